Source: an optimization exercise on an open RTL-to-GDS flow (aim: small area). Production flows keep margins and buffers that such runs may drop. RTL that was checked went through simulation tests only; none was proved equivalent to the original. The runs stand in the order in which they began. Some may have run side by side, so a run need not build on the results above it, and the first need not be the original design. Not every run is shown, and edits may drop behaviour that the tests do not exercise. For runs 3, 4 and 18, only the layout was checked, not whether the RTL still works. No driver is modelled on the clock port, so clocking that relies on it looks cheaper here than on a real chip. Power figures rest on the tool's default switching activity, not on a simulated workload.

File: flow/run.sh
#!/bin/bash
# synth_recipe.tcl (not shown) runs the flow's synth.tcl, then flattens the netlist and writes it again
# the make line also repeats each setting of config.mk as NAME=value (left out here)
make -C /OpenROAD-flow-scripts/flow DESIGN_CONFIG=/design/flow/config.mk WORK_HOME=/design/flow/orfs CLKGATE_MAP_FILE= SYNTH_SCRIPT=/design/flow/synth_recipe.tcl finish
File: flow/config.mk
export PLATFORM = sky130hd
export DESIGN_NAME = mc3_engine
export DESIGN_NICKNAME = mc3_engine
export VERILOG_FILES = /design/flow/design.v
export SDC_FILE = /design/flow/constraint.sdc
export NUM_CORES = 4
export LEC_CHECK = 0
export CAP_MARGIN = 20
export CORE_MARGIN = 2
export CORE_UTILIZATION = 40
export SLEW_MARGIN = 20
File: flow/constraint.sdc
create_clock -name core_clock -period 8.0 [get_ports {clk}]
set_input_delay 1.6000 -clock core_clock [delete_from_list [all_inputs] [get_ports {clk}]]
set_output_delay 1.6000 -clock core_clock [all_outputs]
set_load 0.01 [all_outputs]
File: flow/design.v
module mc3_engine (
    input  wire        clk,
    input  wire        rst,           
    input  wire        start,         
    input  wire [15:0] prog_len,      
    output wire [15:0] prog_addr,
    input  wire [7:0]  prog_rdata,
    output reg         mem_en,
    output reg         mem_we,
    output wire [24:0] mem_addr,
    output wire [23:0] mem_wdata,
    input  wire [23:0] mem_rdata,
    output wire        done,
    output wire [1:0]  fault,
    output wire [15:0] pc,
    output wire [24:0] mem_len
);
    localparam [1:0] OC_LC = 2'd0, OC_LM = 2'd1, OC_ST = 2'd2, OC_SQ = 2'd3;
    localparam [1:0] S_IDLE = 2'd0, S_F1 = 2'd1, S_TR = 2'd2, S_EX = 2'd3;
    reg [24:0] q1, q2, q3;
    reg [15:0] pc_r;
    reg [24:0] mlen_r;
    reg [1:0]  fault_r;
    reg        done_r;
    reg        f0;            
    reg [1:0]  st;
    reg [1:0]  oc;
    reg [1:0]  ph;
    reg [4:0]  cnt;
    assign mem_addr = q1;
    assign done     = done_r;
    assign fault    = fault_r;
    assign pc       = pc_r;
    assign mem_len  = mlen_r;
    reg  [3:0] f;
    wire [16:0] pa = {1'b0, pc_r} + {13'd0, f};
    wire        pa_ge = pa >= {1'b0, prog_len};
    assign prog_addr = pa[15:0];
    wire load = (st == S_EX) && (cnt[4:2] == 3'd0) && (cnt[1:0] != 2'd3);
    always @(*) begin
        f = 4'd0;
        case (st)
            S_TR: case (oc)                   
                OC_LC: f = 4'd5;
                OC_ST: f = 4'd4;
                default: f = 4'd8;
            endcase
            S_EX: begin
                if (load) begin
                    case (ph)
                        2'd0: f = ((oc == OC_SQ) ? 4'd8 : 4'd5) - {2'd0, cnt[1:0]};
                        2'd1: f = 4'd8 - {2'd0, cnt[1:0]};
                        default: f = 4'd2 - {2'd0, cnt[1:0]};
                    endcase
                end else begin                  
                    case (oc)
                        OC_LC: f = 4'd6;
                        OC_ST: f = 4'd5;
                        default: f = 4'd9;
                    endcase
                end
            end
            default: f = 4'd0;
        endcase
    end
    reg       op_ok;
    reg [1:0] op_c;
    always @(*) begin
        op_ok = 1'b1;
        op_c  = OC_LC;
        case (prog_rdata)
            8'd28: op_c = OC_LC;
            8'd24: op_c = OC_LM;
            8'd17: op_c = OC_ST;
            8'd19: op_c = OC_SQ;
            default: op_ok = 1'b0;
        endcase
    end
    reg [1:0] sq_bits;
    always @(*) begin
        case (cnt[3:0])
            4'd3:  sq_bits = mem_rdata[23:22];
            4'd4:  sq_bits = mem_rdata[21:20];
            4'd5:  sq_bits = mem_rdata[19:18];
            4'd6:  sq_bits = mem_rdata[17:16];
            4'd7:  sq_bits = mem_rdata[15:14];
            4'd8:  sq_bits = mem_rdata[13:12];
            4'd9:  sq_bits = mem_rdata[11:10];
            4'd10: sq_bits = mem_rdata[9:8];
            4'd11: sq_bits = mem_rdata[7:6];
            4'd12: sq_bits = mem_rdata[5:4];
            4'd13: sq_bits = mem_rdata[3:2];
            default: sq_bits = mem_rdata[1:0];
        endcase
    end
    wire [13:0] sq_rem_sh = {q3[23:12], sq_bits};
    wire [13:0] sq_trial  = {q3[11:0], 2'b01};
    wire [14:0] sq_diff   = {1'b0, sq_rem_sh} - {1'b0, sq_trial};
    wire        sq_ge     = ~sq_diff[14];
    wire [11:0] sq_rem_n  = sq_ge ? sq_diff[11:0] : sq_rem_sh[11:0];
    wire [24:0] sq_next   = {q3[24], sq_rem_n, q3[10:0], sq_ge};
    wire in_ex = (st == S_EX);
    wire k_end = &q1[23:0];       
    reg inc, upd, sqstep, fin, wsel_rd, wmask;
    reg [1:0] ph_n;
    reg [4:0] cnt_n;
    always @(*) begin
        mem_en  = 1'b0;
        mem_we  = 1'b0;
        inc     = 1'b0;
        upd     = 1'b0;
        sqstep  = 1'b0;
        fin     = 1'b0;
        wsel_rd = 1'b0;
        wmask   = 1'b0;
        ph_n    = (ph == 2'd2) ? 2'd0 : ph + 2'd1;
        cnt_n   = (ph == 2'd2) ? cnt + 5'd1 : cnt;
        if (in_ex && !load) begin
            case (oc)
                OC_LC: begin
                    if (cnt == 5'd3 && ph == 2'd1) begin mem_en = 1'b1; mem_we = 1'b1; end
                    if (cnt == 5'd4 && ph == 2'd0) inc = 1'b1;
                    if (cnt == 5'd4 && ph == 2'd1) begin upd = 1'b1; fin = 1'b1; end
                end
                OC_ST: begin
                    if (cnt == 5'd3 && ph == 2'd1) mem_en = 1'b1;
                    if (cnt == 5'd3 && ph == 2'd2) begin
                        mem_en = 1'b1; mem_we = 1'b1; wsel_rd = 1'b1;
                    end
                    if (cnt == 5'd4 && ph != 2'd2) inc = 1'b1;
                    if (cnt == 5'd4 && ph != 2'd0) upd = 1'b1;
                    if (cnt == 5'd4 && ph == 2'd2) fin = 1'b1;
                end
                OC_SQ: begin
                    if (cnt != 5'd15 && cnt != 5'd16) begin
                        if (ph == 2'd1) mem_en = 1'b1;
                        if (ph == 2'd2) sqstep = 1'b1;
                    end else if (cnt == 5'd15) begin
                        if (ph == 2'd0) inc = 1'b1;
                        if (ph == 2'd1) upd = 1'b1;
                        if (ph == 2'd2) begin
                            mem_en = 1'b1; mem_we = 1'b1; wmask = 1'b1;
                        end
                    end else begin
                        if (ph == 2'd1) inc = 1'b1;
                        if (ph == 2'd2) begin upd = 1'b1; fin = 1'b1; end
                    end
                end
                default: begin   
                    case (cnt)
                        5'd3: if (ph == 2'd2 && k_end) fin = 1'b1;
                        5'd4, 5'd5: begin
                            case (ph)
                                2'd0: begin
                                    mem_en = 1'b1;
                                    inc = cnt[0]; upd = cnt[0];
                                end
                                2'd1: begin
                                    mem_en = 1'b1; mem_we = 1'b1; wsel_rd = 1'b1;
                                    inc = 1'b1; upd = cnt[0];
                                end
                                default: begin
                                    inc = 1'b1;
                                    cnt_n = k_end ? 5'd6 : 5'd5;
                                end
                            endcase
                        end
                        default: begin   
                            if (ph == 2'd0) begin inc = 1'b1; upd = 1'b1; end
                            if (ph == 2'd1) begin upd = 1'b1; fin = 1'b1; end
                        end
                    endcase
                end
            endcase
        end
    end
    assign mem_wdata = wsel_rd ? mem_rdata : {q3[23:12] & {12{~wmask}}, q3[11:0]};
    wire       bmask = (ph == 2'd0 && cnt[1:0] == 2'd0) ||
                       (ph == 2'd1 && cnt[1:0] == 2'd0 && oc == OC_ST) ||
                       (ph == 2'd2 && oc == OC_SQ);
    wire       binv  = (ph == 2'd1) && (oc == OC_LM);
    wire [7:0] bval  = bmask ? 8'd0 : (prog_rdata ^ {8{binv}});
    always @(posedge clk) begin
        if (load)
            q1 <= {1'b0, q3[15:0], bval};
        else if (sqstep)
            q1 <= sq_next;
        else
            q1 <= q3 + {24'd0, inc};
        q2 <= q1;
        q3 <= q2;
    end
    always @(posedge clk) begin
        if (rst) begin
            st     <= S_IDLE;
            done_r <= 1'b0;
            f0     <= 1'b0;
        end else begin
            if (start && st == S_IDLE && !f0) begin
                pc_r    <= 16'd0;
                mlen_r  <= 25'd0;
                fault_r <= 2'd0;
                done_r  <= 1'b0;
                f0      <= 1'b1;
            end else begin
                if (upd && (q1 > mlen_r))
                    mlen_r <= q1;
                if (f0) begin
                    f0 <= 1'b0;
                    if (pa_ge) done_r <= 1'b1;
                    else       st <= S_F1;
                end else begin
                    case (st)
                        S_F1: begin
                            if (!op_ok) begin
                                fault_r <= 2'd1;
                                done_r  <= 1'b1;
                                st      <= S_IDLE;
                            end else begin
                                oc <= op_c;
                                st <= S_TR;
                            end
                        end
                        S_TR: begin
                            if (pa_ge) begin
                                fault_r <= 2'd2;
                                done_r  <= 1'b1;
                                st      <= S_IDLE;
                            end else begin
                                st  <= S_EX;
                                ph  <= 2'd0;
                                cnt <= 5'd0;
                            end
                        end
                        S_EX: begin
                            ph  <= ph_n;
                            cnt <= cnt_n;
                            if (fin) begin
                                pc_r <= pa[15:0];
                                st   <= S_IDLE;
                                f0   <= 1'b1;
                            end
                        end
                        default: ;
                    endcase
                end
            end
        end
    end
endmodule
==> results_dict.tcl, run 1 <==
set metrics [dict create \
    status "finished clean" \
    synth_comb_area_leader "compound AO/OA/AOI/OAI gates" \
    syn_avg_cell_area_sq_um 9.19 \
    cts_setup_buffers 0 \
    cts_made_buffers 17 \
    fin_tns_setup_ns 0 \
    r2r_slack_ns 1.45 \
    die_h_microns 147 \
    drcViolationCount 0 \
    gr-usage-met3_pct 5.40 \
    critPathSlowestCell "clkdlybuf4s50_1" \
    clock_skew_ns 0.0123 \
    dr_total_vias 7137 \
    hold_path.class "reg2reg" \
    r2r-end "cnt[1]" \
    antenna_found_initial 0 \
    fmax_mhz 141 \
    cts_sinks 131 \
    path_cells "ha_1 -> or3_4 -> or3_1 -> buf_4 -> a21oi_1 -> o21ai_0 -> a21oi_1 -> nor2_1 -> a31o_2 -> ha_1 -> nor2b_1 -> o21ai_1 -> nand2b_1 -> nor3b_1 -> and3_1 -> xor2_1 -> clkdlybuf4s50_1" \
    post-route-min-period_ns 7.07 \
    clk_pin_slew_ns 0.06 \
    ff2ff_path_depth 24 \
    holdBufCountCts 0 \
    pin_count 162 \
    path_max_fanout 32 \
    finalCritPeriodShare_pct 88.4 \
    htreeDepth 4 \
    crit_arrival_ns 5.47 \
    grtUsageMet1_pct 31.9 \
    yosysUniqueCellTypes 79 \
    grt.met2_usage_pct 32.3 \
    grt_pass1_vias 6708 \
    cp-end-kind "output pin" \
    rows 52 \
    grt.busiest_layer "met2" \
    grt_pass1_wl_microns 36800 \
    place_hpwl_microns 17800 \
    initial_core_util_pct 40.5 \
    wire_per_inst_microns 17.7 \
    peakVddDrop_mv 0.142 \
    drive_gt1_share_pct 6.36 \
    cp_slowest_stage_delay_ns 0.58 \
    start_kind "flop" \
    antenna-diode-count 0 \
    drt-initial-drc-count 519 \
    power_leakage_nw 4.29 \
    r2r-start "cnt[0]" \
    synthSimpleGateAreaFrac_pct 17.8 \
    timing.slew.headroom_pct 42.2 \
    synth_seq_area_share_pct 38.6 \
    cts_root_buffer "clkbuf_16" \
    ys_warn_count 1 \
    cts_buffer_depth 2 \
    routed_wl_microns 23400 \
    synthAdderAreaFrac_pct 11.8 \
    whs_endpoint "q3[6]" \
    synthesis.nets 1013 \
    synthMuxAreaShare_pct 1.12 \
    routed_via_density 5.39 \
    cellPowerDensity_nw_per_um2 157 \
    slew_violations 0 \
    syn_area_sq_um 8150 \
    num-nets-final 1167 \
    synthCells 886 \
    drtAntennaViolNets 0 \
    core-area_sq_um 20100 \
    die_area_sq_um 21500 \
    synthFlopType "dfxtp_1" \
    hold_viol_final 0 \
    worstSkewPairLatency_ns 0.42 \
    synth-edff-count 52 \
    setup_violations 0 \
    crit_type "reg2out" \
    place.gp.congestion 0.874 \
    portBuffers 161 \
    die_w_microns 147 \
    synth_compound_gate_area_share_pct 19.5 \
    cts_tree "done" \
    max_slew.worst_pin.slew_ns 0.859 \
    syn2layout_area_growth_pct 30.3 \
    drt_pass1_iterations 5 \
    ys_ff_latch 131 \
    critPathRequiredTime_ns 6.40 \
    holdPathStages 0 \
    synth-xor-area-share_pct 5.16 \
    drv_cap 0 \
    grt.overflow.total 0 \
    grt_max_degree 37 \
    grtUsageTotal_pct 21.7 \
    rsz0062_at_grt "no" \
    min_from "q2[6]" \
    ys_async_sr_fraction_pct 0 \
    post_cts_resize_count 0 \
    utilization_pct 52.8 \
]
cells in the mapped netlist, drive strengths merged, types with 16 or more instances:
| master | count | area share, % |
|---|---|---|
| nor2 | 48 | 2.2 |
| o21ai | 61 | 3.7 |
| dfxtp | 79 | 19 |
| ha | 75 | 12 |
| inv | 82 | 3.8 |
| o211ai | 17 | 1.6 |
| clkbuf | 20 | 0.92 |
| nor2b | 34 | 2.6 |
| nand2 | 67 | 3.2 |
| nand4 | 16 | 1.3 |
| a21oi | 46 | 2.9 |
| nand3 | 33 | 2.1 |
| edfxtp | 52 | 19 |
| xnor2 | 27 | 2.9 |
| and3 | 16 | 1.2 |
| o21a | 18 | 1.7 |
| xor2 | 21 | 2.3 |
critical path, delay by kind of cell, from the launching register on:
family | cells | cell delay [ns]
buffers and inverters | 2 | 0.82
XOR/XNOR | 1 | 0.25
flip-flops | 1 | 0.54
adder cells (fa/ha/maj) | 2 | 0.72
AND/OR/NAND/NOR | 7 | 1.87
AO/OA/AOI/OAI | 5 | 0.84
where the power goes:
| part | switching [mW] | total (mW) | leakage (nW) | internal [mW] |
|---|---|---|---|---|
| Clock | 0.314 | 0.801 | 0.304 | 0.487 |
| Sequential | 0.00950 | 0.716 | 1.14 | 0.706 |
| Combinational | 0.0701 | 0.148 | 2.84 | 0.0778 |
| Total | 0.394 | 1.66 | 4.29 | 1.27 |
registers in the layout (all words and copies together), names as in the netlist, 2 cells and up:
signal and cells:
fault_r 2, q3 25, q2 25, q1 25, ph 2, oc 2, pc_r 16, cnt 5
st 2, mlen_r 25
layer usage:
metal  vias up  wire [microns]
met4         0             229
met3        18            1650
met1      3352           11500
li1       3512               -
met5         -               0
met2       255            9970
metrics by stage:
stage	instances	hold slack [ns]	power, mW	setup WS [ns]	area, sq um
2_1_floorplan	886	0.310	0.798	2.47	8150
3_3_place_gp	1291	0.310	0.879	1.52	10000
3_5_place_dp	1291	0.312	0.878	1.39	10000
4_1_cts	1323	0.323	1.68	0.914	10600
5_1_grt	1323	0.330	1.72	0.573	10600
6_report	1323	0.324	1.66	0.932	10600
layout make-up:
cell class,count,area [sq um]
clock buffers,18,450
clock inverters,14,163
fillers,1867,9490
inverters,82,308
multi-input cells,638,4530
flip-flops and latches,131,3140
well taps,270,338
repair buffers,170,1680
cell usage in the layout (no fill, tap or decap), types with 6 or more instances in the layout:
master / Yosys / layout
nand4_1: 15 / 15
o21ai_0: 58 / 58
a22oi_1: 7 / 7
nor3_1: 14 / 14
nand2_1: 66 / 66
mux2i_1: 8 / 8
clkdlybuf4s50_1: 0 / 161
ha_1: 75 / 75
o21a_1: 18 / 18
nor2b_1: 34 / 34
edfxtp_1: 52 / 52
buf_4: 2 / 9
a22o_1: 12 / 12
dfxtp_1: 79 / 79
nand3_1: 32 / 32
clkbuf_16: 0 / 18
a211oi_1: 6 / 6
inv_1: 82 / 82
and3_1: 15 / 15
a21o_1: 11 / 11
a31oi_1: 8 / 8
o211ai_1: 17 / 17
nand2b_1: 10 / 10
xor2_1: 21 / 21
nor2_1: 47 / 45
o22ai_1: 10 / 10
xnor2_1: 27 / 27
a21oi_1: 44 / 44
logic make-up (layout without fill, tap and decap cells):
group / after synthesis / in the layout
xor+xnor: 48 / 48
compound gates: 234 / 234
fa+ha+maj: 76 / 76
flops: 131 / 131
simple gates: 271 / 271
mux: 9 / 9
buf+inv: 117 / 284
how the worst max path moves through the flow:
stage	start	to	depth (start not counted)
CTS	cnt[0]	prog_addr[12]	17
global placement	cnt[0]	prog_addr[12]	17
global route	cnt[0]	prog_addr[12]	17
floorplan	cnt[0]	cnt[0]	24
detailed placement	cnt[0]	prog_addr[12]	17
finish	cnt[0]	prog_addr[12]	17
==> inputs of run 2 (changes only) <==
--- a/flow/config.mk
+++ b/flow/config.mk
@@ -8,4 +8,6 @@
 export CAP_MARGIN = 20
 export CORE_MARGIN = 2
-export CORE_UTILIZATION = 40
+export CORE_UTILIZATION = 85
+export CTS_BUF_LIST = sky130_fd_sc_hd__clkbuf_2 sky130_fd_sc_hd__clkbuf_4
+export PLACE_DENSITY = 0.9
 export SLEW_MARGIN = 20
==> run 2 against run 1 <==
The flow now stops in global placement (3_3_place_gp); synthesized cell count did not move; area after synthesis did not move.
==> results_dict.tcl, run 2 <==
set metrics [dict create \
    stop_stage "global placement (3_3_place_gp)" \
    synthMuxAreaShare_pct 1.12 \
    synth_largest_area_cell "dfxtp_1" \
    yosys.area.top_type_share_pct 19.4 \
    synthCells 886 \
    die_w_microns 102 \
    synthesis.nets 1013 \
    synth.top_cells.by_count "inv_1, dfxtp_1, ha_1" \
    synth_area_leaders "dfxtp_1, edfxtp_1, ha_1, inv_1, o21ai_0" \
    yosysUniqueCellTypes 79 \
    synth-edff-count 52 \
    synth_seq_area_share_pct 38.6 \
    syn_avg_cell_area_sq_um 9.19 \
    portBuffers 161 \
    synthSimpleGateAreaFrac_pct 17.8 \
    rows 35 \
    syn_area_sq_um 8150 \
    pin_count 162 \
    synthAdderAreaFrac_pct 11.8 \
    initial_core_util_pct 87.7 \
    firstError "[ERROR GPL-0301] Utilization 113.516 % exceeds 100%." \
    synth-xor-area-share_pct 5.16 \
    synth_compound_gate_area_share_pct 19.5 \
    synth_comb_area_leader "compound AO/OA/AOI/OAI gates" \
    ys_async_sr_fraction_pct 0 \
    status "aborted with a tool error" \
    ys_warn_count 1 \
    synthFlopType "dfxtp_1" \
    ys_ff_latch 131 \
    yosysMostFrequentCell "inv_1" \
    die_h_microns 102 \
]
==> run 2: cell counts after synthesis <==
No cell type changed its count.
==> run 2: cell families after synthesis <==
kind of cell,count (synthesis)
fa+ha+maj,76
buf+inv,117
xor+xnor,48
flops,131
simple gates,271
mux,9
compound gates,234
==> inputs of run 3 (changes only) <==
--- a/flow/design.v
+++ b/flow/design.v
@@ -34,6 +34,25 @@
     assign mem_len  = mlen_r;
     reg  [3:0] f;
-    wire [16:0] pa = {1'b0, pc_r} + {13'd0, f};
-    wire        pa_ge = pa >= {1'b0, prog_len};
+    reg  [16:0] pa;
+    reg         pa_ge;
+    reg         pa_c;
+    integer     i;
+    always @(*) begin
+        pa_c = 1'b0;
+        for (i = 0; i < 16; i = i + 1) begin
+            if (i < 4) begin
+                pa[i] = pc_r[i] ^ f[i] ^ pa_c;
+                pa_c  = (pc_r[i] & f[i]) | (pa_c & (pc_r[i] ^ f[i]));
+            end else begin
+                pa[i] = pc_r[i] ^ pa_c;
+                pa_c  = pc_r[i] & pa_c;
+            end
+        end
+        pa[16] = pa_c;
+        pa_ge = 1'b1;
+        for (i = 0; i < 16; i = i + 1)
+            pa_ge = prog_len[i] ? (pa[i] & pa_ge) : (pa[i] | pa_ge);
+        pa_ge = pa_ge | pa[16];
+    end
     assign prog_addr = pa[15:0];
     wire load = (st == S_EX) && (cnt[4:2] == 3'd0) && (cnt[1:0] != 2'd3);
@@ -96,6 +115,14 @@
     wire [13:0] sq_rem_sh = {q3[23:12], sq_bits};
     wire [13:0] sq_trial  = {q3[11:0], 2'b01};
-    wire [14:0] sq_diff   = {1'b0, sq_rem_sh} - {1'b0, sq_trial};
-    wire        sq_ge     = ~sq_diff[14];
+    reg  [13:0] sq_diff;
+    reg         sq_ge;
+    integer     j;
+    always @(*) begin
+        sq_ge = 1'b1;
+        for (j = 0; j < 14; j = j + 1) begin
+            sq_diff[j] = sq_rem_sh[j] ^ ~sq_trial[j] ^ sq_ge;
+            sq_ge      = (sq_rem_sh[j] & ~sq_trial[j]) | (sq_ge & (sq_rem_sh[j] ^ ~sq_trial[j]));
+        end
+    end
     wire [11:0] sq_rem_n  = sq_ge ? sq_diff[11:0] : sq_rem_sh[11:0];
     wire [24:0] sq_next   = {q3[24], sq_rem_n, q3[10:0], sq_ge};
@@ -181,4 +208,18 @@
     wire       binv  = (ph == 2'd1) && (oc == OC_LM);
     wire [7:0] bval  = bmask ? 8'd0 : (prog_rdata ^ {8{binv}});
+    reg [24:0] q_inc;
+    reg        q_c;
+    reg        m_gt;
+    integer    k;
+    always @(*) begin
+        q_c = inc;
+        for (k = 0; k < 25; k = k + 1) begin
+            q_inc[k] = q3[k] ^ q_c;
+            q_c      = q3[k] & q_c;
+        end
+        m_gt = 1'b0;
+        for (k = 0; k < 25; k = k + 1)
+            m_gt = mlen_r[k] ? (q1[k] & m_gt) : (q1[k] | m_gt);
+    end
     always @(posedge clk) begin
         if (load)
@@ -187,5 +228,5 @@
             q1 <= sq_next;
         else
-            q1 <= q3 + {24'd0, inc};
+            q1 <= q_inc;
         q2 <= q1;
         q3 <= q2;
@@ -204,5 +245,5 @@
                 f0      <= 1'b1;
             end else begin
-                if (upd && (q1 > mlen_r))
+                if (upd && m_gt)
                     mlen_r <= q1;
                 if (f0) begin
--- a/flow/config.mk
+++ b/flow/config.mk
@@ -8,6 +8,5 @@
 export CAP_MARGIN = 20
 export CORE_MARGIN = 2
-export CORE_UTILIZATION = 85
-export CTS_BUF_LIST = sky130_fd_sc_hd__clkbuf_2 sky130_fd_sc_hd__clkbuf_4
-export PLACE_DENSITY = 0.9
+export CORE_UTILIZATION = 40
+export CTS_BUF_LIST = sky130_fd_sc_hd__clkbuf_8
 export SLEW_MARGIN = 20
==> run 3 against run 2 <==
Synthesized cell count is 17% lower; area after synthesis down 10%; the run now finishes clean.
==> results_dict.tcl, run 3 <==
set metrics [dict create \
    path_max_fanout 8 \
    drt-initial-drc-count 520 \
    cp_slowest_stage_delay_ns 0.51 \
    synth.top_cells.by_count "dfxtp_1, inv_1, nor2_1" \
    antenna-diode-count 0 \
    timing.slew.headroom_pct 36.8 \
    cp-end-kind "output pin" \
    grt_pass1_vias 6222 \
    layout_common_cells "clkdlybuf4s50_1, dfxtp_1, inv_1" \
    synth-edff-count 52 \
    initial_core_util_pct 40.7 \
    routed_via_density 5.44 \
    clk_pin_slew_ns 0.09 \
    post-route-min-period_ns 7.65 \
    crit_arrival_ns 6.05 \
    pin_count 162 \
    synthCells 737 \
    multi_input_comb_area_sq_um 3800 \
    antenna_found_initial 0 \
    cts_root_buffer "clkbuf_8" \
    clock_skew_ns 0.0173 \
    seq_area_sq_um 3140 \
    cts_sinks 131 \
    die_area_sq_um 19400 \
    synthesis.nets 856 \
    hold_viol_final 0 \
    max_slew.worst_pin.slew_ns 0.946 \
    cts_made_buffers 17 \
    grt_max_degree 36 \
    cellPowerDensity_nw_per_um2 153 \
    place_hpwl_microns 16800 \
    slew_violations 0 \
    htreeDepth 4 \
    yosys.area.top_type_share_pct 21.6 \
    crit_type "reg2out" \
    wire_per_inst_microns 19.4 \
    cp_common_cell "ha_1" \
    syn_area_sq_um 7310 \
    drive_gt1_share_pct 8.79 \
    final_common_cell "clkdlybuf4s50_1" \
    critPathSlowestCell "clkdlybuf4s50_1" \
    cts_tree "done" \
    synth_largest_area_cell "dfxtp_1" \
    finalCritPeriodShare_pct 95.6 \
    die_w_microns 139 \
    start_kind "flop" \
    place.gp.congestion 0.879 \
    yosysMostFrequentCell "dfxtp_1" \
    ys_ff_latch 131 \
    fin_tns_setup_ns 0 \
    rows 49 \
    grt.overflow.total 0 \
    synthFlopType "dfxtp_1" \
    nFillCells 1593 \
    drt_pass1_iterations 4 \
    dr_total_vias 6194 \
    drv_cap 0 \
    routed_wl_microns 22100 \
    drtAntennaViolNets 0 \
    critPathRequiredTime_ns 6.40 \
    syn2layout_area_growth_pct 31.4 \
    setup_violations 0 \
    fmax_mhz 131 \
    core-area_sq_um 18000 \
    rsz0062_at_grt "no" \
    synth_seq_area_share_pct 43.0 \
    portBuffers 161 \
    num-nets-final 1016 \
    synth_area_leaders "dfxtp_1, edfxtp_1, ha_1, fa_1, inv_1" \
    power_leakage_nw 3.74 \
    status "finished clean" \
    stdcell_count 1139 \
    die_h_microns 139 \
    grt_pass1_wl_microns 35100 \
    ys_warn_count 1 \
    drcViolationCount 0 \
    yosysUniqueCellTypes 75 \
    cts_buffer_depth 2 \
    syn_avg_cell_area_sq_um 9.92 \
    dp.cells 1105 \
    ys_async_sr_fraction_pct 0 \
    grtUsageTotal_pct 23.0 \
    holdBufCountCts 0 \
    hold_path.class "reg2reg" \
    peakVddDrop_mv 0.129 \
    worstSkewPairLatency_ns 0.45 \
]
==> run 3: worst max-delay path, delay by kind of cell (launching register included) <==
kind	cells	cell delay, ns
adder cells (fa/ha/maj)	18	3.75
AND/OR/NAND/NOR	2	0.18
buffers and inverters	4	0.70
flip-flops	1	0.46
AO/OA/AOI/OAI	4	0.50
==> run 3: worst paths after layout <==
| path | cells after the start | end | start | slack, ns |
|---|---|---|---|---|
| max | 28 | prog_addr[15] | ph[0] | 0.35 |
| max reg2reg | 34 | q1[23] | cnt[0] | 0.77 |
| min | 0 | q3[10] | q2[10] | 0.33 |
| min reg2reg | 0 | q3[10] | q2[10] | 0.33 |
==> run 3: cell families (layout without fill, tap and decap cells) <==
family | Yosys count | in the layout | share of synthesized area [%]
xor gates and xnor gates | 14 | 14 | 1.68
adders and majority gates | 80 | 80 | 14.6
DFF | 131 | 131 | 43.0
muxes | 14 | 14 | 2.12
and+or+nand+nor | 220 | 220 | 15.4
AOI/OAI and AO/OA | 176 | 176 | 17.5
buffers and inverters | 102 | 275 | 5.70
==> run 3: cell type report <==
type / instances / area share (%)
multi-input cells: 504 / 39.6
flip-flops and latches: 131 / 32.7
repair buffers: 175 / 18.0
well taps: 229 / 2.98
inverters: 68 / 2.66
clock buffers: 17 / 2.44
clock inverters: 15 / 1.64
==> run 3: through the flow <==
step           utilization [%]  hold slack, ns  setup slack, ns  power (mW)  area, sq um
6_report                  53.5           0.326            0.353        1.47         9610
5_1_grt                   53.5           0.330          0.00909        1.52         9610
4_1_cts                   53.2           0.329            0.113        1.48         9560
3_5_place_dp              51.0           0.312            0.189       0.917         9170
3_3_place_gp              51.0           0.310            0.293       0.913         9170
2_1_floorplan                -           0.310            0.914       0.818         7310
==> run 3: metal layers <==
layer  global-route usage (%)  up-vias  part of all wire, %
met5                        0        -                    0
met4                     5.53        0                  1.3
met3                     4.83       22                  5.2
met2                     36.6      194                   45
met1                     32.3     3009                   48
li1                         -     2969                    -
==> run 3: timing repair <==
action                                  CTS  global route
setup buffers                             0             2
hold endpoints to repair                  0             0
gates resized for setup                   1             5
endpoints found under the setup margin    1             2
==> run 3: where the power goes <==
part / switching (mW) / internal, mW / leakage, nW / total, mW
Combinational: 0.0844 / 0.0909 / 2.39 / 0.175
Sequential: 0.0142 / 0.711 / 1.15 / 0.725
Clock: 0.287 / 0.281 / 0.206 / 0.568
Total: 0.386 / 1.08 / 3.74 / 1.47
==> inputs of run 4 (changes only) <==
==> flow/flow/run.sh (new file) <==
#!/bin/bash
set -euo pipefail
bash standard.sh "BUFFER_PORTS_ARGS=-buffer_cell sky130_fd_sc_hd__buf_1" finish > flow_standard.log 2>&1
==> flow/standard.sh (new file) <==
#!/bin/bash
# synth_recipe.tcl (not shown) runs the flow's synth.tcl, then flattens the netlist and writes it again
# the make line also repeats each setting of config.mk as NAME=value (left out here)
make -C /OpenROAD-flow-scripts/flow DESIGN_CONFIG=/design/flow/config.mk WORK_HOME=/design/flow/orfs CLKGATE_MAP_FILE= SYNTH_SCRIPT=/design/flow/synth_recipe.tcl "${@:-finish}"
removed: flow/run.sh
==> run 4 against run 3 <==
Still clean on timing, DRC and antenna; sequential power hardly changed; setup slack better by 0.24 ns; routed wire length is 9.6% lower; clock-buffer cell count stayed put; largest power group unchanged.
==> results_dict.tcl, run 4 <==
set metrics [dict create \
    cts_buffer_depth 2 \
    synth_seq_area_share_pct 43.0 \
    yosys.area.top_type_share_pct 21.6 \
    die_w_microns 139 \
    rows 49 \
    place_hpwl_microns 15200 \
    critPathSlowestCell "edfxtp_1" \
    pin_count 162 \
    drv_cap 0 \
    syn_avg_cell_area_sq_um 9.92 \
    path_max_fanout 8 \
    clock_skew_ns 0.0149 \
    drive_gt1_share_pct 8.49 \
    cts_tree "done" \
    crit_arrival_ns 5.81 \
    peakVddDrop_mv 0.103 \
    power_leakage_nw 3.30 \
    hold_path.class "reg2reg" \
    core-area_sq_um 18000 \
    synth_area_leaders "dfxtp_1, edfxtp_1, ha_1, fa_1, inv_1" \
    timing.slew.headroom_pct 43.8 \
    synthFlopType "dfxtp_1" \
    finalCritPeriodShare_pct 92.6 \
    portBuffers 161 \
    antenna_found_initial 0 \
    clk_pin_slew_ns 0.08 \
    max_slew.worst_pin.slew_ns 0.843 \
    cp_slowest_stage_delay_ns 0.43 \
    synth_largest_area_cell "dfxtp_1" \
    cp_common_cell "ha_1" \
    num-nets-final 1013 \
    drtAntennaViolNets 0 \
    fin_tns_setup_ns 0 \
    hold_viol_final 0 \
    grt_pass1_wl_microns 31800 \
    place.gp.congestion 0.900 \
    final_common_cell "buf_1" \
    critPathRequiredTime_ns 6.40 \
    syn2layout_area_growth_pct 16.6 \
    grt.busiest_layer "met2" \
    drt_pass1_iterations 8 \
    wire_per_inst_microns 17.6 \
    syn_area_sq_um 7310 \
    layout_common_cells "buf_1, dfxtp_1, inv_1" \
    cp-end-kind "output pin" \
    cellPowerDensity_nw_per_um2 167 \
    ys_ff_latch 131 \
    r2r_slack_ns 0.86 \
    crit_type "reg2out" \
    gr-usage-met3_pct 4.97 \
    holdBufCountCts 0 \
    cts_made_buffers 17 \
    grt.met2_usage_pct 32.1 \
    post_cts_resize_count 0 \
    ys_warn_count 1 \
    routed_via_density 5.31 \
    fmax_mhz 135 \
    die_area_sq_um 19400 \
    grtUsageTotal_pct 20.7 \
    status "finished clean" \
    drcViolationCount 0 \
    grtUsageMet1_pct 29.2 \
    post-route-min-period_ns 7.41 \
    die_h_microns 139 \
    dr_total_vias 6027 \
    antenna-diode-count 0 \
    grt_max_degree 36 \
    synthesis.nets 856 \
    synth-edff-count 52 \
    initial_core_util_pct 40.7 \
    ys_async_sr_fraction_pct 0 \
    synth.top_cells.by_count "dfxtp_1, inv_1, nor2_1" \
    routed_wl_microns 20000 \
    slew_violations 0 \
    cts_setup_buffers 0 \
    yosysUniqueCellTypes 75 \
    htreeDepth 4 \
    yosysMostFrequentCell "dfxtp_1" \
    worstSkewPairLatency_ns 0.45 \
    cts_sinks 131 \
    drt-initial-drc-count 395 \
    synthCells 737 \
    power.total_mw 1.42 \
    grt.overflow.total 0 \
    grt_pass1_vias 5772 \
    cts_root_buffer "clkbuf_8" \
    setup_violations 0 \
    rsz0062_at_grt "no" \
    start_kind "flop" \
]
-- run 4: cell counts after synthesis --
Identical to the previous run, type by type.
-- run 4: cell families (layout without fill, tap and decap cells) --
kind of cell    Yosys count  in the layout  share of synthesized area, %
buf+inv                 102            272                          5.70
compound gates          176            176                          17.5
simple gates            220            220                          15.4
fa+ha+maj                80             80                          14.6
flops                   131            131                          43.0
mux                      14             14                          2.12
xor+xnor                 14             14                          1.68
-- run 4: final timing paths --
path               start            end  cells after the start
setup / recovery   ph[0]  prog_addr[15]                     28
hold / removal     q2[2]          q3[2]                      0
setup reg to reg  cnt[0]         q1[23]                     34
hold reg to reg    q2[2]          q3[2]                      0
-- run 4: through the flow --
stage | instance area (sq um) | hold slack [ns] | setup WS (ns) | cells | utilization (%)
after CTS | 8530 | 0.326 | 0.399 | 1136 | 47.5
final | 8530 | 0.326 | 0.592 | 1136 | 47.5
after global placement | 8140 | 0.310 | 0.752 | 1104 | 45.3
after floorplan | 7310 | 0.310 | 0.914 | 737 | -
after global routing | 8530 | 0.334 | 0.112 | 1136 | 47.5
after detailed placement | 8140 | 0.312 | 0.666 | 1104 | 45.3
-- run 4: worst max-delay path: cells and delay by family (launching register included) --
family	cells	cell delay, ns
AO/OA/AOI/OAI	4	0.55
adder cells (fa/ha/maj)	18	3.85
buffers and inverters	4	0.35
flip-flops	1	0.43
AND/OR/NAND/NOR	2	0.17
-- run 4: metal layers --
| metal | share of wire (%) | vias up |
|---|---|---|
| met5 | 0 | - |
| met4 | 1.3 | 0 |
| met3 | 6.8 | 18 |
| met2 | 44 | 221 |
| met1 | 48 | 2803 |
| li1 | - | 2985 |
-- run 4: power breakdown --
part	leakage [nW]	internal (mW)	switching [mW]	total, mW
registers	1.15	0.711	0.0142	0.725
logic	1.95	0.0504	0.0816	0.132
clock network	0.201	0.260	0.303	0.563
total	3.30	1.02	0.399	1.42
-- run 4: layout make-up --
| type | instances | area (sq um) |
|---|---|---|
| fill | 1740 | 9430 |
| multi-input combinational | 504 | 3770 |
| sequential | 131 | 3140 |
| timing repair buffer | 172 | 687 |
| tap | 229 | 287 |
| inverter | 68 | 255 |
| clock buffer | 17 | 234 |
| clock inverter | 15 | 156 |
==> inputs of run 5 (changes only) <==
--- a/flow/design.v
+++ b/flow/design.v
@@ -56,4 +56,5 @@
     end
     assign prog_addr = pa[15:0];
+    wire mclr = f0 && (cnt[1:0] == 2'd2) && (ph == 2'd1);    
     wire load = (st == S_EX) && (cnt[4:2] == 3'd0) && (cnt[1:0] != 2'd3);
     always @(*) begin
@@ -203,5 +204,5 @@
     end
     assign mem_wdata = wsel_rd ? mem_rdata : {q3[23:12] & {12{~wmask}}, q3[11:0]};
-    wire       bmask = (ph == 2'd0 && cnt[1:0] == 2'd0) ||
+    wire       bmask = f0 || (ph == 2'd0 && cnt[1:0] == 2'd0) ||
                        (ph == 2'd1 && cnt[1:0] == 2'd0 && oc == OC_ST) ||
                        (ph == 2'd2 && oc == OC_SQ);
@@ -223,5 +224,5 @@
     end
     always @(posedge clk) begin
-        if (load)
+        if (load || f0)
             q1 <= {1'b0, q3[15:0], bval};
         else if (sqstep)
@@ -240,15 +241,20 @@
             if (start && st == S_IDLE && !f0) begin
                 pc_r    <= 16'd0;
-                mlen_r  <= 25'd0;
+                ph      <= 2'd0;
+                cnt     <= 5'd0;
                 fault_r <= 2'd0;
                 done_r  <= 1'b0;
                 f0      <= 1'b1;
             end else begin
-                if (upd && m_gt)
+                if ((upd && m_gt) || mclr)
                     mlen_r <= q1;
                 if (f0) begin
-                    f0 <= 1'b0;
-                    if (pa_ge) done_r <= 1'b1;
-                    else       st <= S_F1;
+                    ph  <= ph_n;
+                    cnt <= cnt_n;
+                    if (mclr) begin
+                        f0 <= 1'b0;
+                        if (pa_ge) done_r <= 1'b1;
+                        else       st <= S_F1;
+                    end
                 end else begin
                     case (st)
@@ -279,6 +285,9 @@
                             if (fin) begin
                                 pc_r <= pa[15:0];
-                                st   <= S_IDLE;
-                                f0   <= 1'b1;
+                                if (pa_ge) begin
+                                    done_r <= 1'b1;
+                                    st     <= S_IDLE;
+                                end else
+                                    st <= S_F1;
                             end
                         end
==> flow/run.sh (new file) <==
#!/bin/bash
# synth_recipe.tcl (not shown) runs the flow's synth.tcl, then flattens the netlist and writes it again
# the make line also repeats each setting of config.mk as NAME=value (left out here)
make -C /OpenROAD-flow-scripts/flow DESIGN_CONFIG=/design/flow/config.mk WORK_HOME=/design/flow/orfs CLKGATE_MAP_FILE= SYNTH_SCRIPT=/design/flow/synth_recipe.tcl finish
--- a/flow/config.mk
+++ b/flow/config.mk
@@ -10,3 +10,5 @@
 export CORE_UTILIZATION = 40
 export CTS_BUF_LIST = sky130_fd_sc_hd__clkbuf_8
+export CTS_CLUSTER_DIAMETER = 100
+export CTS_CLUSTER_SIZE = 24
 export SLEW_MARGIN = 20
removed: flow/flow/run.sh
removed: flow/standard.sh
==> run 5 against run 4 <==
Still clean; highest routed layer unchanged; clock power fell by 5.9%; first-iteration DRC count grew 9.4%; clock-buffer cell count is the same; cell count unchanged; routed wire length up 9.4%.
==> results_dict.tcl, run 5 <==
set metrics [dict create \
    status "finished clean" \
    cts_root_buffer "clkbuf_8" \
    cp_slowest_stage_delay_ns 0.64 \
    crit_arrival_ns 6.03 \
    timing.slew.headroom_pct 36.6 \
    crit_family "adder cells" \
    place_hpwl_microns 16700 \
    cellPowerDensity_nw_per_um2 167 \
    clock_skew_ns 0.0155 \
    worstSkewPairLatency_ns 0.46 \
    post-route-min-period_ns 7.63 \
    core-area_sq_um 17800 \
    rsz0062_at_grt "no" \
    nFillCells 1568 \
    cts_sinks 131 \
    yosys.area.top_type_share_pct 21.9 \
    grt.overflow.total 0 \
    hold_viol_final 0 \
    wire_per_inst_microns 19.2 \
    synth_seq_area_share_pct 43.5 \
    cp-end-kind "output pin" \
    antenna_found_initial 1 \
    synth.top_cells.by_count "dfxtp_1, nor2_1, inv_1" \
    path_cells "nor3_1 -> nand3b_1 -> o21ai_0 -> o21ai_0 -> a22o_1 -> ha_1 -> inv_1 -> fa_1 -> fa_1 -> fa_1 -> inv_1 -> ha_1 -> ha_1 -> ha_1 -> ha_1 -> ha_1 -> ha_1 -> ha_1 -> ha_1 -> ha_1 -> ha_1 -> ha_1 -> ha_1 -> clkdlybuf4s50_1" \
    cts_buffer_depth 2 \
    pin_count 162 \
    syn_avg_cell_area_sq_um 9.87 \
    drtAntennaViolNets 0 \
    grt_pass1_vias 6292 \
    fin_tns_setup_ns 0 \
    syn_area_sq_um 7230 \
    cts_made_buffers 17 \
    setup_violations 0 \
    grt_max_degree 35 \
    portBuffers 161 \
    yosysMostFrequentCell "dfxtp_1" \
    rows 49 \
    ys_ff_latch 131 \
    utilization_pct 53.2 \
    final_common_cell "clkdlybuf4s50_1" \
    drv_cap 0 \
    routed_via_density 5.47 \
    grt_pass1_wl_microns 34800 \
    syn2layout_area_growth_pct 31.2 \
    drt-initial-drc-count 432 \
    synth_largest_area_cell "dfxtp_1" \
    htreeDepth 4 \
    initial_core_util_pct 40.5 \
    synthesis.nets 850 \
    cts_tree "done" \
    cp_common_cell "ha_1" \
    yosysUniqueCellTypes 69 \
    holdBufCountCts 0 \
    start_kind "flop" \
    routed_wl_microns 21800 \
    peakVddDrop_mv 0.108 \
    synthCells 733 \
    place.gp.congestion 0.994 \
    critPathRequiredTime_ns 6.40 \
    crit_type "reg2out" \
    critPathBufInv 3 \
    num-nets-final 1010 \
    max_slew.worst_pin.slew_ns 0.947 \
    die_w_microns 138 \
    die_area_sq_um 19200 \
    drt_pass1_iterations 5 \
    ys_async_sr_fraction_pct 0 \
    dr_total_vias 6218 \
    power_leakage_nw 3.76 \
    layout_common_cells "clkdlybuf4s50_1, dfxtp_1, nor2_1" \
    slew_violations 0 \
    fmax_mhz 131 \
    hold_path.class "reg2reg" \
    drive_gt1_share_pct 7.17 \
    multi_input_comb_area_sq_um 3770 \
    finalCritPeriodShare_pct 95.4 \
    cts_setup_buffers 0 \
    synthFlopType "dfxtp_1" \
    ys_warn_count 1 \
    path_max_fanout 16 \
    grtUsageTotal_pct 23.1 \
    clk_pin_slew_ns 0.08 \
    synth_area_leaders "dfxtp_1, edfxtp_1, ha_1, fa_1, nor2_1" \
    critPathSlowestCell "edfxtp_1" \
    die_h_microns 138 \
    drcViolationCount 0 \
    synth-edff-count 52 \
    seq_area_sq_um 3140 \
]
run 5: changes by cell type after synthesis, sizes merged, moves of 8 or more:
cell    change
a21oi      +10
nor2b      +11
and2       -19
inv        -10
mux2i       +9
a211oi     -10
buf        -10
nand2b      +8
nand3      -10
run 5: worst paths after layout:
path / from / to / slack (ns) / cells after the start
max reg2reg: cnt[1] / q1[18] / 0.88 / 24
max: cnt[2] / prog_addr[15] / 0.37 / 24
min reg2reg: q2[18] / q3[18] / 0.32 / 0
min: q2[18] / q3[18] / 0.32 / 0
run 5: per-stage QoR:
step                power (mW)  instance area [sq um]  hold slack (ns)  setup WS [ns]  cells
floorplan                0.926                   7230            0.310          0.940    733
global placement          1.07                   9100            0.310          0.289   1102
detailed placement        1.07                   9100            0.312          0.112   1102
CTS                       1.60                   9470            0.321          0.229   1134
global route              1.67                   9490            0.320        0.00934   1135
finish                    1.59                   9490            0.322          0.366   1136
run 5: area by class of cell:
class,instances,share of cell area (%)
antenna,1,0.0264
timing repair buffer,172,17.9
tap,229,3.02
multi-input combinational,513,39.8
inverter,58,2.29
clock buffer,17,2.46
sequential,131,33.1
clock inverter,15,1.40
run 5: power breakdown:
group / leakage, nW / total [mW] / switching [mW] / internal, mW
registers: 1.14 / 0.777 / 0.0455 / 0.732
clock network: 0.182 / 0.530 / 0.282 / 0.248
logic: 2.44 / 0.281 / 0.140 / 0.141
run 5: routing by layer:
layer  routed length [microns]  global-route usage (%)  vias up
met1                     10300                    31.2     3012
li1                          -                       -     2980
met5                         0                       0        -
met2                      9880                    36.4      202
met4                       441                    7.79        0
met3                      1230                    5.54       24
run 5: cell families (layout without fill, tap and decap cells):
| group | Yosys count | in the layout | synth area share (%) |
|---|---|---|---|
| other cells | 0 | 1 | 0 |
| mux | 21 | 21 | 3.23 |
| compound gates | 187 | 187 | 17.9 |
| flops | 131 | 131 | 43.5 |
| fa+ha+maj | 76 | 76 | 14.1 |
| xor+xnor | 14 | 14 | 1.70 |
| buf+inv | 89 | 262 | 4.65 |
| simple gates | 215 | 215 | 14.9 |
run 5: timing repair:
action                                 in CTS  in global routing
setup endpoints to repair                   0                  1
resized for setup                           0                  1
endpoints found under the hold margin       0                  0
==> inputs of run 6 (changes only) <==
==> flow/flow/run.sh (new file) <==
#!/bin/bash
set -euo pipefail
bash standard.sh "BUFFER_PORTS_ARGS=-buffer_cell sky130_fd_sc_hd__buf_1" finish > flow_standard.log 2>&1
==> flow/standard.sh (new file) <==
#!/bin/bash
# synth_recipe.tcl (not shown) runs the flow's synth.tcl, then flattens the netlist and writes it again
# the make line also repeats each setting of config.mk as NAME=value (left out here)
make -C /OpenROAD-flow-scripts/flow DESIGN_CONFIG=/design/flow/config.mk WORK_HOME=/design/flow/orfs CLKGATE_MAP_FILE= SYNTH_SCRIPT=/design/flow/synth_recipe.tcl "${@:-finish}"
--- a/flow/config.mk
+++ b/flow/config.mk
@@ -10,5 +10,3 @@
 export CORE_UTILIZATION = 40
 export CTS_BUF_LIST = sky130_fd_sc_hd__clkbuf_8
-export CTS_CLUSTER_DIAMETER = 100
-export CTS_CLUSTER_SIZE = 24
 export SLEW_MARGIN = 20
removed: flow/run.sh
==> run 6 against run 5 <==
Cell count fell by 0.35%; clock skew is 0.0018 ns higher; critical path type unchanged; worst hold slack lost 0.0092 ns; global-route usage fell by 2.2 points; critical endpoint unchanged; total power fell by 1.7%; critical path depth stayed put.
==> results_dict.tcl, run 6 <==
set metrics [dict create \
    synthesis.nets 850 \
    synthCells 733 \
    die_area_sq_um 19200 \
    drtAntennaViolNets 0 \
    hold_viol_final 0 \
    peakVddDrop_mv 0.102 \
    portBuffers 161 \
    rsz0062_at_grt "no" \
    path_max_fanout 14 \
    cts_sinks 131 \
    syn_area_sq_um 7230 \
    cts_tree "done" \
    final_common_cell "buf_1" \
    grt_pass1_vias 5889 \
    critPathRequiredTime_ns 6.40 \
    cts_made_buffers 17 \
    drcViolationCount 0 \
    synth_area_leaders "dfxtp_1, edfxtp_1, ha_1, fa_1, nor2_1" \
    clock_skew_ns 0.0173 \
    ys_warn_count 1 \
    synth_largest_area_cell "dfxtp_1" \
    crit_arrival_ns 5.84 \
    dr_total_vias 6129 \
    clk_pin_slew_ns 0.10 \
    top_layer "met4" \
    status "finished clean" \
    dr_wl_met3_microns 1330 \
    slew_violations 0 \
    start_kind "flop" \
    grt_pass1_wl_microns 31500 \
    place_ws_ns 0.537 \
    setup_slack_ns 0.556 \
    rows 49 \
    worstSkewPairLatency_ns 0.46 \
    post-route-min-period_ns 7.44 \
    crit_type "reg2out" \
    cts_buffer_depth 2 \
    core-area_sq_um 17800 \
    routed_wl_microns 19900 \
    pin_count 162 \
    holdBufCountCts 0 \
    cp-end-kind "output pin" \
    max_slew.worst_pin.slew_ns 1.01 \
    dr_wl_met2_microns 8610 \
    ys_async_sr_fraction_pct 0 \
    layout_common_cells "buf_1, dfxtp_1, nor2_1" \
    syn2layout_area_growth_pct 17.2 \
    drv_cap 0 \
    htreeDepth 4 \
    synth_seq_area_share_pct 43.5 \
    yosysMostFrequentCell "dfxtp_1" \
    num-nets-final 1007 \
    yosys.area.top_type_share_pct 21.9 \
    antenna-diode-count 0 \
    synth.top_cells.by_count "dfxtp_1, nor2_1, inv_1" \
    yosysUniqueCellTypes 69 \
    synth-edff-count 52 \
    place_hpwl_microns 15100 \
    power_leakage_nw 3.34 \
    die_w_microns 138 \
    fmax_mhz 134 \
    routed_via_density 5.41 \
    grt.overflow.total 0 \
    ys_ff_latch 131 \
    drive_gt1_share_pct 7.09 \
    initial_core_util_pct 40.5 \
    cts_setup_buffers 0 \
    nFillCells 1756 \
    cellPowerDensity_nw_per_um2 184 \
    fin_tns_setup_ns 0 \
    synthFlopType "dfxtp_1" \
    multi_input_comb_area_sq_um 3770 \
    syn_avg_cell_area_sq_um 9.87 \
    post_cts_resize_count 0 \
    place.gp.congestion 0.911 \
    wire_per_inst_microns 17.6 \
    timing.slew.headroom_pct 32.2 \
    cts_root_buffer "clkbuf_8" \
    drt_pass1_iterations 5 \
    m1WireLength_microns 9460 \
    setup_violations 0 \
    grtUsageTotal_pct 20.9 \
    drt-initial-drc-count 488 \
    seq_area_sq_um 3140 \
    hold_path.class "reg2reg" \
    antenna_found_initial 0 \
    die_h_microns 138 \
    grt_max_degree 35 \
    finalCritPeriodShare_pct 93.0 \
]
==> run 6: layer usage <==
| layer | up-vias | global-route usage, % |
|---|---|---|
| li1 | 2974 | - |
| met1 | 2913 | 29.3 |
| met2 | 209 | 30.9 |
| met3 | 33 | 5.54 |
| met4 | 0 | 7.84 |
| met5 | - | 0 |
==> run 6: through the flow <==
step | cells | area, sq um | utilization [%] | power, mW | hold slack (ns)
global route | 1132 | 8480 | 47.5 | 1.64 | 0.324
detailed placement | 1100 | 8080 | 45.3 | 1.01 | 0.312
global placement | 1100 | 8080 | 45.3 | 1.01 | 0.310
finish | 1132 | 8480 | 47.5 | 1.56 | 0.313
CTS | 1132 | 8480 | 47.5 | 1.58 | 0.325
floorplan | 733 | 7230 | - | 0.926 | 0.310
==> run 6: logic make-up after synthesis <==
group                    count (synthesis)  share of synthesized area (%)
AND/OR/NAND/NOR                        215                           14.9
AO/OA/AOI/OAI                          187                           17.9
flip-flops                             131                           43.5
buffers and inverters                   89                           4.65
adder cells (fa/ha/maj)                 76                           14.1
multiplexers                            21                           3.23
XOR/XNOR                                14                           1.70
==> run 6: final cells by class <==
type / instances / share of cell area [%]
clock buffer: 17 / 2.76
clock inverter: 15 / 1.87
inverter: 58 / 2.57
multi-input combinational: 513 / 44.5
sequential: 131 / 37.1
tap: 229 / 3.38
timing repair buffer: 169 / 7.84
==> run 6: critical path, cell delays in order (launching register included) <==
cell	delay, ns
edfxtp_1	0.59
ha_1	0.55
nand3b_1	0.40
o21ai_0	0.19
o21ai_0	0.12
a22o_1	0.16
ha_1	0.13
inv_1	0.04
fa_1	0.38
fa_1	0.39
fa_1	0.37
inv_1	0.07
ha_1	0.15
ha_1	0.15
ha_1	0.15
ha_1	0.15
ha_1	0.16
ha_1	0.15
ha_1	0.15
ha_1	0.14
ha_1	0.14
ha_1	0.14
ha_1	0.14
ha_1	0.24
buf_1	0.14
==> run 6: report_power, final <==
part	leakage, nW	switching, mW	internal (mW)
Sequential	1.14	0.0447	0.732
Clock	0.195	0.324	0.235
Combinational	2.01	0.134	0.0912
Total	3.34	0.503	1.06
==> run 6: final timing paths <==
check	startpoint	end	slack, ns	cells past startpoint
max reg2reg	cnt[0]	ph[1]	0.82	29
min	q2[21]	q3[21]	0.31	0
max	cnt[0]	prog_addr[15]	0.56	24
min reg2reg	q2[21]	q3[21]	0.31	0
==> inputs of run 7 (changes only) <==
--- a/flow/config.mk
+++ b/flow/config.mk
@@ -6,7 +6,7 @@
 export NUM_CORES = 4
 export LEC_CHECK = 0
-export CAP_MARGIN = 20
+export CAP_MARGIN = 0
 export CORE_MARGIN = 2
 export CORE_UTILIZATION = 40
 export CTS_BUF_LIST = sky130_fd_sc_hd__clkbuf_8
-export SLEW_MARGIN = 20
+export SLEW_MARGIN = 0
==> run 7 against run 6 <==
Critical path depth unchanged; global-route usage stayed put; combinational power is essentially flat; critical path type unchanged.
==> results_dict.tcl, run 7 <==
set metrics [dict create \
    dp.cells 1100 \
    critPathRequiredTime_ns 6.40 \
    synthFlopType "dfxtp_1" \
    grtUsageTotal_pct 20.9 \
    portBuffers 161 \
    hold_viol_final 0 \
    fin_tns_setup_ns 0 \
    cts_tree "done" \
    max_slew.worst_pin.slew_ns 1.01 \
    die_h_microns 138 \
    wire_per_inst_microns 17.6 \
    drtAntennaViolNets 0 \
    yosysUniqueCellTypes 69 \
    drive_gt1_share_pct 7.09 \
    layout_common_cells "buf_1, dfxtp_1, nor2_1" \
    yosys.area.top_type_share_pct 21.9 \
    die_w_microns 138 \
    timing.slew.headroom_pct 32.2 \
    nFillCells 1756 \
    r2r_slack_ns 0.82 \
    synth-xor-area-share_pct 1.70 \
    clock_skew_ns 0.0173 \
    grt.overflow.total 0 \
    cts_made_buffers 17 \
    final_common_cell "buf_1" \
    fmax_mhz 134 \
    synthAdderAreaFrac_pct 14.1 \
    synthSimpleGateAreaFrac_pct 14.9 \
    setup_violations 0 \
    grt_max_degree 35 \
    power.total_mw 1.56 \
    synth_area_leaders "dfxtp_1, edfxtp_1, ha_1, fa_1, nor2_1" \
    core-area_sq_um 17800 \
    min_from "q2[21]" \
    htreeDepth 4 \
    die_area_sq_um 19200 \
    rsz0062_at_grt "no" \
    crit_type "reg2out" \
    drt-initial-drc-count 488 \
    r2r-end "ph[1]" \
    initial_core_util_pct 40.5 \
    drcViolationCount 0 \
    cts_buffer_depth 2 \
    ys_warn_count 1 \
    syn2layout_area_growth_pct 17.2 \
    routed_wl_microns 19900 \
    antenna_found_initial 0 \
    drt_pass1_iterations 5 \
    synthCells 733 \
    clk_pin_slew_ns 0.10 \
    cts_sinks 131 \
    crit_arrival_ns 5.84 \
    routed_via_density 5.41 \
    post_cts_resize_count 0 \
    grt_pass1_vias 5889 \
    multi_input_comb_area_sq_um 3770 \
    grt_pass1_wl_microns 31500 \
    cts_root_buffer "clkbuf_8" \
    seq_area_sq_um 3140 \
    rows 49 \
    synthMuxAreaShare_pct 3.23 \
    slew_violations 0 \
    place_ws_ns 0.537 \
    drv_cap 0 \
    num-nets-final 1007 \
    dr_total_vias 6129 \
    place_hpwl_microns 15100 \
    synth_seq_area_share_pct 43.5 \
    worstSkewPairLatency_ns 0.46 \
    ys_async_sr_fraction_pct 0 \
    pin_count 162 \
    post-route-min-period_ns 7.44 \
    cellPowerDensity_nw_per_um2 184 \
    synth-edff-count 52 \
    setup_slack_ns 0.556 \
    holdBufCountCts 0 \
    syn_avg_cell_area_sq_um 9.87 \
    cp-end-kind "output pin" \
    place_area_sq_um 8080 \
    power_leakage_nw 3.34 \
    synth_compound_gate_area_share_pct 17.9 \
    synth_largest_area_cell "dfxtp_1" \
    start_kind "flop" \
    finalCritPeriodShare_pct 93.0 \
    hold_path.class "reg2reg" \
    place.gp.congestion 0.911 \
    ff2ff_path_depth 29 \
    whs_endpoint "q3[21]" \
    r2r-start "cnt[0]" \
    cts_setup_buffers 0 \
    synthesis.nets 850 \
    ys_ff_latch 131 \
    path_max_fanout 14 \
    timing.hold.ws_ns 0.313 \
    synth_comb_area_leader "compound AO/OA/AOI/OAI gates" \
    peakVddDrop_mv 0.102 \
    stdcell_count 1132 \
    finish.instance_area_sq_um 8480 \
    utilization_pct 47.5 \
    holdPathStages 0 \
    antenna-diode-count 0 \
    status "finished clean" \
    syn_area_sq_um 7230 \
    yosysMostFrequentCell "dfxtp_1" \
    synth.top_cells.by_count "dfxtp_1, nor2_1, inv_1" \
]
## run 7: where the power goes
group / internal (mW) / total [mW] / switching (mW) / leakage (nW)
registers: 0.732 / 0.776 / 0.0447 / 1.14
clock network: 0.235 / 0.560 / 0.324 / 0.195
logic: 0.0912 / 0.225 / 0.134 / 2.01
## run 7: cell type report
class | instances | area share [%]
Clock buffer | 17 | 2.76
Clock inverter | 15 | 1.87
Inverter | 58 | 2.57
Multi-Input combinational cell | 513 | 44.5
Sequential cell | 131 | 37.1
Tap cell | 229 | 3.38
Timing Repair Buffer | 169 | 7.84
## run 7: worst max-delay path by stage
stage / from / endpoint
2_1_floorplan: mem_rdata[19] / q1[20]
3_3_place_gp: mem_rdata[19] / q1[18]
3_5_place_dp: mem_rdata[19] / q1[17]
4_1_cts: cnt[0] / prog_addr[15]
5_1_grt: cnt[0] / prog_addr[15]
6_report: cnt[0] / prog_addr[15]
## run 7: layer usage
layer | GRT usage [%] | wire length (microns) | vias to the layer above
met5 | 0 | 0 | -
met2 | 30.9 | 8610 | 209
met3 | 5.54 | 1330 | 33
met4 | 7.84 | 506 | 0
li1 | - | - | 2974
met1 | 29.3 | 9460 | 2913
## run 7: kinds of logic (layout without fill, tap and decap cells)
group	Yosys count	count (layout)
compound gates	187	187
buf+inv	89	259
mux	21	21
fa+ha+maj	76	76
simple gates	215	215
flops	131	131
xor+xnor	14	14
## run 7: critical path: stages, from the launching register on
cell	delay, ns
edfxtp_1	0.59
ha_1	0.55
nand3b_1	0.40
o21ai_0	0.19
o21ai_0	0.12
a22o_1	0.16
ha_1	0.13
inv_1	0.04
fa_1	0.38
fa_1	0.39
fa_1	0.37
inv_1	0.07
ha_1	0.15
ha_1	0.15
ha_1	0.15
ha_1	0.15
ha_1	0.16
ha_1	0.15
ha_1	0.15
ha_1	0.14
ha_1	0.14
ha_1	0.14
ha_1	0.14
ha_1	0.24
buf_1	0.14
==> inputs of run 8 (changes only) <==
--- a/flow/design.v
+++ b/flow/design.v
@@ -130,73 +130,54 @@
     wire in_ex = (st == S_EX);
     wire k_end = &q1[23:0];       
-    reg inc, upd, sqstep, fin, wsel_rd, wmask;
-    reg [1:0] ph_n;
-    reg [4:0] cnt_n;
+    wire p0 = (ph == 2'd0), p1 = (ph == 2'd1), p2 = (ph == 2'd2);
+    wire c3 = (cnt == 5'd3), c4 = (cnt == 5'd4), c5 = (cnt == 5'd5);
+    wire c14 = (cnt == 5'd14), c15 = (cnt == 5'd15), c16 = (cnt == 5'd16);
+    reg  acc_d1, acc_d2, acc_d3;
+    reg  track, kinc, sqstep, fin, wsel_rd, wmask, hold;
+    wire inc = acc_d2 | kinc;
+    wire upd = acc_d3;
     always @(*) begin
         mem_en  = 1'b0;
         mem_we  = 1'b0;
-        inc     = 1'b0;
-        upd     = 1'b0;
+        track   = 1'b1;
+        kinc    = 1'b0;
         sqstep  = 1'b0;
         fin     = 1'b0;
         wsel_rd = 1'b0;
         wmask   = 1'b0;
-        ph_n    = (ph == 2'd2) ? 2'd0 : ph + 2'd1;
-        cnt_n   = (ph == 2'd2) ? cnt + 5'd1 : cnt;
+        hold    = 1'b0;
         if (in_ex && !load) begin
             case (oc)
                 OC_LC: begin
-                    if (cnt == 5'd3 && ph == 2'd1) begin mem_en = 1'b1; mem_we = 1'b1; end
-                    if (cnt == 5'd4 && ph == 2'd0) inc = 1'b1;
-                    if (cnt == 5'd4 && ph == 2'd1) begin upd = 1'b1; fin = 1'b1; end
+                    if (c3 && p1) begin mem_en = 1'b1; mem_we = 1'b1; end
+                    if (c4 && p1) fin = 1'b1;
                 end
                 OC_ST: begin
-                    if (cnt == 5'd3 && ph == 2'd1) mem_en = 1'b1;
-                    if (cnt == 5'd3 && ph == 2'd2) begin
-                        mem_en = 1'b1; mem_we = 1'b1; wsel_rd = 1'b1;
+                    if (c3 && p1) mem_en = 1'b1;
+                    if (c3 && p2) begin mem_en = 1'b1; mem_we = 1'b1; wsel_rd = 1'b1; end
+                    if (c4 && p2) fin = 1'b1;
+                end
+                OC_SQ: begin
+                    if (c15) begin
+                        if (p2) begin mem_en = 1'b1; mem_we = 1'b1; wmask = 1'b1; end
+                    end else if (c16) begin
+                        if (p2) fin = 1'b1;
+                    end else begin
+                        if (p1) begin mem_en = 1'b1; track = c14; end
+                        if (p2) sqstep = 1'b1;
                     end
-                    if (cnt == 5'd4 && ph != 2'd2) inc = 1'b1;
-                    if (cnt == 5'd4 && ph != 2'd0) upd = 1'b1;
-                    if (cnt == 5'd4 && ph == 2'd2) fin = 1'b1;
-                end
-                OC_SQ: begin
-                    if (cnt != 5'd15 && cnt != 5'd16) begin
-                        if (ph == 2'd1) mem_en = 1'b1;
-                        if (ph == 2'd2) sqstep = 1'b1;
-                    end else if (cnt == 5'd15) begin
-                        if (ph == 2'd0) inc = 1'b1;
-                        if (ph == 2'd1) upd = 1'b1;
-                        if (ph == 2'd2) begin
-                            mem_en = 1'b1; mem_we = 1'b1; wmask = 1'b1;
-                        end
+                end
+                default: begin   
+                    if (c3) begin
+                        if (p2) begin fin = k_end; end
+                    end else if (c4) begin
+                        if (p0) mem_en = 1'b1;
+                        if (p1) begin
+                            mem_en = 1'b1; mem_we = 1'b1; wsel_rd = 1'b1; kinc = 1'b1;
+                        end
+                        if (p2) hold = !k_end;
                     end else begin
-                        if (ph == 2'd1) inc = 1'b1;
-                        if (ph == 2'd2) begin upd = 1'b1; fin = 1'b1; end
+                        if (p1) fin = 1'b1;
                     end
-                end
-                default: begin   
-                    case (cnt)
-                        5'd3: if (ph == 2'd2 && k_end) fin = 1'b1;
-                        5'd4, 5'd5: begin
-                            case (ph)
-                                2'd0: begin
-                                    mem_en = 1'b1;
-                                    inc = cnt[0]; upd = cnt[0];
-                                end
-                                2'd1: begin
-                                    mem_en = 1'b1; mem_we = 1'b1; wsel_rd = 1'b1;
-                                    inc = 1'b1; upd = cnt[0];
-                                end
-                                default: begin
-                                    inc = 1'b1;
-                                    cnt_n = k_end ? 5'd6 : 5'd5;
-                                end
-                            endcase
-                        end
-                        default: begin   
-                            if (ph == 2'd0) begin inc = 1'b1; upd = 1'b1; end
-                            if (ph == 2'd1) begin upd = 1'b1; fin = 1'b1; end
-                        end
-                    endcase
                 end
             endcase
@@ -224,4 +205,7 @@
     end
     always @(posedge clk) begin
+        acc_d1 <= !rst && mem_en && track;
+        acc_d2 <= !rst && acc_d1;
+        acc_d3 <= !rst && acc_d2;
         if (load || f0)
             q1 <= {1'b0, q3[15:0], bval};
@@ -250,6 +234,7 @@
                     mlen_r <= q1;
                 if (f0) begin
-                    ph  <= ph_n;
-                    cnt <= cnt_n;
+                    ph  <= (ph == 2'd2) ? 2'd0 : ph + 2'd1;
+                    if (ph == 2'd2)
+                        cnt <= cnt + 5'd1;
                     if (mclr) begin
                         f0 <= 1'b0;
@@ -281,6 +266,7 @@
                         end
                         S_EX: begin
-                            ph  <= ph_n;
-                            cnt <= cnt_n;
+                            ph  <= (ph == 2'd2) ? 2'd0 : ph + 2'd1;
+                            if (ph == 2'd2 && !hold)
+                                cnt <= cnt + 5'd1;
                             if (fin) begin
                                 pc_r <= pa[15:0];
--- a/flow/config.mk
+++ b/flow/config.mk
@@ -10,3 +10,5 @@
 export CORE_UTILIZATION = 40
 export CTS_BUF_LIST = sky130_fd_sc_hd__clkbuf_8
+export CTS_CLUSTER_DIAMETER = 300
+export CTS_CLUSTER_SIZE = 50
 export SLEW_MARGIN = 0
==> run 8 against run 7 <==
Still clean on timing, DRC and antenna; total power up 19%; cell area shrank 2.9%; sequential share of layout area grew 1.9 points.
==> results_dict.tcl, run 8 <==
set metrics [dict create \
    utilization_pct 47.6 \
    crit_arrival_ns 5.87 \
    grt.met2_usage_pct 30.5 \
    final_common_cell "buf_1" \
    die_h_microns 137 \
    max_slew.worst_pin.slew_ns 1.12 \
    cts_tree "done" \
    gr-usage-met3_pct 5.19 \
    startpoint "cnt[0]" \
    fmax_mhz 134 \
    timing.slew.headroom_pct 25.2 \
    synthCells 703 \
    r2r-end "q1[23]" \
    rows 48 \
    core-area_sq_um 17300 \
    synth_area_leaders "dfxtp_1, edfxtp_1, ha_1, fa_1, nor2_1" \
    die_w_microns 137 \
    wire_per_inst_microns 17.3 \
    htreeDepth 4 \
    ys_warn_count 1 \
    cp_common_cell "ha_1" \
    grt_max_degree 43 \
    crit_family "adder cells" \
    crit_type "reg2out" \
    place.gp.congestion 0.882 \
    worstSkewPairLatency_ns 0.44 \
    path_max_fanout 12 \
    grt_pass1_wl_microns 29500 \
    cp.depth 24 \
    grtUsageMet1_pct 29.7 \
    dr_total_vias 5829 \
    r2r_slack_ns 0.99 \
    cts_sinks 134 \
    power_leakage_nw 3.28 \
    initial_core_util_pct 40.9 \
    portBuffers 161 \
    syn2layout_area_growth_pct 16.2 \
    cp-end-kind "output pin" \
    drcViolationCount 0 \
    hold_viol_final 0 \
    post_cts_resize_count 0 \
    yosysUniqueCellTypes 71 \
    finalCritPeriodShare_pct 93.4 \
    path_cells "ha_1 -> nor4_2 -> and2_1 -> o211ai_1 -> a32o_1 -> ha_1 -> inv_1 -> fa_1 -> fa_1 -> fa_1 -> inv_1 -> ha_1 -> ha_1 -> ha_1 -> ha_1 -> ha_1 -> ha_1 -> ha_1 -> ha_1 -> ha_1 -> ha_1 -> ha_1 -> ha_1 -> buf_1" \
    clk_pin_slew_ns 0.08 \
    rsz0062_at_grt "no" \
    syn_area_sq_um 7080 \
    ys_ff_latch 134 \
    drt-initial-drc-count 393 \
    yosysMostFrequentCell "dfxtp_1" \
    routed_via_density 5.32 \
    cellPowerDensity_nw_per_um2 226 \
    antenna-diode-count 0 \
    place_hpwl_microns 14400 \
    holdPathStages 0 \
    cts_buffer_depth 2 \
    cts_root_buffer "clkbuf_8" \
    layout_common_cells "buf_1, dfxtp_1, inv_1" \
    status "finished clean" \
    post-route-min-period_ns 7.47 \
    grt.busiest_layer "met2" \
    peakVddDrop_mv 0.120 \
    yosys.area.top_type_share_pct 23.2 \
    cts_setup_buffers 0 \
    drtAntennaViolNets 0 \
    ff2ff_path_depth 25 \
    cp-endpoint "prog_addr[15]" \
    synth_seq_area_share_pct 45.3 \
    fin_tns_setup_ns 0 \
    critPathBufInv 3 \
    grt.overflow.total 0 \
    ys_async_sr_fraction_pct 0 \
    num-nets-final 975 \
    setup_violations 0 \
    r2r-start "cnt[0]" \
    start_kind "flop" \
    critPathRequiredTime_ns 6.40 \
    slew_violations 0 \
    syn_avg_cell_area_sq_um 10.1 \
    synth.top_cells.by_count "dfxtp_1, nor2_1, inv_1" \
    pin_count 162 \
    antenna_found_initial 0 \
    synthesis.nets 820 \
    drive_gt1_share_pct 6.77 \
    grtUsageTotal_pct 20.7 \
    cp_slowest_stage_delay_ns 0.63 \
    clock_skew_ns 0.0111 \
    synth_largest_area_cell "dfxtp_1" \
    synth-edff-count 52 \
    grt_pass1_vias 5367 \
    cts_made_buffers 17 \
    drt_pass1_iterations 5 \
    drv_cap 0 \
    routed_wl_microns 18900 \
    critPathSlowestCell "nor4_2" \
    holdBufCountCts 0 \
    hold_path.class "reg2reg" \
    synthFlopType "dfxtp_1" \
    die_area_sq_um 18800 \
]
## run 8: changes by cell type after synthesis, moves of 5 or more
cell	change
nand2_1	-7
clkbuf_1	-11
a21o_1	-5
buf_2	+6
a211oi_1	-5
## run 8: cells by family (layout without fill, tap and decap cells)
logic type | Yosys count | after routing | share of synthesized area (%)
buffers and inverters | 93 | 261 | 5.39
AND/OR/NAND/NOR | 198 | 198 | 14.0
adder cells (fa/ha/maj) | 75 | 75 | 14.4
multiplexers | 23 | 23 | 3.45
flip-flops | 134 | 134 | 45.3
XOR/XNOR | 12 | 12 | 1.49
AO/OA/AOI/OAI | 168 | 168 | 16.0
## run 8: worst min-delay path by stage
stage	start	to	slack, ns
global placement	q2[18]	q3[18]	0.31
global route	q2[10]	q3[10]	0.34
detailed placement	q2[15]	q3[15]	0.31
finish	q2[10]	q3[10]	0.33
floorplan	q2[0]	q3[0]	0.31
CTS	q2[10]	q3[10]	0.32
## run 8: power by group
| part | internal [mW] | switching (mW) |
|---|---|---|
| registers | 0.799 | 0.110 |
| clock network | 0.247 | 0.280 |
| logic | 0.177 | 0.243 |
## run 8: layer usage
layer | up-vias | part of all wire [%] | wire, microns
met4 | 0 | 1.4 | 264
met1 | 2756 | 49 | 9190
met5 | - | 0 | 0
li1 | 2841 | - | -
met3 | 26 | 6.6 | 1250
met2 | 206 | 43 | 8210
## run 8: final cells by class
type,count,area (sq um)
Fill cell,1717,9070
Multi-Input combinational cell,476,3490
Sequential cell,134,3200
Tap cell,225,282
Clock buffer,17,234
Timing Repair Buffer,168,657
Clock inverter,15,128
Inverter,61,229
## run 8: metrics by stage
| stage | setup slack, ns | total power [mW] | hold WS [ns] | cell area, sq um | std cells |
|---|---|---|---|---|---|
| 2_1_floorplan | 1.14 | 1.17 | 0.310 | 7080 | 703 |
| 3_3_place_gp | 0.646 | 1.34 | 0.310 | 7870 | 1064 |
| 3_5_place_dp | 0.455 | 1.34 | 0.312 | 7870 | 1064 |
| 4_1_cts | 0.488 | 1.87 | 0.325 | 8230 | 1096 |
| 5_1_grt | 0.0443 | 1.97 | 0.336 | 8230 | 1096 |
| 6_report | 0.531 | 1.86 | 0.327 | 8230 | 1096 |
==> inputs of run 9 (changes only) <==
==> flow/flow/run.sh (replaced) <==
#!/bin/bash
set -euo pipefail
bash standard.sh \
  "BUFFER_PORTS_ARGS=-buffer_cell sky130_fd_sc_hd__buf_1" \
  "CTS_ARGS=-sink_clustering_enable -repair_clock_nets -dont_use_dummy_load -buf_list sky130_fd_sc_hd__clkbuf_8" \
  finish > flow_standard.log 2>&1
--- a/flow/config.mk
+++ b/flow/config.mk
@@ -9,6 +9,3 @@
 export CORE_MARGIN = 2
 export CORE_UTILIZATION = 40
-export CTS_BUF_LIST = sky130_fd_sc_hd__clkbuf_8
-export CTS_CLUSTER_DIAMETER = 300
-export CTS_CLUSTER_SIZE = 50
 export SLEW_MARGIN = 0
==> run 9 against run 8 <==
Still clean; clock skew up 0.016 ns; setup slack better by 0.031 ns; sequential cell count unchanged; combinational power barely moved; via count fell by 1.1%; area after synthesis unchanged; die area unchanged; sequential share of layout area increased by 0.61 points; synthesized cell count unchanged; critical endpoint unchanged; highest routed layer unchanged.
==> results_dict.tcl, run 9 <==
set metrics [dict create \
    synth_largest_area_cell "dfxtp_1" \
    timing.slew.headroom_pct 25.8 \
    synthFlopType "dfxtp_1" \
    cts_buffer_depth 2 \
    grt_pass1_vias 5363 \
    die_area_sq_um 18800 \
    drt-initial-drc-count 433 \
    die_w_microns 137 \
    p_int_mw 1.16 \
    cellPowerDensity_nw_per_um2 214 \
    final_common_cell "buf_1" \
    max_slew.worst_pin.slew_ns 1.11 \
    num-nets-final 975 \
    hold_path.class "reg2reg" \
    r2r_slack_ns 0.99 \
    post-route-min-period_ns 7.44 \
    drt_pass1_iterations 5 \
    cts_setup_buffers 0 \
    pwr-share-clk_pct 23.4 \
    critPathRequiredTime_ns 6.40 \
    synthesis.nets 820 \
    syn2layout_area_growth_pct 14.4 \
    start_kind "flop" \
    synth-edff-count 52 \
    holdPathStages 0 \
    antenna_found_initial 0 \
    nFillCells 1723 \
    cts_made_buffers 17 \
    rsz0062_at_grt "no" \
    layout_common_cells "buf_1, dfxtp_1, nor2_1" \
    status "finished clean" \
    grt.overflow.total 0 \
    yosysUniqueCellTypes 71 \
    grtUsageTotal_pct 20.6 \
    r2r-end "q1[23]" \
    dr_total_vias 5764 \
    grt_max_degree 43 \
    path_max_fanout 12 \
    cts_sinks 134 \
    fin_tns_setup_ns 0 \
    fmax_mhz 134 \
    pin_count 162 \
    finalCritPeriodShare_pct 93.0 \
    routed_via_density 5.33 \
    switchingPower_uw 571 \
    drv_cap 0 \
    yosysMostFrequentCell "dfxtp_1" \
    power.total_mw 1.73 \
    r2r-start "cnt[0]" \
    routed_wl_microns 18800 \
    seq_power_share_pct 52.4 \
    synth.top_cells.by_count "dfxtp_1, nor2_1, inv_1" \
    portBuffers 161 \
    ys_warn_count 1 \
    syn_area_sq_um 7080 \
    comb_power_share_pct 24.2 \
    synthCells 703 \
    cts_root_buffer "clkbuf_8" \
    synth_seq_area_share_pct 45.3 \
    drive_gt1_share_pct 5.37 \
    crit_type "reg2out" \
    initial_core_util_pct 40.9 \
    power.share.switching_pct 32.9 \
    ff2ff_path_depth 25 \
    min_from "q2[8]" \
    slew_violations 0 \
    clk_pin_slew_ns 0.07 \
    wire_per_inst_microns 17.4 \
    whs_endpoint "q3[8]" \
    place.gp.congestion 0.882 \
    antenna-diode-count 0 \
    die_h_microns 137 \
    clock_skew_ns 0.0274 \
    holdBufCountCts 0 \
    cts_tree "done" \
    peakVddDrop_mv 0.119 \
    ys_ff_latch 134 \
    hold_viol_final 0 \
    setup_violations 0 \
    cp-end-kind "output pin" \
    htreeDepth 4 \
    core-area_sq_um 17300 \
    grt_pass1_wl_microns 29300 \
    ys_async_sr_fraction_pct 0 \
    crit_arrival_ns 5.84 \
    rows 48 \
    syn_avg_cell_area_sq_um 10.1 \
    yosys.area.top_type_share_pct 23.2 \
    place_hpwl_microns 14400 \
    worstSkewPairLatency_ns 0.44 \
    drtAntennaViolNets 0 \
    power_leakage_nw 3.21 \
    post_cts_resize_count 0 \
    synth_area_leaders "dfxtp_1, edfxtp_1, ha_1, fa_1, nor2_1" \
    drcViolationCount 0 \
]
run 9: cell counts after synthesis:
No cell type changed its count.
run 9: cells by family (layout without fill, tap and decap cells):
logic type	Yosys count	after routing	synth area share, %
adders and majority gates	75	75	14.4
DFF	134	134	45.3
muxes	23	23	3.45
AOI/OAI and AO/OA	168	168	16.0
buffers and inverters	93	246	5.39
and+or+nand+nor	198	198	14.0
xor gates and xnor gates	12	12	1.49
run 9: power groups by stage:
stage / registers [mW] / logic, mW / clock network (mW)
floorplan: 0.883 / 0.283 / 0
global placement: 0.923 / 0.413 / 0
detailed placement: 0.924 / 0.415 / 0
CTS: 0.909 / 0.419 / 0.419
global route: 0.924 / 0.478 / 0.443
finish: 0.909 / 0.420 / 0.405
run 9: metrics by stage:
step | hold WS, ns | util, % | instances | setup WS (ns) | area [sq um]
after global routing | 0.321 | 46.8 | 1081 | 0.0813 | 8100
after global placement | 0.310 | 45.5 | 1064 | 0.646 | 7870
after detailed placement | 0.312 | 45.5 | 1064 | 0.455 | 7870
after CTS | 0.315 | 46.8 | 1081 | 0.518 | 8100
after floorplan | 0.310 | - | 703 | 1.14 | 7080
final | 0.317 | 46.8 | 1081 | 0.562 | 8100
run 9: area by class of cell:
cell class	count	area, sq um	area share, %
well taps	225	282	3.48
multi-input cells	476	3490	43.1
flip-flops and latches	134	3200	39.5
clock buffers	17	234	2.89
repair buffers	168	657	8.11
inverters	61	229	2.83
run 9: worst max-delay path, stage by stage, from the launching register on:
cell	delay, ns
edfxtp_1	0.52
ha_1	0.44
nor4_2	0.63
and2_1	0.23
o211ai_1	0.10
a32o_1	0.28
ha_1	0.17
inv_1	0.06
fa_1	0.17
fa_1	0.18
fa_1	0.16
inv_1	0.04
ha_1	0.17
ha_1	0.19
ha_1	0.19
ha_1	0.19
ha_1	0.18
ha_1	0.18
ha_1	0.18
ha_1	0.19
ha_1	0.18
ha_1	0.18
ha_1	0.18
ha_1	0.28
buf_1	0.15
run 9: worst max path at each step:
stage | endpoint | slack, ns | cells after the start | startpoint
2_1_floorplan | q1[17] | 1.14 | 24 | mem_rdata[15]
3_3_place_gp | q1[14] | 0.65 | 25 | mem_rdata[15]
3_5_place_dp | q1[23] | 0.45 | 25 | mem_rdata[15]
4_1_cts | prog_addr[15] | 0.52 | 24 | cnt[0]
5_1_grt | prog_addr[15] | 0.08 | 24 | cnt[0]
6_report | prog_addr[15] | 0.56 | 24 | cnt[0]
run 9: layer usage:
layer / vias to the layer above / part of all wire [%] / global-route usage [%]
li1: 2828 / - / -
met1: 2716 / 49 / 29.5
met2: 197 / 43 / 30.4
met3: 23 / 6.6 / 4.74
met4: 0 / 1.5 / 6.87
met5: - / 0 / 0
==> inputs of run 10 (changes only) <==
==> flow/flow/run.sh (replaced) <==
#!/bin/bash
set -euo pipefail
bash standard.sh \
  "BUFFER_PORTS_ARGS=-buffer_cell sky130_fd_sc_hd__buf_1" \
  "CTS_ARGS=-sink_clustering_enable -repair_clock_nets -dont_use_dummy_load -root_buf sky130_fd_sc_hd__clkbuf_16 -buf_list sky130_fd_sc_hd__clkbuf_4" \
  finish > flow_standard.log 2>&1
==> run 10 against run 9 <==
Critical endpoint unchanged; combinational power about the same; critical path depth unchanged; total power decreased by 4.7%; still clean; register-to-register slack improved by 0.02 ns; critical path type unchanged; setup slack improved by 0.065 ns; global-route usage about the same.
==> results_dict.tcl, run 10 <==
set metrics [dict create \
    drt-initial-drc-count 400 \
    synthFlopType "dfxtp_1" \
    switchingPower_uw 561 \
    drtAntennaViolNets 0 \
    post_cts_resize_count 0 \
    drt_pass1_iterations 7 \
    num-nets-final 975 \
    grt.overflow.total 0 \
    htreeDepth 4 \
    r2r-end "q1[23]" \
    rows 48 \
    routed_via_density 5.40 \
    die_area_sq_um 18800 \
    crit_type "reg2out" \
    synthesis.nets 820 \
    synth_seq_area_share_pct 45.3 \
    fmax_mhz 136 \
    dr_total_vias 5836 \
    crit_arrival_ns 5.77 \
    min_from "q2[8]" \
    cts_made_buffers 17 \
    seq_power_share_pct 55.0 \
    peakVddDrop_mv 0.110 \
    initial_core_util_pct 40.9 \
    portBuffers 161 \
    ys_warn_count 1 \
    power_leakage_nw 3.17 \
    cts_setup_buffers 0 \
    timing.hold.ws_ns 0.317 \
    die_h_microns 137 \
    power.share.switching_pct 33.9 \
    cts_tree "done" \
    ff2ff_path_depth 25 \
    wire_per_inst_microns 17.5 \
    p_int_mw 1.09 \
    pin_count 162 \
    ys_async_sr_fraction_pct 0 \
    drcViolationCount 0 \
    ys_ff_latch 134 \
    layout_common_cells "buf_1, dfxtp_1, nor2_1" \
    syn_avg_cell_area_sq_um 10.1 \
    synthCells 703 \
    grt_max_degree 43 \
    comb_power_share_pct 25.4 \
    grt_pass1_wl_microns 29300 \
    post-route-min-period_ns 7.37 \
    slew_violations 0 \
    hold_path.class "reg2reg" \
    cellPowerDensity_nw_per_um2 206 \
    cts_sinks 134 \
    clk_pin_slew_ns 0.11 \
    path_max_fanout 12 \
    timing.slew.headroom_pct 25.8 \
    core-area_sq_um 17300 \
    start_kind "flop" \
    cts_buffer_depth 2 \
    holdBufCountCts 0 \
    yosysUniqueCellTypes 71 \
    clock_skew_ns 0.0396 \
    place_hpwl_microns 14400 \
    r2r_slack_ns 1.01 \
    yosysMostFrequentCell "dfxtp_1" \
    synth.top_cells.by_count "dfxtp_1, nor2_1, inv_1" \
    antenna_found_initial 0 \
    die_w_microns 137 \
    drive_gt1_share_pct 5.37 \
    synth_largest_area_cell "dfxtp_1" \
    pwr-share-clk_pct 19.6 \
    worstSkewPairLatency_ns 0.38 \
    finalCritPeriodShare_pct 92.2 \
    routed_wl_microns 18900 \
    fin_tns_setup_ns 0 \
    max_slew.worst_pin.slew_ns 1.11 \
    antenna-diode-count 0 \
    holdPathStages 0 \
    grt_pass1_vias 5354 \
    rsz0062_at_grt "no" \
    drv_cap 0 \
    final_common_cell "buf_1" \
    grtUsageTotal_pct 20.6 \
    critPathRequiredTime_ns 6.40 \
    syn_area_sq_um 7080 \
    syn2layout_area_growth_pct 13.2 \
    setup_violations 0 \
    cts_root_buffer "clkbuf_16" \
    status "finished clean" \
    place.gp.congestion 0.882 \
    synth-edff-count 52 \
    cp-end-kind "output pin" \
    whs_endpoint "q3[8]" \
    synth_area_leaders "dfxtp_1, edfxtp_1, ha_1, fa_1, nor2_1" \
    r2r-start "cnt[0]" \
    hold_viol_final 0 \
    yosys.area.top_type_share_pct 23.2 \
]
[run 10: cell counts after synthesis]
Identical to the previous run, type by type.
[run 10: layout make-up]
cell class              instances  area (sq um)
clock buffers                  17           145
fillers                      1736          9290
inverters                      61           229
multi-input cells             476          3490
flip-flops and latches        134          3200
well taps                     225           282
repair buffers                168           657
[run 10: per-stage QoR]
step	instances	instance area [sq um]	total power [mW]	util (%)	setup WS, ns
2_1_floorplan	703	7080	1.17	-	1.14
3_3_place_gp	1064	7870	1.34	45.5	0.646
3_5_place_dp	1064	7870	1.34	45.5	0.455
4_1_cts	1081	8010	1.66	46.3	0.596
5_1_grt	1081	8010	1.76	46.3	0.149
6_report	1081	8010	1.65	46.3	0.628
[run 10: power groups by stage]
stage / clock network [mW] / logic [mW] / registers, mW
2_1_floorplan: 0 / 0.283 / 0.883
4_1_cts: 0.335 / 0.419 / 0.908
6_report: 0.324 / 0.420 / 0.908
3_3_place_gp: 0 / 0.413 / 0.923
5_1_grt: 0.363 / 0.478 / 0.923
3_5_place_dp: 0 / 0.415 / 0.924
[run 10: how the worst max path moves through the flow]
stage                    endpoint  slack (ns)          start  cells after the start
floorplan                  q1[17]        1.14  mem_rdata[15]                     24
global placement           q1[14]        0.65  mem_rdata[15]                     25
detailed placement         q1[23]        0.45  mem_rdata[15]                     25
CTS                 prog_addr[15]        0.60         cnt[0]                     24
global route        prog_addr[15]        0.15         cnt[0]                     24
finish              prog_addr[15]        0.63         cnt[0]                     24
[run 10: kinds of logic (layout without fill, tap and decap cells)]
family	count (synthesis)	count (layout)	synth area share (%)
simple gates	198	198	14.0
compound gates	168	168	16.0
flops	134	134	45.3
buf+inv	93	246	5.39
fa+ha+maj	75	75	14.4
mux	23	23	3.45
xor+xnor	12	12	1.49
[run 10: worst max-delay path: stages (launching register included)]
cell,delay [ns]
edfxtp_1,0.52
ha_1,0.43
nor4_2,0.63
and2_1,0.23
o211ai_1,0.10
a32o_1,0.28
ha_1,0.17
inv_1,0.06
fa_1,0.17
fa_1,0.18
fa_1,0.16
inv_1,0.04
ha_1,0.17
ha_1,0.19
ha_1,0.19
ha_1,0.19
ha_1,0.18
ha_1,0.18
ha_1,0.18
ha_1,0.19
ha_1,0.18
ha_1,0.18
ha_1,0.18
ha_1,0.28
buf_1,0.15
[run 10: layer usage]
metal,share of wire (%),vias up,GRT usage [%]
met2,43,229,30.4
met1,47,2751,29.5
met4,1.6,0,6.36
met5,0,-,0
met3,7.9,25,5.22
li1,-,2831,-
==> inputs of run 11 (changes only) <==
==> flow/flow/run.sh (replaced) <==
#!/bin/bash
# The standard layout (standard.sh) with three changes:
#  - synthesis maps the logic with an area-oriented ABC script (synth_area.tcl)
#  - port buffers use the smallest buffer cell
#  - the clock tree has no dummy balancing loads, clkbuf_4 leaves
set -euo pipefail
export FLOW_SYNTH_TCL="$PWD/synth_recipe.tcl"
export AREA_ABC_SCRIPT="$PWD/flow/area.abc"
bash standard.sh \
  "SYNTH_SCRIPT=$PWD/flow/synth_area.tcl" \
  "BUFFER_PORTS_ARGS=-buffer_cell sky130_fd_sc_hd__buf_1" \
  "CTS_ARGS=-sink_clustering_enable -repair_clock_nets -dont_use_dummy_load -root_buf sky130_fd_sc_hd__clkbuf_16 -buf_list sky130_fd_sc_hd__clkbuf_4 sky130_fd_sc_hd__clkbuf_8" \
  finish > flow_standard.log 2>&1
==> flow/flow/area.abc (new file) <==
strash
ifraig
scorr
dc2
strash
&get -n
&dch -f
&nf -a
&put
mfs2
strash
&get -n
&dch -f
&nf -a
&put
topo
==> flow/flow/synth_area.tcl (new file) <==
# The standard synthesis (synth_recipe.tcl), except that the combinational
# logic is mapped with the area-oriented ABC script in area.abc instead of
# ORFS's speed script. Registers are untouched by ABC.
proc abc {args} {
  set out {}
  set skip 0
  foreach a $args {
    if {$skip} { set skip 0; continue }
    if {$a eq "-script"} { set skip 1; continue }
    lappend out $a
  }
  yosys abc -script $::env(AREA_ABC_SCRIPT) {*}$out
}
source $::env(FLOW_SYNTH_TCL)
==> run 11 against run 10 <==
Synthesized cell count shrank 5.3%; area after synthesis shrank 6.1%; the run now fails in clock tree synthesis (4_1_cts).
==> results_dict.tcl, run 11 <==
set metrics [dict create \
    status "aborted with a tool error" \
    stop_stage "clock tree synthesis (4_1_cts)" \
    firstError "[ERROR STA-0564] clock_tree_synthesis positional arguments not supported." \
    ys_async_sr_fraction_pct 0 \
    yosysMostFrequentCell "dfxtp_1" \
    synth_seq_area_share_pct 48.2 \
    die_h_microns 133 \
    rows 47 \
    die_w_microns 133 \
    synthCells 666 \
    pin_count 162 \
    yosys.area.top_type_share_pct 24.7 \
    portBuffers 161 \
    ys_ff_latch 134 \
    synth_area_leaders "dfxtp_1, edfxtp_1, ha_1, nor2_1, fa_1" \
    synthFlopType "dfxtp_1" \
    syn_area_sq_um 6640 \
    synth.top_cells.by_count "dfxtp_1, nor2_1, clkinv_1" \
    initial_core_util_pct 40.5 \
    syn_avg_cell_area_sq_um 9.98 \
    synthesis.nets 783 \
    synth_largest_area_cell "dfxtp_1" \
    synth-edff-count 52 \
    ys_warn_count 1 \
    place_hpwl_microns 13500 \
    yosysUniqueCellTypes 43 \
    place.gp.congestion 0.937 \
]
[run 11: power groups by stage]
stage                     sequential [mW]  combinational, mW  clock (mW)
after floorplan                     0.952              0.299           0
after global placement              0.977              0.461           0
after detailed placement            0.978              0.463           0
[run 11: stage by stage]
stage,power (mW),cells,setup WS (ns),util (%),cell area [sq um]
after detailed placement,1.44,1054,0.731,46.3,7600
after global placement,1.44,1054,0.833,46.3,7600
after floorplan,1.25,666,1.13,-,6640
[run 11: how the worst max path moves through the flow]
stage | endpoint | slack (ns)
2_1_floorplan | q1[14] | 1.13
3_3_place_gp | q1[16] | 0.83
3_5_place_dp | q1[16] | 0.73
[run 11: cells by family after synthesis]
group                      count (synthesis)  share of synthesized area, %
muxes                                     10                          1.68
xor gates and xnor gates                  10                          1.32
AOI/OAI and AO/OA                        172                          17.0
DFF                                      134                          48.2
and+or+nand+nor                          205                          14.0
adders and majority gates                 66                          13.9
buffers and inverters                     69                          3.90
==> inputs of run 12 (changes only) <==
--- a/flow/flow/run.sh
+++ b/flow/flow/run.sh
@@ -10,4 +10,4 @@
   "SYNTH_SCRIPT=$PWD/flow/synth_area.tcl" \
   "BUFFER_PORTS_ARGS=-buffer_cell sky130_fd_sc_hd__buf_1" \
-  "CTS_ARGS=-sink_clustering_enable -repair_clock_nets -dont_use_dummy_load -root_buf sky130_fd_sc_hd__clkbuf_16 -buf_list sky130_fd_sc_hd__clkbuf_4 sky130_fd_sc_hd__clkbuf_8" \
+  "CTS_ARGS=-sink_clustering_enable -repair_clock_nets -dont_use_dummy_load -root_buf sky130_fd_sc_hd__clkbuf_16 -buf_list {sky130_fd_sc_hd__clkbuf_4 sky130_fd_sc_hd__clkbuf_8}" \
   finish > flow_standard.log 2>&1
==> run 12 against run 11 <==
The run now finishes clean; area after synthesis stayed put; synthesized cell count stayed put.
==> results_dict.tcl, run 12 <==
set metrics [dict create \
    status "finished clean" \
    synth_largest_area_cell "dfxtp_1" \
    drcViolationCount 0 \
    drt_pass1_iterations 7 \
    slew_violations 0 \
    yosysUniqueCellTypes 43 \
    yosysMostFrequentCell "dfxtp_1" \
    cts_sinks 134 \
    htreeDepth 4 \
    crit_type "reg2out" \
    ys_warn_count 1 \
    path_max_fanout 10 \
    post_cts_resize_count 0 \
    cts_setup_buffers 0 \
    synth_seq_area_share_pct 48.2 \
    routed_via_density 5.29 \
    start_kind "flop" \
    max_slew.worst_pin.slew_ns 1.01 \
    nFillCells 1623 \
    r2r-end "cnt[4]" \
    clock_skew_ns 0.0354 \
    timing.slew.headroom_pct 31.8 \
    utilization_pct 47.8 \
    place_area_sq_um 7600 \
    grt_max_degree 40 \
    place_hpwl_microns 13500 \
    yosys.area.top_type_share_pct 24.7 \
    synth_area_leaders "dfxtp_1, edfxtp_1, ha_1, nor2_1, fa_1" \
    clk_pin_slew_ns 0.05 \
    die_area_sq_um 17700 \
    cp-end-kind "output pin" \
    fmax_mhz 136 \
    initial_core_util_pct 40.5 \
    grtUsageTotal_pct 21.1 \
    synthCells 666 \
    drv_cap 0 \
    synth-edff-count 52 \
    drt-initial-drc-count 438 \
    hold_path.class "reg2reg" \
    num-nets-final 970 \
    layout_common_cells "buf_1, dfxtp_1, nor2_1" \
    cts_buffer_depth 2 \
    cp-endpoint "prog_addr[15]" \
    rsz0062_at_grt "no" \
    rows 47 \
    holdBufCountCts 0 \
    fin_tns_setup_ns 0 \
    ff2ff_path_depth 30 \
    portBuffers 161 \
    timing.hold.ws_ns 0.323 \
    hold_viol_final 0 \
    crit_arrival_ns 5.75 \
    cts_made_buffers 17 \
    critPathRequiredTime_ns 6.40 \
    synthFlopType "dfxtp_1" \
    syn2layout_area_growth_pct 18.1 \
    pin_count 162 \
    dr_total_vias 5668 \
    syn_area_sq_um 6640 \
    r2r-start "cnt[0]" \
    place.gp.congestion 0.937 \
    peakVddDrop_mv 0.121 \
    grt_pass1_wl_microns 28900 \
    post-route-min-period_ns 7.35 \
    power_leakage_nw 2.97 \
    die_h_microns 133 \
    die_w_microns 133 \
    drtAntennaViolNets 0 \
    drive_gt1_share_pct 3.29 \
    finish.instance_area_sq_um 7850 \
    cts_root_buffer "clkbuf_16" \
    finalCritPeriodShare_pct 91.8 \
    r2r_slack_ns 0.98 \
    syn_avg_cell_area_sq_um 9.98 \
    grt_pass1_vias 5342 \
    wire_per_inst_microns 16.8 \
    synth.top_cells.by_count "dfxtp_1, nor2_1, clkinv_1" \
    synthesis.nets 783 \
    core-area_sq_um 16400 \
    antenna-diode-count 0 \
    setup_violations 0 \
    startpoint "cnt[0]" \
    cts_tree "done" \
    final_common_cell "buf_1" \
    routed_wl_microns 18000 \
    ys_async_sr_fraction_pct 0 \
    ys_ff_latch 134 \
    antenna_found_initial 1 \
    grt.overflow.total 0 \
    cellPowerDensity_nw_per_um2 235 \
    worstSkewPairLatency_ns 0.38 \
]
-- run 12: cell counts after synthesis --
No cell type changed its count.
-- run 12: routing by layer --
metal | share of wire [%] | global-route usage (%) | vias up
met4 | 1.7 | 6.15 | 2
li1 | - | - | 2789
met1 | 47 | 29.9 | 2636
met5 | 0.067 | 0 | -
met3 | 8.1 | 7.36 | 26
met2 | 43 | 30.4 | 215
-- run 12: worst min-delay path by stage --
stage	to	from	slack, ns	cells past startpoint
final	q3[22]	q2[22]	0.32	0
after detailed placement	q3[15]	q2[15]	0.31	0
after global placement	q3[23]	q2[23]	0.31	0
after floorplan	q3[0]	q2[0]	0.31	0
after CTS	q3[22]	q2[22]	0.33	0
after global routing	q3[22]	q2[22]	0.33	0
-- run 12: power breakdown --
| group | switching [mW] | internal, mW | total (mW) |
|---|---|---|---|
| logic | 0.282 | 0.184 | 0.466 |
| clock network | 0.218 | 0.200 | 0.418 |
| registers | 0.122 | 0.841 | 0.963 |
-- run 12: area by class of cell --
| class | count | area, sq um | share of cell area, % |
|---|---|---|---|
| Clock buffer | 17 | 245 | 3.12 |
| Inverter | 69 | 259 | 3.30 |
| Sequential cell | 134 | 3200 | 40.8 |
| Multi-Input combinational cell | 463 | 3210 | 40.9 |
| Tap cell | 220 | 275 | 3.51 |
| Timing Repair Buffer | 168 | 657 | 8.37 |
-- run 12: kinds of logic after synthesis --
group,synth area share (%)
buffers and inverters,3.90
AND/OR/NAND/NOR,14.0
adder cells (fa/ha/maj),13.9
AO/OA/AOI/OAI,17.0
flip-flops,48.2
XOR/XNOR,1.32
multiplexers,1.68
-- run 12: stage by stage --
stage | power, mW | setup slack (ns) | std cells
global placement | 1.44 | 0.833 | 1054
global route | 1.97 | 0.183 | 1071
CTS | 1.86 | 0.615 | 1071
floorplan | 1.25 | 1.13 | 666
finish | 1.85 | 0.653 | 1071
detailed placement | 1.44 | 0.731 | 1054
-- run 12: critical path, cell delays in order, from the launching register on --
cell and delay (ns):
edfxtp_1 0.52, ha_1 0.43, nor3_1 0.37, nand3_1 0.31, o21ai_0 0.20, o21ai_0 0.12
a22o_1 0.20, ha_1 0.18, clkinv_1 0.05, fa_1 0.17, fa_1 0.18, fa_1 0.17
clkinv_1 0.06, ha_1 0.18, ha_1 0.18, ha_1 0.18, ha_1 0.19, ha_1 0.18
ha_1 0.18, ha_1 0.18, ha_1 0.18, ha_1 0.19, ha_1 0.18, ha_1 0.18
ha_1 0.29, buf_1 0.15
==> inputs of run 13 (changes only) <==
--- a/flow/flow/run.sh
+++ b/flow/flow/run.sh
@@ -10,4 +10,4 @@
   "SYNTH_SCRIPT=$PWD/flow/synth_area.tcl" \
   "BUFFER_PORTS_ARGS=-buffer_cell sky130_fd_sc_hd__buf_1" \
-  "CTS_ARGS=-sink_clustering_enable -repair_clock_nets -dont_use_dummy_load -root_buf sky130_fd_sc_hd__clkbuf_16 -buf_list {sky130_fd_sc_hd__clkbuf_4 sky130_fd_sc_hd__clkbuf_8}" \
+  "CTS_ARGS=-sink_clustering_enable -repair_clock_nets -dont_use_dummy_load -buf_list sky130_fd_sc_hd__clkbuf_8" \
   finish > flow_standard.log 2>&1
==> run 13 against run 12 <==
Sequential power hardly changed; still clean on timing, DRC and antenna; critical endpoint unchanged; clock power is 3% lower; setup slack worse by 0.083 ns; worst hold slack hardly changed.
==> results_dict.tcl, run 13 <==
set metrics [dict create \
    grt_pass1_wl_microns 28900 \
    cp_common_cell "ha_1" \
    portBuffers 161 \
    routed_via_density 5.32 \
    crit_type "reg2out" \
    hold_path.class "reg2reg" \
    timing.slew.headroom_pct 30.8 \
    start_kind "flop" \
    synth_largest_area_cell "dfxtp_1" \
    synth_comb_area_leader "compound AO/OA/AOI/OAI gates" \
    ys_ff_latch 134 \
    place.gp.congestion 0.937 \
    crit_family "adder cells" \
    die_h_microns 133 \
    grtUsageTotal_pct 21.1 \
    stdcell_count 1071 \
    routed_wl_microns 18000 \
    status "finished clean" \
    peakVddDrop_mv 0.0985 \
    synthCells 666 \
    synthAdderAreaFrac_pct 13.9 \
    synthSimpleGateAreaFrac_pct 14.0 \
    synthesis.nets 783 \
    cts_buffer_depth 2 \
    drt-initial-drc-count 440 \
    synthMuxAreaShare_pct 1.68 \
    dp.cells 1054 \
    wire_per_inst_microns 16.8 \
    syn_avg_cell_area_sq_um 9.98 \
    rows 47 \
    drt_pass1_iterations 5 \
    syn_area_sq_um 6640 \
    synth_area_leaders "dfxtp_1, edfxtp_1, ha_1, nor2_1, fa_1" \
    synth-xor-area-share_pct 1.32 \
    cp_slowest_stage_delay_ns 0.52 \
    rsz0062_at_grt "no" \
    drcViolationCount 0 \
    synth_compound_gate_area_share_pct 17.0 \
    die_w_microns 133 \
    antenna_found_initial 1 \
    worstSkewPairLatency_ns 0.46 \
    critPathRequiredTime_ns 6.40 \
    drv_cap 0 \
    clk_pin_slew_ns 0.05 \
    grt_pass1_vias 5342 \
    post_cts_resize_count 0 \
    grt_max_degree 40 \
    ys_warn_count 1 \
    synth.top_cells.by_count "dfxtp_1, nor2_1, clkinv_1" \
    grt.overflow.total 0 \
    yosys.area.top_type_share_pct 24.7 \
    drive_gt1_share_pct 3.29 \
    max_slew.worst_pin.slew_ns 1.03 \
    clock_skew_ns 0.0350 \
    num-nets-final 970 \
    fin_tns_setup_ns 0 \
    post-route-min-period_ns 7.43 \
    initial_core_util_pct 40.5 \
    core-area_sq_um 16400 \
    synth_seq_area_share_pct 48.2 \
    yosysUniqueCellTypes 43 \
    syn2layout_area_growth_pct 17.9 \
    cp-end-kind "output pin" \
    critPathBufInv 3 \
    cts_setup_buffers 0 \
    die_area_sq_um 17700 \
    htreeDepth 4 \
    cts_sinks 134 \
    path_max_fanout 10 \
    cts_made_buffers 17 \
    finalCritPeriodShare_pct 92.9 \
    pin_count 162 \
    dr_total_vias 5695 \
    drtAntennaViolNets 0 \
    layout_common_cells "buf_1, dfxtp_1, nor2_1" \
    power_leakage_nw 2.96 \
    cts_root_buffer "clkbuf_8" \
    holdBufCountCts 0 \
    cellPowerDensity_nw_per_um2 234 \
    cts_tree "done" \
    ys_async_sr_fraction_pct 0 \
    slew_violations 0 \
    fmax_mhz 135 \
    yosysMostFrequentCell "dfxtp_1" \
    antenna-diode-count 0 \
    setup_violations 0 \
    place_hpwl_microns 13500 \
    critPathSlowestCell "edfxtp_1" \
    final_common_cell "buf_1" \
    synthFlopType "dfxtp_1" \
    crit_arrival_ns 5.83 \
    synth-edff-count 52 \
    hold_viol_final 0 \
]
[run 13: cell type report]
type / instances / area (sq um)
Clock buffer: 17 / 234
Tap cell: 220 / 275
Inverter: 69 / 259
Timing Repair Buffer: 168 / 657
Fill cell: 1625 / 8570
Multi-Input combinational cell: 463 / 3210
Sequential cell: 134 / 3200
[run 13: path summary, 6_finish.rpt]
kind | from | endpoint | slack, ns | cells past startpoint
setup reg to reg | cnt[0] | cnt[4] | 0.98 | 30
hold reg to reg | q2[22] | q3[22] | 0.32 | 0
setup / recovery | cnt[0] | prog_addr[15] | 0.57 | 25
hold / removal | q2[22] | q3[22] | 0.32 | 0
[run 13: kinds of logic after synthesis]
group,count (synthesis)
xor gates and xnor gates,10
buffers and inverters,69
AOI/OAI and AO/OA,172
adders and majority gates,66
and+or+nand+nor,205
muxes,10
DFF,134
[run 13: stage by stage]
step | hold slack, ns | area [sq um] | power (mW) | util (%) | setup slack, ns
finish | 0.323 | 7840 | 1.84 | 47.8 | 0.570
global route | 0.333 | 7840 | 1.96 | 47.8 | 0.0960
CTS | 0.326 | 7840 | 1.85 | 47.8 | 0.530
detailed placement | 0.312 | 7600 | 1.44 | 46.3 | 0.731
global placement | 0.310 | 7600 | 1.44 | 46.3 | 0.833
floorplan | 0.310 | 6640 | 1.25 | - | 1.13
[run 13: report_power, final]
| group | internal, mW | total (mW) | switching, mW | leakage, nW |
|---|---|---|---|---|
| sequential | 0.841 | 0.962 | 0.121 | 1.16 |
| clock | 0.186 | 0.406 | 0.220 | 0.122 |
| combinational | 0.184 | 0.467 | 0.282 | 1.67 |
| total | 1.21 | 1.84 | 0.624 | 2.96 |
[run 13: metal layers]
| layer | track usage [%] | wire length [microns] |
|---|---|---|
| met3 | 7.36 | 1500 |
| met5 | 0 | 12 |
| met2 | 30.4 | 7730 |
| met1 | 29.9 | 8470 |
| met4 | 6.15 | 303 |
==> inputs of run 14 (changes only) <==
--- a/flow/flow/area.abc
+++ b/flow/flow/area.abc
@@ -3,4 +3,8 @@
 scorr
 dc2
+strash
+&get -n
+&deepsyn -J 200
+&put
 strash
 &get -n
==> run 14 against run 13 <==
Still clean on timing, DRC and antenna; critical path depth fell by 1; die area fell by 2.5%; clock power fell by 1%; area after synthesis fell by 2.6%; worst hold slack got worse by 0.0058 ns; first-iteration DRC count rose by 20%; clock skew fell by 0.0096 ns; core utilization rose by 0.55 points.
==> results_dict.tcl, run 14 <==
set metrics [dict create \
    status "finished clean" \
    peakVddDrop_mv 0.0910 \
    critPathRequiredTime_ns 6.40 \
    synthCells 618 \
    drv_cap 0 \
    drcViolationCount 0 \
    antenna_found_initial 0 \
    place_area_sq_um 7410 \
    final_common_cell "buf_1" \
    wire_per_inst_microns 18.6 \
    critPathSlowestCell "ha_1" \
    start_kind "flop" \
    r2r-start "cnt[0]" \
    path_cells "ha_1 -> o21ai_0 -> nor2_1 -> a21oi_1 -> o311ai_0 -> ha_1 -> clkinv_1 -> fa_1 -> fa_1 -> fa_1 -> clkinv_1 -> ha_1 -> ha_1 -> ha_1 -> ha_1 -> ha_1 -> ha_1 -> ha_1 -> ha_1 -> ha_1 -> ha_1 -> ha_1 -> ha_1 -> buf_1" \
    yosysUniqueCellTypes 50 \
    finalCritPeriodShare_pct 90.2 \
    cp_common_cell "ha_1" \
    ys_warn_count 1 \
    cts_root_buffer "clkbuf_8" \
    seq_power_share_pct 57.4 \
    die_area_sq_um 17200 \
    slew_violations 0 \
    antenna-diode-count 0 \
    yosys.area.top_type_share_pct 25.4 \
    rsz0062_at_grt "no" \
    portBuffers 161 \
    num-nets-final 921 \
    pin_count 162 \
    comb_power_share_pct 13.7 \
    synthesis.nets 735 \
    post_cts_resize_count 0 \
    die_w_microns 131 \
    clock_skew_ns 0.0255 \
    place_hpwl_microns 14600 \
    synth-edff-count 52 \
    worstSkewPairLatency_ns 0.45 \
    cts_setup_buffers 0 \
    yosysMostFrequentCell "dfxtp_1" \
    cellPowerDensity_nw_per_um2 182 \
    htreeDepth 4 \
    holdPathStages 0 \
    ys_async_sr_fraction_pct 0 \
    r2r-end "cnt[4]" \
    rows 46 \
    drtAntennaViolNets 0 \
    holdBufCountCts 0 \
    min_from "q2[22]" \
    syn_avg_cell_area_sq_um 10.5 \
    pwr-share-clk_pct 28.8 \
    layout_common_cells "buf_1, dfxtp_1, clkinv_1" \
    place.gp.congestion 0.890 \
    r2r_slack_ns 0.95 \
    whs_endpoint "q3[22]" \
    die_h_microns 131 \
    max_slew.worst_pin.slew_ns 1.16 \
    finish.instance_area_sq_um 7650 \
    grtUsageTotal_pct 22.2 \
    cts_sinks 134 \
    cp_slowest_stage_delay_ns 0.53 \
    p_int_mw 1.01 \
    cts_made_buffers 17 \
    grt_pass1_vias 5498 \
    grt_max_degree 28 \
    clk_pin_slew_ns 0.06 \
    cp-end-kind "output pin" \
    hold_viol_final 0 \
    synth.top_cells.by_count "dfxtp_1, clkinv_1, ha_1, nor2_1" \
    core-area_sq_um 15800 \
    switchingPower_uw 380 \
    synth_area_leaders "dfxtp_1, edfxtp_1, ha_1, clkinv_1, fa_1" \
    syn2layout_area_growth_pct 18.1 \
    cts_buffer_depth 2 \
    fmax_mhz 139 \
    power_leakage_nw 2.91 \
    crit_type "reg2out" \
    grt_pass1_wl_microns 29700 \
    grt.overflow.total 0 \
    fin_tns_setup_ns 0 \
    drt-initial-drc-count 529 \
    setup_violations 0 \
    path_max_fanout 10 \
    syn_area_sq_um 6470 \
    post-route-min-period_ns 7.21 \
    synth_seq_area_share_pct 49.5 \
    power.share.switching_pct 27.2 \
    synth_largest_area_cell "dfxtp_1" \
    crit_arrival_ns 5.61 \
    drt_pass1_iterations 5 \
    timing.slew.headroom_pct 22.5 \
    drive_gt1_share_pct 2.99 \
    routed_via_density 5.44 \
    routed_wl_microns 18900 \
    dr_total_vias 5543 \
    synthFlopType "dfxtp_1" \
    cts_tree "done" \
    ys_ff_latch 134 \
    ff2ff_path_depth 29 \
    initial_core_util_pct 40.9 \
    hold_path.class "reg2reg" \
]
[run 14: changes by cell type in the layout (fill, tap and decap cells not counted), sizes merged, moves of 5 or more]
cell	before	now
a21oi	44	25
nand2	58	52
nor2	74	53
a22o	5	14
a221o	0	8
o22ai	28	19
xnor2	8	1
o221ai	12	6
a22oi	5	10
nor3	14	9
[run 14: metrics by stage]
| step | hold WS, ns | worst slack [ns] | util, % | cells | total power, mW |
|---|---|---|---|---|---|
| after floorplan | 0.310 | 0.860 | - | 618 | 0.916 |
| after global placement | 0.310 | 0.772 | 46.8 | 1001 | 1.00 |
| after detailed placement | 0.312 | 0.713 | 46.8 | 1001 | 1.01 |
| after CTS | 0.315 | 0.724 | 48.3 | 1018 | 1.41 |
| after global routing | 0.323 | 0.396 | 48.3 | 1018 | 1.46 |
| final | 0.317 | 0.787 | 48.3 | 1018 | 1.39 |
[run 14: routing by layer]
layer	track usage, %	vias to the layer above	routed length, microns
li1	-	2633	-
met1	26.7	2673	7860
met2	38.1	205	9420
met3	4.94	32	1080
met4	10.1	0	527
met5	0	-	0
[run 14: cells by family (layout without fill, tap and decap cells)]
family	count (synthesis)	count (layout)	synth area share, %
simple gates	169	169	12.0
compound gates	161	161	17.5
flops	134	134	49.5
buf+inv	72	256	4.17
fa+ha+maj	69	69	14.7
mux	10	10	1.72
xor+xnor	3	3	0.406
[run 14: worst max-delay path by stage]
stage                               end           from  slack (ns)
after global routing      prog_addr[15]         cnt[0]        0.40
after CTS                 prog_addr[15]          ph[1]        0.72
after global placement           q1[20]  mem_rdata[15]        0.77
after detailed placement         q1[20]  mem_rdata[14]        0.71
final                     prog_addr[15]         cnt[0]        0.79
after floorplan                  q1[19]  mem_rdata[15]        0.86
[run 14: power by group through the flow]
stage	combinational (mW)	clock [mW]	sequential, mW
after floorplan	0.113	0	0.803
after global placement	0.190	0	0.815
after detailed placement	0.191	0	0.815
after CTS	0.192	0.416	0.800
after global routing	0.214	0.440	0.806
final	0.191	0.402	0.800
[run 14: final cells by class]
cell class | count | area (sq um)
Fill cell | 1544 | 8180
Sequential cell | 134 | 3200
Multi-Input combinational cell | 412 | 3020
Timing Repair Buffer | 167 | 649
Inverter | 72 | 270
Tap cell | 216 | 270
Clock buffer | 17 | 234
[run 14: critical path, delay by kind of cell, from the launching register on]
kind | cells | cell delay [ns]
AO/OA/AOI/OAI | 3 | 0.46
adder cells (fa/ha/maj) | 17 | 3.71
buffers and inverters | 3 | 0.26
AND/OR/NAND/NOR | 1 | 0.23
flip-flops | 1 | 0.52
==> inputs of run 15 (changes only) <==
--- a/flow/flow/area.abc
+++ b/flow/flow/area.abc
@@ -5,5 +5,5 @@
 strash
 &get -n
-&deepsyn -J 200
+&deepsyn -J 1000
 &put
 strash
==> run 15 against run 14 <==
Still clean on timing, DRC and antenna; total power fell by 0.84%; maximum frequency fell by 1.7%; cell area fell by 0.64%.
==> results_dict.tcl, run 15 <==
set metrics [dict create \
    synthCells 609 \
    antenna-diode-count 0 \
    die_w_microns 131 \
    post-route-min-period_ns 7.34 \
    drv_cap 0 \
    critPathBufInv 3 \
    holdBufCountCts 0 \
    cts_tree "done" \
    yosys.area.top_type_share_pct 25.5 \
    finish.instance_area_sq_um 7600 \
    hold_viol_final 0 \
    stdcell_count 1008 \
    cts_setup_buffers 0 \
    cp_common_cell "ha_1" \
    max_slew.worst_pin.slew_ns 1.21 \
    timing.slew.headroom_pct 19.1 \
    syn_area_sq_um 6440 \
    routed_via_density 5.37 \
    nFillCells 1540 \
    dp.cells 991 \
    die_area_sq_um 17100 \
    cts_buffer_depth 2 \
    final_common_cell "buf_1" \
    routed_wl_microns 18800 \
    status "finished clean" \
    num-nets-final 911 \
    core-area_sq_um 15800 \
    synth_area_leaders "dfxtp_1, edfxtp_1, ha_1, clkinv_1, fa_1" \
    portBuffers 161 \
    drtAntennaViolNets 0 \
    clock_skew_ns 0.0279 \
    synth.top_cells.by_count "dfxtp_1, clkinv_1, ha_1" \
    synth_seq_area_share_pct 49.8 \
    post_cts_resize_count 0 \
    drt_pass1_iterations 5 \
    setup_slack_ns 0.660 \
    cellPowerDensity_nw_per_um2 182 \
    cp_slowest_stage_delay_ns 0.51 \
    grtUsageTotal_pct 22.2 \
    pin_count 162 \
    peakVddDrop_mv 0.109 \
    synthesis.nets 726 \
    synth_largest_area_cell "dfxtp_1" \
    htreeDepth 4 \
    power_leakage_nw 2.89 \
    rsz0062_at_grt "no" \
    critPathSlowestCell "edfxtp_1" \
    syn_avg_cell_area_sq_um 10.6 \
    cts_sinks 134 \
    syn2layout_area_growth_pct 18.0 \
    ys_warn_count 1 \
    ys_ff_latch 134 \
    start_kind "flop" \
    grt.overflow.total 0 \
    fin_tns_setup_ns 0 \
    critPathRequiredTime_ns 6.40 \
    cts_made_buffers 17 \
    crit_arrival_ns 5.74 \
    grt_max_degree 28 \
    ys_async_sr_fraction_pct 0 \
    yosysMostFrequentCell "dfxtp_1" \
    rows 46 \
    antenna_found_initial 0 \
    drt-initial-drc-count 360 \
    place.gp.congestion 0.883 \
    crit_family "adder cells" \
    synth-edff-count 52 \
    place_ws_ns 0.455 \
    fmax_mhz 136 \
    path_max_fanout 10 \
    dr_total_vias 5409 \
    path_cells "ha_1 -> o21ai_0 -> o21ai_0 -> a31oi_1 -> o31ai_1 -> ha_1 -> clkinv_1 -> fa_1 -> fa_1 -> fa_1 -> clkinv_1 -> ha_1 -> ha_1 -> ha_1 -> ha_1 -> ha_1 -> ha_1 -> ha_1 -> ha_1 -> ha_1 -> ha_1 -> ha_1 -> ha_1 -> buf_1" \
    ff2ff_path_depth 26 \
    layout_common_cells "buf_1, dfxtp_1, clkinv_1" \
    holdPathStages 0 \
    crit_type "reg2out" \
    die_h_microns 131 \
    grt_pass1_vias 5248 \
    place_area_sq_um 7360 \
    wire_per_inst_microns 18.6 \
    setup_violations 0 \
    drcViolationCount 0 \
    worstSkewPairLatency_ns 0.44 \
    timing.hold.ws_ns 0.325 \
    grt_pass1_wl_microns 28400 \
    drive_gt1_share_pct 3.16 \
    place_hpwl_microns 14300 \
    hold_path.class "reg2reg" \
    cp-end-kind "output pin" \
    clk_pin_slew_ns 0.07 \
    cts_root_buffer "clkbuf_8" \
    cp.depth 24 \
    slew_violations 0 \
    synthFlopType "dfxtp_1" \
    yosysUniqueCellTypes 50 \
    initial_core_util_pct 40.7 \
    finalCritPeriodShare_pct 91.8 \
]
run 15: final timing paths:
path          start            end  slack, ns
max reg2reg  cnt[0]         q1[19]       0.85
min reg2reg  q2[15]         q3[15]       0.32
min          q2[15]         q3[15]       0.32
max          cnt[0]  prog_addr[15]       0.66
run 15: routing by layer:
layer  part of all wire (%)  wire (microns)  track usage, %  vias up
li1                       -               -               -     2618
met1                     47            8730            31.3     2592
met2                     47            8840            35.3      179
met3                    5.3             991            4.32       20
met4                    1.1             199            5.63        0
met5                      0               0               0        -
run 15: report_power, final:
group | switching, mW | internal [mW] | leakage [nW]
Combinational | 0.108 | 0.0697 | 1.61
Clock | 0.223 | 0.187 | 0.122
Sequential | 0.0459 | 0.749 | 1.16
run 15: kinds of logic (layout without fill, tap and decap cells):
family	after synthesis	after routing	share of synthesized area, %
adders and majority gates	66	66	14.3
muxes	11	11	1.89
xor gates and xnor gates	3	3	0.408
AOI/OAI and AO/OA	158	158	17.6
DFF	134	134	49.8
buffers and inverters	72	255	4.20
and+or+nand+nor	165	165	11.8
run 15: layout make-up:
type / count / area [sq um] / area share [%]
well taps: 216 / 270 / 3.56
repair buffers: 166 / 642 / 8.45
inverters: 72 / 270 / 3.56
flip-flops and latches: 134 / 3200 / 42.2
multi-input cells: 403 / 2980 / 39.2
clock buffers: 17 / 234 / 3.08
run 15: stage by stage:
stage                     power [mW]  utilization [%]
after floorplan                0.901                -
after global placement         0.985             46.5
after detailed placement       0.987             46.5
after CTS                       1.39             48.0
after global routing            1.45             48.0
final                           1.38             48.0
run 15: worst reg2reg max path, delay by kind of cell, from the launching register on:
family / cells / cell delay [ns]
and+or+nand+nor: 2 / 0.37
DFF: 1 / 0.51
AOI/OAI and AO/OA: 9 / 1.19
buffers and inverters: 3 / 0.43
adders and majority gates: 12 / 4.52
==> inputs of run 16 (changes only) <==
--- a/flow/flow/run.sh
+++ b/flow/flow/run.sh
@@ -10,4 +10,4 @@
   "SYNTH_SCRIPT=$PWD/flow/synth_area.tcl" \
   "BUFFER_PORTS_ARGS=-buffer_cell sky130_fd_sc_hd__buf_1" \
-  "CTS_ARGS=-sink_clustering_enable -repair_clock_nets -dont_use_dummy_load -buf_list sky130_fd_sc_hd__clkbuf_8" \
+  "CTS_ARGS=-sink_clustering_enable -repair_clock_nets -dont_use_dummy_load -root_buf sky130_fd_sc_hd__clkbuf_16 -buf_list sky130_fd_sc_hd__clkbuf_4" \
   finish > flow_standard.log 2>&1
--- a/flow/flow/area.abc
+++ b/flow/flow/area.abc
@@ -5,5 +5,5 @@
 strash
 &get -n
-&deepsyn -J 1000
+&deepsyn -J 200
 &put
 strash
--- a/flow/config.mk
+++ b/flow/config.mk
@@ -6,6 +6,7 @@
 export NUM_CORES = 4
 export LEC_CHECK = 0
-export CAP_MARGIN = 0
+export CAP_MARGIN = 20
 export CORE_MARGIN = 2
 export CORE_UTILIZATION = 40
-export SLEW_MARGIN = 0
+export PLACE_DENSITY = 0.8
+export SLEW_MARGIN = 20
==> run 16 against run 15 <==
Critical endpoint is now q1[20]; setup slack gained 0.12 ns; clock power fell by 23%; area after synthesis up 0.58%; routed wire length shrank 8.0%; critical path type is now in2reg; via count up 1.8%; maximum frequency increased by 1.7%; register-to-register slack improved by 0.02 ns; clock skew up 0.017 ns; sequential share of layout area is 0.26 points higher.
==> results_dict.tcl, run 16 <==
set metrics [dict create \
    drv_cap 0 \
    critPathRequiredTime_ns 8.20 \
    wire_per_inst_microns 17.0 \
    place_ws_ns 0.548 \
    setup_slack_ns 0.782 \
    ys_ff_latch 134 \
    hold_path.class "reg2reg" \
    power.total_mw 1.30 \
    crit_arrival_ns 7.42 \
    cts_buffer_depth 2 \
    grtUsageTotal_pct 20.1 \
    drt-initial-drc-count 374 \
    ys_async_sr_fraction_pct 0 \
    pin_count 162 \
    synthFlopType "dfxtp_1" \
    antenna-diode-count 0 \
    max_slew.worst_pin.slew_ns 1.01 \
    yosysUniqueCellTypes 50 \
    cts_root_buffer "clkbuf_16" \
    power_leakage_nw 2.87 \
    crit_type "in2reg" \
    cts_sinks 134 \
    holdBufCountCts 0 \
    yosys.area.top_type_share_pct 25.4 \
    timing.slew.headroom_pct 32.4 \
    syn_area_sq_um 6470 \
    synth-edff-count 52 \
    grt_pass1_vias 5179 \
    routed_via_density 5.42 \
    synthCells 618 \
    nFillCells 1500 \
    synth.top_cells.by_count "dfxtp_1, clkinv_1, ha_1, nor2_1" \
    initial_core_util_pct 40.9 \
    grt_max_degree 28 \
    finalCritPeriodShare_pct 90.2 \
    status "finished clean" \
    slew_violations 0 \
    syn2layout_area_growth_pct 16.6 \
    rows 46 \
    die_h_microns 131 \
    antenna_found_initial 0 \
    drive_gt1_share_pct 3.00 \
    cts_made_buffers 17 \
    setup_violations 0 \
    core-area_sq_um 15800 \
    syn_avg_cell_area_sq_um 10.5 \
    fmax_mhz 139 \
    dr_total_vias 5509 \
    portBuffers 161 \
    post_cts_resize_count 0 \
    cp-end-kind "flop" \
    num-nets-final 920 \
    ys_warn_count 1 \
    path_max_fanout 10 \
    fin_tns_setup_ns 0 \
    peakVddDrop_mv 0.0871 \
    cts_tree "done" \
    clock_skew_ns 0.0451 \
    die_area_sq_um 17200 \
    drt_pass1_iterations 7 \
    place.gp.congestion 0.892 \
    routed_wl_microns 17300 \
    htreeDepth 4 \
    grt.overflow.total 0 \
    layout_common_cells "buf_1, dfxtp_1, clkinv_1" \
    cellPowerDensity_nw_per_um2 172 \
    stdcell_count 1017 \
    post-route-min-period_ns 7.22 \
    hold_viol_final 0 \
    grt_pass1_wl_microns 27100 \
    synth_seq_area_share_pct 49.5 \
    place_hpwl_microns 13300 \
    die_w_microns 131 \
    worstSkewPairLatency_ns 0.37 \
    clk_pin_slew_ns 0.12 \
    rsz0062_at_grt "no" \
    dp.cells 1000 \
    start_kind "input port" \
    cts_setup_buffers 0 \
    synth_area_leaders "dfxtp_1, edfxtp_1, ha_1, clkinv_1, fa_1" \
    synthesis.nets 735 \
    drcViolationCount 0 \
    drtAntennaViolNets 0 \
    synth_largest_area_cell "dfxtp_1" \
    yosysMostFrequentCell "dfxtp_1" \
    final_common_cell "buf_1" \
]
## run 16: changes by cell type in the layout (fill, tap and decap cells not counted), sizes merged, moves of 4 or more
cell | before | now
a211oi | 10 | 6
o22ai | 24 | 19
o21ai | 22 | 29
nand3 | 5 | 9
## run 16: routing by layer
layer | up-vias | global-route usage (%) | part of all wire (%)
met3 | 30 | 4.90 | 7.3
met4 | 0 | 8.33 | 2.3
met5 | - | 0 | 0
met2 | 243 | 32.3 | 46
li1 | 2638 | - | -
met1 | 2598 | 26.1 | 44
## run 16: metrics by stage
stage	hold WS, ns	util, %	instance area (sq um)
after floorplan	0.310	-	6470
after global placement	0.310	46.8	7400
after detailed placement	0.312	46.8	7400
after CTS	0.292	47.7	7550
after global routing	0.290	47.7	7550
final	0.290	47.7	7550
## run 16: kinds of logic (layout without fill, tap and decap cells)
| logic type | after synthesis | in the layout | share of synthesized area [%] |
|---|---|---|---|
| simple gates | 169 | 169 | 12.0 |
| compound gates | 161 | 161 | 17.5 |
| flops | 134 | 134 | 49.5 |
| buf+inv | 72 | 255 | 4.17 |
| fa+ha+maj | 69 | 69 | 14.7 |
| mux | 10 | 10 | 1.72 |
| xor+xnor | 3 | 3 | 0.406 |
## run 16: final timing paths
check                                    from  endpoint  slack, ns  cells after the start
worst max-delay path            mem_rdata[21]    q1[20]       0.78                     26
worst min-delay path                    q2[1]     q3[1]       0.29                      0
worst min register to register          q2[1]     q3[1]       0.29                      0
worst max register to register         cnt[0]    q1[20]       0.87                     27
## run 16: worst max-delay path, cell delays in order
cell and delay, ns:
buf_1 0.09, a22oi_1 0.09, nand2_1 0.15, a21oi_1 0.09, nor2_1 0.13, a22o_1 0.13, a21oi_1 0.06, ha_1 0.24
fa_1 0.39, fa_1 0.39, fa_1 0.40, fa_1 0.42, fa_1 0.40, fa_1 0.39, fa_1 0.39, fa_1 0.38
fa_1 0.38, clkinv_1 0.06, fa_1 0.15, a21o_1 0.10, a21oi_1 0.11, nor3_1 0.42, buf_4 0.26, nand2_1 0.07
o221ai_1 0.06, a21oi_1 0.07
## run 16: cell type report
cell class                 count  area (sq um)  share of cell area [%]
tap                          216           270                    3.58
sequential                   134          3200                    42.4
timing repair buffer         166           642                    8.50
clock buffer                  17           145                    1.92
inverter                      72           270                    3.58
multi-input combinational    412          3020                    40.0
## run 16: where the power goes
part | switching [mW] | leakage (nW) | internal, mW
clock network | 0.197 | 0.0859 | 0.116
logic | 0.112 | 1.62 | 0.0742
registers | 0.0477 | 1.16 | 0.752
total | 0.357 | 2.87 | 0.942
==> inputs of run 17 (changes only) <==
--- a/flow/flow/run.sh
+++ b/flow/flow/run.sh
@@ -10,4 +10,4 @@
   "SYNTH_SCRIPT=$PWD/flow/synth_area.tcl" \
   "BUFFER_PORTS_ARGS=-buffer_cell sky130_fd_sc_hd__buf_1" \
-  "CTS_ARGS=-sink_clustering_enable -repair_clock_nets -dont_use_dummy_load -root_buf sky130_fd_sc_hd__clkbuf_16 -buf_list sky130_fd_sc_hd__clkbuf_4" \
+  "CTS_ARGS=-sink_clustering_enable -repair_clock_nets -dont_use_dummy_load -buf_list sky130_fd_sc_hd__clkbuf_8" \
   finish > flow_standard.log 2>&1
--- a/flow/config.mk
+++ b/flow/config.mk
@@ -8,5 +8,5 @@
 export CAP_MARGIN = 20
 export CORE_MARGIN = 2
-export CORE_UTILIZATION = 40
+export CORE_UTILIZATION = 60
 export PLACE_DENSITY = 0.8
 export SLEW_MARGIN = 20
==> run 17 against run 16 <==
Still clean; cell area about the same; sequential cell count unchanged; via count increased by 1.9%; total power rose by 7.2%; highest routed layer unchanged.
==> results_dict.tcl, run 17 <==
set metrics [dict create \
    cts_root_buffer "clkbuf_8" \
    setup_violations 0 \
    worstSkewPairLatency_ns 0.45 \
    start_kind "flop" \
    ys_ff_latch 134 \
    drcViolationCount 0 \
    holdBufCountCts 0 \
    synth.top_cells.by_count "dfxtp_1, clkinv_1, ha_1, nor2_1" \
    status "finished clean" \
    min_from "q2[16]" \
    syn_avg_cell_area_sq_um 10.5 \
    r2r_slack_ns 0.47 \
    clock_skew_ns 0.0358 \
    cts_buffer_depth 2 \
    cts_tree "done" \
    place.gp.congestion 0.994 \
    comb_power_share_pct 13.9 \
    hold_viol_final 0 \
    critPathSlowestCell "a211oi_1" \
    yosysMostFrequentCell "dfxtp_1" \
    ys_warn_count 1 \
    synthesis.nets 735 \
    cts_sinks 134 \
    synthCells 618 \
    rsz0062_at_grt "no" \
    grt_max_degree 28 \
    post-route-min-period_ns 7.53 \
    syn_area_sq_um 6470 \
    crit_arrival_ns 7.65 \
    antenna_found_initial 0 \
    power.share.switching_pct 27.1 \
    path_max_fanout 10 \
    htreeDepth 4 \
    whs_endpoint "q3[16]" \
    die_h_microns 108 \
    r2r-start "cnt[0]" \
    pwr-share-clk_pct 28.7 \
    grt_pass1_vias 5454 \
    crit_type "reg2reg" \
    cp_slowest_stage_delay_ns 0.70 \
    post_cts_resize_count 0 \
    grtUsageTotal_pct 32.3 \
    r2r-end "cnt[3]" \
    drt_pass1_iterations 6 \
    initial_core_util_pct 62.2 \
    portBuffers 161 \
    hold_path.class "reg2reg" \
    drt-initial-drc-count 593 \
    stdcell_count 937 \
    place_hpwl_microns 14100 \
    switchingPower_uw 378 \
    routed_via_density 5.99 \
    cts_made_buffers 17 \
    yosysUniqueCellTypes 50 \
    fin_tns_setup_ns 0 \
    cts_setup_buffers 0 \
    max_slew.worst_pin.slew_ns 1.09 \
    clk_pin_slew_ns 0.07 \
    finalCritPeriodShare_pct 94.1 \
    dr_total_vias 5614 \
    dp.cells 920 \
    ff2ff_path_depth 28 \
    ys_async_sr_fraction_pct 0 \
    peakVddDrop_mv 0.200 \
    cp_common_cell "ha_1" \
    num-nets-final 920 \
    slew_violations 0 \
    yosys.area.top_type_share_pct 25.4 \
    drtAntennaViolNets 0 \
    pin_count 162 \
    critPathRequiredTime_ns 8.12 \
    synth-edff-count 52 \
    synth_seq_area_share_pct 49.5 \
    fmax_mhz 133 \
    timing.slew.headroom_pct 27.4 \
    cellPowerDensity_nw_per_um2 185 \
    drive_gt1_share_pct 3.12 \
    core-area_sq_um 10400 \
    antenna-diode-count 0 \
    routed_wl_microns 18200 \
    grt.overflow.total 0 \
    holdPathStages 0 \
    die_area_sq_um 11600 \
    synth_area_leaders "dfxtp_1, edfxtp_1, ha_1, clkinv_1, fa_1" \
    seq_power_share_pct 57.4 \
    synth_largest_area_cell "dfxtp_1" \
    startpoint "cnt[0]" \
    p_int_mw 1.02 \
    cp-end-kind "flop" \
    wire_per_inst_microns 19.4 \
    syn2layout_area_growth_pct 16.5 \
    power_leakage_nw 2.90 \
    drv_cap 0 \
    die_w_microns 108 \
    rows 37 \
    layout_common_cells "buf_1, dfxtp_1, clkinv_1" \
    synthFlopType "dfxtp_1" \
    final_common_cell "buf_1" \
    grt_pass1_wl_microns 28100 \
]
==> run 17: how the worst max path moves through the flow <==
stage	end	slack, ns
detailed placement	cnt[0]	0.57
CTS	prog_addr[15]	0.49
global route	cnt[3]	0.07
finish	cnt[3]	0.47
global placement	q1[19]	0.74
floorplan	q1[19]	0.86
==> run 17: layer usage <==
layer	track usage, %	part of all wire [%]	vias up
met5	0	0	-
met4	13.7	2.9	0
met3	7.93	9.6	42
met2	50.5	46	307
met1	42.8	42	2635
li1	-	-	2630
==> run 17: cell families after synthesis <==
kind of cell	after synthesis	share of synthesized area, %
adders and majority gates	69	14.7
xor gates and xnor gates	3	0.406
AOI/OAI and AO/OA	161	17.5
muxes	10	1.72
DFF	134	49.5
and+or+nand+nor	169	12.0
buffers and inverters	72	4.17
==> run 17: area by class of cell <==
| cell class | instances | area [sq um] |
|---|---|---|
| inverter | 72 | 270 |
| clock buffer | 17 | 234 |
| timing repair buffer | 166 | 642 |
| tap | 136 | 170 |
| multi-input combinational | 412 | 3020 |
| fill | 762 | 2870 |
| sequential | 134 | 3200 |
==> run 17: power groups by stage <==
stage                     Combinational [mW]  Clock (mW)  Sequential (mW)
final                                  0.194       0.399            0.800
after global routing                   0.216       0.431            0.805
after CTS                              0.194       0.406            0.799
after detailed placement               0.193           0            0.814
after global placement                 0.191           0            0.812
after floorplan                        0.113           0            0.803
==> run 17: per-stage QoR <==
| stage | hold WS (ns) | instance area [sq um] | setup slack, ns | util, % | power, mW |
|---|---|---|---|---|---|
| after global placement | 0.310 | 7300 | 0.736 | 70.1 | 1.00 |
| after global routing | 0.324 | 7540 | 0.0742 | 72.4 | 1.45 |
| final | 0.318 | 7540 | 0.470 | 72.4 | 1.39 |
| after floorplan | 0.310 | 6470 | 0.860 | - | 0.916 |
| after detailed placement | 0.312 | 7300 | 0.567 | 70.1 | 1.01 |
| after CTS | 0.315 | 7540 | 0.487 | 72.4 | 1.40 |
==> run 17: critical path, delay by kind of cell, from the launching register on <==
family | cells | cell delay, ns
fa+ha+maj | 17 | 3.72
flops | 1 | 0.57
simple gates | 4 | 1.06
buf+inv | 2 | 0.14
compound gates | 5 | 1.72
==> inputs of run 18 (changes only) <==
--- a/flow/design.v
+++ b/flow/design.v
@@ -17,18 +17,17 @@
 );
     localparam [1:0] OC_LC = 2'd0, OC_LM = 2'd1, OC_ST = 2'd2, OC_SQ = 2'd3;
-    localparam [1:0] S_IDLE = 2'd0, S_F1 = 2'd1, S_TR = 2'd2, S_EX = 2'd3;
+    localparam [3:0] S_D0 = 4'b0000, S_D1 = 4'b0001, S_D2 = 4'b0010, S_RST = 4'b0011,
+                     S_F1 = 4'b0100, S_Z = 4'b0101;
     reg [24:0] q1, q2, q3;
     reg [15:0] pc_r;
     reg [24:0] mlen_r;
-    reg [1:0]  fault_r;
-    reg        done_r;
-    reg        f0;            
-    reg [1:0]  st;
-    reg [1:0]  oc;
+    reg [3:0]  st;
+    wire       f0 = (st == S_Z);    
+    wire [1:0] oc = st[1:0];
     reg [1:0]  ph;
     reg [4:0]  cnt;
     assign mem_addr = q1;
-    assign done     = done_r;
-    assign fault    = fault_r;
+    assign done     = !st[3] && !st[2] && !(st[1] && st[0]);
+    assign fault    = st[1:0];
     assign pc       = pc_r;
     assign mem_len  = mlen_r;
@@ -57,14 +56,16 @@
     assign prog_addr = pa[15:0];
     wire mclr = f0 && (cnt[1:0] == 2'd2) && (ph == 2'd1);    
-    wire load = (st == S_EX) && (cnt[4:2] == 3'd0) && (cnt[1:0] != 2'd3);
+    wire in_tr = (st[3:2] == 2'b10);
+    wire in_ex = (st[3:2] == 2'b11);
+    wire load = in_ex && (cnt[4:2] == 3'd0) && (cnt[1:0] != 2'd3);
     always @(*) begin
         f = 4'd0;
-        case (st)
-            S_TR: case (oc)                   
+        if (in_tr)
+            case (oc)                         
                 OC_LC: f = 4'd5;
                 OC_ST: f = 4'd4;
                 default: f = 4'd8;
             endcase
-            S_EX: begin
+        else if (in_ex) begin
                 if (load) begin
                     case (ph)
@@ -80,7 +81,5 @@
                     endcase
                 end
-            end
-            default: f = 4'd0;
-        endcase
+        end
     end
     reg       op_ok;
@@ -128,5 +127,4 @@
     wire [11:0] sq_rem_n  = sq_ge ? sq_diff[11:0] : sq_rem_sh[11:0];
     wire [24:0] sq_next   = {q3[24], sq_rem_n, q3[10:0], sq_ge};
-    wire in_ex = (st == S_EX);
     wire k_end = &q1[23:0];       
     wire p0 = (ph == 2'd0), p1 = (ph == 2'd1), p2 = (ph == 2'd2);
@@ -219,66 +217,33 @@
     always @(posedge clk) begin
         if (rst) begin
-            st     <= S_IDLE;
-            done_r <= 1'b0;
-            f0     <= 1'b0;
+            st <= S_RST;
         end else begin
-            if (start && st == S_IDLE && !f0) begin
-                pc_r    <= 16'd0;
-                ph      <= 2'd0;
-                cnt     <= 5'd0;
-                fault_r <= 2'd0;
-                done_r  <= 1'b0;
-                f0      <= 1'b1;
-            end else begin
-                if ((upd && m_gt) || mclr)
-                    mlen_r <= q1;
-                if (f0) begin
-                    ph  <= (ph == 2'd2) ? 2'd0 : ph + 2'd1;
-                    if (ph == 2'd2)
-                        cnt <= cnt + 5'd1;
-                    if (mclr) begin
-                        f0 <= 1'b0;
-                        if (pa_ge) done_r <= 1'b1;
-                        else       st <= S_F1;
-                    end
-                end else begin
-                    case (st)
-                        S_F1: begin
-                            if (!op_ok) begin
-                                fault_r <= 2'd1;
-                                done_r  <= 1'b1;
-                                st      <= S_IDLE;
-                            end else begin
-                                oc <= op_c;
-                                st <= S_TR;
-                            end
-                        end
-                        S_TR: begin
-                            if (pa_ge) begin
-                                fault_r <= 2'd2;
-                                done_r  <= 1'b1;
-                                st      <= S_IDLE;
-                            end else begin
-                                st  <= S_EX;
-                                ph  <= 2'd0;
-                                cnt <= 5'd0;
-                            end
-                        end
-                        S_EX: begin
-                            ph  <= (ph == 2'd2) ? 2'd0 : ph + 2'd1;
-                            if (ph == 2'd2 && !hold)
-                                cnt <= cnt + 5'd1;
-                            if (fin) begin
-                                pc_r <= pa[15:0];
-                                if (pa_ge) begin
-                                    done_r <= 1'b1;
-                                    st     <= S_IDLE;
-                                end else
-                                    st <= S_F1;
-                            end
-                        end
-                        default: ;
-                    endcase
-                end
+            if ((upd && m_gt) || mclr)
+                mlen_r <= q1;
+            if (in_tr) begin
+                ph  <= 2'd0;
+                cnt <= 5'd0;
+                st  <= pa_ge ? S_D2 : {2'b11, oc};
+            end else if (in_ex) begin
+                ph  <= (ph == 2'd2) ? 2'd0 : ph + 2'd1;
+                if (ph == 2'd2 && !hold)
+                    cnt <= cnt + 5'd1;
+                if (fin) begin
+                    pc_r <= pa[15:0];
+                    st   <= pa_ge ? S_D0 : S_F1;
+                end
+            end else if (st == S_Z) begin
+                ph  <= (ph == 2'd2) ? 2'd0 : ph + 2'd1;
+                if (ph == 2'd2)
+                    cnt <= cnt + 5'd1;
+                if (mclr)
+                    st <= pa_ge ? S_D0 : S_F1;
+            end else if (st == S_F1) begin
+                st <= op_ok ? {2'b10, op_c} : S_D1;
+            end else if (start) begin         
+                pc_r <= 16'd0;
+                ph   <= 2'd0;
+                cnt  <= 5'd0;
+                st   <= S_Z;
             end
         end
--- a/flow/flow/area.abc
+++ b/flow/flow/area.abc
@@ -5,5 +5,5 @@
 strash
 &get -n
-&deepsyn -J 200
+&deepsyn -J 1000
 &put
 strash
--- a/flow/config.mk
+++ b/flow/config.mk
@@ -8,5 +8,4 @@
 export CAP_MARGIN = 20
 export CORE_MARGIN = 2
-export CORE_UTILIZATION = 60
-export PLACE_DENSITY = 0.8
+export CORE_UTILIZATION = 40
 export SLEW_MARGIN = 20
==> run 18 against run 17 <==
Still clean; via count is 4.4% lower; sequential power up 9.2%; first-iteration DRC count is 42% lower; highest routed layer unchanged.
==> results_dict.tcl, run 18 <==
set metrics [dict create \
    rows 45 \
    grt.overflow.total 0 \
    finish.instance_area_sq_um 7340 \
    core-area_sq_um 15200 \
    stdcell_count 970 \
    top_layer "met4" \
    hold_path.class "reg2reg" \
    yosysMostFrequentCell "dfxtp_1" \
    final_common_cell "buf_1" \
    synthFlopType "dfxtp_1" \
    synth_largest_area_cell "dfxtp_1" \
    peakVddDrop_mv 0.0991 \
    setup_slack_ns 0.566 \
    hold_viol_final 0 \
    grt_pass1_vias 5355 \
    m1WireLength_microns 8480 \
    drcViolationCount 0 \
    cts_setup_buffers 0 \
    crit_type "reg2out" \
    utilization_pct 48.3 \
    holdBufCountCts 0 \
    dp.cells 953 \
    num-nets-final 896 \
    pin_count 162 \
    cts_buffer_depth 2 \
    syn2layout_area_growth_pct 17.8 \
    comb_power_share_pct 19.1 \
    grt_max_degree 28 \
    wire_per_inst_microns 18.8 \
    post_cts_resize_count 0 \
    place_area_sq_um 7110 \
    pwr-share-clk_pct 25.3 \
    post-route-min-period_ns 7.43 \
    synth-edff-count 48 \
    seq_power_share_pct 55.6 \
    crit_arrival_ns 5.83 \
    antenna-diode-count 0 \
    fin_tns_setup_ns 0 \
    ys_warn_count 1 \
    cp-end-kind "output pin" \
    antenna_found_initial 0 \
    timing.hold.ws_ns 0.312 \
    clk_pin_slew_ns 0.08 \
    place_ws_ns 0.613 \
    syn_area_sq_um 6240 \
    synth_seq_area_share_pct 49.4 \
    slew_violations 0 \
    cts_tree "done" \
    grt_pass1_wl_microns 28300 \
    max_slew.worst_pin.slew_ns 1.04 \
    synthCells 600 \
    place.gp.congestion 0.923 \
    finalCritPeriodShare_pct 92.9 \
    power.total_mw 1.57 \
    ys_ff_latch 130 \
    htreeDepth 4 \
    power.share.switching_pct 30.9 \
    dr_total_vias 5368 \
    drive_gt1_share_pct 3.07 \
    synth.top_cells.by_count "dfxtp_1, clkinv_1, nor2_1" \
    p_int_mw 1.09 \
    dr_wl_met3_microns 1180 \
    ys_async_sr_fraction_pct 0 \
    initial_core_util_pct 41.0 \
    switchingPower_uw 486 \
    die_area_sq_um 16600 \
    synth_area_leaders "dfxtp_1, edfxtp_1, ha_1, fa_1, clkinv_1" \
    routed_via_density 5.53 \
    grtUsageTotal_pct 22.4 \
    cts_sinks 130 \
    critPathRequiredTime_ns 6.40 \
    timing.slew.headroom_pct 30.2 \
    setup_violations 0 \
    status "finished clean" \
    dr_wl_met2_microns 8160 \
    start_kind "flop" \
    drv_cap 0 \
    portBuffers 161 \
    power_leakage_nw 2.73 \
    synthesis.nets 712 \
    drt-initial-drc-count 343 \
    path_max_fanout 12 \
    die_w_microns 129 \
    fmax_mhz 135 \
    worstSkewPairLatency_ns 0.45 \
    rsz0062_at_grt "no" \
    place_hpwl_microns 13900 \
    syn_avg_cell_area_sq_um 10.4 \
    die_h_microns 129 \
    cts_root_buffer "clkbuf_8" \
    clock_skew_ns 0.0346 \
    drt_pass1_iterations 4 \
    cts_made_buffers 17 \
    yosysUniqueCellTypes 47 \
    drtAntennaViolNets 0 \
    layout_common_cells "buf_1, dfxtp_1, clkinv_1" \
    cellPowerDensity_nw_per_um2 214 \
    routed_wl_microns 18200 \
    yosys.area.top_type_share_pct 26.3 \
]
run 18: cell count changes in the layout (fill, tap and decap cells not counted), sizes merged, moves of 5 or more:
cell | previous run | this run
clkinv | 72 | 60
nand2 | 52 | 45
nor2 | 53 | 59
o21ai | 29 | 19
ha | 53 | 48
nor3 | 9 | 14
nand3 | 9 | 17
o22ai | 19 | 27
run 18: logic make-up after synthesis:
kind of cell / after synthesis / share of synthesized area, %
compound gates: 151 / 17.0
buf+inv: 62 / 3.85
xor+xnor: 3 / 0.421
fa+ha+maj: 62 / 14.0
flops: 130 / 49.4
mux: 10 / 1.79
simple gates: 182 / 13.5
run 18: critical path, cell delays in order (launching register included):
cell      delay [ns]
edfxtp_1        0.62
nor2_1          0.32
nand2_1         0.21
nor2_1          0.21
nor2_1          0.18
mux2i_1         0.20
o311ai_0        0.15
ha_1            0.21
clkinv_1        0.05
fa_1            0.16
fa_1            0.17
clkinv_1        0.07
fa_1            0.36
ha_1            0.19
ha_1            0.18
ha_1            0.19
ha_1            0.18
ha_1            0.18
ha_1            0.18
ha_1            0.18
ha_1            0.19
ha_1            0.19
ha_1            0.19
ha_1            0.18
ha_1            0.30
buf_1           0.15
run 18: path summary, 6_finish.rpt:
check / start / endpoint / slack, ns / cells past startpoint
max: cnt[2] / prog_addr[15] / 0.57 / 25
min: q2[7] / q3[7] / 0.31 / 0
max reg2reg: cnt[0] / q1[17] / 0.91 / 23
min reg2reg: q2[7] / q3[7] / 0.31 / 0
run 18: power groups by stage:
| stage | Combinational [mW] | Clock, mW | Sequential (mW) |
|---|---|---|---|
| detailed placement | 0.300 | 0 | 0.888 |
| finish | 0.300 | 0.397 | 0.874 |
| global placement | 0.296 | 0 | 0.885 |
| floorplan | 0.181 | 0 | 0.860 |
| global route | 0.338 | 0.439 | 0.884 |
| CTS | 0.301 | 0.410 | 0.874 |
run 18: per-layer routing:
layer	vias up	track usage, %
met4	0	9.27
met5	-	0
met2	199	34.0
met3	25	5.36
li1	2584	-
met1	2560	30.8
run 18: area by class of cell:
cell class,instances,area (sq um)
well taps,188,235
flip-flops and latches,130,3080
fillers,1500,7860
inverters,60,225
clock buffers,17,234
multi-input cells,408,2920
repair buffers,167,649
==> inputs of run 19 (changes only) <==
--- a/flow/design.v
+++ b/flow/design.v
@@ -68,17 +68,17 @@
             endcase
         else if (in_ex) begin
-                if (load) begin
-                    case (ph)
-                        2'd0: f = ((oc == OC_SQ) ? 4'd8 : 4'd5) - {2'd0, cnt[1:0]};
-                        2'd1: f = 4'd8 - {2'd0, cnt[1:0]};
-                        default: f = 4'd2 - {2'd0, cnt[1:0]};
-                    endcase
-                end else begin                  
-                    case (oc)
-                        OC_LC: f = 4'd6;
-                        OC_ST: f = 4'd5;
-                        default: f = 4'd9;
-                    endcase
-                end
+            if (load) begin
+                case (ph)
+                    2'd0: f = ((oc == OC_SQ) ? 4'd8 : 4'd5) - {2'd0, cnt[1:0]};
+                    2'd1: f = 4'd8 - {2'd0, cnt[1:0]};
+                    default: f = 4'd2 - {2'd0, cnt[1:0]};
+                endcase
+            end else begin                  
+                case (oc)
+                    OC_LC: f = 4'd6;
+                    OC_ST: f = 4'd5;
+                    default: f = 4'd9;
+                endcase
+            end
         end
     end
==> run 19 against run 18 <==
Highest routed layer unchanged; die area is the same; global-route usage unchanged; still clean on timing, DRC and antenna; critical endpoint unchanged; clock power is essentially flat; area after synthesis stayed put; clock-buffer cell count stayed put; worst hold slack stayed put; sequential cell count unchanged.
==> results_dict.tcl, run 19 <==
set metrics [dict create \
    cts_sinks 130 \
    layout_common_cells "buf_1, dfxtp_1, clkinv_1" \
    synth_seq_area_share_pct 49.4 \
    rsz0062_at_grt "no" \
    pwr-share-clk_pct 25.3 \
    routed_wl_microns 18200 \
    syn_area_sq_um 6240 \
    place_ws_ns 0.613 \
    cts_made_buffers 17 \
    drt_pass1_iterations 4 \
    synth-edff-count 48 \
    drcViolationCount 0 \
    post_cts_resize_count 0 \
    synthFlopType "dfxtp_1" \
    rows 45 \
    power_leakage_nw 2.73 \
    core-area_sq_um 15200 \
    routed_via_density 5.53 \
    grt_pass1_wl_microns 28300 \
    p_int_mw 1.09 \
    syn2layout_area_growth_pct 17.8 \
    grtUsageTotal_pct 22.4 \
    switchingPower_uw 486 \
    cp_slowest_stage_delay_ns 0.62 \
    status "finished clean" \
    path_max_fanout 12 \
    cts_buffer_depth 2 \
    power.share.switching_pct 30.9 \
    drv_cap 0 \
    pin_count 162 \
    start_kind "flop" \
    wire_per_inst_microns 18.8 \
    yosys.area.top_type_share_pct 26.3 \
    crit_type "reg2out" \
    ys_ff_latch 130 \
    fin_tns_setup_ns 0 \
    drtAntennaViolNets 0 \
    dp.cells 953 \
    grt_max_degree 28 \
    drive_gt1_share_pct 3.07 \
    synth.top_cells.by_count "dfxtp_1, clkinv_1, nor2_1" \
    cellPowerDensity_nw_per_um2 214 \
    cp-end-kind "output pin" \
    cts_tree "done" \
    setup_violations 0 \
    hold_viol_final 0 \
    num-nets-final 896 \
    crit_arrival_ns 5.83 \
    die_h_microns 129 \
    clk_pin_slew_ns 0.08 \
    yosysMostFrequentCell "dfxtp_1" \
    synthCells 600 \
    dr_total_vias 5368 \
    ys_async_sr_fraction_pct 0 \
    comb_power_share_pct 19.1 \
    synth_largest_area_cell "dfxtp_1" \
    cp_common_cell "ha_1" \
    antenna_found_initial 0 \
    place.gp.congestion 0.923 \
    htreeDepth 4 \
    initial_core_util_pct 41.0 \
    synthesis.nets 712 \
    post-route-min-period_ns 7.43 \
    slew_violations 0 \
    die_w_microns 129 \
    final_common_cell "buf_1" \
    yosysUniqueCellTypes 47 \
    grt.overflow.total 0 \
    power.total_mw 1.57 \
    max_slew.worst_pin.slew_ns 1.04 \
    ys_warn_count 1 \
    setup_slack_ns 0.566 \
    grt_pass1_vias 5355 \
    holdBufCountCts 0 \
    synth_area_leaders "dfxtp_1, edfxtp_1, ha_1, fa_1, clkinv_1" \
    place_hpwl_microns 13900 \
    timing.hold.ws_ns 0.312 \
    drt-initial-drc-count 343 \
    worstSkewPairLatency_ns 0.45 \
    hold_path.class "reg2reg" \
    critPathSlowestCell "edfxtp_1" \
    fmax_mhz 135 \
    critPathRequiredTime_ns 6.40 \
    cts_root_buffer "clkbuf_8" \
    finalCritPeriodShare_pct 92.9 \
    cts_setup_buffers 0 \
    antenna-diode-count 0 \
    syn_avg_cell_area_sq_um 10.4 \
    clock_skew_ns 0.0346 \
    seq_power_share_pct 55.6 \
    die_area_sq_um 16600 \
    timing.slew.headroom_pct 30.2 \
    portBuffers 161 \
    stdcell_count 970 \
    peakVddDrop_mv 0.0991 \
]
## run 19: cell counts in the layout (fill, tap and decap cells not counted)
No cell type changed its count.
## run 19: cell type report
class	instances	area, sq um
Fill cell	1500	7860
Sequential cell	130	3080
Multi-Input combinational cell	408	2920
Timing Repair Buffer	167	649
Tap cell	188	235
Clock buffer	17	234
Inverter	60	225
## run 19: critical path, delay by kind of cell (launching register included)
family                   cells  cell delay, ns
adder cells (fa/ha/maj)     16            3.23
AND/OR/NAND/NOR              4            0.92
flip-flops                   1            0.62
buffers and inverters        3            0.27
multiplexers                 1            0.20
AO/OA/AOI/OAI                1            0.15
## run 19: logic make-up (layout without fill, tap and decap cells)
kind of cell	Yosys count	in the layout	synth area share, %
compound gates	151	151	17.0
buf+inv	62	244	3.85
xor+xnor	3	3	0.421
simple gates	182	182	13.5
fa+ha+maj	62	62	14.0
mux	10	10	1.79
flops	130	130	49.4
## run 19: worst paths after layout
| kind | endpoint | slack [ns] | cells past startpoint | from |
|---|---|---|---|---|
| max | prog_addr[15] | 0.57 | 25 | cnt[2] |
| min | q3[7] | 0.31 | 0 | q2[7] |
| max reg2reg | q1[17] | 0.91 | 23 | cnt[0] |
| min reg2reg | q3[7] | 0.31 | 0 | q2[7] |
## run 19: metrics by stage
step / util, % / instance area, sq um
floorplan: - / 6240
global placement: 46.8 / 7110
detailed placement: 46.8 / 7110
CTS: 48.3 / 7340
global route: 48.3 / 7340
finish: 48.3 / 7340
## run 19: power groups by stage
stage / clock network, mW / registers, mW / logic [mW]
after floorplan: 0 / 0.860 / 0.181
after global placement: 0 / 0.885 / 0.296
final: 0.397 / 0.874 / 0.300
after global routing: 0.439 / 0.884 / 0.338
after detailed placement: 0 / 0.888 / 0.300
after CTS: 0.410 / 0.874 / 0.301
## run 19: metal layers
| metal | wire length [microns] | up-vias | track usage [%] |
|---|---|---|---|
| met2 | 8160 | 199 | 34.0 |
| met5 | 0 | - | 0 |
| met1 | 8480 | 2560 | 30.8 |
| li1 | - | 2584 | - |
| met4 | 391 | 0 | 9.27 |
| met3 | 1180 | 25 | 5.36 |
==> inputs of run 20 (changes only) <==
--- a/flow/config.mk
+++ b/flow/config.mk
@@ -8,4 +8,5 @@
 export CAP_MARGIN = 20
 export CORE_MARGIN = 2
-export CORE_UTILIZATION = 40
+export CORE_UTILIZATION = 65
+export PLACE_DENSITY = 0.85
 export SLEW_MARGIN = 20
==> run 20 against run 19 <==
Largest cell class unchanged; maximum frequency decreased by 1.3%; critical endpoint unchanged; worst hold slack got worse by 0.019 ns; largest power group unchanged; core utilization increased by 30 points; setup slack got worse by 0.096 ns.
==> results_dict.tcl, run 20 <==
set metrics [dict create \
    synthFlopType "dfxtp_1" \
    grt_pass1_vias 5137 \
    cp_slowest_stage_delay_ns 0.63 \
    drt_pass1_iterations 7 \
    setup_violations 0 \
    routed_wl_microns 17500 \
    drcViolationCount 0 \
    antenna_found_initial 0 \
    wire_per_inst_microns 19.2 \
    synth-edff-count 48 \
    htreeDepth 4 \
    grt.overflow.total 0 \
    syn_avg_cell_area_sq_um 10.4 \
    portBuffers 161 \
    initial_core_util_pct 67.2 \
    finalCritPeriodShare_pct 94.1 \
    place_hpwl_microns 13100 \
    rows 35 \
    fmax_mhz 133 \
    die_h_microns 102 \
    yosysMostFrequentCell "dfxtp_1" \
    fin_tns_setup_ns 0 \
    hold_viol_final 0 \
    cts_buffer_depth 2 \
    clock_skew_ns 0.0376 \
    drtAntennaViolNets 0 \
    timing.slew.headroom_pct 26.5 \
    synth_largest_area_cell "dfxtp_1" \
    cp-end-kind "output pin" \
    cp_common_cell "ha_1" \
    holdBufCountCts 0 \
    nFillCells 660 \
    critPathRequiredTime_ns 6.40 \
    start_kind "flop" \
    cts_setup_buffers 0 \
    syn2layout_area_growth_pct 16.5 \
    drt-initial-drc-count 531 \
    utilization_pct 78.2 \
    ys_async_sr_fraction_pct 0 \
    num-nets-final 895 \
    synth_area_leaders "dfxtp_1, edfxtp_1, ha_1, fa_1, clkinv_1" \
    die_w_microns 102 \
    drive_gt1_share_pct 2.94 \
    rsz0062_at_grt "no" \
    cellPowerDensity_nw_per_um2 216 \
    path_max_fanout 12 \
    r2r_slack_ns 0.96 \
    crit_arrival_ns 5.93 \
    cts_root_buffer "clkbuf_8" \
    pin_count 162 \
    slew_violations 0 \
    core-area_sq_um 9280 \
    die_area_sq_um 10400 \
    ys_ff_latch 130 \
    cts_sinks 130 \
    grt_pass1_wl_microns 26500 \
    status "finished clean" \
    routed_via_density 6.12 \
    yosysUniqueCellTypes 47 \
    ys_warn_count 1 \
    cts_tree "done" \
    yosys.area.top_type_share_pct 26.3 \
    worstSkewPairLatency_ns 0.44 \
    critPathSlowestCell "edfxtp_1" \
    grt_max_degree 28 \
    drv_cap 0 \
    layout_common_cells "buf_1, dfxtp_1, clkinv_1" \
    synthCells 600 \
    syn_area_sq_um 6240 \
    post-route-min-period_ns 7.53 \
    place.gp.congestion 0.934 \
    power_leakage_nw 2.73 \
    peakVddDrop_mv 0.160 \
    max_slew.worst_pin.slew_ns 1.10 \
    dr_total_vias 5573 \
    cts_made_buffers 17 \
    crit_type "reg2out" \
    synthesis.nets 712 \
    synth_seq_area_share_pct 49.4 \
    clk_pin_slew_ns 0.08 \
    synth.top_cells.by_count "dfxtp_1, clkinv_1, nor2_1" \
    antenna-diode-count 0 \
    hold_path.class "reg2reg" \
    grtUsageTotal_pct 34.0 \
    post_cts_resize_count 0 \
    final_common_cell "buf_1" \
]
==> run 20: worst paths after layout <==
kind,start,depth (start not counted),endpoint
max,cnt[2],25,prog_addr[15]
min,q2[20],0,q3[20]
max reg2reg,cnt[0],25,q1[22]
min reg2reg,q2[20],0,q3[20]
==> run 20: area by class of cell <==
cell class	instances	area, sq um	share of cell area [%]
tap	129	161	2.22
multi-input combinational	408	2920	40.2
inverter	60	225	3.10
clock buffer	17	234	3.22
timing repair buffer	166	642	8.84
sequential	130	3080	42.5
==> run 20: critical path, delay by kind of cell (launching register included) <==
kind                     cells  cell delay (ns)
adder cells (fa/ha/maj)     16             3.35
multiplexers                 1             0.20
AND/OR/NAND/NOR              4             0.85
flip-flops                   1             0.63
buffers and inverters        3             0.30
AO/OA/AOI/OAI                1             0.19
==> run 20: report_power, final <==
group / total [mW] / switching (mW) / internal [mW]
Clock: 0.398 / 0.211 / 0.187
Sequential: 0.875 / 0.102 / 0.773
Combinational: 0.297 / 0.172 / 0.124
==> run 20: metal layers <==
metal / part of all wire [%] / vias up / GRT usage (%)
met5: 0 / - / 0
met4: 2.4 / 0 / 12.2
met3: 8.3 / 30 / 6.09
met2: 46 / 287 / 53.5
met1: 43 / 2667 / 47.7
li1: - / 2589 / -
==> run 20: cells by family (layout without fill, tap and decap cells) <==
logic type      Yosys count  in the layout  share of synthesized area, %
flops                   130            130                          49.4
compound gates          151            151                          17.0
buf+inv                  62            243                          3.85
xor+xnor                  3              3                         0.421
simple gates            182            182                          13.5
fa+ha+maj                62             62                          14.0
mux                      10             10                          1.79
==> run 20: metrics by stage <==
step	power, mW	cell area, sq um	std cells	hold slack, ns	setup slack (ns)
6_report	1.57	7260	910	0.293	0.470
5_1_grt	1.64	7260	910	0.300	0.127
4_1_cts	1.57	7260	910	0.294	0.489
3_5_place_dp	1.18	7030	893	0.313	0.519
3_3_place_gp	1.17	7030	893	0.310	0.703
2_1_floorplan	1.04	6240	600	0.310	1.12
==> inputs of run 21 (changes only) <==
==> flow/flow/run.sh (replaced) <==
#!/bin/bash
# The standard layout (standard.sh) with three changes:
#  - synthesis maps the logic with an area-oriented ABC script (synth_area.tcl)
#  - port buffers use the smallest buffer cell
#  - the clock tree has no dummy balancing loads, clkbuf_4 leaves, and
#    leaves with more than 8 sinks upsized to clkbuf_8 (post_cts.tcl)
set -euo pipefail
export FLOW_SYNTH_TCL="$PWD/synth_recipe.tcl"
export AREA_ABC_SCRIPT="$PWD/flow/area.abc"
export CTS_UPSIZE_FANOUT=8
bash standard.sh \
  "SYNTH_SCRIPT=$PWD/flow/synth_area.tcl" \
  "BUFFER_PORTS_ARGS=-buffer_cell sky130_fd_sc_hd__buf_1" \
  "CTS_ARGS=-sink_clustering_enable -repair_clock_nets -dont_use_dummy_load -root_buf sky130_fd_sc_hd__clkbuf_16 -buf_list sky130_fd_sc_hd__clkbuf_4" \
  "POST_CTS_TCL=$PWD/flow/post_cts.tcl" \
  finish > flow_standard.log 2>&1
==> flow/flow/post_cts.tcl (new file) <==
# Upsize the clock-tree leaf buffers that drive the most sinks (clkbuf_4 ->
# clkbuf_8), so that their flip-flops' clock slew stays well under the limit,
# then legalise the placement again.
set block [ord::get_db_block]
set n 0
foreach inst [$block getInsts] {
  if {[[$inst getMaster] getName] ne "sky130_fd_sc_hd__clkbuf_4"} { continue }
  set fo 0
  foreach it [$inst getITerms] {
    if {[$it isOutputSignal] || [[$it getMTerm] getName] eq "X"} {
      set net [$it getNet]
      if {$net ne "NULL"} { set fo [expr {[llength [$net getITerms]] - 1}] }
    }
  }
  if {$fo > $::env(CTS_UPSIZE_FANOUT)} {
    replace_cell [$inst getName] sky130_fd_sc_hd__clkbuf_8
    incr n
  }
}
puts "post_cts: upsized $n clock buffers"
detailed_placement
check_placement -verbose
--- a/flow/config.mk
+++ b/flow/config.mk
@@ -8,5 +8,4 @@
 export CAP_MARGIN = 20
 export CORE_MARGIN = 2
-export CORE_UTILIZATION = 65
-export PLACE_DENSITY = 0.85
+export CORE_UTILIZATION = 40
 export SLEW_MARGIN = 20
==> run 21 against run 20 <==
Die area rose by 60%; clock power fell by 12%; cell count rose by 6.6%; still clean on timing, DRC and antenna; clock skew increased by 0.00060 ns; setup slack better by 0.17 ns; sequential share of layout area fell by 0.17 points; synthesized cell count unchanged; critical endpoint unchanged; sequential power about the same; first-iteration DRC count decreased by 36%.
==> results_dict.tcl, run 21 <==
set metrics [dict create \
    final_common_cell "buf_1" \
    nFillCells 1519 \
    ys_async_sr_fraction_pct 0 \
    grtUsageTotal_pct 22.2 \
    power_leakage_nw 2.71 \
    die_h_microns 129 \
    path_max_fanout 12 \
    routed_via_density 5.53 \
    wire_per_inst_microns 18.7 \
    timing.slew.headroom_pct 26.4 \
    place_hpwl_microns 13900 \
    syn2layout_area_growth_pct 16.9 \
    yosysMostFrequentCell "dfxtp_1" \
    initial_core_util_pct 41.0 \
    cp-end-kind "output pin" \
    comb_power_share_pct 19.7 \
    synthCells 600 \
    rsz0062_at_grt "no" \
    synth_seq_area_share_pct 49.4 \
    cellPowerDensity_nw_per_um2 209 \
    drv_cap 0 \
    die_w_microns 129 \
    power.share.switching_pct 31.3 \
    setup_violations 0 \
    antenna-diode-count 0 \
    grt_max_degree 28 \
    hold_path.class "reg2reg" \
    ys_warn_count 1 \
    routed_wl_microns 18100 \
    max_slew.worst_pin.slew_ns 1.09 \
    fmax_mhz 136 \
    cts_tree "done" \
    antenna_found_initial 0 \
    die_area_sq_um 16600 \
    worstSkewPairLatency_ns 0.37 \
    finalCritPeriodShare_pct 92.0 \
    power.total_mw 1.52 \
    synth_largest_area_cell "dfxtp_1" \
    cts_sinks 130 \
    drt-initial-drc-count 339 \
    dr_total_vias 5363 \
    pin_count 162 \
    seq_power_share_pct 57.3 \
    drive_gt1_share_pct 3.07 \
    post-route-min-period_ns 7.36 \
    switchingPower_uw 477 \
    ys_ff_latch 130 \
    clk_pin_slew_ns 0.09 \
    grt_pass1_wl_microns 28200 \
    synthFlopType "dfxtp_1" \
    syn_avg_cell_area_sq_um 10.4 \
    place.gp.congestion 0.923 \
    rows 45 \
    slew_violations 0 \
    seq_area_sq_um 3080 \
    finish.instance_area_sq_um 7290 \
    pwr-share-clk_pct 23.0 \
    critPathRequiredTime_ns 6.40 \
    holdPathStages 0 \
    yosys.area.top_type_share_pct 26.3 \
    crit_arrival_ns 5.76 \
    synth_area_leaders "dfxtp_1, edfxtp_1, ha_1, fa_1, clkinv_1" \
    drtAntennaViolNets 0 \
    hold_viol_final 0 \
    ff2ff_path_depth 23 \
    grt_pass1_vias 5352 \
    drcViolationCount 0 \
    syn_area_sq_um 6240 \
    num-nets-final 896 \
    synth-edff-count 48 \
    multi_input_comb_area_sq_um 2920 \
    crit_type "reg2out" \
    yosysUniqueCellTypes 47 \
    p_int_mw 1.05 \
    clock_skew_ns 0.0382 \
    portBuffers 161 \
    start_kind "flop" \
    synthesis.nets 712 \
    core-area_sq_um 15200 \
    utilization_pct 48.0 \
    fin_tns_setup_ns 0 \
    peakVddDrop_mv 0.0947 \
    place_area_sq_um 7110 \
    status "finished clean" \
    layout_common_cells "buf_1, dfxtp_1, clkinv_1" \
    synth.top_cells.by_count "dfxtp_1, clkinv_1, nor2_1" \
    drt_pass1_iterations 5 \
    grt.overflow.total 0 \
]
## run 21: cell counts after synthesis
No cell type changed its count.
## run 21: layer usage
metal | routed length, microns | track usage (%) | vias up | share of wire, %
met5 | 0 | 0 | - | 0
li1 | - | - | 2580 | -
met1 | 8470 | 30.4 | 2568 | 47
met2 | 8180 | 33.9 | 189 | 45
met3 | 1110 | 4.78 | 26 | 6.1
met4 | 373 | 9.85 | 0 | 2.1
## run 21: cell families after synthesis
group                    share of synthesized area, %
flip-flops                                       49.4
multiplexers                                     1.79
AND/OR/NAND/NOR                                  13.5
buffers and inverters                            3.85
adder cells (fa/ha/maj)                          14.0
AO/OA/AOI/OAI                                    17.0
XOR/XNOR                                        0.421
## run 21: power groups by stage
stage / logic (mW) / registers, mW / clock network (mW)
6_report: 0.300 / 0.873 / 0.350
5_1_grt: 0.338 / 0.883 / 0.388
3_5_place_dp: 0.300 / 0.888 / 0
3_3_place_gp: 0.296 / 0.885 / 0
2_1_floorplan: 0.181 / 0.860 / 0
## run 21: area by class of cell
cell class / count / share of cell area [%]
Inverter: 60 / 3.09
Sequential cell: 130 / 42.3
Clock buffer: 17 / 2.51
Multi-Input combinational cell: 408 / 40.0
Tap cell: 188 / 3.23
Timing Repair Buffer: 167 / 8.91
## run 21: critical path, cell delays in order, from the launching register on
cell      delay (ns)
edfxtp_1        0.63
nor2_1          0.32
nand2_1         0.20
nor2_1          0.20
nor2_1          0.17
mux2i_1         0.20
o311ai_0        0.16
ha_1            0.21
clkinv_1        0.05
fa_1            0.16
fa_1            0.17
clkinv_1        0.07
fa_1            0.36
ha_1            0.19
ha_1            0.18
ha_1            0.19
ha_1            0.18
ha_1            0.18
ha_1            0.18
ha_1            0.18
ha_1            0.19
ha_1            0.19
ha_1            0.20
ha_1            0.18
ha_1            0.30
buf_1           0.15
## run 21: final timing paths
path / from / end / slack (ns)
min: q2[7] / q3[7] / 0.31
max reg2reg: cnt[0] / q1[18] / 0.92
min reg2reg: q2[7] / q3[7] / 0.31
max: cnt[2] / prog_addr[15] / 0.64
## run 21: through the flow
step | worst slack (ns) | cells | hold WS, ns
global route | 0.293 | 970 | 0.315
detailed placement | 0.613 | 953 | 0.312
global placement | 0.726 | 953 | 0.310
floorplan | 1.12 | 600 | 0.310
finish | 0.640 | 970 | 0.310
==> inputs of run 22 (changes only) <==
--- a/flow/flow/run.sh
+++ b/flow/flow/run.sh
@@ -4,9 +4,9 @@
 #  - port buffers use the smallest buffer cell
 #  - the clock tree has no dummy balancing loads, clkbuf_4 leaves, and
-#    leaves with more than 8 sinks upsized to clkbuf_8 (post_cts.tcl)
+#    leaves with more than 10 sinks upsized to clkbuf_8 (post_cts.tcl)
 set -euo pipefail
 export FLOW_SYNTH_TCL="$PWD/synth_recipe.tcl"
 export AREA_ABC_SCRIPT="$PWD/flow/area.abc"
-export CTS_UPSIZE_FANOUT=8
+export CTS_UPSIZE_FANOUT=10
 bash standard.sh \
   "SYNTH_SCRIPT=$PWD/flow/synth_area.tcl" \
==> run 22 against run 21 <==
Clock skew increased by 0.0057 ns; sequential share of layout area up 0.11 points; sequential cell count is the same; still clean on timing, DRC and antenna; sequential power about the same; combinational power is essentially flat; clock power fell by 5%; setup slack better by 0.028 ns; core utilization shrank 0.12 points; largest power group unchanged; critical endpoint unchanged; worst hold slack lost 0.0052 ns.
==> results_dict.tcl, run 22 <==
set metrics [dict create \
    status "finished clean" \
    syn2layout_area_growth_pct 16.6 \
    ys_ff_latch 130 \
    die_area_sq_um 16600 \
    synth_area_leaders "dfxtp_1, edfxtp_1, ha_1, fa_1, clkinv_1" \
    worstSkewPairLatency_ns 0.37 \
    hold_path.class "reg2reg" \
    cts_tree "done" \
    comb_power_share_pct 20.0 \
    antenna-diode-count 0 \
    drt-initial-drc-count 327 \
    grt_pass1_wl_microns 28200 \
    finalCritPeriodShare_pct 91.7 \
    ys_async_sr_fraction_pct 0 \
    die_w_microns 129 \
    synth_seq_area_share_pct 49.4 \
    max_slew.worst_pin.slew_ns 1.06 \
    core-area_sq_um 15200 \
    clk_pin_slew_ns 0.10 \
    critPathSlowestCell "edfxtp_1" \
    fin_tns_setup_ns 0 \
    setup_violations 0 \
    rsz0062_at_grt "no" \
    nFillCells 1515 \
    multi_input_comb_area_sq_um 2920 \
    cp_common_cell "ha_1" \
    die_h_microns 129 \
    switchingPower_uw 474 \
    antenna_found_initial 0 \
    num-nets-final 896 \
    grt_pass1_vias 5352 \
    wire_per_inst_microns 18.6 \
    seq_area_sq_um 3080 \
    hold_viol_final 0 \
    pin_count 162 \
    place_hpwl_microns 13900 \
    cp-end-kind "output pin" \
    power_leakage_nw 2.70 \
    start_kind "flop" \
    dr_total_vias 5373 \
    portBuffers 161 \
    synthesis.nets 712 \
    drive_gt1_share_pct 3.07 \
    cts_sinks 130 \
    rows 45 \
    syn_avg_cell_area_sq_um 10.4 \
    crit_type "reg2out" \
    path_max_fanout 12 \
    power.share.switching_pct 31.5 \
    slew_violations 0 \
    routed_via_density 5.54 \
    final_common_cell "buf_1" \
    drcViolationCount 0 \
    synth-edff-count 48 \
    p_int_mw 1.03 \
    routed_wl_microns 18100 \
    post-route-min-period_ns 7.33 \
    synthCells 600 \
    pwr-share-clk_pct 22.0 \
    peakVddDrop_mv 0.0914 \
    cp_slowest_stage_delay_ns 0.62 \
    clock_skew_ns 0.0439 \
    ys_warn_count 1 \
    crit_arrival_ns 5.73 \
    yosysUniqueCellTypes 47 \
    syn_area_sq_um 6240 \
    critPathRequiredTime_ns 6.40 \
    yosys.area.top_type_share_pct 26.3 \
    timing.slew.headroom_pct 28.6 \
    fmax_mhz 136 \
    grt_max_degree 28 \
    cellPowerDensity_nw_per_um2 207 \
    initial_core_util_pct 41.0 \
    utilization_pct 47.8 \
    grtUsageTotal_pct 22.2 \
    yosysMostFrequentCell "dfxtp_1" \
    drt_pass1_iterations 5 \
    synthFlopType "dfxtp_1" \
    drv_cap 0 \
    grt.overflow.total 0 \
    place.gp.congestion 0.923 \
    drtAntennaViolNets 0 \
    layout_common_cells "buf_1, dfxtp_1, clkinv_1" \
    seq_power_share_pct 58.0 \
    synth_largest_area_cell "dfxtp_1" \
    synth.top_cells.by_count "dfxtp_1, clkinv_1, nor2_1" \
]
run 22: cell count changes in the layout (fill, tap and decap cells not counted):
| cell | previous run | this run |
|---|---|---|
| clkbuf_4 | 10 | 13 |
| clkbuf_8 | 6 | 3 |
run 22: power by group through the flow:
| stage | clock network [mW] | logic (mW) | registers [mW] |
|---|---|---|---|
| global placement | 0 | 0.296 | 0.885 |
| finish | 0.331 | 0.300 | 0.873 |
| global route | 0.371 | 0.338 | 0.883 |
| floorplan | 0 | 0.181 | 0.860 |
| detailed placement | 0 | 0.300 | 0.888 |
run 22: logic make-up (layout without fill, tap and decap cells):
family	count (synthesis)	in the layout	synth area share (%)
mux	10	10	1.79
xor+xnor	3	3	0.421
buf+inv	62	244	3.85
compound gates	151	151	17.0
simple gates	182	182	13.5
flops	130	130	49.4
fa+ha+maj	62	62	14.0
run 22: area by class of cell:
class                   count  area share [%]
well taps                 188            3.23
repair buffers            167            8.93
inverters                  60            3.10
flip-flops and latches    130            42.4
clock buffers              17            2.25
multi-input cells         408            40.1
run 22: worst max-delay path: cells and delay by family (launching register included):
family	cells	cell delay, ns
flops	1	0.62
fa+ha+maj	16	3.24
mux	1	0.20
buf+inv	3	0.27
simple gates	4	0.88
compound gates	1	0.15
run 22: final timing paths:
kind	startpoint	cells after the start	endpoint	slack (ns)
worst min-delay path	q2[10]	0	q3[10]	0.30
worst max register to register	cnt[0]	24	q1[18]	0.93
worst min register to register	q2[10]	0	q3[10]	0.30
worst max-delay path	cnt[2]	25	prog_addr[15]	0.67
run 22: routing by layer:
metal	global-route usage (%)	wire [microns]
met1	30.4	8400
met2	33.9	8120
met3	4.91	1180
met4	9.72	380
met5	0	0
run 22: through the flow:
step	hold WS, ns	cells	total power, mW	setup slack [ns]	instance area (sq um)
2_1_floorplan	0.310	600	1.04	1.12	6240
5_1_grt	0.308	970	1.59	0.299	7270
6_report	0.304	970	1.50	0.668	7270
3_5_place_dp	0.312	953	1.19	0.613	7110
3_3_place_gp	0.310	953	1.18	0.726	7110

-- static timing again, ports no longer ideal --
Ports are ideal in the flow. The routed layouts listed here were re-timed in OpenROAD.
Step 1: set_driving_cell puts a clkbuf_16 on clk and a buf_2 on each other input, an assumption about the parent block.
Step 2 adds t to the input delays and takes it off the output delays; t is the mean of the earliest and latest rising clock arrival at the registers after step 1. Input paths then give back, and output paths get back, about the clock's delay inside the block.
Three values: ideal ports, drivers, drivers and shift; two values: the first two.
| run | t, ns | setup WS [ns] | latest minus earliest clock arrival (ns) | worst register clock-pin slew, ns | cell pins on the clock port's net |
|---|---|---|---|---|---|
| run 1 | 0.458 | 0.932 / 0.887 / 1.345 | 0.012 / 0.013 | 0.06 / 0.06 | 1 |
| run 3 | 0.479 | 0.353 / 0.313 / 0.106 | 0.018 / 0.017 | 0.09 / 0.09 | 1 |
| run 4 | 0.478 | 0.592 / 0.554 / 0.658 | 0.015 / 0.015 | 0.09 / 0.09 | 1 |
| run 5 | 0.490 | 0.366 / 0.327 / 0.102 | 0.015 / 0.016 | 0.09 / 0.09 | 1 |
| run 6 | 0.489 | 0.556 / 0.520 / 0.554 | 0.018 / 0.017 | 0.10 / 0.10 | 1 |
| run 7 | 0.489 | 0.556 / 0.520 / 0.554 | 0.018 / 0.017 | 0.10 / 0.10 | 1 |
| run 8 | 0.476 | 0.531 / 0.494 / 0.417 | 0.011 / 0.011 | 0.08 / 0.08 | 1 |
| run 9 | 0.460 | 0.562 / 0.525 / 0.409 | 0.027 / 0.027 | 0.08 / 0.08 | 1 |
| run 10 | 0.397 | 0.628 / 0.586 / 0.415 | 0.040 / 0.040 | 0.12 / 0.12 | 1 |
| run 12 | 0.403 | 0.653 / 0.611 / 0.668 | 0.035 / 0.035 | 0.09 / 0.09 | 1 |
| run 13 | 0.481 | 0.570 / 0.532 / 0.676 | 0.035 / 0.035 | 0.09 / 0.09 | 1 |
| run 14 | 0.475 | 0.787 / 0.752 / 0.646 | 0.026 / 0.026 | 0.07 / 0.07 | 1 |
| run 15 | 0.465 | 0.660 / 0.623 / 0.454 | 0.028 / 0.028 | 0.08 / 0.08 | 1 |
| run 16 | 0.396 | 0.782 / 0.739 / 0.404 | 0.046 / 0.045 | 0.12 / 0.12 | 1 |
| run 17 | 0.469 | 0.470 / 0.470 / 0.470 | 0.036 / 0.036 | 0.09 / 0.09 | 1 |
| run 18 | 0.468 | 0.566 / 0.529 / 0.459 | 0.034 / 0.035 | 0.08 / 0.08 | 1 |
| run 19 | 0.468 | 0.566 / 0.529 / 0.459 | 0.034 / 0.035 | 0.08 / 0.08 | 1 |
| run 20 | 0.450 | 0.470 / 0.436 / 0.434 | 0.038 / 0.038 | 0.09 / 0.09 | 1 |
| run 21 | 0.389 | 0.640 / 0.600 / 0.465 | 0.038 / 0.038 | 0.09 / 0.09 | 1 |
| run 22 | 0.385 | 0.668 / 0.627 / 0.460 | 0.044 / 0.044 | 0.10 / 0.10 | 1 |
After both steps every run listed still meets setup and hold. The setup slack of run 16, which loses most, moves by -0.043 ns with the drivers and by -0.378 ns with both steps.
